Source: an optimization exercise on an open RTL-to-GDS flow (aim: small area, a short achievable clock period and few clock cycles). Production flows keep margins and buffers that such runs may drop. Function was checked by simulation only, so behaviour that the tests miss may differ from the original. Runs are listed by start time; runs that overlapped did not see each other's results, and the first one shown may already differ from the original design. The series may have gaps, and a smaller design here may also do less where the tests do not look.

--- design/flow/design.v ---
module lcd_draw (
    input  wire        clk,
    input  wire        rst,           
    input  wire        cmd_valid,
    output wire        cmd_ready,
    input  wire [7:0]  cmd_op,
    input  wire [31:0] cmd_arg0,
    input  wire [31:0] cmd_arg1,
    input  wire [15:0] cmd_color,
    output reg         out_valid,
    input  wire        out_ready,
    output reg  [7:0]  out_data,
    output reg         out_dc,
    output reg         out_last,
    output wire        idle
);
    localparam [7:0] OP_SET_WINDOW = 8'h02,
                     OP_ROTATION   = 8'h03,
                     OP_FILL       = 8'h04,
                     OP_FILL_RECT  = 8'h05,
                     OP_PIXEL      = 8'h06,
                     OP_HLINE      = 8'h07,
                     OP_VLINE      = 8'h08,
                     OP_RECT       = 8'h09,
                     OP_LINE       = 8'h0A;
    localparam [7:0] CMD_CASET  = 8'h2A,
                     CMD_PASET  = 8'h2B,
                     CMD_RAMWR  = 8'h2C,
                     CMD_MADCTL = 8'h36;
    localparam [3:0] S_IDLE     = 4'd0,
                     S_DISPATCH = 4'd1,
                     S_PREP     = 4'd2,
                     S_EMIT     = 4'd3,
                     S_RETURN   = 4'd4,
                     S_LSETUP1  = 4'd5,
                     S_LSETUP2  = 4'd6,
                     S_LWALK    = 4'd7;
    localparam [1:0] CL_NONE = 2'd0, CL_H = 2'd1, CL_V = 2'd2;
    localparam [1:0] EK_WIN = 2'd0, EK_WINDATA = 2'd1, EK_ROT = 2'd2;
    localparam integer W = 20;    
    reg [3:0]  state;
    reg [7:0]  op;
    reg [31:0] a0, a1;
    reg [15:0] color;
    reg        swapped;
    wire signed [W-1:0] width  = swapped ? 20'sd320 : 20'sd240;
    wire signed [W-1:0] height = swapped ? 20'sd240 : 20'sd320;
    reg signed [W-1:0] rx, ry, rw, rh;
    reg [1:0]  rclamp;
    reg        rdata;      
    reg [1:0]  ekind;
    reg [3:0]  hidx;       
    reg        in_data;
    reg [17:0] dleft;      
    reg [15:0] wx0, wx1, wy0, wy1;
    reg [7:0]  madctl;
    reg [1:0]  rect_step;
    reg               steep;
    reg signed [W-1:0] lx0, ly0, lx1, ly1;   
    reg signed [W-1:0] lx, ly, lxs, ldx, ldy, lerr, ldlen;
    reg               lystep_neg;
    reg               walk_done;
    assign cmd_ready = (state == S_IDLE);
    assign idle      = (state == S_IDLE);
    reg signed [W-1:0] pw, ph, px1, py1;
    reg               pvalid;
    reg [16:0]        pcount;
    always @(*) begin
        pw = rw;
        ph = rh;
        if (rclamp == CL_H && (rx + rw > width))
            pw = width - rx;
        if (rclamp == CL_V && (ry + rh > height))
            ph = height - ry;
        px1 = rx + pw - 1;
        py1 = ry + ph - 1;
        pvalid = (rx >= 0) && (pw >= 1) && (px1 < width) &&
                 (ry >= 0) && (ph >= 1) && (py1 < height);
        pcount = pw[8:0] * ph[8:0];
    end
    wire signed [W-1:0] c_x0 = {{(W-16){a0[15]}}, a0[15:0]};
    wire signed [W-1:0] c_y0 = {{(W-16){a0[31]}}, a0[31:16]};
    wire signed [W-1:0] c_x1 = {{(W-16){a1[15]}}, a1[15:0]};
    wire signed [W-1:0] c_y1 = {{(W-16){a1[31]}}, a1[31:16]};
    wire signed [W-1:0] c_w  = {{(W-16){a1[15]}}, a1[15:0]};
    wire signed [W-1:0] c_h  = {{(W-16){a1[31]}}, a1[31:16]};
    wire signed [W-1:0] adx = (c_x1 > c_x0) ? c_x1 - c_x0 : c_x0 - c_x1;
    wire signed [W-1:0] ady = (c_y1 > c_y0) ? c_y1 - c_y0 : c_y0 - c_y1;
    wire signed [W-1:0] w_dlen = ldlen + 1;
    wire signed [W-1:0] w_err  = lerr - ldy;
    always @(*) begin
        out_valid = (state == S_EMIT);
        out_data  = 8'h00;
        out_dc    = 1'b1;
        out_last  = 1'b0;
        if (ekind == EK_ROT) begin
            if (hidx == 4'd0) begin
                out_data = CMD_MADCTL;
                out_dc   = 1'b0;
            end else begin
                out_data = madctl;
                out_last = 1'b1;
            end
        end else if (!in_data) begin
            case (hidx)
                4'd0:  begin out_data = CMD_CASET; out_dc = 1'b0; end
                4'd1:  out_data = wx0[15:8];
                4'd2:  out_data = wx0[7:0];
                4'd3:  out_data = wx1[15:8];
                4'd4:  begin out_data = wx1[7:0]; out_last = 1'b1; end
                4'd5:  begin out_data = CMD_PASET; out_dc = 1'b0; end
                4'd6:  out_data = wy0[15:8];
                4'd7:  out_data = wy0[7:0];
                4'd8:  out_data = wy1[15:8];
                4'd9:  begin out_data = wy1[7:0]; out_last = 1'b1; end
                default: begin out_data = CMD_RAMWR; out_dc = 1'b0; out_last = 1'b1; end
            endcase
        end else begin
            out_data = dleft[0] ? color[7:0] : color[15:8];
            out_last = (dleft == 18'd1);
        end
    end
    always @(posedge clk) begin
        if (rst) begin
            state     <= S_IDLE;
            swapped   <= 1'b0;
            op        <= 8'h00;
            ekind     <= EK_WIN;
            hidx      <= 4'd0;
            in_data   <= 1'b0;
            dleft     <= 18'd0;
            rect_step <= 2'd0;
            walk_done <= 1'b0;
        end else begin
            case (state)
            S_IDLE: begin
                if (cmd_valid) begin
                    op    <= cmd_op;
                    a0    <= cmd_arg0;
                    a1    <= cmd_arg1;
                    color <= cmd_color;
                    state <= S_DISPATCH;
                end
            end
            S_DISPATCH: begin
                rect_step <= 2'd0;
                rdata     <= 1'b1;
                rclamp    <= CL_NONE;
                state     <= S_PREP;
                case (op)
                OP_SET_WINDOW: begin
                    rx    <= c_x0;
                    ry    <= c_x1;
                    rw    <= c_y0 - c_x0 + 1;
                    rh    <= c_y1 - c_x1 + 1;
                    rdata <= 1'b0;
                end
                OP_ROTATION: begin
                    swapped <= a0[0];
                    case (a0[2:0])
                        3'd0: madctl <= 8'h08;
                        3'd1: madctl <= 8'h68;
                        3'd2: madctl <= 8'hC8;
                        3'd3: madctl <= 8'hA8;
                        3'd4: madctl <= 8'h48;
                        3'd5: madctl <= 8'h28;
                        3'd6: madctl <= 8'h88;
                        default: madctl <= 8'hE8;
                    endcase
                    ekind   <= EK_ROT;
                    hidx    <= 4'd0;
                    in_data <= 1'b0;
                    state   <= S_EMIT;
                end
                OP_FILL: begin
                    rx <= 0;
                    ry <= 0;
                    rw <= width;
                    rh <= height;
                end
                OP_FILL_RECT: begin
                    rx <= c_x0;
                    ry <= c_y0;
                    rw <= c_w;
                    rh <= c_h;
                end
                OP_PIXEL: begin
                    rx <= c_x0;
                    ry <= c_y0;
                    rw <= 1;
                    rh <= 1;
                end
                OP_HLINE, OP_RECT: begin
                    rx     <= c_x0;
                    ry     <= c_y0;
                    rw     <= c_w;
                    rh     <= 1;
                    rclamp <= CL_H;
                end
                OP_VLINE: begin
                    rx     <= c_x0;
                    ry     <= c_y0;
                    rw     <= 1;
                    rh     <= c_w;
                    rclamp <= CL_V;
                end
                OP_LINE: begin
                    state <= S_LSETUP1;
                end
                default: begin
                    state <= S_IDLE;
                end
                endcase
            end
            S_PREP: begin
                if (pvalid) begin
                    wx0     <= rx[15:0];
                    wx1     <= px1[15:0];
                    wy0     <= ry[15:0];
                    wy1     <= py1[15:0];
                    dleft   <= {pcount, 1'b0};
                    ekind   <= rdata ? EK_WINDATA : EK_WIN;
                    hidx    <= 4'd0;
                    in_data <= 1'b0;
                    state   <= S_EMIT;
                end else begin
                    state <= S_RETURN;
                end
            end
            S_EMIT: begin
                if (out_ready) begin
                    if (ekind == EK_ROT) begin
                        if (hidx == 4'd1)
                            state <= S_RETURN;
                        hidx <= hidx + 1;
                    end else if (!in_data) begin
                        if (hidx == 4'd10) begin
                            if (ekind == EK_WINDATA)
                                in_data <= 1'b1;
                            else
                                state <= S_RETURN;
                        end
                        hidx <= hidx + 1;
                    end else begin
                        dleft <= dleft - 1;
                        if (dleft == 18'd1)
                            state <= S_RETURN;
                    end
                end
            end
            S_RETURN: begin
                if (op == OP_RECT && rect_step != 2'd3) begin
                    rect_step <= rect_step + 1;
                    state     <= S_PREP;
                    case (rect_step)
                    2'd0: begin    
                        rx <= c_x0;  ry <= c_y0;  rw <= 1;  rh <= c_h;  rclamp <= CL_V;
                    end
                    2'd1: begin    
                        rx <= c_x0;  ry <= c_y0 + c_h - 1;  rw <= c_w;  rh <= 1;  rclamp <= CL_H;
                    end
                    default: begin  
                        rx <= c_x0 + c_w - 1;  ry <= c_y0;  rw <= 1;  rh <= c_h;  rclamp <= CL_V;
                    end
                    endcase
                end else if (op == OP_LINE && !walk_done) begin
                    state <= S_LWALK;
                end else begin
                    state <= S_IDLE;
                end
            end
            S_LSETUP1: begin
                steep <= (ady > adx);
                if (ady > adx) begin
                    lx0 <= c_y0;  ly0 <= c_x0;  lx1 <= c_y1;  ly1 <= c_x1;
                end else begin
                    lx0 <= c_x0;  ly0 <= c_y0;  lx1 <= c_x1;  ly1 <= c_y1;
                end
                walk_done <= 1'b0;
                state     <= S_LSETUP2;
            end
            S_LSETUP2: begin
                if (lx0 > lx1) begin
                    lx  <= lx1;  lxs <= lx1;  ly <= ly1;
                    lx1 <= lx0;  ly1 <= ly0;
                    ldx <= lx0 - lx1;
                    lerr <= (lx0 - lx1) >>> 1;
                    ldy <= (ly0 > ly1) ? ly0 - ly1 : ly1 - ly0;
                    lystep_neg <= !(ly1 < ly0);
                end else begin
                    lx  <= lx0;  lxs <= lx0;  ly <= ly0;
                    ldx <= lx1 - lx0;
                    lerr <= (lx1 - lx0) >>> 1;
                    ldy <= (ly0 > ly1) ? ly0 - ly1 : ly1 - ly0;
                    lystep_neg <= !(ly0 < ly1);
                end
                ldlen <= 0;
                state <= S_LWALK;
            end
            S_LWALK: begin
                if (w_err < 0) begin
                    lerr  <= w_err + ldx;
                    ldlen <= 0;
                    ly    <= lystep_neg ? ly - 1 : ly + 1;
                    lxs   <= lx + 1;
                    lx    <= lx + 1;
                    walk_done <= (lx == lx1);
                    state <= S_PREP;
                    if (steep) begin
                        rx <= ly;  ry <= lxs;  rw <= 1;  rh <= w_dlen;  rclamp <= CL_V;
                    end else begin
                        rx <= lxs;  ry <= ly;  rw <= w_dlen;  rh <= 1;  rclamp <= CL_H;
                    end
                end else begin
                    lerr  <= w_err;
                    ldlen <= w_dlen;
                    lx    <= lx + 1;
                    if (lx == lx1) begin
                        walk_done <= 1'b1;
                        state <= S_PREP;
                        if (steep) begin
                            rx <= ly;  ry <= lxs;  rw <= 1;  rh <= w_dlen;  rclamp <= CL_V;
                        end else begin
                            rx <= lxs;  ry <= ly;  rw <= w_dlen;  rh <= 1;  rclamp <= CL_H;
                        end
                    end
                end
            end
            default: state <= S_IDLE;
            endcase
        end
    end
endmodule
--- design/flow/run.sh ---
#!/bin/bash
# synth_recipe.tcl (not shown) runs the flow's synth.tcl, then flattens the netlist and writes it again
# the make line also repeats each setting of config.mk as NAME=value (left out here)
make -C /OpenROAD-flow-scripts/flow DESIGN_CONFIG=/design/flow/config.mk WORK_HOME=/design/flow/orfs CLKGATE_MAP_FILE= SYNTH_SCRIPT=/design/flow/synth_recipe.tcl finish
--- design/flow/config.mk ---
export PLATFORM = sky130hd
export DESIGN_NAME = lcd_draw
export DESIGN_NICKNAME = lcd_draw
export VERILOG_FILES = /design/flow/design.v
export SDC_FILE = /design/flow/constraint.sdc
export NUM_CORES = 4
export LEC_CHECK = 0
export CAP_MARGIN = 20
export CORE_MARGIN = 2
export CORE_UTILIZATION = 40
export SLEW_MARGIN = 20
--- design/flow/constraint.sdc ---
create_clock -name core_clock -period 9.5 [get_ports {clk}]
set_input_delay 1.9000 -clock core_clock [delete_from_list [all_inputs] [get_ports {clk}]]
set_output_delay 1.9000 -clock core_clock [all_outputs]
set_load 0.01 [all_outputs]
==> results of run 1 <==
==> routing by layer <==
layer	routed length [um]	track usage	vias up
met5	49	0	-
met4	11300	0.171	8
met3	12300	0.0430	388
met2	70100	0.445	1561
met1	67600	0.379	17900
li1	-	-	17600
==> cells in the mapped netlist (27+ instances only) <==
master,number
a21oi_1,399
a21boi_0,29
a211oi_1,37
mux2i_1,153
xor2_1,84
o211ai_1,27
nor2_1,372
inv_1,517
nor4_1,43
o221ai_1,39
clkbuf_1,145
nor3_1,84
a21o_1,81
nand3_1,91
nand4_1,41
dfxtp_1,40
edfxtp_1,436
fa_1,68
ha_1,509
o21ai_0,304
a31oi_1,32
nor2b_1,52
nand2b_1,53
o21a_1,39
nand2_1,412
xnor2_1,201
a221oi_1,41
o21bai_1,51
==> worst max-delay path: cells and delay by family, from the launching register on <==
| family | cells | cell delay [ps] |
|---|---|---|
| AND/OR/NAND/NOR | 10 | 2720 |
| AO/OA/AOI/OAI | 12 | 2510 |
| adder cells (fa/ha/maj) | 5 | 1520 |
| flip-flops | 1 | 470 |
| XOR/XNOR | 2 | 250 |
| multiplexers | 1 | 440 |
| buffers and inverters | 6 | 790 |
==> cells by family (layout without fill, tap and decap cells) <==
group	Yosys count	count (layout)	share of synthesized area
AO/OA/AOI/OAI	1304	1304	0.194
XOR/XNOR	285	285	0.0580
adder cells (fa/ha/maj)	577	577	0.180
buffers and inverters	697	857	0.0616
flip-flops	476	476	0.323
multiplexers	179	179	0.0424
other	0	3	0
AND/OR/NAND/NOR	1299	1299	0.141
==> how the worst max path moves through the flow <==
stage / from / endpoint / slack (ps)
6_report: rw[2]$_DFFE_PP_ / wx1[15]$_DFFE_PP_ / 460
5_1_grt: ry[0]$_DFFE_PP_ / dleft[11]$_SDFFE_PP0P_ / -70
4_1_cts: rx[2]$_DFFE_PP_ / wy1[6]$_DFFE_PP_ / 60
3_5_place_dp: rx[2]$_DFFE_PP_ / wx1[15]$_DFFE_PP_ / 60
3_3_place_gp: rx[2]$_DFFE_PP_ / wx1[13]$_DFFE_PP_ / 330
2_1_floorplan: ry[0]$_DFFE_PP_ / wx0[0]$_DFFE_PP_ / 360
==> through the flow <==
stage | std cells | setup slack [ps]
floorplan | 4817 | 359
global placement | 6260 | 334
detailed placement | 6260 | 62.0
CTS | 6366 | 59.7
global route | 6380 | -73.9
finish | 6383 | 459
==> area by class of cell <==
class,count,area share
diodes,3,0.000155
clock buffers,66,0.0302
clock inverters,40,0.0104
inverters,519,0.0402
multi-input cells,3644,0.553
flip-flops and latches,476,0.287
well taps,1403,0.0363
repair buffers,232,0.0433
==> what timing repair did <==
item	4_1_cts	5_1_grt
setup endpoints to repair	0	90
gates resized for setup	0	27
setup buffers	0	12
==> impl_metrics.json, run 1 <==
{
  "grt_usage": 0.287,
  "r2r_end": "wx1[15]$_DFFE_PP_",
  "fillers": 10500,
  "viasPerCell": 5.87,
  "most-common-layout-cells": "516 x inv_1, 508 x ha_1, 436 x edfxtp_1, 410 x nand2_1, 395 x a21oi_1",
  "port_buffers": 104,
  "ff_latch_area_um2": 13900,
  "drtIter0Drc": 3877,
  "place.gp.congestion": 1.06,
  "drtAntennaViolNets": 0,
  "min_period_over_period": 0.952,
  "antenna_found_initial": 8,
  "clkTransAtPathRegs_ps": 60,
  "synth_top_area_cell": "edfxtp_1",
  "outcome": "finished clean",
  "vias": 37500,
  "async_reset_ff_frac": 0,
  "slew_headroom": 0.225,
  "wl_per_cell_um": 25.3,
  "grt_max_degree": 79,
  "yosysSeqAreaShare": 0.323,
  "yosys_warnings": 1,
  "final_common_cell": "inv_1",
  "nNetsFinal": 5599,
  "crit_arrival_ps": 9400,
  "maxSlewViolCount": 0,
  "syn_avg_cell_area_um2": 8.93,
  "clock-sinks": 476,
  "die-area_um2": 110000,
  "hold_depth": 2,
  "dpl.hpwl_um": 126000,
  "first_pass_iters": 7,
  "routed_wirelength_um": 161000,
  "cts_max_level": 2,
  "synth_cell_types": 93,
  "crit_path_max_incr_delay_ps": 540,
  "syn_area_um2": 43000,
  "grt_pass1_vias": 35900,
  "cpMaxStageDelayCell": "or4_4",
  "rrSetupSlack_ps": 460,
  "worstReg2RegStart": "rw[2]$_DFFE_PP_",
  "drc": 0,
  "hold_viol_final": 0,
  "syn_nets": 5486,
  "min_from": "op[6]$_SDFFE_PP0P_",
  "clock-skew-final_ps": 44.7,
  "top_regs": "a0: 32 flops, a1: 32 flops",
  "rsz0062_at_grt": "yes",
  "rr_worst_depth": 36,
  "stdcell_area_um2": 48400,
  "pin_count": 105,
  "ys.flop_type": "edfxtp_1",
  "cap_violations": 0,
  "postCtsHoldBufs": 0,
  "fp.dieH_um": 332,
  "required_ps": 9860,
  "hold_end": "op[6]$_SDFFE_PP0P_",
  "synth_top_area_frac": 0.304,
  "grt_overflow": 0,
  "worst_pin_slew_ps": 1160,
  "crit_fanout": 26,
  "end_kind": "register",
  "max_freq_mhz": 111,
  "clock_latency_ps": 680,
  "period_minus_slack_ps": 9040,
  "worst_hold_path_type": "register to register",
  "cts_max_path_buffers": 3,
  "fin_setup_tns_ps": 0,
  "root_buffer": "clkbuf_16",
  "whs_ps": 457,
  "multi_input_area_um2": 26700,
  "core_um2": 107000,
  "setup_viol": 0,
  "synth-edff-count": 436,
  "cts_tree": "done",
  "startpoint_type": "register",
  "drive_above_1_share": 0.0675,
  "synth_area_leaders": "edfxtp_1 30%, ha_1 15%, a21oi_1 4.6%",
  "worst-setup-path-type": "register to register",
  "grt_pass1_wl_um": 236000,
  "syn_to_final_growth_pct": 12.5,
  "initial_core_util": 0.403,
  "ys_ff_latch": 476,
  "fin_util": 0.453,
  "placed_area_um2": 46200,
  "die_w_um": 332,
  "syn-instance-count": 4817,
  "core.rowCount": 120,
  "cts_buffers": 57
}
Testbench counts, summed over its fixed seeds: cycles 595,271.
Power of run 1 is not shown: the default activity estimate is doubtful for this run.
==> run 2, diff against run 1 <==
==> design/flow/design.v (replaced) <==
module lcd_draw (
    input  wire        clk,
    input  wire        rst,           
    input  wire        cmd_valid,
    output wire        cmd_ready,
    input  wire [7:0]  cmd_op,
    input  wire [31:0] cmd_arg0,
    input  wire [31:0] cmd_arg1,
    input  wire [15:0] cmd_color,
    output reg         out_valid,
    input  wire        out_ready,
    output reg  [7:0]  out_data,
    output reg         out_dc,
    output reg         out_last,
    output wire        idle
);
    localparam [3:0] K_NONE = 4'h0, K_WIN = 4'h2, K_ROT = 4'h3, K_FILL = 4'h4,
                     K_FRECT = 4'h5, K_PIX = 4'h6, K_HL = 4'h7, K_VL = 4'h8,
                     K_RECT = 4'h9, K_LINE = 4'hA;
    localparam [3:0] G_IDLE = 4'd0,
                     G_D1 = 4'd1, G_D2 = 4'd2, G_D3 = 4'd3, G_D4 = 4'd4,    
                     G_RUN = 4'd5,                                        
                     G_S1 = 4'd6, G_S2 = 4'd7, G_S3 = 4'd8, G_S4 = 4'd9,  
                     G_S5 = 4'd10, G_S6 = 4'd11, G_S7 = 4'd12, G_S8 = 4'd13,
                     G_WALK = 4'd14;
    localparam [1:0] M_WIN = 2'd0, M_DATA = 2'd1, M_ROT = 2'd2;
    reg  [3:0]  g;
    reg  [3:0]  kind;
    reg  [1:0]  rstep;
    reg         swapped;
    reg  signed [15:0] XA, YA;
    reg  signed [16:0] XB, YB, K, DY;
    reg  [15:0] col;
    reg  [8:0]  xs;                       
    reg         xsf;                      
    reg         steep, sxn, syn;
    reg         em_busy;
    reg  [1:0]  em_mode;
    reg  [3:0]  bidx;
    reg         in_data, phase;
    reg  [8:0]  wx0, wx1, wy0, wy1;
    wire [8:0] scr_w = swapped ? 9'd320 : 9'd240;
    wire [8:0] scr_h = swapped ? 9'd240 : 9'd320;
    wire [10:0] vXA = {XA[15], XA[15:9] == 7'd0, XA[8:0]};
    wire [10:0] vYA = {YA[15], YA[15:9] == 7'd0, YA[8:0]};
    wire [10:0] vXB = {XB[16], XB[16:9] == 8'd0, XB[8:0]};
    wire [10:0] vYB = {YB[16], YB[16:9] == 8'd0, YB[8:0]};
    wire [10:0] vXS = {1'b0, xsf, xs};
    localparam [10:0] V0 = 11'b01_000000000, VBIG = 11'b00_000000000;
    reg  [10:0] cxa, cxb, cya, cyb;
    reg         clx, cly;
    always @(*) begin
        cxa = vXA; cxb = vXA; cya = vYA; cyb = vYA;
        clx = 1'b0; cly = 1'b0;
        case (kind)
            K_WIN: begin cxb = vYA; cya = vXB; cyb = vYB; end
            K_FILL: begin cxa = V0; cxb = VBIG; cya = V0; cyb = VBIG; clx = 1'b1; cly = 1'b1; end
            K_FRECT: begin cxb = vXB; cyb = vYB; end
            K_HL: begin cxb = vXB; clx = 1'b1; end
            K_VL: begin cyb = vYB; cly = 1'b1; end
            K_RECT: case (rstep)
                2'd0: begin cxb = vXB; clx = 1'b1; end
                2'd1: begin cyb = vYB; cly = 1'b1; end
                2'd2: begin cxb = vXB; cya = vYB; cyb = vYB; clx = 1'b1; end
                default: begin cxa = vXB; cxb = vXB; cyb = vYB; cly = 1'b1; end
            endcase
            K_LINE: if (steep) begin
                cxa = vYA; cxb = vYA; cya = vXS; cyb = vXA;
            end else begin
                cxa = vXS;
            end
            default: ;
        endcase
    end
    function [9:0] chk;    
        input [10:0] a, b;
        input [8:0]  ext;
        input        clamp;
        reg a_in, b_over, b_ge;
        begin
            a_in   = !a[10] && a[9] && (a[8:0] < ext);
            b_over = !b[10] && (!b[9] || (b[8:0] >= ext));
            b_ge   = !b[10] && (!b[9] || (b[8:0] >= a[8:0]));
            chk[9]   = a_in && b_ge && (clamp || !b_over);
            chk[8:0] = b_over ? ext - 9'd1 : b[8:0];
        end
    endfunction
    wire [9:0] chx = chk(cxa, cxb, scr_w, clx);
    wire [9:0] chy = chk(cya, cyb, scr_h, cly);
    wire cand_ok = chx[9] & chy[9];
    wire x_end = (wx0 == wx1);
    wire y_end = (wy0 == wy1);
    wire em_last = (em_mode == M_ROT) ? bidx[0] :
                   in_data ? (phase & x_end & y_end) :
                   (em_mode == M_WIN) && (bidx == 4'd10);
    wire em_finish = em_busy & out_ready & em_last;
    wire em_free = !em_busy | em_finish;
    always @(*) begin
        out_valid = em_busy;
        out_data  = 8'h00;
        out_dc    = 1'b1;
        out_last  = 1'b0;
        if (em_mode == M_ROT) begin
            if (!bidx[0]) begin
                out_data = 8'h36;
                out_dc   = 1'b0;
            end else begin
                out_data = wx0[7:0];
                out_last = 1'b1;
            end
        end else if (in_data) begin
            out_data = phase ? col[7:0] : col[15:8];
            out_last = phase & x_end & y_end;
        end else begin
            case (bidx)
                4'd0:  begin out_data = 8'h2A; out_dc = 1'b0; end
                4'd1:  out_data = {7'd0, wx0[8]};
                4'd2:  out_data = wx0[7:0];
                4'd3:  out_data = {7'd0, wx1[8]};
                4'd4:  begin out_data = wx1[7:0]; out_last = 1'b1; end
                4'd5:  begin out_data = 8'h2B; out_dc = 1'b0; end
                4'd6:  out_data = {7'd0, wy0[8]};
                4'd7:  out_data = wy0[7:0];
                4'd8:  out_data = {7'd0, wy1[8]};
                4'd9:  begin out_data = wy1[7:0]; out_last = 1'b1; end
                default: begin out_data = 8'h2C; out_dc = 1'b0; out_last = 1'b1; end
            endcase
        end
    end
    wire fneg = YB[16];
    reg  [16:0] p, q;
    reg         inv;
    always @(*) begin
        p = 17'd0; q = 17'd0; inv = 1'b0;
        case (g)
            G_D1: begin p = (kind == K_VL) ? XB : XB; inv = 1'b1; end    
            G_D2: begin p = (kind == K_VL) ? YB : XB; q = (kind == K_VL) ? {YA[15], YA} : {XA[15], XA}; end
            G_D3: begin p = YB; inv = 1'b1; end                         
            G_D4: begin p = YB; q = {YA[15], YA}; end
            G_S1: begin p = XB; q = {XA[15], XA}; inv = 1'b1; end       
            G_S2: begin p = YB; q = {YA[15], YA}; inv = 1'b1; end       
            G_S3: begin q = K;  inv = 1'b1; end                         
            G_S4: begin q = DY; inv = 1'b1; end                         
            G_S5: begin p = K;  q = DY; inv = 1'b1; end                 
            G_S7: begin p = {1'b0, K[16:1]}; q = DY; inv = 1'b1; end    
            G_S8: begin p = K;  q = DY; inv = 1'b1; end                 
            default: begin p = YB; q = fneg ? K : DY; inv = !fneg; end  
        endcase
    end
    wire [16:0] s = p + (q ^ {17{inv}}) + {16'd0, inv & (g != G_D1) & (g != G_D3)};
    wire [8:0] ext_maj = steep ? scr_h : scr_w;
    wire [8:0] ext_min = steep ? scr_w : scr_h;
    wire x_last  = ({XA[15], XA} == XB);
    wire x_clip  = !XA[15] && ((XA[15:9] != 7'd0) || (XA[8:0] >= ext_maj - 9'd1));
    wire ypos    = !(sxn ^ syn);
    wire y_gone  = ypos ? (!YA[15] && ((YA[15:9] != 7'd0) || (YA[8:0] >= ext_min)))
                        : YA[15];
    wire [16:0] XA1 = {XA[15], XA} + 17'd1;
    wire walk_flush = fneg | x_last | x_clip;
    wire accept = cmd_valid & cmd_ready;
    assign cmd_ready = (g == G_IDLE) & !em_busy;
    assign idle      = (g == G_IDLE) & !em_busy;
    reg  [7:0] rot_m;
    always @(*) begin
        case (XA[2:0])
            3'd0: rot_m = 8'h08;
            3'd1: rot_m = 8'h68;
            3'd2: rot_m = 8'hC8;
            3'd3: rot_m = 8'hA8;
            3'd4: rot_m = 8'h48;
            3'd5: rot_m = 8'h28;
            3'd6: rot_m = 8'h88;
            default: rot_m = 8'hE8;
        endcase
    end
    reg offer;           
    always @(*) begin
        offer = 1'b0;
        if (g == G_RUN)
            offer = (kind == K_ROT) | cand_ok;
        else if (g == G_WALK)
            offer = !y_gone & walk_flush & cand_ok;
    end
    wire take = offer & em_free;
    always @(posedge clk) begin
        if (rst) begin
            g       <= G_IDLE;
            swapped <= 1'b0;
            em_busy <= 1'b0;
        end else begin
            if (take) begin
                em_busy <= 1'b1;
                em_mode <= (kind == K_ROT) ? M_ROT : (kind == K_WIN) ? M_WIN : M_DATA;
                bidx    <= 4'd0;
                in_data <= 1'b0;
                phase   <= 1'b0;
                wx0     <= (kind == K_ROT) ? {1'b0, rot_m} : cxa[8:0];
                wx1     <= chx[8:0];
                wy0     <= cya[8:0];
                wy1     <= chy[8:0];
            end else if (em_busy && out_ready) begin
                if (em_finish)
                    em_busy <= 1'b0;
                if (in_data) begin
                    phase <= !phase;
                    if (phase) begin
                        if (x_end) begin
                            wy0 <= wy0 + 9'd1;
                            if (kind == K_FRECT || kind == K_FILL)
                                wx0 <= cxa[8:0];
                        end else
                            wx0 <= wx0 + 9'd1;
                    end
                end else begin
                    bidx <= bidx + 4'd1;
                    if (bidx == 4'd10)
                        in_data <= 1'b1;
                end
            end
            case (g)
            G_IDLE: begin
                rstep <= 2'd0;
                if (cmd_ready) begin
                    XA   <= cmd_arg0[15:0];
                    YA   <= cmd_arg0[31:16];
                    XB   <= {cmd_arg1[15], cmd_arg1[15:0]};
                    YB   <= {cmd_arg1[31], cmd_arg1[31:16]};
                    col  <= cmd_color;
                end
                if (accept) begin
                    kind <= (cmd_op[7:4] == 4'd0 && cmd_op[3:0] >= 4'h2 && cmd_op[3:0] <= 4'hA)
                            ? cmd_op[3:0] : K_NONE;
                    steep <= 1'b0;
                    if (cmd_op[7:4] == 4'd0)
                        case (cmd_op[3:0])
                            K_ROT: begin swapped <= cmd_arg0[0]; g <= G_RUN; end
                            K_WIN, K_PIX, K_FILL: g <= G_RUN;
                            K_FRECT, K_HL, K_VL, K_RECT: g <= G_D1;
                            K_LINE: g <= G_S1;
                            default: ;
                        endcase
                end
            end
            G_D1: begin
                if (kind == K_VL) YB <= s; else XB <= s;
                g <= G_D2;
            end
            G_D2: begin
                if (kind == K_VL) YB <= s; else XB <= s;
                g <= (kind == K_HL || kind == K_VL) ? G_RUN : G_D3;
            end
            G_D3: begin
                YB <= s;
                g  <= G_D4;
            end
            G_D4: begin
                YB <= s;
                g  <= G_RUN;
            end
            G_RUN: begin
                if (take || !offer) begin
                    rstep <= rstep + 2'd1;
                    if (kind != K_RECT || rstep == 2'd3)
                        g <= G_IDLE;
                end
            end
            G_S1: begin
                K <= s;
                g <= G_S2;
            end
            G_S2: begin
                DY <= s;
                g  <= G_S3;
            end
            G_S3: begin
                sxn <= K[16];
                if (K[16]) K <= s;
                g <= G_S4;
            end
            G_S4: begin
                syn <= DY[16];
                if (DY[16]) DY <= s;
                g <= G_S5;
            end
            G_S5: begin
                if (s[16]) begin
                    steep <= 1'b1;
                    XA <= YA;  YA <= XA;
                    XB <= YB;  YB <= XB;
                    g  <= G_S1;
                end else
                    g  <= G_S6;
            end
            G_S6: begin
                if (sxn) begin
                    XA <= XB[15:0];  YA <= YB[15:0];
                    XB <= {XA[15], XA};
                end
                g <= G_S7;
            end
            G_S7: begin
                YB  <= s;
                xs  <= XA[8:0];
                xsf <= (XA[15:9] == 7'd0);
                g   <= G_S8;
            end
            G_S8: begin
                K <= s;
                g <= G_WALK;
            end
            G_WALK: begin
                if (y_gone) begin
                    g <= G_IDLE;
                end else if (walk_flush) begin
                    if (take || !offer) begin
                        if (x_last || x_clip)
                            g <= G_IDLE;
                        YB  <= s;
                        XA  <= XA1[15:0];
                        xs  <= XA1[8:0];
                        xsf <= (XA1[16:9] == 8'd0);
                        if (fneg)
                            YA <= ypos ? YA + 16'sd1 : YA - 16'sd1;
                    end
                end else begin
                    YB <= s;
                    XA <= XA1[15:0];
                end
            end
            default: g <= G_IDLE;
            endcase
        end
    end
endmodule
==> impl_metrics.json, run 2 <==
{
  "cts_buffers": 17,
  "syn_to_final_growth_pct": 13.4,
  "worst_pin_slew_ps": 1060,
  "diodes": 0,
  "viasPerCell": 6.50,
  "cts_tree": "done",
  "clock-sinks": 185,
  "nNetsFinal": 1926,
  "fillers": 3773,
  "syn-instance-count": 1718,
  "grtUsageMet2": 0.476,
  "crit_chain": "nor2_1, nand2_1, and3_1, o21bai_1, a222oi_1, nand2_1, xor2_1, fa_1, a211oi_1, o21bai_1, o31a_1, a41o_1, o21ba_2, a31oi_1, xor2_2, a221oi_1, nand2_1, nor2_1, buf_4",
  "final_common_cell": "edfxtp_1",
  "synth-edff-count": 179,
  "synth_most_common_cell": "edfxtp_1",
  "synth_top_area_cell": "edfxtp_1",
  "hold_end": "syn$_DFFE_PP_",
  "drive_above_1_share": 0.0722,
  "yosys.area_share.simple": 0.166,
  "ys_ff_latch": 185,
  "clock_latency_ps": 480,
  "yosys_warnings": 1,
  "end_kind": "register",
  "clock-skew-final_ps": 18.9,
  "synth_top_area_frac": 0.349,
  "root_buffer": "clkbuf_16",
  "max_freq_mhz": 153,
  "syn_nets": 1898,
  "core.rowCount": 71,
  "outcome": "finished clean",
  "crit_path_frequent_cell": "nand2_1",
  "antenna_found_initial": 0,
  "startpoint_type": "register",
  "synth-adder-area-share": 0.0729,
  "min_period_over_period": 0.688,
  "rr_worst_depth": 19,
  "synth_cell_types": 94,
  "placed_area_um2": 16900,
  "async_reset_ff_frac": 0,
  "crit_fanout": 30,
  "stdcell_area_um2": 17500,
  "postCtsHoldBufs": 0,
  "grt_overflow": 0,
  "ys.flop_type": "edfxtp_1",
  "synth-compound-area-share": 0.262,
  "slew_headroom": 0.291,
  "routed_wirelength_um": 60100,
  "drc": 0,
  "grt_usage": 0.293,
  "cap_violations": 0,
  "pin_count": 105,
  "dp_worst_setup_slack_ps": 3140,
  "cts_max_level": 4,
  "grt_pass1_vias": 14100,
  "ctsResizeCount": 0,
  "core_um2": 37800,
  "grt_pass1_wl_um": 89000,
  "period_minus_slack_ps": 6540,
  "gr-usage-met1": 0.366,
  "cpMaxStageDelayCell": "dfxtp_1",
  "drtIter0Drc": 1745,
  "multi_input_area_um2": 9190,
  "dpl.hpwl_um": 44100,
  "port_buffers": 104,
  "r2r_end": "YA[8]$_DFFE_PP_",
  "synth_xor_area_frac": 0.0702,
  "maxSlewViolCount": 0,
  "synth_comb_area_leader": "compound AO/OA/AOI/OAI gates",
  "setup_ws_ps": 2960,
  "synth_common_cells": "179 x edfxtp_1, 150 x nor2_1, 147 x nand2_1",
  "fp.dieH_um": 200,
  "synthMuxAreaShare": 0.0204,
  "top_usage_layer": "met2",
  "vias": 14800,
  "worst_hold_path_type": "register to register",
  "die-area_um2": 40100,
  "most-common-layout-cells": "179 x edfxtp_1, 147 x nor2_1, 147 x nand2_1, 119 x o21ai_0, 115 x a21oi_1",
  "initial_core_util": 0.407,
  "worstReg2RegStart": "g[2]$_SDFFE_PP0P_",
  "rsz0062_at_grt": "no",
  "crit_path_max_incr_delay_ps": 990,
  "hold_depth": 0,
  "fin_setup_tns_ps": 0,
  "rrSetupSlack_ps": 2960,
  "first_pass_iters": 9,
  "worst-setup-path-type": "register to register",
  "die_w_um": 200,
  "crit_arrival_ps": 6690,
  "required_ps": 9660,
  "yosysSeqAreaShare": 0.356,
  "cts_max_path_buffers": 2,
  "ff_latch_area_um2": 5500,
  "min_from": "DY[16]$_DFFE_PP_",
  "syn_area_um2": 15400,
  "grt_max_degree": 62,
  "synth_area_leaders": "edfxtp_1 35%, ha_1 6.9%, o21ai_0 3.9%",
  "postCtsSetupBuffers": 0,
  "wl_per_cell_um": 26.5,
  "hold_viol_final": 0,
  "place.gp.congestion": 0.992,
  "drtAntennaViolNets": 0,
  "setup_viol": 0,
  "grtUsageMet3": 0.0553,
  "clkTransAtPathRegs_ps": 80,
  "syn_avg_cell_area_um2": 8.97
}
==> run 2: logic make-up (layout without fill, tap and decap cells) <==
family,count (synthesis),in the layout
adder cells (fa/ha/maj),88,88
AND/OR/NAND/NOR,530,530
flip-flops,185,185
multiplexers,30,30
XOR/XNOR,121,121
buffers and inverters,201,242
AO/OA/AOI/OAI,563,563
==> run 2: final cells by class <==
class                   count  share of cell area
clock buffers              18              0.0245
well taps                 511              0.0366
clock inverters            14             0.00987
inverters                  73              0.0157
repair buffers            137              0.0739
multi-input cells        1332               0.525
flip-flops and latches    185               0.314
==> run 2: worst max-delay path, delay by kind of cell (launching register included) <==
kind / cells / cell delay [ps]
flip-flops: 1 / 990
AND/OR/NAND/NOR: 6 / 1500
buffers and inverters: 1 / 270
adder cells (fa/ha/maj): 1 / 460
XOR/XNOR: 2 / 410
AO/OA/AOI/OAI: 9 / 2560
==> run 2: worst max path at each step <==
stage	from	end	slack [ps]	depth (start not counted)
5_1_grt	g[2]$_SDFFE_PP0P_	XA[11]$_DFFE_PP_	2620	19
4_1_cts	kind[2]$_SDFFCE_PN0P_	YB[13]$_DFFE_PP_	3100	20
3_3_place_gp	kind[2]$_SDFFCE_PN0P_	XA[7]$_DFFE_PP_	3190	21
6_report	g[2]$_SDFFE_PP0P_	YA[8]$_DFFE_PP_	2960	19
3_5_place_dp	kind[2]$_SDFFCE_PN0P_	YB[10]$_DFFE_PP_	3140	20
2_1_floorplan	kind[3]$_SDFFCE_PN0P_	XB[0]$_DFFE_PP_	1830	18
==> run 2: per-stage QoR <==
step / hold slack [ps] / utilization / std cells
global placement: 578 / 0.446 / 2237
floorplan: 499 / - / 1718
finish: 591 / 0.462 / 2270
detailed placement: 589 / 0.446 / 2237
global route: 619 / 0.462 / 2270
CTS: 606 / 0.462 / 2269
==> run 2: metal layers <==
| metal | vias up | wire length, um | share of wire |
|---|---|---|---|
| met5 | - | 0 | 0 |
| met4 | 0 | 3530 | 0.059 |
| met3 | 205 | 5140 | 0.086 |
| met2 | 887 | 27600 | 0.46 |
| met1 | 7085 | 23800 | 0.40 |
| li1 | 6586 | - | - |
Testbench counts for the RTL of run 2, summed over its fixed seeds: cycles 478,800.
Power of run 2 is not shown: the default activity estimate is doubtful for this run.
==> run 3, diff against run 2 <==
--- a/design/flow/config.mk
+++ b/design/flow/config.mk
@@ -6,6 +6,8 @@
 export NUM_CORES = 4
 export LEC_CHECK = 0
+export ABC_CLOCK_PERIOD_IN_PS = 4000
 export CAP_MARGIN = 20
 export CORE_MARGIN = 2
 export CORE_UTILIZATION = 40
+export SETUP_SLACK_MARGIN = 5
 export SLEW_MARGIN = 20
==> impl_metrics.json, run 3 <==
{
  "ys_ff_latch": 185,
  "first_pass_iters": 7,
  "hold_viol_final": 0,
  "crit_chain": "or4b_4, nor2_4, nor2_4, a222oi_1, o21ai_1, a21oi_2, xor2_2, fa_2, inv_2, fa_2, a211oi_2, o21bai_1, o31a_1, a41o_1, o21ba_4, a31oi_4, xor2_4, a221oi_4, nor3b_4, buf_6, buf_16",
  "required_ps": 9690,
  "dp_worst_setup_slack_ps": 3110,
  "setup_viol": 0,
  "fin_setup_tns_ps": 0,
  "outcome": "finished clean",
  "antenna_found_initial": 0,
  "grt_overflow": 0,
  "cpMaxStageDelayCell": "or4b_4",
  "async_reset_ff_frac": 0,
  "cts_tree": "done",
  "initial_core_util": 0.407,
  "clkTransAtPathRegs_ps": 80,
  "final_common_cell": "edfxtp_1",
  "cts_buffers": 17,
  "core_um2": 37800,
  "crit_fanout": 8,
  "viasPerCell": 6.43,
  "wl_per_cell_um": 26.5,
  "rrSetupSlack_ps": 4300,
  "cts_max_level": 4,
  "clock-sinks": 185,
  "rsz0062_at_grt": "yes",
  "fin_util": 0.530,
  "vias": 15700,
  "syn-instance-count": 1718,
  "setup_ws_ps": 4300,
  "clock_latency_ps": 480,
  "root_buffer": "clkbuf_16",
  "grt_pass1_vias": 15200,
  "synth_area_leaders": "edfxtp_1 35%, ha_1 6.9%, o21ai_0 3.9%",
  "yosysSeqAreaShare": 0.356,
  "crit_path_max_incr_delay_ps": 600,
  "max_freq_mhz": 192,
  "pin_count": 105,
  "synth_top_area_cell": "edfxtp_1",
  "slew_headroom": 0.220,
  "grt_pass1_wl_um": 94800,
  "diodes": 0,
  "drc": 0,
  "fp.dieH_um": 200,
  "dpl.hpwl_um": 44700,
  "clock-skew-final_ps": 17.8,
  "postCtsHoldBufs": 0,
  "cts_max_path_buffers": 2,
  "crit_arrival_ps": 5390,
  "synth-edff-count": 179,
  "worst-setup-path-type": "register to register",
  "syn_nets": 1898,
  "grt_usage": 0.310,
  "drtIter0Drc": 1826,
  "startpoint_type": "register",
  "worst_hold_path_type": "register to register",
  "cap_violations": 0,
  "ys.flop_type": "edfxtp_1",
  "grt_max_degree": 68,
  "synth_cell_types": 94,
  "place.gp.congestion": 1.00,
  "die_w_um": 200,
  "end_kind": "register",
  "most-common-layout-cells": "179 x edfxtp_1, 157 x buf_4, 142 x nand2_1, 134 x nor2_1",
  "maxSlewViolCount": 0,
  "syn_to_final_growth_pct": 30.2,
  "port_buffers": 104,
  "core.rowCount": 71,
  "drtAntennaViolNets": 0,
  "nNetsFinal": 2099,
  "drive_above_1_share": 0.228,
  "syn_area_um2": 15400,
  "syn_avg_cell_area_um2": 8.97,
  "die-area_um2": 40100,
  "crit_family": "compound AO/OA/AOI/OAI gates",
  "yosys_warnings": 1,
  "synth_top_area_frac": 0.349,
  "synth_common_cells": "179 x edfxtp_1, 150 x nor2_1, 147 x nand2_1",
  "routed_wirelength_um": 64700,
  "synth_most_common_cell": "edfxtp_1",
  "period_minus_slack_ps": 5200,
  "min_period_over_period": 0.547,
  "worst_pin_slew_ps": 1170,
  "path_buf_inv": 3
}
run 3: layout make-up:
cell class                 count  area, um^2
fill                        3442       17800
multi-input combinational   1334       10200
sequential                   185        5500
timing repair buffer         308        2830
tap                          511         639
clock buffer                  17         425
inverter                      73         278
clock inverter                15         179
run 3: cells by family (layout without fill, tap and decap cells):
family	count (synthesis)	after routing	synth area share
AO/OA/AOI/OAI	563	564	0.262
adder cells (fa/ha/maj)	88	88	0.0729
AND/OR/NAND/NOR	530	531	0.166
multiplexers	30	30	0.0204
XOR/XNOR	121	121	0.0702
buffers and inverters	201	413	0.0516
flip-flops	185	185	0.356
run 3: worst register-to-register path: cells and delay by family (launching register included):
kind,cells,cell delay (ps)
compound gates,10,2210
buf+inv,3,330
simple gates,4,1060
fa+ha+maj,2,590
xor+xnor,2,290
flops,1,430
run 3: path summary, 6_finish.rpt:
kind                            cells after the start             startpoint          endpoint
worst min register to register                      0       DY[16]$_DFFE_PP_     syn$_DFFE_PP_
worst max register to register                     21  kind[1]$_SDFFCE_PN0P_  YB[16]$_DFFE_PP_
worst max-delay path                               21  kind[1]$_SDFFCE_PN0P_  YB[16]$_DFFE_PP_
worst min-delay path                                0       DY[16]$_DFFE_PP_     syn$_DFFE_PP_
run 3: through the flow:
stage	cells	instance area, um^2	hold slack (ps)
floorplan	1718	15500	499
global placement	2244	17000	590
detailed placement	2244	17000	619
CTS	2382	19100	637
global route	2443	20100	643
finish	2443	20100	619
run 3: repair_timing:
item,in CTS,in global routing
gates cloned,3,2
gates resized for setup,159,121
endpoints found under the hold margin,0,0
setup buffers,103,59
setup endpoints to repair,214,197
pin swaps,44,66
run 3: per-layer routing:
| metal | up-vias | global-route usage | part of all wire |
|---|---|---|---|
| met5 | - | 0 | 0 |
| met1 | 7677 | 0.386 | 0.39 |
| met2 | 852 | 0.517 | 0.47 |
| met3 | 225 | 0.0522 | 0.079 |
| li1 | 6944 | - | - |
| met4 | 0 | 0.161 | 0.056 |
Power of run 3 is not shown: the default activity estimate is doubtful for this run.
==> run 4, diff against run 3 <==
--- a/design/flow/design.v
+++ b/design/flow/design.v
@@ -23,8 +23,10 @@
                      G_S1 = 4'd6, G_S2 = 4'd7, G_S3 = 4'd8, G_S4 = 4'd9,  
                      G_S5 = 4'd10, G_S6 = 4'd11, G_S7 = 4'd12, G_S8 = 4'd13,
-                     G_WALK = 4'd14;
+                     G_WALK = 4'd14, G_S5B = 4'd15;
     localparam [1:0] M_WIN = 2'd0, M_DATA = 2'd1, M_ROT = 2'd2;
     reg  [3:0]  g;
-    reg  [3:0]  kind;
+    reg         k_win, k_rot, k_fill, k_frect, k_hl, k_vl, k_rect, k_line;
+    reg         cmp;
+    reg         ps_xb, ps_yb, ps_k, ps_kh, qs_xa, qs_ya, qs_k, qs_dy, a_inv, a_cin, a_walk;
     reg  [1:0]  rstep;
     reg         swapped;
@@ -53,11 +55,16 @@
         cxa = vXA; cxb = vXA; cya = vYA; cyb = vYA;
         clx = 1'b0; cly = 1'b0;
-        case (kind)
-            K_WIN: begin cxb = vYA; cya = vXB; cyb = vYB; end
-            K_FILL: begin cxa = V0; cxb = VBIG; cya = V0; cyb = VBIG; clx = 1'b1; cly = 1'b1; end
-            K_FRECT: begin cxb = vXB; cyb = vYB; end
-            K_HL: begin cxb = vXB; clx = 1'b1; end
-            K_VL: begin cyb = vYB; cly = 1'b1; end
-            K_RECT: case (rstep)
+        if (k_win) begin
+            cxb = vYA; cya = vXB; cyb = vYB;
+        end else if (k_fill) begin
+            cxa = V0; cxb = VBIG; cya = V0; cyb = VBIG; clx = 1'b1; cly = 1'b1;
+        end else if (k_frect) begin
+            cxb = vXB; cyb = vYB;
+        end else if (k_hl) begin
+            cxb = vXB; clx = 1'b1;
+        end else if (k_vl) begin
+            cyb = vYB; cly = 1'b1;
+        end else if (k_rect) begin
+            case (rstep)
                 2'd0: begin cxb = vXB; clx = 1'b1; end
                 2'd1: begin cyb = vYB; cly = 1'b1; end
@@ -65,11 +72,11 @@
                 default: begin cxa = vXB; cxb = vXB; cyb = vYB; cly = 1'b1; end
             endcase
-            K_LINE: if (steep) begin
+        end else if (k_line) begin
+            if (steep) begin
                 cxa = vYA; cxb = vYA; cya = vXS; cyb = vXA;
             end else begin
                 cxa = vXS;
             end
-            default: ;
-        endcase
+        end
     end
     function [9:0] chk;    
@@ -129,24 +136,11 @@
     end
     wire fneg = YB[16];
-    reg  [16:0] p, q;
-    reg         inv;
-    always @(*) begin
-        p = 17'd0; q = 17'd0; inv = 1'b0;
-        case (g)
-            G_D1: begin p = (kind == K_VL) ? XB : XB; inv = 1'b1; end    
-            G_D2: begin p = (kind == K_VL) ? YB : XB; q = (kind == K_VL) ? {YA[15], YA} : {XA[15], XA}; end
-            G_D3: begin p = YB; inv = 1'b1; end                         
-            G_D4: begin p = YB; q = {YA[15], YA}; end
-            G_S1: begin p = XB; q = {XA[15], XA}; inv = 1'b1; end       
-            G_S2: begin p = YB; q = {YA[15], YA}; inv = 1'b1; end       
-            G_S3: begin q = K;  inv = 1'b1; end                         
-            G_S4: begin q = DY; inv = 1'b1; end                         
-            G_S5: begin p = K;  q = DY; inv = 1'b1; end                 
-            G_S7: begin p = {1'b0, K[16:1]}; q = DY; inv = 1'b1; end    
-            G_S8: begin p = K;  q = DY; inv = 1'b1; end                 
-            default: begin p = YB; q = fneg ? K : DY; inv = !fneg; end  
-        endcase
-    end
-    wire [16:0] s = p + (q ^ {17{inv}}) + {16'd0, inv & (g != G_D1) & (g != G_D3)};
+    wire [16:0] p = ({17{ps_xb}} & XB) | ({17{ps_yb | a_walk}} & YB) |
+                    ({17{ps_k}} & K) | ({17{ps_kh}} & {1'b0, K[16:1]});
+    wire [16:0] q = ({17{qs_xa}} & {XA[15], XA}) | ({17{qs_ya}} & {YA[15], YA}) |
+                    ({17{qs_k | (a_walk & fneg)}} & K) | ({17{qs_dy | (a_walk & !fneg)}} & DY);
+    wire        inv = a_inv | (a_walk & !fneg);
+    wire        cin = a_cin | (a_walk & !fneg);
+    wire [16:0] s = p + (q ^ {17{inv}}) + {16'd0, cin};
     wire [8:0] ext_maj = steep ? scr_h : scr_w;
     wire [8:0] ext_min = steep ? scr_w : scr_h;
@@ -178,22 +172,71 @@
         offer = 1'b0;
         if (g == G_RUN)
-            offer = (kind == K_ROT) | cand_ok;
+            offer = k_rot | cand_ok;
         else if (g == G_WALK)
             offer = !y_gone & walk_flush & cand_ok;
     end
     wire take = offer & em_free;
+    reg [3:0] gn;
+    always @(*) begin
+        gn = g;
+        case (g)
+        G_IDLE: if (accept && cmd_op[7:4] == 4'd0)
+                    case (cmd_op[3:0])
+                        K_ROT, K_WIN, K_PIX, K_FILL: gn = G_RUN;
+                        K_FRECT, K_HL, K_VL, K_RECT: gn = G_D1;
+                        K_LINE: gn = G_S1;
+                        default: ;
+                    endcase
+        G_D1: gn = G_D2;
+        G_D2: gn = (k_hl || k_vl) ? G_RUN : G_D3;
+        G_D3: gn = G_D4;
+        G_D4: gn = G_RUN;
+        G_RUN: if ((take || !offer) && (!k_rect || rstep == 2'd3)) gn = G_IDLE;
+        G_S1: gn = G_S2;
+        G_S2: gn = G_S3;
+        G_S3: gn = G_S4;
+        G_S4: gn = G_S5;
+        G_S5: gn = G_S5B;
+        G_S5B: gn = cmp ? G_S1 : G_S6;
+        G_S6: gn = G_S7;
+        G_S7: gn = G_S8;
+        G_S8: gn = G_WALK;
+        default: begin    
+            if (y_gone)
+                gn = G_IDLE;
+            else if (walk_flush && (take || !offer) && (x_last || x_clip))
+                gn = G_IDLE;
+        end
+        endcase
+    end
+    wire vl_n = (g == G_IDLE) ? (cmd_op == 8'h08) : k_vl;
     always @(posedge clk) begin
         if (rst) begin
             g       <= G_IDLE;
+            {ps_xb, ps_yb, ps_k, ps_kh, qs_xa, qs_ya, qs_k, qs_dy, a_inv, a_cin, a_walk} <= 11'd0;
             swapped <= 1'b0;
             em_busy <= 1'b0;
         end else begin
+            g <= gn;
+            ps_xb  <= (gn == G_D1) || (gn == G_D2 && !vl_n) || (gn == G_S1);
+            ps_yb  <= (gn == G_D2 && vl_n) || (gn == G_D3) || (gn == G_D4) || (gn == G_S2);
+            ps_k   <= (gn == G_S5) || (gn == G_S8);
+            ps_kh  <= (gn == G_S7);
+            qs_xa  <= (gn == G_D2 && !vl_n) || (gn == G_S1);
+            qs_ya  <= (gn == G_D2 && vl_n) || (gn == G_D4) || (gn == G_S2);
+            qs_k   <= (gn == G_S3);
+            qs_dy  <= (gn == G_S4) || (gn == G_S5) || (gn == G_S7) || (gn == G_S8);
+            a_inv  <= (gn == G_D1) || (gn == G_D3) || (gn == G_S1) || (gn == G_S2) || (gn == G_S3) ||
+                      (gn == G_S4) || (gn == G_S5) || (gn == G_S7) || (gn == G_S8);
+            a_cin  <= (gn == G_S1) || (gn == G_S2) || (gn == G_S3) ||
+                      (gn == G_S4) || (gn == G_S5) || (gn == G_S7) || (gn == G_S8);
+            a_walk <= (gn == G_WALK);
             if (take) begin
                 em_busy <= 1'b1;
-                em_mode <= (kind == K_ROT) ? M_ROT : (kind == K_WIN) ? M_WIN : M_DATA;
+                em_mode <= k_rot ? M_ROT : k_win ? M_WIN : M_DATA;
                 bidx    <= 4'd0;
                 in_data <= 1'b0;
                 phase   <= 1'b0;
-                wx0     <= (kind == K_ROT) ? {1'b0, rot_m} : cxa[8:0];
+                wx0     <= k_rot ? {1'b0, rot_m} : cxa[8:0];
                 wx1     <= chx[8:0];
                 wy0     <= cya[8:0];
@@ -207,5 +250,5 @@
                         if (x_end) begin
                             wy0 <= wy0 + 9'd1;
-                            if (kind == K_FRECT || kind == K_FILL)
+                            if (k_frect || k_fill)
                                 wx0 <= cxa[8:0];
                         end else
@@ -229,66 +272,57 @@
                 end
                 if (accept) begin
-                    kind <= (cmd_op[7:4] == 4'd0 && cmd_op[3:0] >= 4'h2 && cmd_op[3:0] <= 4'hA)
-                            ? cmd_op[3:0] : K_NONE;
+                    k_win   <= (cmd_op == 8'h02);
+                    k_rot   <= (cmd_op == 8'h03);
+                    k_fill  <= (cmd_op == 8'h04);
+                    k_frect <= (cmd_op == 8'h05);
+                    k_hl    <= (cmd_op == 8'h07);
+                    k_vl    <= (cmd_op == 8'h08);
+                    k_rect  <= (cmd_op == 8'h09);
+                    k_line  <= (cmd_op == 8'h0A);
                     steep <= 1'b0;
-                    if (cmd_op[7:4] == 4'd0)
-                        case (cmd_op[3:0])
-                            K_ROT: begin swapped <= cmd_arg0[0]; g <= G_RUN; end
-                            K_WIN, K_PIX, K_FILL: g <= G_RUN;
-                            K_FRECT, K_HL, K_VL, K_RECT: g <= G_D1;
-                            K_LINE: g <= G_S1;
-                            default: ;
-                        endcase
+                    if (cmd_op == 8'h03)
+                        swapped <= cmd_arg0[0];
                 end
             end
             G_D1: begin
-                if (kind == K_VL) YB <= s; else XB <= s;
-                g <= G_D2;
+                if (k_vl) YB <= s; else XB <= s;
             end
             G_D2: begin
-                if (kind == K_VL) YB <= s; else XB <= s;
-                g <= (kind == K_HL || kind == K_VL) ? G_RUN : G_D3;
+                if (k_vl) YB <= s; else XB <= s;
             end
             G_D3: begin
                 YB <= s;
-                g  <= G_D4;
             end
             G_D4: begin
                 YB <= s;
-                g  <= G_RUN;
             end
             G_RUN: begin
                 if (take || !offer) begin
                     rstep <= rstep + 2'd1;
-                    if (kind != K_RECT || rstep == 2'd3)
-                        g <= G_IDLE;
                 end
             end
             G_S1: begin
                 K <= s;
-                g <= G_S2;
             end
             G_S2: begin
                 DY <= s;
-                g  <= G_S3;
             end
             G_S3: begin
                 sxn <= K[16];
                 if (K[16]) K <= s;
-                g <= G_S4;
             end
             G_S4: begin
                 syn <= DY[16];
                 if (DY[16]) DY <= s;
-                g <= G_S5;
             end
             G_S5: begin
-                if (s[16]) begin
+                cmp <= s[16];
+            end
+            G_S5B: begin
+                if (cmp) begin
                     steep <= 1'b1;
                     XA <= YA;  YA <= XA;
                     XB <= YB;  YB <= XB;
-                    g  <= G_S1;
-                end else
-                    g  <= G_S6;
+                end
             end
             G_S6: begin
@@ -297,5 +331,4 @@
                     XB <= {XA[15], XA};
                 end
-                g <= G_S7;
             end
             G_S7: begin
@@ -303,17 +336,12 @@
                 xs  <= XA[8:0];
                 xsf <= (XA[15:9] == 7'd0);
-                g   <= G_S8;
             end
             G_S8: begin
                 K <= s;
-                g <= G_WALK;
             end
             G_WALK: begin
                 if (y_gone) begin
-                    g <= G_IDLE;
                 end else if (walk_flush) begin
                     if (take || !offer) begin
-                        if (x_last || x_clip)
-                            g <= G_IDLE;
                         YB  <= s;
                         XA  <= XA1[15:0];
@@ -328,5 +356,5 @@
                 end
             end
-            default: g <= G_IDLE;
+            default: ;
             endcase
         end
--- a/design/flow/config.mk
+++ b/design/flow/config.mk
@@ -6,8 +6,6 @@
 export NUM_CORES = 4
 export LEC_CHECK = 0
-export ABC_CLOCK_PERIOD_IN_PS = 4000
 export CAP_MARGIN = 20
 export CORE_MARGIN = 2
 export CORE_UTILIZATION = 40
-export SETUP_SLACK_MARGIN = 5
 export SLEW_MARGIN = 20
==> impl_metrics.json, run 4 <==
{
  "outcome": "finished clean",
  "cts_tree": "done",
  "first_pass_iters": 9,
  "postCtsHoldBufs": 0,
  "fin_util": 0.463,
  "yosysSeqAreaShare": 0.364,
  "synth_cell_types": 94,
  "ctsResizeCount": 0,
  "maxSlewViolCount": 0,
  "worst_hold_path_type": "register to register",
  "viasPerCell": 6.47,
  "fin_setup_tns_ps": 0,
  "crit_family": "compound AO/OA/AOI/OAI gates",
  "clock-sinks": 201,
  "drtIter0Drc": 2378,
  "die_w_um": 205,
  "syn_area_um2": 16100,
  "grt_pass1_wl_um": 95600,
  "ys.flop_type": "edfxtp_1",
  "max_freq_mhz": 160,
  "vias": 15700,
  "synth-edff-count": 184,
  "drtAntennaViolNets": 0,
  "synth_top_area_frac": 0.343,
  "cts_max_level": 1,
  "cts_buffers": 25,
  "initial_core_util": 0.406,
  "nNetsFinal": 2065,
  "synth_top_area_cell": "edfxtp_1",
  "wl_per_cell_um": 26.5,
  "whs_ps": 538,
  "fillers": 3870,
  "synth_most_common_cell": "nor2_1",
  "async_reset_ff_frac": 0,
  "die-area_um2": 41900,
  "dp_worst_setup_slack_ps": 3420,
  "port_buffers": 104,
  "place.gp.congestion": 1.01,
  "clkTransAtPathRegs_ps": 70,
  "worst_pin_slew_ps": 1130,
  "yosys_warnings": 1,
  "routed_wirelength_um": 64200,
  "setup_ws_ps": 3240,
  "antenna_found_initial": 4,
  "syn_to_final_growth_pct": 14.0,
  "synth_common_cells": "201 x nor2_1, 193 x nand2_1, 184 x edfxtp_1",
  "drc": 0,
  "grt_overflow": 0,
  "syn_avg_cell_area_um2": 8.67,
  "syn-instance-count": 1860,
  "grt_usage": 0.302,
  "period_minus_slack_ps": 6260,
  "crit_path_max_incr_delay_ps": 1000,
  "hold_viol_final": 0,
  "end_kind": "register",
  "crit_fanout": 28,
  "postCtsSetupBuffers": 0,
  "grt_max_degree": 69,
  "path_buf_inv": 2,
  "grt_pass1_vias": 14900,
  "root_buffer": "clkbuf_16",
  "drive_above_1_share": 0.0700,
  "required_ps": 9670,
  "syn_nets": 2042,
  "setup_viol": 0,
  "rsz0062_at_grt": "no",
  "core.rowCount": 73,
  "startpoint_type": "register",
  "ys_ff_latch": 201,
  "pin_count": 105,
  "crit_chain": "nand2_1, nor2_1, nor2_1, o22ai_1, a2111oi_0, a21oi_1, inv_1, ha_1, a211o_1, a221o_1, a21oi_1, nand4_1, a221oi_2, o311ai_1, or2_4, nor2_4, o21a_1, buf_4, a21oi_1, nor2_1",
  "clock_latency_ps": 560,
  "synth_area_leaders": "edfxtp_1 34%, ha_1 6.8%, nor2_1 4.7%",
  "slew_headroom": 0.245,
  "final_common_cell": "nor2_1",
  "min_period_over_period": 0.659,
  "dpl.hpwl_um": 46100,
  "clock-skew-final_ps": 30.0,
  "fp.dieH_um": 205,
  "crit_arrival_ps": 6430,
  "cts_max_path_buffers": 3,
  "cpMaxStageDelayCell": "edfxtp_1",
  "core_um2": 39700,
  "most-common-layout-cells": "196 x nor2_1, 193 x nand2_1, 184 x edfxtp_1, 144 x o21ai_0, 120 x a21oi_1",
  "cap_violations": 0,
  "worst-setup-path-type": "register to register"
}
run 4: changes by cell type in the layout (fill, tap and decap cells not counted), sizes merged, moves of 10 or more:
cell	delta
and3	-11
o21ai	+26
nand2	+46
a22o	-20
dfxtp	+11
nor2	+53
a31oi	-10
a221o	-20
buf	-166
clkbuf	+11
run 4: final timing paths:
kind                        startpoint              endpoint  slack [ps]  depth (start not counted)
setup reg to reg       steep$_DFFE_PP_      wx0[2]$_DFFE_PP_        3240                         20
setup / recovery       steep$_DFFE_PP_      wx0[2]$_DFFE_PP_        3240                         20
hold reg to reg   swapped$_SDFFE_PP0P_  swapped$_SDFFE_PP0P_         540                          2
hold / removal    swapped$_SDFFE_PP0P_  swapped$_SDFFE_PP0P_         540                          2
run 4: final cells by class:
cell class	instances	area, um^2	share of cell area
multi-input cells	1436	9430	0.513
flip-flops and latches	201	5870	0.319
repair buffers	143	1330	0.0724
clock buffers	32	683	0.0372
well taps	525	657	0.0357
inverters	76	285	0.0155
clock inverters	13	123	0.00667
diodes	2	5.00	0.000272
run 4: per-stage QoR:
step           std cells  cell area (um^2)
5_1_grt             2426             18400
3_5_place_dp        2380             17600
2_1_floorplan       1860             16100
3_3_place_gp        2379             17500
6_report            2428             18400
4_1_cts             2425             18400
run 4: worst min-delay path, delay by kind of cell, from the launching register on:
family | cells | cell delay [ps]
DFF | 1 | 360
and+or+nand+nor | 1 | 80
AOI/OAI and AO/OA | 1 | 50
run 4: metal layers:
metal	share of wire	vias up	global-route usage
met3	0.11	174	0.0649
li1	-	6996	-
met1	0.40	7609	0.409
met2	0.45	919	0.469
met5	0	-	0
met4	0.044	0	0.122
run 4: kinds of logic (layout without fill, tap and decap cells):
family / after synthesis / after routing / synth area share
mux: 28 / 28 / 0.0182
compound gates: 567 / 567 / 0.244
other cells: 0 / 2 / 0
fa+ha+maj: 90 / 90 / 0.0712
simple gates: 632 / 632 / 0.183
xor+xnor: 119 / 119 / 0.0646
buf+inv: 223 / 264 / 0.0549
flops: 201 / 201 / 0.364
Testbench counts for the RTL of run 4, summed over its fixed seeds: cycles 479,414.
Power of run 4 is not shown: the default activity estimate is doubtful for this run.
==> run 5, diff against run 4 <==
--- a/design/flow/config.mk
+++ b/design/flow/config.mk
@@ -6,6 +6,8 @@
 export NUM_CORES = 4
 export LEC_CHECK = 0
+export ABC_CLOCK_PERIOD_IN_PS = 4000
 export CAP_MARGIN = 20
 export CORE_MARGIN = 2
 export CORE_UTILIZATION = 40
+export SETUP_SLACK_MARGIN = 5
 export SLEW_MARGIN = 20
==> impl_metrics.json, run 5 <==
{
  "worst-setup-path-type": "register to register",
  "die_w_um": 205,
  "syn_area_um2": 16100,
  "min_period_over_period": 0.508,
  "dp_worst_setup_slack_ps": 3360,
  "root_buffer": "clkbuf_16",
  "grt_overflow": 0,
  "rsz0062_at_grt": "yes",
  "max_freq_mhz": 207,
  "worst_pin_slew_ps": 1050,
  "first_pass_iters": 9,
  "viasPerCell": 6.47,
  "syn_avg_cell_area_um2": 8.67,
  "cts_tree": "done",
  "routed_wirelength_um": 69600,
  "postCtsHoldBufs": 0,
  "pin_count": 105,
  "core.rowCount": 73,
  "ff_latch_area_um2": 5870,
  "ys.flop_type": "edfxtp_1",
  "synth-edff-count": 184,
  "crit_arrival_ps": 5100,
  "yosysSeqAreaShare": 0.364,
  "grt_pass1_wl_um": 101000,
  "synth_top_area_cell": "edfxtp_1",
  "slew_headroom": 0.303,
  "die-area_um2": 41900,
  "grt_pass1_vias": 15600,
  "drive_above_1_share": 0.218,
  "syn_nets": 2042,
  "clock_latency_ps": 570,
  "final_common_cell": "nand2_1",
  "cts_max_path_buffers": 3,
  "diodes": 0,
  "antenna_found_initial": 0,
  "cap_violations": 0,
  "wl_per_cell_um": 27.0,
  "hold_viol_final": 0,
  "outcome": "finished clean",
  "most-common-layout-cells": "188 x nand2_1, 184 x edfxtp_1, 184 x nor2_1, 152 x buf_4, 116 x o21ai_0",
  "syn_to_final_growth_pct": 29.6,
  "place.gp.congestion": 0.990,
  "yosys_warnings": 1,
  "rrSetupSlack_ps": 4680,
  "clock-sinks": 201,
  "cts_buffers": 26,
  "fillers": 3594,
  "worst_hold_path_type": "register to register",
  "clkTransAtPathRegs_ps": 60,
  "nNetsFinal": 2218,
  "fin_cells": 2581,
  "synth_area_leaders": "edfxtp_1 34%, ha_1 6.8%, nor2_1 4.7%",
  "maxSlewViolCount": 0,
  "synth_cell_types": 94,
  "synth_top_area_frac": 0.343,
  "synth_most_common_cell": "nor2_1",
  "synth_common_cells": "201 x nor2_1, 193 x nand2_1, 184 x edfxtp_1",
  "fin_setup_tns_ps": 0,
  "required_ps": 9780,
  "end_kind": "register",
  "fp.dieH_um": 205,
  "period_minus_slack_ps": 4820,
  "multi_input_area_um2": 10500,
  "ys_ff_latch": 201,
  "drtIter0Drc": 2651,
  "fin_util": 0.526,
  "grt_usage": 0.323,
  "setup_viol": 0,
  "clock-skew-final_ps": 32.8,
  "drc": 0,
  "cts_max_level": 1,
  "syn-instance-count": 1860,
  "grt_max_degree": 69,
  "dpl.hpwl_um": 47400,
  "core_um2": 39700,
  "placed_cells": 2376,
  "vias": 16700,
  "async_reset_ff_frac": 0,
  "setup_ws_ps": 4680,
  "port_buffers": 104,
  "startpoint_type": "register",
  "drtAntennaViolNets": 0,
  "crit_fanout": 13,
  "initial_core_util": 0.406
}
[run 5: changes by cell type in the layout (fill, tap and decap cells not counted), sizes merged, moves of 3 or more]
cell / previous run / this run
buf: 38 / 189
clkbuf: 33 / 40
clkdlybuf4s50: 104 / 94
dlygate4sd2: 0 / 4
inv: 80 / 77
[run 5: cells by family (layout without fill, tap and decap cells)]
kind of cell / after synthesis / after routing / synth area share
AOI/OAI and AO/OA: 567 / 569 / 0.244
xor gates and xnor gates: 119 / 119 / 0.0646
adders and majority gates: 90 / 90 / 0.0712
buffers and inverters: 223 / 415 / 0.0549
DFF: 201 / 201 / 0.364
muxes: 28 / 28 / 0.0182
and+or+nand+nor: 632 / 634 / 0.183
[run 5: critical path, stage by stage, from the launching register on]
cell	delay (ps)
edfxtp_1	870
nor4bb_1	170
o211a_1	310
o41ai_2	630
ha_1	360
o2111ai_1	110
a21oi_1	60
a2111oi_1	360
o2111ai_1	220
o311ai_2	150
or2_4	210
nor2_4	60
nor2_4	170
o21ai_4	80
a2111oi_4	370
buf_4	180
buf_6	100
buf_12	110
[run 5: per-layer routing]
metal  vias up  global-route usage  wire (um)
li1       7328                   -          -
met1      8140               0.443      27800
met2      1002               0.500      31300
met3       221              0.0609       7410
met5         -                   0          0
met4         0               0.129       2980
[run 5: final cells by class]
| type | instances | share of cell area |
|---|---|---|
| well taps | 525 | 0.0314 |
| clock inverters | 10 | 0.00263 |
| repair buffers | 291 | 0.132 |
| inverters | 76 | 0.0138 |
| flip-flops and latches | 201 | 0.281 |
| multi-input cells | 1440 | 0.503 |
| clock buffers | 38 | 0.0373 |
[run 5: path summary, 6_finish.rpt]
path / start / cells past startpoint / end
max: YA[6]$_DFFE_PP_ / 17 / xs[7]$_DFFE_PP_
min: swapped$_SDFFE_PP0P_ / 2 / swapped$_SDFFE_PP0P_
max reg2reg: YA[6]$_DFFE_PP_ / 17 / xs[7]$_DFFE_PP_
min reg2reg: swapped$_SDFFE_PP0P_ / 2 / swapped$_SDFFE_PP0P_
[run 5: stage by stage]
step                      cell area, um^2  hold slack, ps
after floorplan                     16200             499
after global placement              17600             570
after detailed placement            17600             557
after CTS                           20100             574
after global routing                20900             597
final                               20900             575
[run 5: what timing repair did]
item,CTS,global route
setup endpoints to repair,191,176
pin swaps,73,82
resized for setup,173,123
setup buffers,116,35
gates cloned,5,1
Power of run 5 is not shown: the default activity estimate is doubtful for this run.
==> run 6, diff against run 5 <==
--- a/design/flow/design.v
+++ b/design/flow/design.v
@@ -35,5 +35,6 @@
     reg  [15:0] col;
     reg  [8:0]  xs;                       
-    reg         xsf;                      
+    reg         xs_ok;                    
+    reg         rph, okr;                 
     reg         steep, sxn, syn;
     reg         em_busy;
@@ -48,5 +49,5 @@
     wire [10:0] vXB = {XB[16], XB[16:9] == 8'd0, XB[8:0]};
     wire [10:0] vYB = {YB[16], YB[16:9] == 8'd0, YB[8:0]};
-    wire [10:0] vXS = {1'b0, xsf, xs};
+    wire [10:0] vXS = {2'b01, xs};
     localparam [10:0] V0 = 11'b01_000000000, VBIG = 11'b00_000000000;
     reg  [10:0] cxa, cxb, cya, cyb;
@@ -152,4 +153,5 @@
     wire [16:0] XA1 = {XA[15], XA} + 17'd1;
     wire walk_flush = fneg | x_last | x_clip;
+    wire y_ok    = !YA[15] && (YA[15:9] == 7'd0) && (YA[8:0] < ext_min);
     wire accept = cmd_valid & cmd_ready;
     assign cmd_ready = (g == G_IDLE) & !em_busy;
@@ -172,9 +174,10 @@
         offer = 1'b0;
         if (g == G_RUN)
-            offer = k_rot | cand_ok;
+            offer = rph & okr;
         else if (g == G_WALK)
-            offer = !y_gone & walk_flush & cand_ok;
+            offer = walk_flush & xs_ok & y_ok;
     end
     wire take = offer & em_free;
+    wire adv  = !offer | em_free;      
     reg [3:0] gn;
     always @(*) begin
@@ -192,5 +195,5 @@
         G_D3: gn = G_D4;
         G_D4: gn = G_RUN;
-        G_RUN: if ((take || !offer) && (!k_rect || rstep == 2'd3)) gn = G_IDLE;
+        G_RUN: if (rph && adv && (!k_rect || rstep == 2'd3)) gn = G_IDLE;
         G_S1: gn = G_S2;
         G_S2: gn = G_S3;
@@ -205,5 +208,5 @@
             if (y_gone)
                 gn = G_IDLE;
-            else if (walk_flush && (take || !offer) && (x_last || x_clip))
+            else if (walk_flush && adv && (x_last || x_clip))
                 gn = G_IDLE;
         end
@@ -232,6 +235,6 @@
                       (gn == G_S4) || (gn == G_S5) || (gn == G_S7) || (gn == G_S8);
             a_walk <= (gn == G_WALK);
-            if (take) begin
-                em_busy <= 1'b1;
+            if (em_free) begin
+                em_busy <= offer;
                 em_mode <= k_rot ? M_ROT : k_win ? M_WIN : M_DATA;
                 bidx    <= 4'd0;
@@ -264,4 +267,5 @@
             G_IDLE: begin
                 rstep <= 2'd0;
+                rph   <= 1'b0;
                 if (cmd_ready) begin
                     XA   <= cmd_arg0[15:0];
@@ -298,5 +302,7 @@
             end
             G_RUN: begin
-                if (take || !offer) begin
+                rph <= !rph | !adv;
+                okr <= k_rot | cand_ok;
+                if (rph && adv) begin
                     rstep <= rstep + 2'd1;
                 end
@@ -335,5 +341,5 @@
                 YB  <= s;
                 xs  <= XA[8:0];
-                xsf <= (XA[15:9] == 7'd0);
+                xs_ok <= !XA[15] && (XA[15:9] == 7'd0) && (XA[8:0] < ext_maj);
             end
             G_S8: begin
@@ -343,9 +349,9 @@
                 if (y_gone) begin
                 end else if (walk_flush) begin
-                    if (take || !offer) begin
+                    if (adv) begin
                         YB  <= s;
                         XA  <= XA1[15:0];
                         xs  <= XA1[8:0];
-                        xsf <= (XA1[16:9] == 8'd0);
+                        xs_ok <= (XA1[16:9] == 8'd0) && (XA1[8:0] < ext_maj);
                         if (fneg)
                             YA <= ypos ? YA + 16'sd1 : YA - 16'sd1;
--- a/design/flow/config.mk
+++ b/design/flow/config.mk
@@ -6,5 +6,4 @@
 export NUM_CORES = 4
 export LEC_CHECK = 0
-export ABC_CLOCK_PERIOD_IN_PS = 4000
 export CAP_MARGIN = 20
 export CORE_MARGIN = 2
==> impl_metrics.json, run 6 <==
{
  "cts_buffers": 26,
  "most-common-layout-cells": "199 x nor2_1, 192 x nand2_1, 186 x edfxtp_1, 136 x a21oi_1, 125 x o21ai_0",
  "core.rowCount": 72,
  "yosys_warnings": 1,
  "worst_hold_path_type": "register to register",
  "crit_fanout": 6,
  "clock-skew-final_ps": 21.6,
  "synth-edff-count": 186,
  "routed_wirelength_um": 59100,
  "end_kind": "primary output",
  "place.gp.congestion": 0.946,
  "drive_above_1_share": 0.106,
  "max_freq_mhz": 220,
  "cts_max_level": 1,
  "syn-instance-count": 1808,
  "clock-sinks": 203,
  "pin_count": 105,
  "outcome": "finished clean",
  "wl_per_cell_um": 24.6,
  "ys.flop_type": "edfxtp_1",
  "synth_cell_types": 82,
  "drtIter0Drc": 2139,
  "die-area_um2": 41100,
  "grt_usage": 0.281,
  "syn_nets": 1983,
  "async_reset_ff_frac": 0,
  "antenna_found_initial": 0,
  "synth_top_area_cell": "edfxtp_1",
  "drtAntennaViolNets": 0,
  "root_buffer": "clkbuf_16",
  "syn_avg_cell_area_um2": 8.74,
  "min_period_over_period": 0.478,
  "startpoint_type": "register",
  "synth_common_cells": "206 x nor2_1, 194 x nand2_1, 186 x edfxtp_1",
  "core_um2": 38800,
  "ys_ff_latch": 203,
  "nNetsFinal": 2038,
  "synth_area_leaders": "edfxtp_1 35%, ha_1 6.3%, nor2_1 4.9%",
  "synth_top_area_frac": 0.353,
  "period_minus_slack_ps": 4540,
  "cts_max_path_buffers": 3,
  "dpl.hpwl_um": 42600,
  "clock_latency_ps": 560,
  "grt_overflow": 0,
  "synth_most_common_cell": "nor2_1",
  "postCtsHoldBufs": 0,
  "ff_latch_area_um2": 5930,
  "hold_viol_final": 0,
  "grt_pass1_vias": 14700,
  "grt_max_degree": 67,
  "syn_to_final_growth_pct": 17.9,
  "cts_tree": "done",
  "fp.dieH_um": 203,
  "required_ps": 7600,
  "port_buffers": 104,
  "multi_input_area_um2": 9380,
  "viasPerCell": 6.40,
  "worst-setup-path-type": "register to primary output",
  "first_pass_iters": 10,
  "clkTransAtPathRegs_ps": 60,
  "initial_core_util": 0.407,
  "die_w_um": 203,
  "maxSlewViolCount": 0,
  "vias": 15400,
  "syn_area_um2": 15800,
  "worst_pin_slew_ps": 1060,
  "slew_headroom": 0.296,
  "fillers": 3661,
  "fin_setup_tns_ps": 0,
  "grt_pass1_wl_um": 89700,
  "drc": 0,
  "diodes": 0,
  "rsz0062_at_grt": "yes",
  "yosysSeqAreaShare": 0.375,
  "cap_violations": 0,
  "setup_viol": 0,
  "crit_arrival_ps": 2640,
  "final_common_cell": "nor2_1"
}
-- run 6: path summary, 6_finish.rpt --
kind / cells after the start / slack, ps / start / to
worst min-delay path: 0 / 560 / DY[16]$_DFFE_PP_ / syn$_DFFE_PP_
worst min register to register: 0 / 560 / DY[16]$_DFFE_PP_ / syn$_DFFE_PP_
worst max register to register: 17 / 5160 / YB[16]$_DFFE_PP_ / cmp$_DFFE_PP_
worst max-delay path: 8 / 4960 / bidx[0]$_SDFFCE_PN0P_ / out_data[4]
-- run 6: cell families (layout without fill, tap and decap cells) --
| family | after synthesis | in the layout | synth area share |
|---|---|---|---|
| buffers and inverters | 202 | 276 | 0.0500 |
| AND/OR/NAND/NOR | 616 | 616 | 0.183 |
| AO/OA/AOI/OAI | 561 | 561 | 0.242 |
| adder cells (fa/ha/maj) | 83 | 83 | 0.0671 |
| multiplexers | 22 | 22 | 0.0153 |
| flip-flops | 203 | 203 | 0.375 |
| XOR/XNOR | 121 | 121 | 0.0675 |
-- run 6: what timing repair did --
action                                  in CTS  in global routing
endpoints found under the setup margin      24                 40
setup buffers                               21                 16
resized for setup                           51                 37
pin swaps                                    7                  9
-- run 6: critical path, cell delays in order, from the launching register on --
cell,delay (ps)
edfxtp_1,450
buf_6,170
ha_4,180
and2_4,160
a222oi_1,480
nand2_1,140
a221oi_2,270
a31oi_1,70
buf_2,160
-- run 6: final cells by class --
cell class,instances,area share
well taps,518,0.0348
repair buffers,167,0.0799
inverters,62,0.0125
flip-flops and latches,203,0.318
clock inverters,19,0.0149
multi-input cells,1403,0.503
clock buffers,28,0.0364
-- run 6: per-layer routing --
layer,global-route usage,vias to the layer above,part of all wire
met5,0,-,0
met4,0.109,0,0.039
met3,0.0520,159,0.095
met2,0.464,915,0.47
met1,0.366,7385,0.39
li1,-,6892,-
-- run 6: through the flow --
step / instances / instance area (um^2) / setup WS (ps) / hold slack (ps) / utilization
6_report: 2400 / 18600 / 4960 / 562 / 0.480
3_5_place_dp: 2316 / 17200 / 4620 / 547 / 0.443
3_3_place_gp: 2316 / 17200 / 4700 / 547 / 0.443
4_1_cts: 2384 / 18500 / 4830 / 561 / 0.476
2_1_floorplan: 1808 / 15800 / 5210 / 467 / -
5_1_grt: 2400 / 18600 / 4930 / 577 / 0.480
Testbench counts for the RTL of run 6, summed over its fixed seeds: cycles 480,432.
Power of run 6 is not shown: the default activity estimate is doubtful for this run.
==> run 7, diff against run 6 <==
--- a/design/flow/design.v
+++ b/design/flow/design.v
@@ -39,5 +39,4 @@
     reg         steep, sxn, syn;
     reg         em_busy;
-    reg  [1:0]  em_mode;
     reg  [3:0]  bidx;
     reg         in_data, phase;
@@ -97,9 +96,22 @@
     wire [9:0] chy = chk(cya, cyb, scr_h, cly);
     wire cand_ok = chx[9] & chy[9];
+    reg  [7:0] rot_m;
+    always @(*) begin
+        case (XA[2:0])
+            3'd0: rot_m = 8'h08;
+            3'd1: rot_m = 8'h68;
+            3'd2: rot_m = 8'hC8;
+            3'd3: rot_m = 8'hA8;
+            3'd4: rot_m = 8'h48;
+            3'd5: rot_m = 8'h28;
+            3'd6: rot_m = 8'h88;
+            default: rot_m = 8'hE8;
+        endcase
+    end
     wire x_end = (wx0 == wx1);
     wire y_end = (wy0 == wy1);
-    wire em_last = (em_mode == M_ROT) ? bidx[0] :
+    wire em_last = k_rot ? bidx[0] :
                    in_data ? (phase & x_end & y_end) :
-                   (em_mode == M_WIN) && (bidx == 4'd10);
+                   k_win && (bidx == 4'd10);
     wire em_finish = em_busy & out_ready & em_last;
     wire em_free = !em_busy | em_finish;
@@ -109,10 +121,10 @@
         out_dc    = 1'b1;
         out_last  = 1'b0;
-        if (em_mode == M_ROT) begin
+        if (k_rot) begin
             if (!bidx[0]) begin
                 out_data = 8'h36;
                 out_dc   = 1'b0;
             end else begin
-                out_data = wx0[7:0];
+                out_data = rot_m;
                 out_last = 1'b1;
             end
@@ -157,17 +169,4 @@
     assign cmd_ready = (g == G_IDLE) & !em_busy;
     assign idle      = (g == G_IDLE) & !em_busy;
-    reg  [7:0] rot_m;
-    always @(*) begin
-        case (XA[2:0])
-            3'd0: rot_m = 8'h08;
-            3'd1: rot_m = 8'h68;
-            3'd2: rot_m = 8'hC8;
-            3'd3: rot_m = 8'hA8;
-            3'd4: rot_m = 8'h48;
-            3'd5: rot_m = 8'h28;
-            3'd6: rot_m = 8'h88;
-            default: rot_m = 8'hE8;
-        endcase
-    end
     reg offer;           
     always @(*) begin
@@ -237,9 +236,8 @@
             if (em_free) begin
                 em_busy <= offer;
-                em_mode <= k_rot ? M_ROT : k_win ? M_WIN : M_DATA;
                 bidx    <= 4'd0;
                 in_data <= 1'b0;
                 phase   <= 1'b0;
-                wx0     <= k_rot ? {1'b0, rot_m} : cxa[8:0];
+                wx0     <= cxa[8:0];
                 wx1     <= chx[8:0];
                 wy0     <= cya[8:0];
==> impl_metrics.json, run 7 <==
{
  "fin_setup_tns_ps": 0,
  "end_kind": "primary output",
  "async_reset_ff_frac": 0,
  "setup_viol": 0,
  "outcome": "finished clean",
  "die-area_um2": 40600,
  "grt_overflow": 0,
  "clkTransAtPathRegs_ps": 50,
  "worst_hold_path_type": "register to register",
  "core.rowCount": 72,
  "worst-setup-path-type": "register to primary output",
  "wl_per_cell_um": 25.7,
  "die_w_um": 202,
  "grt_pass1_wl_um": 91500,
  "cts_buffers": 26,
  "drtIter0Drc": 2165,
  "antenna_found_initial": 0,
  "required_ps": 7600,
  "place.gp.congestion": 1.01,
  "clock-skew-final_ps": 24.7,
  "max_freq_mhz": 218,
  "dpl.hpwl_um": 42600,
  "routed_wirelength_um": 61800,
  "synth_top_area_frac": 0.354,
  "yosysSeqAreaShare": 0.376,
  "drive_above_1_share": 0.112,
  "most-common-layout-cells": "184 x edfxtp_1, 182 x nand2_1, 181 x nor2_1, 131 x a21oi_1, 120 x o21ai_0",
  "syn-instance-count": 1787,
  "stdcell_area_um2": 18500,
  "crit_arrival_ps": 2690,
  "startpoint_type": "register",
  "syn_area_um2": 15600,
  "viasPerCell": 6.51,
  "synth_top_area_cell": "edfxtp_1",
  "drc": 0,
  "pin_count": 105,
  "period_minus_slack_ps": 4590,
  "yosys_warnings": 1,
  "grt_usage": 0.292,
  "ys_ff_latch": 201,
  "clock-sinks": 201,
  "ys.flop_type": "edfxtp_1",
  "cts_max_path_buffers": 3,
  "syn_avg_cell_area_um2": 8.74,
  "maxSlewViolCount": 0,
  "dp_worst_setup_slack_ps": 4640,
  "clock_latency_ps": 560,
  "first_pass_iters": 10,
  "final_common_cell": "edfxtp_1",
  "min_period_over_period": 0.483,
  "synth_most_common_cell": "nor2_1",
  "cts_max_level": 1,
  "grt_pass1_vias": 14900,
  "core_um2": 38600,
  "cts_tree": "done",
  "fp.dieH_um": 202,
  "port_buffers": 104,
  "crit_fanout": 7,
  "root_buffer": "clkbuf_16",
  "placed_area_um2": 17100,
  "synth-edff-count": 184,
  "slew_headroom": 0.270,
  "synth_area_leaders": "edfxtp_1 35%, ha_1 6.3%, nor2_1 4.5%",
  "postCtsHoldBufs": 0,
  "setup_ws_ps": 4910,
  "drtAntennaViolNets": 0,
  "rsz0062_at_grt": "yes",
  "cap_violations": 0,
  "worst_pin_slew_ps": 1090,
  "vias": 15600,
  "synth_common_cells": "186 x nor2_1, 184 x edfxtp_1, 183 x nand2_1",
  "syn_nets": 1961,
  "synth_cell_types": 80,
  "hold_viol_final": 0,
  "syn_to_final_growth_pct": 18.7,
  "initial_core_util": 0.405,
  "grt_max_degree": 66,
  "nNetsFinal": 2037
}
==> run 7: worst max-delay path, cell delays in order, from the launching register on <==
cell and delay, ps:
edfxtp_1 440, buf_4 150, inv_2 50, ha_4 190, buf_6 140, o41ai_4 330
a21oi_4 130, a221oi_2 320, a21oi_1 130, clkdlybuf4s15_1 280
==> run 7: timing repair <==
action | in CTS | in global routing
gates resized for setup | 45 | 36
pin swaps | 7 | 12
setup endpoints to repair | 22 | 35
setup buffers | 25 | 23
==> run 7: logic make-up after synthesis <==
kind of cell             count (synthesis)  synth area share
AND/OR/NAND/NOR                        594             0.175
flip-flops                             201             0.376
AO/OA/AOI/OAI                          571             0.251
XOR/XNOR                               118            0.0667
buffers and inverters                  198            0.0483
multiplexers                            23            0.0159
adder cells (fa/ha/maj)                 82            0.0671
==> run 7: final timing paths <==
kind / cells after the start / slack (ps) / start / endpoint
worst max-delay path: 9 / 4910 / bidx[0]$_SDFFCE_PP0P_ / out_data[1]
worst min-delay path: 0 / 640 / DY[16]$_DFFE_PP_ / syn$_DFFE_PP_
worst max register to register: 16 / 5220 / YB[16]$_DFFE_PP_ / XB[15]$_DFFE_PP_
worst min register to register: 0 / 640 / DY[16]$_DFFE_PP_ / syn$_DFFE_PP_
==> run 7: final cells by class <==
class,instances,area [um^2]
clock inverter,15,124
multi-input combinational,1388,9310
sequential,201,5870
inverter,58,218
antenna,1,2.50
tap,518,648
fill,3744,20000
timing repair buffer,188,1670
clock buffer,33,698
==> run 7: metal layers <==
metal	share of wire	global-route usage
met3	0.10	0.0557
met4	0.053	0.147
met5	0	0
met1	0.38	0.370
met2	0.46	0.478
==> run 7: per-stage QoR <==
stage	std cells	hold WS, ps	utilization
after floorplan	1787	476	-
after CTS	2378	636	0.473
after global placement	2305	608	0.443
after detailed placement	2305	626	0.444
final	2402	642	0.481
after global routing	2401	642	0.481
Testbench counts for the RTL of run 7, summed over its fixed seeds: cycles 480,432.
Power of run 7 is not shown: the default activity estimate is doubtful for this run.
==> run 8, diff against run 7 <==
--- a/design/flow/design.v
+++ b/design/flow/design.v
@@ -8,9 +8,9 @@
     input  wire [31:0] cmd_arg1,
     input  wire [15:0] cmd_color,
-    output reg         out_valid,
+    output wire        out_valid,
     input  wire        out_ready,
-    output reg  [7:0]  out_data,
-    output reg         out_dc,
-    output reg         out_last,
+    output wire [7:0]  out_data,
+    output wire        out_dc,
+    output wire        out_last,
     output wire        idle
 );
@@ -114,35 +114,43 @@
                    in_data ? (phase & x_end & y_end) :
                    k_win && (bidx == 4'd10);
-    wire em_finish = em_busy & out_ready & em_last;
+    reg        ov, sv;
+    reg [9:0]  ob, sb;            
+    wire       e_go = em_busy & !sv;
+    assign out_valid = ov;
+    assign out_data  = ob[7:0];
+    assign out_dc    = ob[8];
+    assign out_last  = ob[9];
+    wire em_finish = e_go & em_last;
     wire em_free = !em_busy | em_finish;
+    reg  [7:0] e_data;    
+    reg        e_dc, e_last;
     always @(*) begin
-        out_valid = em_busy;
-        out_data  = 8'h00;
-        out_dc    = 1'b1;
-        out_last  = 1'b0;
+                e_data  = 8'h00;
+        e_dc    = 1'b1;
+        e_last  = 1'b0;
         if (k_rot) begin
             if (!bidx[0]) begin
-                out_data = 8'h36;
-                out_dc   = 1'b0;
+                e_data = 8'h36;
+                e_dc   = 1'b0;
             end else begin
-                out_data = rot_m;
-                out_last = 1'b1;
+                e_data = rot_m;
+                e_last = 1'b1;
             end
         end else if (in_data) begin
-            out_data = phase ? col[7:0] : col[15:8];
-            out_last = phase & x_end & y_end;
+            e_data = phase ? col[7:0] : col[15:8];
+            e_last = phase & x_end & y_end;
         end else begin
             case (bidx)
-                4'd0:  begin out_data = 8'h2A; out_dc = 1'b0; end
-                4'd1:  out_data = {7'd0, wx0[8]};
-                4'd2:  out_data = wx0[7:0];
-                4'd3:  out_data = {7'd0, wx1[8]};
-                4'd4:  begin out_data = wx1[7:0]; out_last = 1'b1; end
-                4'd5:  begin out_data = 8'h2B; out_dc = 1'b0; end
-                4'd6:  out_data = {7'd0, wy0[8]};
-                4'd7:  out_data = wy0[7:0];
-                4'd8:  out_data = {7'd0, wy1[8]};
-                4'd9:  begin out_data = wy1[7:0]; out_last = 1'b1; end
-                default: begin out_data = 8'h2C; out_dc = 1'b0; out_last = 1'b1; end
+                4'd0:  begin e_data = 8'h2A; e_dc = 1'b0; end
+                4'd1:  e_data = {7'd0, wx0[8]};
+                4'd2:  e_data = wx0[7:0];
+                4'd3:  e_data = {7'd0, wx1[8]};
+                4'd4:  begin e_data = wx1[7:0]; e_last = 1'b1; end
+                4'd5:  begin e_data = 8'h2B; e_dc = 1'b0; end
+                4'd6:  e_data = {7'd0, wy0[8]};
+                4'd7:  e_data = wy0[7:0];
+                4'd8:  e_data = {7'd0, wy1[8]};
+                4'd9:  begin e_data = wy1[7:0]; e_last = 1'b1; end
+                default: begin e_data = 8'h2C; e_dc = 1'b0; e_last = 1'b1; end
             endcase
         end
@@ -168,5 +176,5 @@
     wire accept = cmd_valid & cmd_ready;
     assign cmd_ready = (g == G_IDLE) & !em_busy;
-    assign idle      = (g == G_IDLE) & !em_busy;
+    assign idle      = (g == G_IDLE) & !em_busy & !ov & !sv;
     reg offer;           
     always @(*) begin
@@ -212,8 +220,13 @@
         endcase
     end
-    wire vl_n = (g == G_IDLE) ? (cmd_op == 8'h08) : k_vl;
+    wire vl_n = k_vl;
+    wire s1_again = (g == G_S5B) & cmp;
+    wire idle_line = (g == G_IDLE) & cmd_op[3] & cmd_op[1];
+    wire idle_rect = (g == G_IDLE) & !(cmd_op[3] & cmd_op[1]);
     always @(posedge clk) begin
         if (rst) begin
             g       <= G_IDLE;
+            ov      <= 1'b0;
+            sv      <= 1'b0;
             {ps_xb, ps_yb, ps_k, ps_kh, qs_xa, qs_ya, qs_k, qs_dy, a_inv, a_cin, a_walk} <= 11'd0;
             swapped <= 1'b0;
@@ -221,17 +234,30 @@
         end else begin
             g <= gn;
-            ps_xb  <= (gn == G_D1) || (gn == G_D2 && !vl_n) || (gn == G_S1);
+            ps_xb  <= idle_line | idle_rect | (gn == G_D2 && !vl_n) | s1_again;
             ps_yb  <= (gn == G_D2 && vl_n) || (gn == G_D3) || (gn == G_D4) || (gn == G_S2);
             ps_k   <= (gn == G_S5) || (gn == G_S8);
             ps_kh  <= (gn == G_S7);
-            qs_xa  <= (gn == G_D2 && !vl_n) || (gn == G_S1);
+            qs_xa  <= idle_line | (gn == G_D2 && !vl_n) | s1_again;
             qs_ya  <= (gn == G_D2 && vl_n) || (gn == G_D4) || (gn == G_S2);
             qs_k   <= (gn == G_S3);
             qs_dy  <= (gn == G_S4) || (gn == G_S5) || (gn == G_S7) || (gn == G_S8);
-            a_inv  <= (gn == G_D1) || (gn == G_D3) || (gn == G_S1) || (gn == G_S2) || (gn == G_S3) ||
+            a_inv  <= idle_line | idle_rect | s1_again | (gn == G_D3) || (gn == G_S2) || (gn == G_S3) ||
                       (gn == G_S4) || (gn == G_S5) || (gn == G_S7) || (gn == G_S8);
-            a_cin  <= (gn == G_S1) || (gn == G_S2) || (gn == G_S3) ||
+            a_cin  <= idle_line | s1_again || (gn == G_S2) || (gn == G_S3) ||
                       (gn == G_S4) || (gn == G_S5) || (gn == G_S7) || (gn == G_S8);
             a_walk <= (gn == G_WALK);
+            if (!ov || out_ready) begin
+                if (sv) begin
+                    ob <= sb;
+                    ov <= 1'b1;
+                    sv <= 1'b0;
+                end else begin
+                    ob <= {e_last, e_dc, e_data};
+                    ov <= em_busy;
+                end
+            end else if (e_go) begin
+                sb <= {e_last, e_dc, e_data};
+                sv <= 1'b1;
+            end
             if (em_free) begin
                 em_busy <= offer;
@@ -243,5 +269,5 @@
                 wy0     <= cya[8:0];
                 wy1     <= chy[8:0];
-            end else if (em_busy && out_ready) begin
+            end else if (e_go) begin
                 if (em_finish)
                     em_busy <= 1'b0;
==> impl_metrics.json, run 8 <==
{
  "outcome": "finished clean",
  "vias": 15500,
  "most-common-layout-cells": "204 x edfxtp_1, 192 x nand2_1, 185 x nor2_1, 127 x a21oi_1, 111 x o21ai_0",
  "core_um2": 41100,
  "slew_headroom": 0.239,
  "async_reset_ff_frac": 0,
  "drtIter0Drc": 2069,
  "first_pass_iters": 7,
  "wl_met2_um": 28100,
  "cts_tree": "done",
  "clock_latency_ps": 570,
  "max_freq_mhz": 233,
  "antenna_found_initial": 0,
  "required_ps": 7600,
  "syn_to_final_growth_pct": 13.6,
  "setup_ws_ps": 5210,
  "hold_viol_final": 0,
  "crit_path_max_incr_delay_ps": 580,
  "worst-setup-path-type": "register to primary output",
  "drive_above_1_share": 0.0760,
  "grt_pass1_vias": 14900,
  "nNetsFinal": 2050,
  "hold_end": "ob[4]$_DFFE_PP_",
  "worstReg2RegStart": "YB[16]$_DFFE_PP_",
  "yosys_warnings": 1,
  "hold_depth": 1,
  "syn_area_um2": 16700,
  "crit_chain": "nor2_2, nand2_1, nor4_1, clkdlybuf4s50_1",
  "fillers": 3976,
  "synth_area_leaders": "edfxtp_1 37%, ha_1 5.9%, nand2_1 4.3%",
  "maxSlewViolCount": 0,
  "startpoint_type": "register",
  "rsz0062_at_grt": "no",
  "min_period_over_period": 0.452,
  "grt_max_degree": 68,
  "rrSetupSlack_ps": 5250,
  "r2r_end": "XB[16]$_DFFE_PP_",
  "port_buffers": 104,
  "met3_length_um": 4920,
  "dpl.hpwl_um": 43800,
  "dp_worst_setup_slack_ps": 4780,
  "root_buffer": "clkbuf_16",
  "cpMaxStageDelayCell": "clkdlybuf4s50_1",
  "drtAntennaViolNets": 0,
  "cts_max_level": 1,
  "diodes": 0,
  "setup_viol": 0,
  "ys.flop_type": "edfxtp_1",
  "clock-sinks": 223,
  "initial_core_util": 0.407,
  "rr_worst_depth": 15,
  "crit_fanout": 19,
  "ys_ff_latch": 223,
  "synth_common_cells": "204 x edfxtp_1, 192 x nand2_1, 190 x nor2_1",
  "min_from": "sb[4]$_DFFE_PP_",
  "grt_overflow": 0,
  "clock-skew-final_ps": 12.8,
  "wl_per_cell_um": 24.9,
  "viasPerCell": 6.39,
  "end_kind": "primary output",
  "worst_pin_slew_ps": 1140,
  "syn_avg_cell_area_um2": 9.00,
  "top_layer": "met4",
  "routed_wirelength_um": 60500,
  "cts_max_path_buffers": 3,
  "synth_top_area_cell": "edfxtp_1",
  "clkTransAtPathRegs_ps": 60,
  "core.rowCount": 74,
  "synth_top_area_frac": 0.366,
  "period_minus_slack_ps": 4290,
  "fp.dieH_um": 209,
  "fin_setup_tns_ps": 0,
  "cts_buffers": 26,
  "crit_arrival_ps": 2390,
  "place.gp.congestion": 0.950,
  "placed_cells": 2371,
  "grt_pass1_wl_um": 91400,
  "grt_usage": 0.271,
  "met1_length_um": 25200,
  "final_common_cell": "edfxtp_1",
  "cap_violations": 0,
  "synth_most_common_cell": "edfxtp_1",
  "fin_cells": 2427,
  "syn_nets": 2034,
  "pin_count": 105,
  "drc": 0,
  "worst_hold_path_type": "register to register",
  "synth-edff-count": 204,
  "die_w_um": 209,
  "yosysSeqAreaShare": 0.389,
  "die-area_um2": 43500,
  "syn-instance-count": 1860,
  "synth_cell_types": 92
}
-- run 8: critical path, delay by kind of cell, from the launching register on --
kind,cells,cell delay (ps)
buf+inv,1,580
flops,1,520
simple gates,3,730
-- run 8: logic make-up after synthesis --
logic type / synth area share
XOR/XNOR: 0.0617
AND/OR/NAND/NOR: 0.180
flip-flops: 0.389
multiplexers: 0.0257
AO/OA/AOI/OAI: 0.230
buffers and inverters: 0.0513
adder cells (fa/ha/maj): 0.0632
-- run 8: area by class of cell --
| class | instances | area [um^2] | area share |
|---|---|---|---|
| flip-flops and latches | 223 | 6510 | 0.342 |
| well taps | 532 | 666 | 0.0350 |
| clock inverters | 19 | 164 | 0.00862 |
| multi-input cells | 1428 | 9500 | 0.499 |
| inverters | 58 | 218 | 0.0115 |
| repair buffers | 139 | 1300 | 0.0686 |
| clock buffers | 28 | 658 | 0.0346 |
-- run 8: worst max path at each step --
stage | start | to | slack (ps) | cells past startpoint
floorplan | rst | col[0]$_DFFE_PP_ | 5420 | 4
global placement | YB[16]$_DFFE_PP_ | XB[16]$_DFFE_PP_ | 4850 | 14
detailed placement | YB[16]$_DFFE_PP_ | XB[16]$_DFFE_PP_ | 4780 | 14
CTS | YB[16]$_DFFE_PP_ | XB[16]$_DFFE_PP_ | 5010 | 15
global route | YB[16]$_DFFE_PP_ | XB[16]$_DFFE_PP_ | 5010 | 16
finish | g[2]$_SDFF_PP0_ | idle | 5210 | 4
-- run 8: routing by layer --
layer,up-vias,track usage
met1,7580,0.364
met4,0,0.104
met5,-,0
met2,807,0.441
met3,128,0.0409
li1,7002,-
-- run 8: metrics by stage --
stage	instance area, um^2	hold WS [ps]	utilization
2_1_floorplan	16700	498	-
3_3_place_gp	18100	533	0.439
3_5_place_dp	18100	540	0.439
4_1_cts	18900	554	0.459
5_1_grt	19000	573	0.463
6_report	19000	552	0.463
-- run 8: timing repair --
action / in CTS / in global routing
gates resized for setup: 3 / 9
gates cloned: 0 / 0
hold buffers: 0 / 0
setup buffers: 0 / 9
pin swaps: 0 / 4
setup endpoints to repair: 11 / 17
Testbench counts for the RTL of run 8, summed over its fixed seeds: cycles 480,437.
Power of run 8 is not shown: the default activity estimate is doubtful for this run.
==> run 9, diff against run 8 <==
--- a/design/flow/design.v
+++ b/design/flow/design.v
@@ -222,29 +222,23 @@
     wire vl_n = k_vl;
     wire s1_again = (g == G_S5B) & cmp;
+    wire d2_d3    = (g == G_D2) & !k_hl & !k_vl;
+    wire a_cin_n  = idle_line | s1_again | (g == G_S1) | (g == G_S2) | (g == G_S3) |
+                    (g == G_S4) | (g == G_S6) | (g == G_S7);
     wire idle_line = (g == G_IDLE) & cmd_op[3] & cmd_op[1];
     wire idle_rect = (g == G_IDLE) & !(cmd_op[3] & cmd_op[1]);
     always @(posedge clk) begin
-        if (rst) begin
-            g       <= G_IDLE;
-            ov      <= 1'b0;
-            sv      <= 1'b0;
-            {ps_xb, ps_yb, ps_k, ps_kh, qs_xa, qs_ya, qs_k, qs_dy, a_inv, a_cin, a_walk} <= 11'd0;
-            swapped <= 1'b0;
-            em_busy <= 1'b0;
-        end else begin
+        begin
             g <= gn;
-            ps_xb  <= idle_line | idle_rect | (gn == G_D2 && !vl_n) | s1_again;
-            ps_yb  <= (gn == G_D2 && vl_n) || (gn == G_D3) || (gn == G_D4) || (gn == G_S2);
-            ps_k   <= (gn == G_S5) || (gn == G_S8);
-            ps_kh  <= (gn == G_S7);
-            qs_xa  <= idle_line | (gn == G_D2 && !vl_n) | s1_again;
-            qs_ya  <= (gn == G_D2 && vl_n) || (gn == G_D4) || (gn == G_S2);
-            qs_k   <= (gn == G_S3);
-            qs_dy  <= (gn == G_S4) || (gn == G_S5) || (gn == G_S7) || (gn == G_S8);
-            a_inv  <= idle_line | idle_rect | s1_again | (gn == G_D3) || (gn == G_S2) || (gn == G_S3) ||
-                      (gn == G_S4) || (gn == G_S5) || (gn == G_S7) || (gn == G_S8);
-            a_cin  <= idle_line | s1_again || (gn == G_S2) || (gn == G_S3) ||
-                      (gn == G_S4) || (gn == G_S5) || (gn == G_S7) || (gn == G_S8);
-            a_walk <= (gn == G_WALK);
+            ps_xb  <= (g == G_IDLE) | ((g == G_D1) & !k_vl) | s1_again;
+            ps_yb  <= ((g == G_D1) & k_vl) | d2_d3 | (g == G_D3) | (g == G_S1);
+            ps_k   <= (g == G_S4) | (g == G_S7);
+            ps_kh  <= (g == G_S6);
+            qs_xa  <= idle_line | ((g == G_D1) & !k_vl) | s1_again;
+            qs_ya  <= ((g == G_D1) & k_vl) | (g == G_D3) | (g == G_S1);
+            qs_k   <= (g == G_S2);
+            qs_dy  <= (g == G_S3) | (g == G_S4) | (g == G_S6) | (g == G_S7);
+            a_inv  <= idle_rect | d2_d3 | a_cin_n;
+            a_cin  <= a_cin_n;
+            a_walk <= (g == G_S8) | (g == G_WALK);
             if (!ov || out_ready) begin
                 if (sv) begin
@@ -389,4 +383,11 @@
             endcase
         end
+        if (rst) begin
+            g       <= G_IDLE;
+            ov      <= 1'b0;
+            sv      <= 1'b0;
+            swapped <= 1'b0;
+            em_busy <= 1'b0;
+        end
     end
 endmodule
==> impl_metrics.json, run 9 <==
{
  "worst_pin_slew_ps": 1080,
  "async_reset_ff_frac": 0,
  "drc": 0,
  "hold_viol_final": 0,
  "clock_latency_ps": 570,
  "slew_headroom": 0.282,
  "rr_worst_depth": 15,
  "initial_core_util": 0.403,
  "synth_top_area_cell": "edfxtp_1",
  "max_freq_mhz": 228,
  "place.gp.congestion": 0.951,
  "cpMaxStageDelayCell": "clkdlybuf4s50_1",
  "path_buf_inv": 2,
  "dp_worst_setup_slack_ps": 4810,
  "nNetsFinal": 2018,
  "min_from": "sb[5]$_DFFE_PP_",
  "cts_max_level": 1,
  "crit_arrival_ps": 2490,
  "fin_util": 0.465,
  "grt_max_degree": 69,
  "syn_area_um2": 16400,
  "pin_count": 105,
  "grt_pass1_wl_um": 92600,
  "cts_tree": "done",
  "first_pass_iters": 8,
  "dpl.hpwl_um": 44500,
  "placed_cells": 2337,
  "cap_violations": 0,
  "path_depth": 5,
  "postCtsHoldBufs": 0,
  "maxSlewViolCount": 0,
  "critPathLaunch": "g[3]$_SDFFE_PP0P_",
  "worstReg2RegStart": "rstep[0]$_SDFFCE_PN0P_",
  "routed_wirelength_um": 62100,
  "yosys_warnings": 1,
  "die_w_um": 206,
  "port_buffers": 104,
  "ys_ff_latch": 223,
  "syn_avg_cell_area_um2": 9.08,
  "die-area_um2": 42600,
  "grt_pass1_vias": 15000,
  "drtAntennaViolNets": 0,
  "cts_buffers": 29,
  "rrSetupSlack_ps": 5250,
  "crit_path_frequent_cell": "nor2_1",
  "required_ps": 7600,
  "ff_latch_area_um2": 6450,
  "drive_above_1_share": 0.0906,
  "multi_input_area_um2": 9210,
  "grt_usage": 0.288,
  "crit_fanout": 19,
  "outcome": "finished clean",
  "min_period_over_period": 0.463,
  "antenna_found_initial": 0,
  "r2r_end": "okr$_DFFE_PP_",
  "end_kind": "primary output",
  "syn_nets": 1981,
  "top_layer": "met4",
  "crit_family": "buffers and inverters",
  "met3_length_um": 4940,
  "synth_most_common_cell": "edfxtp_1",
  "clock-sinks": 223,
  "syn_to_final_growth_pct": 15.2,
  "diodes": 0,
  "crit_path_max_incr_delay_ps": 590,
  "startpoint_type": "register",
  "drtIter0Drc": 1870,
  "fin_cells": 2397,
  "core_um2": 40600,
  "cts_max_path_buffers": 3,
  "core.rowCount": 74,
  "synth_top_area_frac": 0.363,
  "crit_chain": "nor2_1, nand2_2, nor2_1, buf_4, clkdlybuf4s50_1",
  "clkTransAtPathRegs_ps": 60,
  "root_buffer": "clkbuf_16",
  "synth_cell_types": 87,
  "worst-setup-path-type": "register to primary output",
  "syn-instance-count": 1806,
  "met1_length_um": 25600,
  "synth-edff-count": 198,
  "yosysSeqAreaShare": 0.393,
  "clock-skew-final_ps": 10.7,
  "ys.flop_type": "edfxtp_1",
  "worst_hold_path_type": "register to register",
  "most-common-layout-cells": "198 x edfxtp_1, 187 x nand2_1, 166 x nor2_1, 127 x o21ai_0, 104 x clkdlybuf4s50_1",
  "fp.dieH_um": 206,
  "grt_overflow": 0,
  "critPathCapture": "cmd_ready",
  "viasPerCell": 6.38,
  "wl_met2_um": 29100,
  "fillers": 3858,
  "setup_viol": 0,
  "fin_setup_tns_ps": 0,
  "wl_per_cell_um": 25.9,
  "setup_ws_ps": 5110,
  "synth_common_cells": "198 x edfxtp_1, 189 x nand2_1, 169 x nor2_1",
  "vias": 15300,
  "rsz0062_at_grt": "no",
  "period_minus_slack_ps": 4390,
  "final_common_cell": "edfxtp_1",
  "synth_area_leaders": "edfxtp_1 36%, ha_1 6.1%, nand2_1 4.3%"
}
==> run 9: cell count changes after synthesis, moves of 9 or more <==
cell,previous run,this run
o21ai_0,111,128
buf_2,19,10
a22o_1,5,14
nor2_1,190,169
clkbuf_1,104,116
a21oi_1,130,102
==> run 9: cell families after synthesis <==
logic type,Yosys count,synth area share
AND/OR/NAND/NOR,582,0.165
AO/OA/AOI/OAI,556,0.240
flip-flops,223,0.393
buffers and inverters,207,0.0500
XOR/XNOR,117,0.0629
adder cells (fa/ha/maj),84,0.0653
multiplexers,37,0.0241
==> run 9: layout make-up <==
class / count / area share
inverters: 64 / 0.0127
well taps: 532 / 0.0352
clock inverters: 23 / 0.0114
clock buffers: 30 / 0.0386
multi-input cells: 1376 / 0.488
flip-flops and latches: 223 / 0.341
repair buffers: 149 / 0.0730
==> run 9: stage by stage <==
step / area [um^2] / hold slack, ps
floorplan: 16400 / 475
global placement: 17800 / 535
detailed placement: 17800 / 541
CTS: 18800 / 549
global route: 18900 / 568
finish: 18900 / 543
==> run 9: timing repair <==
| action | CTS | global route |
|---|---|---|
| gates resized for setup | 4 | 11 |
| pin swaps | 0 | 2 |
| setup buffers | 2 | 5 |
| setup endpoints to repair | 7 | 16 |
==> run 9: how the worst min path moves through the flow <==
| stage | depth (start not counted) | to |
|---|---|---|
| global route | 1 | ob[9]$_DFFE_PP_ |
| detailed placement | 1 | ob[5]$_DFFE_PP_ |
| floorplan | 0 | syn$_DFFE_PP_ |
| CTS | 1 | ob[5]$_DFFE_PP_ |
| global placement | 1 | ob[0]$_DFFE_PP_ |
| finish | 1 | ob[5]$_DFFE_PP_ |
==> run 9: routing by layer <==
metal | up-vias | global-route usage
li1 | 6868 | -
met4 | 0 | 0.113
met3 | 144 | 0.0393
met2 | 792 | 0.468
met5 | - | 0
met1 | 7492 | 0.387
==> run 9: worst register-to-register path, stage by stage, from the launching register on <==
cell and delay [ps]:
edfxtp_1 470, inv_1 130, ha_1 210, and2b_1 290, o31ai_2 270, o21ai_2 220
a221oi_1 670, inv_1 120, ha_1 340, a21oi_1 130, o21ai_0 120, nand3_1 120
a21oi_1 90, a2111oi_0 420, o21ai_0 170, a41o_1 230
Testbench counts for the RTL of run 9, summed over its fixed seeds: cycles 480,437.
Power of run 9 is not shown: the default activity estimate is doubtful for this run.
==> run 10, diff against run 9 <==
==> design/flow/flow/run.sh (new file) <==
#!/bin/bash
set -euo pipefail
bash standard.sh SETUP_SLACK_MARGIN=5.6 finish > standard_flow.log 2>&1
==> design/flow/standard.sh (new file) <==
#!/bin/bash
# synth_recipe.tcl (not shown) runs the flow's synth.tcl, then flattens the netlist and writes it again
# the make line also repeats each setting of config.mk as NAME=value (left out here)
make -C /OpenROAD-flow-scripts/flow DESIGN_CONFIG=/design/flow/config.mk WORK_HOME=/design/flow/orfs CLKGATE_MAP_FILE= SYNTH_SCRIPT=/design/flow/synth_recipe.tcl "${@:-finish}"
--- a/design/flow/config.mk
+++ b/design/flow/config.mk
@@ -9,4 +9,3 @@
 export CORE_MARGIN = 2
 export CORE_UTILIZATION = 40
-export SETUP_SLACK_MARGIN = 5
 export SLEW_MARGIN = 20
removed: design/flow/run.sh
==> impl_metrics.json, run 10 <==
{
  "cap_violations": 0,
  "syn-instance-count": 1806,
  "final_common_cell": "edfxtp_1",
  "pin_count": 105,
  "postCtsHoldBufs": 0,
  "rrSetupSlack_ps": 5660,
  "synth-edff-count": 198,
  "worst-setup-path-type": "register to primary output",
  "syn_area_um2": 16400,
  "dp_worst_setup_slack_ps": 4770,
  "async_reset_ff_frac": 0,
  "synthMuxAreaShare": 0.0241,
  "hold_depth": 1,
  "end_kind": "primary output",
  "viasPerCell": 6.35,
  "startpoint_type": "register",
  "outcome": "finished clean",
  "vias": 15600,
  "crit_chain": "nor2_4, nand2_2, nor2_2, buf_6, clkdlybuf4s50_1",
  "yosysSeqAreaShare": 0.393,
  "cts_max_level": 1,
  "yosys.area_share.simple": 0.165,
  "synth_comb_area_leader": "compound AO/OA/AOI/OAI gates",
  "path_buf_inv": 2,
  "clock_latency_ps": 560,
  "grt_overflow": 0,
  "synth_common_cells": "198 x edfxtp_1, 189 x nand2_1, 169 x nor2_1",
  "syn_to_final_growth_pct": 19.7,
  "fin_util": 0.483,
  "synth_cell_types": 87,
  "die-area_um2": 42600,
  "syn_avg_cell_area_um2": 9.08,
  "synth_xor_area_frac": 0.0629,
  "drtIter0Drc": 2019,
  "cpMaxStageDelayCell": "clkdlybuf4s50_1",
  "first_pass_iters": 9,
  "initial_core_util": 0.403,
  "period_minus_slack_ps": 3840,
  "synth_most_common_cell": "edfxtp_1",
  "yosys_warnings": 1,
  "grt_usage": 0.289,
  "synth_top_area_cell": "edfxtp_1",
  "wl_per_cell_um": 25.8,
  "worst_hold_path_type": "register to register",
  "rr_worst_depth": 14,
  "root_buffer": "clkbuf_16",
  "routed_wirelength_um": 63200,
  "drtAntennaViolNets": 0,
  "grt_pass1_vias": 14900,
  "ys.flop_type": "edfxtp_1",
  "maxSlewViolCount": 0,
  "syn_nets": 1981,
  "crit_family": "buffers and inverters",
  "grt_pass1_wl_um": 92900,
  "clkTransAtPathRegs_ps": 60,
  "hold_viol_final": 0,
  "crit_fanout": 18,
  "worst_pin_slew_ps": 1020,
  "die_w_um": 206,
  "crit_arrival_ps": 1940,
  "clock-sinks": 223,
  "rsz0062_at_grt": "no",
  "crit_path_max_incr_delay_ps": 520,
  "slew_headroom": 0.315,
  "setup_viol": 0,
  "ys_ff_latch": 223,
  "place.gp.congestion": 0.958,
  "clock-skew-final_ps": 17.7,
  "nNetsFinal": 2071,
  "most-common-layout-cells": "198 x edfxtp_1, 187 x nand2_1, 163 x nor2_1, 122 x o21ai_0, 103 x clkdlybuf4s50_1",
  "synth_area_leaders": "edfxtp_1 36%, ha_1 6.1%, nand2_1 4.3%",
  "worstReg2RegStart": "rstep[0]$_SDFFCE_PN0P_",
  "setup_ws_ps": 5660,
  "fp.dieH_um": 206,
  "cts_buffers": 27,
  "max_freq_mhz": 261,
  "cts_tree": "done",
  "dpl.hpwl_um": 44500,
  "cts_max_path_buffers": 3,
  "grt_max_degree": 53,
  "min_from": "sb[9]$_DFFE_PP_",
  "drc": 0,
  "whs_ps": 555,
  "core_um2": 40600,
  "synth-compound-area-share": 0.240,
  "antenna_found_initial": 1,
  "synth_top_area_frac": 0.363,
  "port_buffers": 104,
  "fin_setup_tns_ps": 0,
  "synth-adder-area-share": 0.0653,
  "diodes": 0,
  "required_ps": 7600,
  "core.rowCount": 74,
  "hold_end": "ob[9]$_DFFE_PP_",
  "r2r_end": "okr$_DFFE_PP_",
  "min_period_over_period": 0.404,
  "drive_above_1_share": 0.136
}
## run 10: worst max-delay path by stage
stage / startpoint / to / slack, ps / depth (start not counted)
finish: g[2]$_SDFFE_PP0P_ / cmd_ready / 5660 / 5
global placement: YB[16]$_DFFE_PP_ / YB[16]$_DFFE_PP_ / 4860 / 14
detailed placement: YB[16]$_DFFE_PP_ / YB[16]$_DFFE_PP_ / 4770 / 14
floorplan: YB[16]$_DFFE_PP_ / YB[16]$_DFFE_PP_ / 5730 / 14
CTS: g[1]$_SDFFE_PP0P_ / cmd_ready / 5610 / 5
global route: YB[16]$_DFFE_PP_ / XB[10]$_DFFE_PP_ / 5580 / 15
## run 10: logic make-up after synthesis
family	count (synthesis)
AND/OR/NAND/NOR	582
flip-flops	223
AO/OA/AOI/OAI	556
multiplexers	37
buffers and inverters	207
XOR/XNOR	117
adder cells (fa/ha/maj)	84
## run 10: area by class of cell
class	count	area (um^2)
clock inverter	14	204
multi-input combinational	1378	9530
fill	3807	21000
timing repair buffer	202	1800
sequential	223	6460
inverter	64	243
clock buffer	35	736
tap	532	666
## run 10: metrics by stage
| stage | cell area (um^2) | instances |
|---|---|---|
| 2_1_floorplan | 16400 | 1806 |
| 3_3_place_gp | 17800 | 2336 |
| 3_5_place_dp | 17800 | 2336 |
| 4_1_cts | 19100 | 2409 |
| 5_1_grt | 19600 | 2448 |
| 6_report | 19600 | 2448 |
## run 10: timing repair
action,4_1_cts,5_1_grt
setup endpoints to repair,105,94
endpoints found under the hold margin,0,0
setup buffers,24,37
cloned,0,2
gates resized for setup,38,54
pin swaps,10,29
## run 10: routing by layer
| metal | track usage | routed length [um] | up-vias |
|---|---|---|---|
| li1 | - | - | 6991 |
| met1 | 0.382 | 25600 | 7523 |
| met2 | 0.474 | 29500 | 874 |
| met3 | 0.0484 | 5510 | 168 |
| met4 | 0.109 | 2570 | 0 |
| met5 | 0 | 0 | - |
## run 10: worst reg2reg max path: stages, from the launching register on
cell,delay (ps)
edfxtp_1,440
ha_2,230
or3b_4,420
and2_4,190
o211ai_1,250
a22o_1,230
ha_1,260
a21o_1,190
a31oi_1,150
o21ai_1,120
a2111oi_2,380
nor2_1,100
nor4b_2,310
nor3_2,90
a41o_1,250
Power of run 10 is not shown: the default activity estimate is doubtful for this run.
==> run 11, diff against run 10 <==
==> design/flow/run.sh (new file) <==
#!/bin/bash
# synth_recipe.tcl (not shown) runs the flow's synth.tcl, then flattens the netlist and writes it again
# the make line also repeats each setting of config.mk as NAME=value (left out here)
make -C /OpenROAD-flow-scripts/flow DESIGN_CONFIG=/design/flow/config.mk WORK_HOME=/design/flow/orfs CLKGATE_MAP_FILE= SYNTH_SCRIPT=/design/flow/synth_recipe.tcl finish
--- a/design/flow/config.mk
+++ b/design/flow/config.mk
@@ -8,4 +8,5 @@
 export CAP_MARGIN = 20
 export CORE_MARGIN = 2
-export CORE_UTILIZATION = 40
+export CORE_UTILIZATION = 60
+export SETUP_SLACK_MARGIN = 5
 export SLEW_MARGIN = 20
removed: design/flow/flow/run.sh
removed: design/flow/standard.sh
==> impl_metrics.json, run 11 <==
{
  "syn_to_final_growth_pct": 12.8,
  "hold_viol_final": 0,
  "synth_area_leaders": "edfxtp_1 36%, ha_1 6.1%, nand2_1 4.3%",
  "clock_latency_ps": 570,
  "nNetsFinal": 2006,
  "drtIter0Drc": 2798,
  "setup_viol": 0,
  "ff_latch_area_um2": 6450,
  "port_buffers": 104,
  "root_buffer": "clkbuf_16",
  "die_w_um": 169,
  "startpoint_type": "register",
  "viasPerCell": 7.18,
  "worstReg2RegStart": "YB[16]$_DFFE_PP_",
  "vias": 15700,
  "placed_cells": 2134,
  "synth_common_cells": "198 x edfxtp_1, 189 x nand2_1, 169 x nor2_1",
  "min_from": "sb[1]$_DFFE_PP_",
  "clock-skew-final_ps": 42.4,
  "core.rowCount": 60,
  "worst-setup-path-type": "register to primary output",
  "yosysSeqAreaShare": 0.393,
  "rr_worst_depth": 15,
  "wl_per_cell_um": 26.9,
  "routed_wirelength_um": 59000,
  "most-common-layout-cells": "198 x edfxtp_1, 188 x nand2_1, 166 x nor2_1, 126 x o21ai_0, 104 x clkdlybuf4s50_1",
  "multi_input_area_um2": 9210,
  "grt_pass1_wl_um": 87700,
  "async_reset_ff_frac": 0,
  "critPathLaunch": "g[2]$_SDFFE_PP0P_",
  "synth-edff-count": 198,
  "fin_setup_tns_ps": 0,
  "stdcell_area_um2": 18500,
  "pin_count": 105,
  "required_ps": 7600,
  "clock-sinks": 223,
  "crit_arrival_ps": 2440,
  "grt_overflow": 0,
  "cts_max_path_buffers": 3,
  "worst_pin_slew_ps": 1040,
  "first_pass_iters": 12,
  "clkTransAtPathRegs_ps": 60,
  "synth_most_common_cell": "edfxtp_1",
  "hold_depth": 1,
  "maxSlewViolCount": 0,
  "ys_ff_latch": 223,
  "core_um2": 26900,
  "diodes": 0,
  "cts_max_level": 1,
  "fillers": 2120,
  "max_freq_mhz": 230,
  "drc": 0,
  "end_kind": "primary output",
  "cap_violations": 0,
  "synth_cell_types": 87,
  "synth_top_area_cell": "edfxtp_1",
  "grt_usage": 0.401,
  "syn_avg_cell_area_um2": 9.08,
  "syn-instance-count": 1806,
  "initial_core_util": 0.610,
  "rsz0062_at_grt": "no",
  "fp.dieH_um": 169,
  "rrSetupSlack_ps": 5220,
  "ys.flop_type": "edfxtp_1",
  "yosys_warnings": 1,
  "syn_area_um2": 16400,
  "cts_buffers": 26,
  "fin_cells": 2192,
  "syn_nets": 1981,
  "final_common_cell": "edfxtp_1",
  "period_minus_slack_ps": 4340,
  "worst_hold_path_type": "register to register",
  "synth_top_area_frac": 0.363,
  "min_period_over_period": 0.457,
  "dpl.hpwl_um": 42200,
  "placed_area_um2": 17500,
  "drtAntennaViolNets": 0,
  "cts_tree": "done",
  "grt_max_degree": 69,
  "die-area_um2": 28700,
  "slew_headroom": 0.303,
  "grt_pass1_vias": 14800,
  "r2r_end": "DY[16]$_DFFE_PP_",
  "place.gp.congestion": 1.06,
  "postCtsHoldBufs": 0,
  "antenna_found_initial": 0,
  "outcome": "finished clean",
  "crit_fanout": 18,
  "drive_above_1_share": 0.0778,
  "hold_end": "ob[1]$_DFFE_PP_"
}
-- run 11: critical path, stage by stage, from the launching register on --
cell	delay, ps
dfxtp_1	490
nor2_1	240
nand2_2	190
nor2_1	150
buf_4	250
clkdlybuf4s50_1	570
-- run 11: logic make-up (layout without fill, tap and decap cells) --
logic type      after synthesis  after routing  share of synthesized area
flops                       223            223                      0.393
buf+inv                     207            252                     0.0500
xor+xnor                    117            117                     0.0629
compound gates              556            556                      0.240
mux                          37             37                     0.0241
fa+ha+maj                    84             84                     0.0653
simple gates                582            582                      0.165
-- run 11: cell type report --
cell class,instances,share of cell area
Clock buffer,32,0.0369
Clock inverter,16,0.00886
Inverter,64,0.0130
Multi-Input combinational cell,1376,0.498
Sequential cell,223,0.348
Tap cell,341,0.0231
Timing Repair Buffer,140,0.0720
-- run 11: worst max path at each step --
stage                     cells after the start  slack (ps)                to
after floorplan                              14        5570  YB[16]$_DFFE_PP_
after global placement                       13        4900  YB[16]$_DFFE_PP_
after detailed placement                     13        4730  YB[16]$_DFFE_PP_
after CTS                                    14        4990  YB[16]$_DFFE_PP_
after global routing                         15        5000  DY[16]$_DFFE_PP_
final                                         5        5160         cmd_ready
-- run 11: layer usage --
metal	track usage	share of wire
met1	0.499	0.36
met2	0.658	0.46
met3	0.0569	0.099
met4	0.254	0.079
met5	0	0
-- run 11: metrics by stage --
stage,hold WS (ps),utilization,setup WS (ps)
after floorplan,475,-,5570
after global placement,530,0.651,4900
after detailed placement,543,0.652,4730
after CTS,559,0.684,4990
after global routing,578,0.688,5000
final,551,0.688,5160
-- run 11: timing repair --
action,in CTS,in global routing
pin swaps,0,3
gates resized for setup,4,11
hold endpoints to repair,0,0
setup endpoints to repair,9,24
setup buffers,0,10
gates cloned,0,0
Power of run 11 is not shown: the default activity estimate is doubtful for this run.
==> run 12, diff against run 11 <==
==> design/flow/flow/run.sh (new file) <==
#!/bin/bash
set -euo pipefail
bash standard.sh SETUP_SLACK_MARGIN=6.0 finish > standard_flow.log 2>&1
==> design/flow/standard.sh (new file) <==
#!/bin/bash
# synth_recipe.tcl (not shown) runs the flow's synth.tcl, then flattens the netlist and writes it again
# the make line also repeats each setting of config.mk as NAME=value (left out here)
make -C /OpenROAD-flow-scripts/flow DESIGN_CONFIG=/design/flow/config.mk WORK_HOME=/design/flow/orfs CLKGATE_MAP_FILE= SYNTH_SCRIPT=/design/flow/synth_recipe.tcl "${@:-finish}"
--- a/design/flow/config.mk
+++ b/design/flow/config.mk
@@ -9,4 +9,3 @@
 export CORE_MARGIN = 2
 export CORE_UTILIZATION = 60
-export SETUP_SLACK_MARGIN = 5
 export SLEW_MARGIN = 20
removed: design/flow/run.sh
==> impl_metrics.json, run 12 <==
{
  "outcome": "finished clean",
  "cts_max_path_buffers": 3,
  "vias": 16300,
  "grt_max_degree": 70,
  "synth_area_leaders": "edfxtp_1 36%, ha_1 6.1%, nand2_1 4.3%",
  "yosys_warnings": 1,
  "dp_worst_setup_slack_ps": 5090,
  "fillers": 2013,
  "pin_count": 105,
  "required_ps": 9820,
  "stdcell_area_um2": 19900,
  "async_reset_ff_frac": 0,
  "first_pass_iters": 9,
  "synth-edff-count": 198,
  "postCtsHoldBufs": 0,
  "worst_hold_path_type": "register to register",
  "wl_per_cell_um": 27.2,
  "drc": 0,
  "slew_headroom": 0.234,
  "synth_most_common_cell": "edfxtp_1",
  "place.gp.congestion": 1.04,
  "maxSlewViolCount": 0,
  "synth_common_cells": "198 x edfxtp_1, 189 x nand2_1, 169 x nor2_1",
  "fin_cells": 2293,
  "viasPerCell": 7.12,
  "ys.flop_type": "edfxtp_1",
  "synth_xor_area_frac": 0.0629,
  "routed_wirelength_um": 62500,
  "syn_to_final_growth_pct": 21.4,
  "syn_area_um2": 16400,
  "core_um2": 26900,
  "ys_ff_latch": 223,
  "synth_top_area_cell": "edfxtp_1",
  "core.rowCount": 60,
  "synth-adder-area-share": 0.0653,
  "synth-compound-area-share": 0.240,
  "clock-sinks": 223,
  "min_period_over_period": 0.412,
  "grt_overflow": 0,
  "worst-setup-path-type": "register to register",
  "cts_buffers": 25,
  "root_buffer": "clkbuf_16",
  "syn_nets": 1981,
  "synthMuxAreaShare": 0.0241,
  "setup_ws_ps": 5580,
  "ff_latch_area_um2": 6460,
  "setup_viol": 0,
  "drtIter0Drc": 2314,
  "drtAntennaViolNets": 0,
  "initial_core_util": 0.610,
  "diodes": 0,
  "fp.dieH_um": 169,
  "clock_latency_ps": 560,
  "end_kind": "register",
  "syn_avg_cell_area_um2": 9.08,
  "rsz0062_at_grt": "yes",
  "final_common_cell": "edfxtp_1",
  "placed_area_um2": 17600,
  "crit_arrival_ps": 4240,
  "multi_input_area_um2": 9770,
  "worst_pin_slew_ps": 1140,
  "syn-instance-count": 1806,
  "grt_usage": 0.425,
  "dpl.hpwl_um": 42300,
  "placed_cells": 2145,
  "synth_comb_area_leader": "compound AO/OA/AOI/OAI gates",
  "nNetsFinal": 2108,
  "die-area_um2": 28700,
  "drive_above_1_share": 0.173,
  "synth_cell_types": 87,
  "grt_pass1_vias": 15600,
  "die_w_um": 169,
  "grt_pass1_wl_um": 92200,
  "port_buffers": 104,
  "yosysSeqAreaShare": 0.393,
  "antenna_found_initial": 1,
  "cts_tree": "done",
  "clkTransAtPathRegs_ps": 70,
  "max_freq_mhz": 255,
  "fin_setup_tns_ps": 0,
  "hold_viol_final": 0,
  "cap_violations": 0,
  "clock-skew-final_ps": 14.4,
  "yosys.area_share.simple": 0.165,
  "most-common-layout-cells": "198 x edfxtp_1, 187 x nand2_1, 157 x nor2_1, 121 x buf_4, 115 x o21ai_0",
  "synth_top_area_frac": 0.363,
  "crit_fanout": 30,
  "period_minus_slack_ps": 3920,
  "cts_max_level": 1,
  "startpoint_type": "register"
}
-- run 12: cell counts after synthesis --
No cell type changed its count.
-- run 12: timing repair --
item | 4_1_cts | 5_1_grt
setup buffers | 70 | 31
cloned | 0 | 1
hold endpoints to repair | 0 | 0
pin swaps | 44 | 38
endpoints found under the setup margin | 120 | 131
resized for setup | 89 | 78
-- run 12: cell type report --
type                       instances  area share
sequential                       223       0.325
timing repair buffer             243       0.108
clock inverter                    13     0.00898
clock buffer                      33      0.0334
inverter                          64      0.0128
tap                              341      0.0214
multi-input combinational       1376       0.491
-- run 12: metal layers --
metal / vias up / track usage / part of all wire
met5: - / 0 / 0.00022
met4: 2 / 0.334 / 0.096
met3: 385 / 0.0868 / 0.11
met2: 1243 / 0.687 / 0.45
met1: 7631 / 0.495 / 0.34
li1: 7058 / - / -
-- run 12: stage by stage --
step,hold WS [ps],utilization
floorplan,475,-
global placement,535,0.655
detailed placement,533,0.655
CTS,551,0.720
global route,560,0.741
finish,536,0.741
-- run 12: path summary, 6_finish.rpt --
kind	startpoint	to	slack [ps]	cells after the start
worst max-delay path	k_win$_DFFE_PP_	okr$_DFFE_PP_	5580	12
worst min-delay path	DY[16]$_DFFE_PP_	syn$_DFFE_PP_	540	0
worst max register to register	k_win$_DFFE_PP_	okr$_DFFE_PP_	5580	12
worst min register to register	DY[16]$_DFFE_PP_	syn$_DFFE_PP_	540	0
-- run 12: cell families (layout without fill, tap and decap cells) --
| group | Yosys count | in the layout |
|---|---|---|
| buffers and inverters | 207 | 353 |
| DFF | 223 | 223 |
| muxes | 37 | 37 |
| and+or+nand+nor | 582 | 582 |
| AOI/OAI and AO/OA | 556 | 556 |
| adders and majority gates | 84 | 84 |
| xor gates and xnor gates | 117 | 117 |
-- run 12: critical path, stage by stage, from the launching register on --
cell	delay, ps
edfxtp_1	360
buf_4	350
or2_2	430
nor2_1	210
a311o_1	350
a21oi_1	620
ha_1	350
o21a_1	160
o21ai_0	130
nor2_1	100
nor4b_2	270
nor3_1	100
a41o_1	240
Power of run 12 is not shown: the default activity estimate is doubtful for this run.
==> run 13, diff against run 12 <==
==> design/flow/flow/run.sh (replaced) <==
#!/bin/bash
set -euo pipefail
bash standard.sh SETUP_SLACK_MARGIN=6.5 finish > standard_flow.log 2>&1
==> impl_metrics.json, run 13 <==
{
  "yosys_warnings": 1,
  "dpl.hpwl_um": 41500,
  "grt_pass1_vias": 16000,
  "final_common_cell": "edfxtp_1",
  "synth_common_cells": "198 x edfxtp_1, 189 x nand2_1, 169 x nor2_1",
  "setup_viol": 0,
  "synth_comb_area_leader": "compound AO/OA/AOI/OAI gates",
  "synth_top_area_cell": "edfxtp_1",
  "initial_core_util": 0.610,
  "yosysSeqAreaShare": 0.393,
  "syn_avg_cell_area_um2": 9.08,
  "grt_pass1_wl_um": 94100,
  "synth_area_leaders": "edfxtp_1 36%, ha_1 6.1%, nand2_1 4.3%",
  "max_freq_mhz": 268,
  "worst-setup-path-type": "register to register",
  "drtAntennaViolNets": 0,
  "grt_overflow": 0,
  "first_pass_iters": 10,
  "startpoint_type": "register",
  "clock_latency_ps": 550,
  "root_buffer": "clkbuf_16",
  "syn_nets": 1981,
  "nNetsFinal": 2188,
  "cts_tree": "done",
  "crit_path_max_incr_delay_ps": 440,
  "diodes": 0,
  "cts_max_path_buffers": 3,
  "crit_arrival_ps": 4000,
  "fp.dieH_um": 169,
  "clock-skew-final_ps": 23.1,
  "cts_buffers": 25,
  "core_um2": 26900,
  "grtUsageMet2": 0.687,
  "drc": 0,
  "grt_usage": 0.430,
  "port_buffers": 104,
  "ys_ff_latch": 223,
  "postCtsHoldBufs": 0,
  "drtIter0Drc": 2974,
  "crit_fanout": 5,
  "fin_cells": 2373,
  "ys.flop_type": "edfxtp_1",
  "synth_cell_types": 87,
  "core.rowCount": 60,
  "wl_per_cell_um": 27.6,
  "synth-edff-count": 198,
  "required_ps": 9760,
  "end_kind": "register",
  "fin_setup_tns_ps": 0,
  "slew_headroom": 0.189,
  "worst_pin_slew_ps": 1210,
  "cpMaxStageDelayCell": "edfxtp_1",
  "grt_max_degree": 71,
  "crit_chain": "a21o_4, a222oi_1, nand2_1, xor2_1, fa_2, fa_2, nor2b_4, o31ai_4, a211oi_4, o31ai_4, o2111ai_2, a21oi_2, xnor2_2, o21ai_1",
  "whs_ps": 552,
  "routed_wirelength_um": 65400,
  "viasPerCell": 7.18,
  "die_w_um": 169,
  "yosys.area_share.simple": 0.165,
  "synth_most_common_cell": "edfxtp_1",
  "synth_xor_area_frac": 0.0629,
  "grtUsageMet3": 0.0802,
  "antenna_found_initial": 1,
  "worst_hold_path_type": "register to register",
  "gr-usage-met1": 0.522,
  "cap_violations": 0,
  "pin_count": 105,
  "fillers": 1742,
  "synth-adder-area-share": 0.0653,
  "clkTransAtPathRegs_ps": 60,
  "maxSlewViolCount": 0,
  "synthMuxAreaShare": 0.0241,
  "cts_max_level": 1,
  "min_period_over_period": 0.393,
  "drive_above_1_share": 0.254,
  "outcome": "finished clean",
  "multi_input_area_um2": 10400,
  "crit_family": "compound AO/OA/AOI/OAI gates",
  "place.gp.congestion": 1.06,
  "die-area_um2": 28700,
  "synth-compound-area-share": 0.240,
  "path_buf_inv": 0,
  "async_reset_ff_frac": 0,
  "most-common-layout-cells": "198 x edfxtp_1, 183 x nand2_1, 164 x buf_4, 145 x nor2_1, 100 x o21ai_0",
  "synth_top_area_frac": 0.363,
  "period_minus_slack_ps": 3740,
  "ff_latch_area_um2": 6470,
  "hold_viol_final": 0,
  "top_usage_layer": "met2",
  "syn-instance-count": 1806,
  "vias": 17100,
  "placed_cells": 2133,
  "syn_to_final_growth_pct": 29.9,
  "rsz0062_at_grt": "yes",
  "clock-sinks": 223,
  "syn_area_um2": 16400
}
==> run 13: changes by cell type in the layout (fill, tap and decap cells not counted), sizes merged <==
cell,change
clkdlybuf4s50,-15
dlygate4sd2,+3
and3b,+1
o21ai,+1
clkbuf,+2
dlymetal6s2s,+2
buf,+86
==> run 13: layout make-up <==
class	count	share of cell area
Inverter	64	0.0122
Clock buffer	33	0.0322
Timing Repair Buffer	321	0.137
Sequential cell	223	0.304
Tap cell	341	0.0200
Multi-Input combinational cell	1378	0.486
Clock inverter	13	0.00822
==> run 13: final timing paths <==
path	end	cells after the start	slack [ps]	from
max	XB[16]$_DFFE_PP_	14	5760	YB[16]$_DFFE_PP_
min	syn$_DFFE_PP_	0	550	DY[16]$_DFFE_PP_
max reg2reg	XB[16]$_DFFE_PP_	14	5760	YB[16]$_DFFE_PP_
min reg2reg	syn$_DFFE_PP_	0	550	DY[16]$_DFFE_PP_
==> run 13: per-stage QoR <==
| stage | setup WS (ps) | util | area [um^2] |
|---|---|---|---|
| 6_report | 5760 | 0.793 | 21300 |
| 4_1_cts | 5870 | 0.753 | 20200 |
| 5_1_grt | 5650 | 0.793 | 21300 |
| 3_3_place_gp | 5150 | 0.661 | 17800 |
| 3_5_place_dp | 5040 | 0.661 | 17800 |
| 2_1_floorplan | 5960 | - | 16700 |
==> run 13: logic make-up (layout without fill, tap and decap cells) <==
logic type	Yosys count	after routing
buffers and inverters	207	431
and+or+nand+nor	582	583
DFF	223	223
muxes	37	37
xor gates and xnor gates	117	117
adders and majority gates	84	84
AOI/OAI and AO/OA	556	557
==> run 13: repair_timing <==
item	CTS	global route
resized for setup	190	122
cloned	4	2
setup endpoints to repair	221	192
pin swaps	67	47
setup buffers	133	55
==> run 13: layer usage <==
layer	share of wire	up-vias	wire length (um)
met5	0.00035	-	23
met4	0.092	4	6010
li1	-	7217	-
met2	0.45	1404	29400
met1	0.34	8006	22300
met3	0.12	419	7640
Power of run 13 is not shown: the default activity estimate is doubtful for this run.
==> run 14, diff against run 13 <==
==> design/flow/flow/run.sh (replaced) <==
#!/bin/bash
set -euo pipefail
bash standard.sh SETUP_SLACK_MARGIN=6.0 "BUFFER_PORTS_ARGS=-buffer_cell sky130_fd_sc_hd__buf_1" finish > standard_flow.log 2>&1
--- a/design/flow/config.mk
+++ b/design/flow/config.mk
@@ -8,4 +8,4 @@
 export CAP_MARGIN = 20
 export CORE_MARGIN = 2
-export CORE_UTILIZATION = 60
+export CORE_UTILIZATION = 50
 export SLEW_MARGIN = 20
==> impl_metrics.json, run 14 <==
{
  "cts_tree": "done",
  "core_um2": 32500,
  "yosys_warnings": 1,
  "grt_overflow": 0,
  "first_pass_iters": 8,
  "crit_arrival_ps": 4120,
  "place.gp.congestion": 0.986,
  "syn-instance-count": 1806,
  "required_ps": 9800,
  "hold_viol_final": 0,
  "dpl.hpwl_um": 45500,
  "synth-edff-count": 198,
  "synth-compound-area-share": 0.240,
  "rsz0062_at_grt": "yes",
  "synth_xor_area_frac": 0.0629,
  "die_w_um": 185,
  "worst-setup-path-type": "register to register",
  "nNetsFinal": 2130,
  "fillers": 2874,
  "multi_input_area_um2": 10000,
  "synthMuxAreaShare": 0.0241,
  "grt_usage": 0.378,
  "syn_area_um2": 16400,
  "fp.dieH_um": 185,
  "syn_nets": 1981,
  "root_buffer": "clkbuf_16",
  "max_freq_mhz": 261,
  "setup_viol": 0,
  "synth_area_leaders": "edfxtp_1 36%, ha_1 6.1%, nand2_1 4.3%",
  "viasPerCell": 6.64,
  "diodes": 0,
  "slew_headroom": 0.171,
  "cts_max_path_buffers": 3,
  "synth_top_area_cell": "edfxtp_1",
  "yosys.area_share.simple": 0.165,
  "ys.flop_type": "edfxtp_1",
  "synth_comb_area_leader": "compound AO/OA/AOI/OAI gates",
  "vias": 16000,
  "wl_per_cell_um": 27.2,
  "cts_buffers": 26,
  "ff_latch_area_um2": 6460,
  "end_kind": "register",
  "synth_most_common_cell": "edfxtp_1",
  "startpoint_type": "register",
  "grt_max_degree": 48,
  "clock-skew-final_ps": 22.5,
  "cap_violations": 0,
  "pin_count": 105,
  "drive_above_1_share": 0.195,
  "synth_top_area_frac": 0.363,
  "yosysSeqAreaShare": 0.393,
  "fin_setup_tns_ps": 0,
  "async_reset_ff_frac": 0,
  "core.rowCount": 66,
  "drc": 0,
  "clock_latency_ps": 550,
  "final_common_cell": "edfxtp_1",
  "most-common-layout-cells": "198 x edfxtp_1, 184 x nand2_1, 157 x nor2_1, 138 x buf_4, 108 x o21ai_0",
  "routed_wirelength_um": 65800,
  "syn_avg_cell_area_um2": 9.08,
  "drtIter0Drc": 1806,
  "worst_pin_slew_ps": 1240,
  "initial_core_util": 0.505,
  "antenna_found_initial": 0,
  "ys_ff_latch": 223,
  "synth_common_cells": "198 x edfxtp_1, 189 x nand2_1, 169 x nor2_1",
  "period_minus_slack_ps": 3820,
  "worst_hold_path_type": "register to register",
  "drtAntennaViolNets": 0,
  "maxSlewViolCount": 0,
  "clock-sinks": 223,
  "clkTransAtPathRegs_ps": 60,
  "synth_cell_types": 87,
  "die-area_um2": 34300,
  "crit_fanout": 30,
  "port_buffers": 104,
  "min_period_over_period": 0.403,
  "syn_to_final_growth_pct": 21.3,
  "postCtsHoldBufs": 0,
  "synth-adder-area-share": 0.0653,
  "outcome": "finished clean",
  "cts_max_level": 1,
  "grt_pass1_wl_um": 96200,
  "grt_pass1_vias": 15200
}
## run 14: changes by cell type in the layout (fill, tap and decap cells not counted), moves of 7 or more
cell | previous run | this run
buf_1 | 0 | 102
clkdlybuf4s50_1 | 87 | 0
buf_6 | 42 | 13
buf_4 | 164 | 138
nor2_1 | 145 | 157
buf_2 | 11 | 2
o21ai_0 | 100 | 108
ha_1 | 62 | 69
nor2_2 | 11 | 4
## run 14: final cells by class
type,count,area share
Clock buffer,35,0.0375
Clock inverter,13,0.00465
Inverter,64,0.0127
Multi-Input combinational cell,1377,0.504
Sequential cell,223,0.325
Tap cell,442,0.0278
Timing Repair Buffer,263,0.0882
## run 14: worst max-delay path, cell delays in order, from the launching register on
cell       delay [ps]
edfxtp_1          370
buf_4             260
or2_2             500
nor2_1            660
a311o_1           330
a21oi_1           170
ha_1              280
a2111oi_2         350
nor2_1            110
nor4b_2           230
nor3_1             70
a41o_1            230
## run 14: logic make-up after synthesis
family | Yosys count
simple gates | 582
compound gates | 556
flops | 223
buf+inv | 207
xor+xnor | 117
fa+ha+maj | 84
mux | 37
## run 14: layer usage
layer | wire length, um | part of all wire | vias up | GRT usage
met5 | 0 | 0 | - | 0
met4 | 5730 | 0.087 | 0 | 0.270
met3 | 5620 | 0.085 | 275 | 0.0495
met2 | 30400 | 0.46 | 955 | 0.617
met1 | 24100 | 0.37 | 7699 | 0.462
li1 | - | - | 7115 | -
## run 14: worst paths after layout
kind                   start              end  slack [ps]  depth (start not counted)
min reg2reg  sb[9]$_DFFE_PP_  ob[9]$_DFFE_PP_         550                          1
max reg2reg  k_win$_DFFE_PP_    okr$_DFFE_PP_        5680                         11
max          k_win$_DFFE_PP_    okr$_DFFE_PP_        5680                         11
min          sb[9]$_DFFE_PP_  ob[9]$_DFFE_PP_         550                          1
## run 14: stage by stage
stage	cell area (um^2)	worst slack (ps)	hold slack, ps	std cells	util
floorplan	16400	5930	475	1806	-
global placement	17100	4930	530	2250	0.528
detailed placement	17100	5010	534	2250	0.528
CTS	19000	5810	549	2372	0.585
global route	19900	5530	571	2417	0.613
finish	19900	5680	545	2417	0.613
## run 14: timing repair
item	in CTS	in global routing
cloned	2	2
setup buffers	72	43
resized for setup	98	112
endpoints found under the setup margin	129	117
pin swaps	45	75
Power of run 14 is not shown: the default activity estimate is doubtful for this run.
==> run 15, diff against run 14 <==
==> design/flow/flow/run.sh (replaced) <==
#!/bin/bash
set -euo pipefail
bash standard.sh SETUP_SLACK_MARGIN=5.8 finish > standard_flow.log 2>&1
--- a/design/flow/config.mk
+++ b/design/flow/config.mk
@@ -8,4 +8,5 @@
 export CAP_MARGIN = 20
 export CORE_MARGIN = 2
-export CORE_UTILIZATION = 50
+export CORE_UTILIZATION = 40
 export SLEW_MARGIN = 20
+export TNS_END_PERCENT = 10
==> impl_metrics.json, run 15 <==
{
  "outcome": "finished clean",
  "synth_cell_types": 87,
  "syn_avg_cell_area_um2": 9.08,
  "synth_top_area_cell": "edfxtp_1",
  "synthMuxAreaShare": 0.0241,
  "worst_hold_path_type": "register to register",
  "path_buf_inv": 2,
  "most-common-layout-cells": "198 x edfxtp_1, 187 x nand2_1, 163 x nor2_1, 121 x o21ai_0, 103 x clkdlybuf4s50_1",
  "clock-skew-final_ps": 29.3,
  "cts_buffers": 28,
  "synth_top_area_frac": 0.363,
  "synth_xor_area_frac": 0.0629,
  "dpl.hpwl_um": 43800,
  "grt_pass1_wl_um": 93000,
  "ys_ff_latch": 223,
  "hold_depth": 0,
  "setup_viol": 0,
  "worstReg2RegStart": "YB[16]$_DFFE_PP_",
  "worst-setup-path-type": "register to primary output",
  "dp_worst_setup_slack_ps": 4890,
  "slew_headroom": 0.252,
  "drc": 0,
  "grt_usage": 0.289,
  "required_ps": 7600,
  "root_buffer": "clkbuf_16",
  "drtAntennaViolNets": 0,
  "placed_cells": 2331,
  "syn_nets": 1981,
  "yosys.area_share.simple": 0.165,
  "placed_area_um2": 17800,
  "viasPerCell": 6.33,
  "initial_core_util": 0.403,
  "nNetsFinal": 2062,
  "core_um2": 40600,
  "crit_fanout": 19,
  "place.gp.congestion": 0.970,
  "die-area_um2": 42600,
  "clock_latency_ps": 600,
  "synth-compound-area-share": 0.240,
  "crit_family": "buffers and inverters",
  "synth_most_common_cell": "edfxtp_1",
  "cts_tree": "done",
  "syn-instance-count": 1806,
  "yosysSeqAreaShare": 0.393,
  "clkTransAtPathRegs_ps": 60,
  "stdcell_area_um2": 19500,
  "min_period_over_period": 0.405,
  "cap_violations": 0,
  "wl_per_cell_um": 25.7,
  "die_w_um": 206,
  "pin_count": 105,
  "r2r_end": "XB[16]$_DFFE_PP_",
  "final_common_cell": "edfxtp_1",
  "path_depth": 5,
  "max_freq_mhz": 260,
  "antenna_found_initial": 0,
  "port_buffers": 104,
  "fp.dieH_um": 206,
  "crit_path_frequent_cell": "nor2_2",
  "critPathCapture": "cmd_ready",
  "vias": 15500,
  "synth-adder-area-share": 0.0653,
  "grt_overflow": 0,
  "setup_ws_ps": 5650,
  "async_reset_ff_frac": 0,
  "grt_max_degree": 69,
  "hold_viol_final": 0,
  "crit_chain": "nor2_2, nand2_2, nor2_2, buf_6, clkdlybuf4s50_1",
  "diodes": 0,
  "critPathLaunch": "g[3]$_SDFFE_PP0P_",
  "rr_worst_depth": 15,
  "yosys_warnings": 1,
  "period_minus_slack_ps": 3850,
  "min_from": "DY[16]$_DFFE_PP_",
  "maxSlewViolCount": 0,
  "synth-edff-count": 198,
  "cts_max_path_buffers": 3,
  "synth_area_leaders": "edfxtp_1 36%, ha_1 6.1%, nand2_1 4.3%",
  "grt_pass1_vias": 14900,
  "drive_above_1_share": 0.135,
  "ys.flop_type": "edfxtp_1",
  "routed_wirelength_um": 62700,
  "fin_cells": 2441,
  "syn_area_um2": 16400,
  "syn_to_final_growth_pct": 19.1,
  "cpMaxStageDelayCell": "clkdlybuf4s50_1",
  "worst_pin_slew_ps": 1110,
  "synth_comb_area_leader": "compound AO/OA/AOI/OAI gates",
  "startpoint_type": "register",
  "drtIter0Drc": 2082,
  "cts_max_level": 1,
  "rrSetupSlack_ps": 5680,
  "first_pass_iters": 9,
  "core.rowCount": 74,
  "crit_arrival_ps": 1950,
  "clock-sinks": 223,
  "end_kind": "primary output",
  "fin_setup_tns_ps": 0,
  "synth_common_cells": "198 x edfxtp_1, 189 x nand2_1, 169 x nor2_1",
  "rsz0062_at_grt": "yes",
  "crit_path_max_incr_delay_ps": 520
}
-- run 15: through the flow --
step                      hold slack [ps]  utilization
final                                 549        0.481
after global routing                  557        0.481
after CTS                             552        0.474
after detailed placement              536        0.438
after global placement                533        0.438
after floorplan                       475            -
-- run 15: worst min path at each step --
stage,to
global route,ob[5]$_DFFE_PP_
global placement,ob[5]$_DFFE_PP_
finish,syn$_DFFE_PP_
CTS,syn$_DFFE_PP_
detailed placement,syn$_DFFE_PP_
floorplan,syn$_DFFE_PP_
-- run 15: timing repair --
item,4_1_cts,5_1_grt
hold buffers,0,0
setup buffers,43,15
setup endpoints to repair,124,104
gates resized for setup,55,34
pin swaps,26,18
-- run 15: routing by layer --
layer  global-route usage  wire length [um]  vias to the layer above
met2                0.474             29200                      801
met3               0.0399              5260                      170
met5                    0                 0                        -
li1                     -                 -                     6961
met1                0.390             25800                     7520
met4                0.101              2480                        0
-- run 15: cell families after synthesis --
kind of cell	count (synthesis)
compound gates	556
xor+xnor	117
fa+ha+maj	84
buf+inv	207
flops	223
mux	37
simple gates	582
-- run 15: layout make-up --
type,instances,area (um^2)
clock buffers,36,741
clock inverters,16,220
fillers,3857,21100
inverters,64,243
multi-input cells,1376,9470
flip-flops and latches,223,6460
well taps,532,666
repair buffers,194,1730
Power of run 15 is not shown: the default activity estimate is doubtful for this run.
==> run 16, diff against run 15 <==
--- a/design/flow/config.mk
+++ b/design/flow/config.mk
@@ -10,3 +10,3 @@
 export CORE_UTILIZATION = 40
 export SLEW_MARGIN = 20
-export TNS_END_PERCENT = 10
+export TNS_END_PERCENT = 50
==> impl_metrics.json, run 16 <==
{
  "synth_xor_area_frac": 0.0629,
  "yosys.area_share.simple": 0.165,
  "most-common-layout-cells": "198 x edfxtp_1, 187 x nand2_1, 162 x nor2_1, 116 x o21ai_0, 105 x buf_4",
  "syn_nets": 1981,
  "fin_setup_tns_ps": 0,
  "required_ps": 9800,
  "synth-edff-count": 198,
  "cpMaxStageDelayCell": "edfxtp_1",
  "synth_area_leaders": "edfxtp_1 36%, ha_1 6.1%, nand2_1 4.3%",
  "synth_cell_types": 87,
  "yosys_warnings": 1,
  "hold_depth": 0,
  "die-area_um2": 42600,
  "hold_viol_final": 0,
  "rrSetupSlack_ps": 5690,
  "synthMuxAreaShare": 0.0241,
  "grt_overflow": 0,
  "cts_max_level": 1,
  "crit_path_max_incr_delay_ps": 410,
  "cts_tree": "done",
  "cts_max_path_buffers": 3,
  "die_w_um": 206,
  "initial_core_util": 0.403,
  "maxSlewViolCount": 0,
  "cap_violations": 0,
  "hold_end": "syn$_DFFE_PP_",
  "worst_hold_path_type": "register to register",
  "clock-sinks": 223,
  "placed_area_um2": 17800,
  "stdcell_area_um2": 19800,
  "pin_count": 105,
  "clock-skew-final_ps": 18.8,
  "syn_to_final_growth_pct": 21.0,
  "period_minus_slack_ps": 3810,
  "synth-adder-area-share": 0.0653,
  "wl_per_cell_um": 25.6,
  "ys_ff_latch": 223,
  "fillers": 3832,
  "routed_wirelength_um": 62900,
  "core_um2": 40600,
  "drtAntennaViolNets": 0,
  "max_freq_mhz": 263,
  "crit_fanout": 12,
  "first_pass_iters": 12,
  "antenna_found_initial": 0,
  "outcome": "finished clean",
  "synth_most_common_cell": "edfxtp_1",
  "grt_max_degree": 69,
  "synth_common_cells": "198 x edfxtp_1, 189 x nand2_1, 169 x nor2_1",
  "viasPerCell": 6.32,
  "nNetsFinal": 2082,
  "startpoint_type": "register",
  "min_period_over_period": 0.401,
  "yosysSeqAreaShare": 0.393,
  "multi_input_area_um2": 9620,
  "port_buffers": 104,
  "worstReg2RegStart": "YB[16]$_DFFE_PP_",
  "crit_arrival_ps": 4100,
  "slew_headroom": 0.245,
  "clkTransAtPathRegs_ps": 60,
  "ys.flop_type": "edfxtp_1",
  "synth_top_area_cell": "edfxtp_1",
  "drc": 0,
  "grt_pass1_vias": 15000,
  "syn_avg_cell_area_um2": 9.08,
  "synth_comb_area_leader": "compound AO/OA/AOI/OAI gates",
  "vias": 15600,
  "dpl.hpwl_um": 43800,
  "setup_viol": 0,
  "grt_pass1_wl_um": 93000,
  "synth-compound-area-share": 0.240,
  "r2r_end": "XB[16]$_DFFE_PP_",
  "grt_usage": 0.289,
  "worst_pin_slew_ps": 1120,
  "end_kind": "register",
  "clock_latency_ps": 590,
  "syn-instance-count": 1806,
  "crit_chain": "a21o_4, buf_4, buf_6, a222oi_1, nand2_1, xnor2_1, ha_2, nor3_2, or3_4, a211oi_4, o31ai_4, o2111ai_2, a21oi_2, xnor2_2, o21ai_1",
  "rr_worst_depth": 15,
  "crit_family": "compound AO/OA/AOI/OAI gates",
  "path_buf_inv": 2,
  "drtIter0Drc": 2101,
  "ff_latch_area_um2": 6460,
  "async_reset_ff_frac": 0,
  "final_common_cell": "edfxtp_1",
  "worst-setup-path-type": "register to register",
  "root_buffer": "clkbuf_16",
  "cts_buffers": 28,
  "rsz0062_at_grt": "yes",
  "fp.dieH_um": 206,
  "place.gp.congestion": 0.970,
  "drive_above_1_share": 0.154,
  "diodes": 0,
  "min_from": "DY[16]$_DFFE_PP_",
  "core.rowCount": 74,
  "synth_top_area_frac": 0.363,
  "syn_area_um2": 16400
}
## run 16: cell counts after synthesis
Identical to the previous run, type by type.
## run 16: worst max path at each step
stage	startpoint	endpoint	cells past startpoint
2_1_floorplan	YB[16]$_DFFE_PP_	YB[16]$_DFFE_PP_	15
3_3_place_gp	YB[16]$_DFFE_PP_	YB[16]$_DFFE_PP_	14
3_5_place_dp	YB[16]$_DFFE_PP_	YB[16]$_DFFE_PP_	14
4_1_cts	g[2]$_SDFFE_PP0P_	cmd_ready	5
5_1_grt	YB[16]$_DFFE_PP_	XB[16]$_DFFE_PP_	14
6_report	YB[16]$_DFFE_PP_	XB[16]$_DFFE_PP_	15
## run 16: final cells by class
type,count,area share
clock buffers,36,0.0373
clock inverters,16,0.0111
inverters,64,0.0124
multi-input cells,1376,0.485
flip-flops and latches,223,0.326
well taps,532,0.0335
repair buffers,214,0.0951
## run 16: cell families (layout without fill, tap and decap cells)
family                     Yosys count  after routing
AOI/OAI and AO/OA                  556            556
xor gates and xnor gates           117            117
adders and majority gates           84             84
buffers and inverters              207            330
DFF                                223            223
muxes                               37             37
and+or+nand+nor                    582            582
## run 16: metrics by stage
step	hold slack, ps	setup slack (ps)	util	cells
global route	557	5600	0.488	2461
global placement	533	4940	0.438	2331
floorplan	475	5800	-	1806
CTS	552	5620	0.475	2426
finish	548	5690	0.488	2461
detailed placement	536	4890	0.438	2331
## run 16: metal layers
layer	up-vias	routed length, um	GRT usage
li1	6990	-	-
met1	7588	25700	0.390
met2	826	29400	0.475
met3	157	5410	0.0391
met4	0	2470	0.102
met5	-	0	0
## run 16: worst reg2reg max path: stages, from the launching register on
cell       delay (ps)
edfxtp_1          410
a21o_4            240
buf_4             150
buf_6             150
a222oi_1          340
nand2_1           130
xnor2_1           150
ha_2              380
nor3_2             50
or3_4             400
a211oi_4          230
o31ai_4           100
o2111ai_2         290
a21oi_2           110
xnor2_2           300
o21ai_1            90
## run 16: timing repair
item	4_1_cts	5_1_grt
hold buffers	0	0
hold endpoints to repair	0	0
pin swaps	26	39
endpoints found under the setup margin	124	89
setup buffers	43	35
gates resized for setup	62	63
Power of run 16 is not shown: the default activity estimate is doubtful for this run.
==> run 17, diff against run 16 <==
--- a/design/flow/config.mk
+++ b/design/flow/config.mk
@@ -9,4 +9,5 @@
 export CORE_MARGIN = 2
 export CORE_UTILIZATION = 40
+export CTS_BUF_LIST = sky130_fd_sc_hd__clkbuf_4 sky130_fd_sc_hd__clkbuf_8
 export SLEW_MARGIN = 20
-export TNS_END_PERCENT = 50
+export TNS_END_PERCENT = 10
==> impl_metrics.json, run 17 <==
{
  "cap_violations": 0,
  "ys_ff_latch": 223,
  "dp_worst_setup_slack_ps": 4890,
  "nNetsFinal": 2078,
  "crit_arrival_ps": 1960,
  "slew_headroom": 0.262,
  "maxSlewViolCount": 0,
  "synth_most_common_cell": "edfxtp_1",
  "postCtsHoldBufs": 0,
  "startpoint_type": "register",
  "async_reset_ff_frac": 0,
  "cts_buffers": 43,
  "pin_count": 105,
  "ff_latch_area_um2": 6460,
  "synth-edff-count": 198,
  "diodes": 0,
  "synth_top_area_frac": 0.363,
  "fillers": 3900,
  "outcome": "finished clean",
  "drtIter0Drc": 2043,
  "initial_core_util": 0.403,
  "syn_nets": 1981,
  "setup_ws_ps": 5640,
  "drc": 0,
  "cts_max_path_buffers": 3,
  "multi_input_area_um2": 9430,
  "required_ps": 7600,
  "clkTransAtPathRegs_ps": 60,
  "syn_area_um2": 16400,
  "root_buffer": "clkbuf_8",
  "antenna_found_initial": 0,
  "cts_tree": "done",
  "most-common-layout-cells": "198 x edfxtp_1, 187 x nand2_1, 163 x nor2_1, 123 x o21ai_0, 103 x clkdlybuf4s50_1",
  "drtAntennaViolNets": 0,
  "hold_viol_final": 0,
  "first_pass_iters": 9,
  "viasPerCell": 6.27,
  "die_w_um": 206,
  "rsz0062_at_grt": "yes",
  "fin_setup_tns_ps": 0,
  "cts_max_level": 2,
  "synth_top_area_cell": "edfxtp_1",
  "period_minus_slack_ps": 3860,
  "drive_above_1_share": 0.139,
  "grt_usage": 0.291,
  "yosys_warnings": 1,
  "min_period_over_period": 0.407,
  "vias": 15500,
  "clock-skew-final_ps": 28.5,
  "crit_fanout": 6,
  "grt_max_degree": 69,
  "synth_cell_types": 87,
  "stdcell_area_um2": 19300,
  "routed_wirelength_um": 62900,
  "grt_pass1_vias": 15000,
  "final_common_cell": "edfxtp_1",
  "core_um2": 40600,
  "synth_common_cells": "198 x edfxtp_1, 189 x nand2_1, 169 x nor2_1",
  "port_buffers": 104,
  "worst_pin_slew_ps": 1100,
  "clock-sinks": 223,
  "setup_viol": 0,
  "grt_pass1_wl_um": 93000,
  "dpl.hpwl_um": 43800,
  "core.rowCount": 74,
  "syn-instance-count": 1806,
  "yosysSeqAreaShare": 0.393,
  "grt_overflow": 0,
  "wl_per_cell_um": 25.5,
  "syn_avg_cell_area_um2": 9.08,
  "max_freq_mhz": 259,
  "syn_to_final_growth_pct": 18.0,
  "ys.flop_type": "edfxtp_1",
  "fp.dieH_um": 206,
  "die-area_um2": 42600,
  "end_kind": "primary output",
  "placed_area_um2": 17800,
  "synth_area_leaders": "edfxtp_1 36%, ha_1 6.1%, nand2_1 4.3%",
  "clock_latency_ps": 630,
  "worst_hold_path_type": "register to register",
  "worst-setup-path-type": "register to primary output",
  "place.gp.congestion": 0.970
}
[run 17: cell counts after synthesis]
Identical to the previous run, type by type.
[run 17: cells by family (layout without fill, tap and decap cells)]
kind of cell	after synthesis	after routing	share of synthesized area
mux	37	37	0.0241
buf+inv	207	336	0.0500
xor+xnor	117	117	0.0629
compound gates	556	556	0.240
fa+ha+maj	84	84	0.0653
flops	223	223	0.393
simple gates	582	582	0.165
[run 17: path summary, 6_finish.rpt]
path                     startpoint                to  depth (start not counted)  slack (ps)
setup / recovery  g[2]$_SDFFE_PP0P_         cmd_ready                          5        5640
setup reg to reg   YB[16]$_DFFE_PP_  XB[11]$_DFFE_PP_                         14        5710
hold reg to reg     sb[5]$_DFFE_PP_   ob[5]$_DFFE_PP_                          1         550
hold / removal      sb[5]$_DFFE_PP_   ob[5]$_DFFE_PP_                          1         550
[run 17: worst max-delay path: stages (launching register included)]
cell	delay (ps)
dfxtp_4	360
nor2_2	140
nand2_2	110
nor2_2	110
buf_6	100
clkdlybuf4s50_1	520
[run 17: through the flow]
| step | utilization | std cells | hold WS [ps] |
|---|---|---|---|
| after floorplan | - | 1806 | 475 |
| after global placement | 0.438 | 2331 | 533 |
| after detailed placement | 0.438 | 2331 | 536 |
| after CTS | 0.469 | 2447 | 551 |
| after global routing | 0.476 | 2467 | 557 |
| final | 0.476 | 2467 | 548 |
[run 17: final cells by class]
type,count,share of cell area
Inverter,64,0.0127
Tap cell,532,0.0344
Multi-Input combinational cell,1376,0.488
Sequential cell,223,0.334
Clock inverter,21,0.00537
Timing Repair Buffer,195,0.0897
Clock buffer,56,0.0363
[run 17: per-layer routing]
layer,part of all wire,vias to the layer above,GRT usage
met1,0.41,7506,0.384
li1,-,6996,-
met3,0.086,186,0.0528
met2,0.47,792,0.474
met4,0.040,0,0.110
met5,0,-,0
[run 17: timing repair]
item / in CTS / in global routing
setup buffers: 39 / 20
setup endpoints to repair: 122 / 110
gates cloned: 0 / 0
pin swaps: 26 / 12
resized for setup: 54 / 23
Power of run 17 is not shown: the default activity estimate is doubtful for this run.
==> run 18, diff against run 17 <==
==> design/flow/flow/run.sh (replaced) <==
#!/bin/bash
set -euo pipefail
bash standard.sh SETUP_SLACK_MARGIN=5.8 "BUFFER_PORTS_ARGS=-buffer_cell sky130_fd_sc_hd__buf_1" finish > standard_flow.log 2>&1
--- a/design/flow/config.mk
+++ b/design/flow/config.mk
@@ -9,5 +9,4 @@
 export CORE_MARGIN = 2
 export CORE_UTILIZATION = 40
-export CTS_BUF_LIST = sky130_fd_sc_hd__clkbuf_4 sky130_fd_sc_hd__clkbuf_8
 export SLEW_MARGIN = 20
 export TNS_END_PERCENT = 10
==> impl_metrics.json, run 18 <==
{
  "outcome": "finished clean",
  "rrSetupSlack_ps": 5700,
  "fillers": 3872,
  "grt_overflow": 0,
  "nNetsFinal": 2059,
  "cts_max_level": 1,
  "root_buffer": "clkbuf_16",
  "grt_pass1_wl_um": 91800,
  "synth_xor_area_frac": 0.0629,
  "crit_fanout": 11,
  "core_um2": 40600,
  "die-area_um2": 42600,
  "min_from": "sb[4]$_DFFE_PP_",
  "crit_arrival_ps": 4110,
  "antenna_found_initial": 0,
  "synth_common_cells": "198 x edfxtp_1, 189 x nand2_1, 169 x nor2_1",
  "rsz0062_at_grt": "yes",
  "synth_most_common_cell": "edfxtp_1",
  "async_reset_ff_frac": 0,
  "worst_hold_path_type": "register to register",
  "worstReg2RegStart": "k_hl$_DFFE_PP_",
  "drive_above_1_share": 0.132,
  "synth_comb_area_leader": "compound AO/OA/AOI/OAI gates",
  "postCtsHoldBufs": 0,
  "rr_worst_depth": 12,
  "die_w_um": 206,
  "synthMuxAreaShare": 0.0241,
  "grt_usage": 0.285,
  "required_ps": 9810,
  "syn-instance-count": 1806,
  "drc": 0,
  "period_minus_slack_ps": 3800,
  "maxSlewViolCount": 0,
  "worst_pin_slew_ps": 1130,
  "synth_top_area_cell": "edfxtp_1",
  "ff_latch_area_um2": 6450,
  "initial_core_util": 0.403,
  "startpoint_type": "register",
  "cap_violations": 0,
  "yosys_warnings": 1,
  "clock-sinks": 223,
  "syn_avg_cell_area_um2": 9.08,
  "synth_top_area_frac": 0.363,
  "diodes": 0,
  "dpl.hpwl_um": 43400,
  "yosysSeqAreaShare": 0.393,
  "core.rowCount": 74,
  "yosys.area_share.simple": 0.165,
  "setup_viol": 0,
  "final_common_cell": "edfxtp_1",
  "synth_area_leaders": "edfxtp_1 36%, ha_1 6.1%, nand2_1 4.3%",
  "slew_headroom": 0.238,
  "fin_setup_tns_ps": 0,
  "hold_end": "ob[4]$_DFFE_PP_",
  "worst-setup-path-type": "register to register",
  "ys_ff_latch": 223,
  "routed_wirelength_um": 61800,
  "syn_area_um2": 16400,
  "grt_pass1_vias": 14900,
  "hold_depth": 1,
  "crit_path_max_incr_delay_ps": 510,
  "most-common-layout-cells": "198 x edfxtp_1, 187 x nand2_1, 166 x nor2_1, 117 x o21ai_0, 104 x buf_1",
  "synth-adder-area-share": 0.0653,
  "vias": 15600,
  "cpMaxStageDelayCell": "edfxtp_1",
  "r2r_end": "wx1[7]$_DFFE_PP_",
  "port_buffers": 104,
  "cts_tree": "done",
  "cts_max_path_buffers": 3,
  "viasPerCell": 6.40,
  "syn_nets": 1981,
  "min_period_over_period": 0.400,
  "drtIter0Drc": 2127,
  "synth-compound-area-share": 0.240,
  "wl_per_cell_um": 25.4,
  "grt_max_degree": 69,
  "drtAntennaViolNets": 0,
  "syn_to_final_growth_pct": 15.1,
  "cts_buffers": 27,
  "synth-edff-count": 198,
  "pin_count": 105,
  "ys.flop_type": "edfxtp_1",
  "multi_input_area_um2": 9540,
  "synth_cell_types": 87,
  "crit_chain": "or3_4, buf_12, o31ai_4, buf_4, a22o_1, inv_1, ha_1, nand3_1, o31ai_1, nand4_1, a21oi_2, mux2_2",
  "fp.dieH_um": 206,
  "place.gp.congestion": 0.976,
  "first_pass_iters": 12,
  "hold_viol_final": 0,
  "clkTransAtPathRegs_ps": 60,
  "max_freq_mhz": 263,
  "clock_latency_ps": 570,
  "clock-skew-final_ps": 14.4,
  "end_kind": "register"
}
run 18: cell count changes in the layout (fill, tap and decap cells not counted), moves of 5 or more:
cell	change
buf_4	-5
clkdlybuf4s50_1	-103
o21ai_0	-6
o21ai_1	+5
clkbuf_8	-45
clkbuf_16	+27
buf_1	+104
clkinv_1	-7
clkbuf_4	-11
run 18: final cells by class:
cell class              count  share of cell area
clock inverters            18              0.0107
clock buffers              31              0.0366
inverters                  64              0.0131
multi-input cells        1377               0.506
well taps                 532              0.0353
flip-flops and latches    223               0.342
repair buffers            191              0.0571
run 18: worst max-delay path by stage:
| stage | start | endpoint | cells past startpoint |
|---|---|---|---|
| global route | rstep[0]$_SDFFCE_PN0P_ | okr$_DFFE_PP_ | 15 |
| global placement | YB[16]$_DFFE_PP_ | YB[16]$_DFFE_PP_ | 13 |
| floorplan | YB[16]$_DFFE_PP_ | YB[16]$_DFFE_PP_ | 15 |
| CTS | rstep[0]$_SDFFCE_PN0P_ | okr$_DFFE_PP_ | 16 |
| finish | k_hl$_DFFE_PP_ | wx1[7]$_DFFE_PP_ | 12 |
| detailed placement | YB[16]$_DFFE_PP_ | XB[16]$_DFFE_PP_ | 13 |
run 18: stage by stage:
step	instance area, um^2	util	instances	setup WS [ps]	hold WS (ps)
final	18900	0.464	2436	5700	563
after global routing	18900	0.464	2436	5500	573
after CTS	18500	0.455	2409	5700	556
after detailed placement	17200	0.422	2332	4710	537
after global placement	17200	0.422	2332	4790	537
after floorplan	16400	-	1806	5800	475
run 18: cells by family (layout without fill, tap and decap cells):
family                     after synthesis  after routing
AOI/OAI and AO/OA                      556            557
xor gates and xnor gates               117            117
adders and majority gates               84             84
buffers and inverters                  207            304
DFF                                    223            223
muxes                                   37             37
and+or+nand+nor                        582            582
run 18: routing by layer:
metal,vias to the layer above,global-route usage,wire (um)
met5,-,0,0
met4,0,0.120,2680
met3,182,0.0490,5500
met2,873,0.461,28900
met1,7574,0.376,24800
li1,6957,-,-
run 18: what timing repair did:
| item | in CTS | in global routing |
|---|---|---|
| setup buffers | 28 | 25 |
| pin swaps | 17 | 42 |
| resized for setup | 52 | 43 |
| endpoints found under the setup margin | 92 | 72 |
| cloned | 0 | 2 |
run 18: worst max-delay path, delay by kind of cell, from the launching register on:
family,cells,cell delay [ps]
mux,1,410
compound gates,4,1160
buf+inv,3,440
flops,1,510
fa+ha+maj,1,280
simple gates,3,720
Power of run 18 is not shown: the default activity estimate is doubtful for this run.
==> run 19, diff against run 18 <==
--- a/design/flow/config.mk
+++ b/design/flow/config.mk
@@ -9,4 +9,5 @@
 export CORE_MARGIN = 2
 export CORE_UTILIZATION = 40
+export CTS_BUF_LIST = sky130_fd_sc_hd__clkbuf_4 sky130_fd_sc_hd__clkbuf_8
 export SLEW_MARGIN = 20
 export TNS_END_PERCENT = 10
==> impl_metrics.json, run 19 <==
{
  "outcome": "finished clean",
  "crit_path_max_incr_delay_ps": 450,
  "grt_pass1_wl_um": 92100,
  "syn-instance-count": 1806,
  "cts_buffers": 43,
  "grt_max_degree": 69,
  "clock-sinks": 223,
  "clock-skew-final_ps": 28.1,
  "worstReg2RegStart": "rstep[0]$_SDFFCE_PN0P_",
  "fin_util": 0.464,
  "synth_cell_types": 87,
  "postCtsHoldBufs": 0,
  "grt_overflow": 0,
  "syn_area_um2": 16400,
  "worst_hold_path_type": "register to register",
  "startpoint_type": "register",
  "syn_to_final_growth_pct": 15.0,
  "min_period_over_period": 0.399,
  "dpl.hpwl_um": 43400,
  "root_buffer": "clkbuf_8",
  "synth_common_cells": "198 x edfxtp_1, 189 x nand2_1, 169 x nor2_1",
  "core_um2": 40600,
  "synth_most_common_cell": "edfxtp_1",
  "port_buffers": 104,
  "drtAntennaViolNets": 0,
  "cpMaxStageDelayCell": "dfxtp_2",
  "nNetsFinal": 2071,
  "viasPerCell": 6.32,
  "die_w_um": 206,
  "crit_arrival_ps": 1890,
  "synth-edff-count": 198,
  "clock_latency_ps": 640,
  "setup_viol": 0,
  "end_kind": "primary output",
  "most-common-layout-cells": "198 x edfxtp_1, 187 x nand2_1, 163 x nor2_1, 120 x o21ai_0, 104 x buf_1",
  "dp_worst_setup_slack_ps": 4710,
  "async_reset_ff_frac": 0,
  "hold_viol_final": 0,
  "core.rowCount": 74,
  "wl_per_cell_um": 25.2,
  "fillers": 3879,
  "synth_top_area_frac": 0.363,
  "ys_ff_latch": 223,
  "critPathLaunch": "g[1]$_SDFFE_PP0P_",
  "period_minus_slack_ps": 3790,
  "yosys_warnings": 1,
  "path_buf_inv": 2,
  "die-area_um2": 42600,
  "required_ps": 7600,
  "syn_nets": 1981,
  "cts_max_path_buffers": 3,
  "pin_count": 105,
  "setup_ws_ps": 5710,
  "worst_pin_slew_ps": 1110,
  "max_freq_mhz": 264,
  "initial_core_util": 0.403,
  "syn_avg_cell_area_um2": 9.08,
  "diodes": 0,
  "whs_ps": 561,
  "synth_area_leaders": "edfxtp_1 36%, ha_1 6.1%, nand2_1 4.3%",
  "cap_violations": 0,
  "maxSlewViolCount": 0,
  "antenna_found_initial": 0,
  "cts_tree": "done",
  "worst-setup-path-type": "register to primary output",
  "clkTransAtPathRegs_ps": 60,
  "routed_wirelength_um": 62000,
  "crit_family": "flip-flops",
  "min_from": "DY[16]$_DFFE_PP_",
  "drtIter0Drc": 2302,
  "ys.flop_type": "edfxtp_1",
  "rsz0062_at_grt": "yes",
  "fp.dieH_um": 206,
  "drc": 0,
  "yosysSeqAreaShare": 0.393,
  "slew_headroom": 0.254,
  "drive_above_1_share": 0.149,
  "final_common_cell": "edfxtp_1",
  "place.gp.congestion": 0.976,
  "cts_max_level": 2,
  "crit_fanout": 24,
  "grt_usage": 0.287,
  "vias": 15600,
  "crit_chain": "nor2_2, nand2_2, nor2_1, buf_6, buf_1",
  "fin_setup_tns_ps": 0,
  "grt_pass1_vias": 15000,
  "first_pass_iters": 12,
  "synth_top_area_cell": "edfxtp_1"
}
## run 19: per-layer routing
metal,track usage,vias up,routed length [um]
met2,0.468,875,29300
met4,0.116,0,2420
met1,0.379,7535,24600
li1,-,6983,-
met5,0,-,0
met3,0.0484,174,5710
## run 19: through the flow
| stage | instances | instance area [um^2] |
|---|---|---|
| after floorplan | 1806 | 16400 |
| after global routing | 2463 | 18900 |
| final | 2463 | 18900 |
| after CTS | 2440 | 18500 |
| after detailed placement | 2332 | 17200 |
| after global placement | 2332 | 17200 |
## run 19: area by class of cell
type / count / area [um^2] / area share
inverters: 64 / 246 / 0.0131
flip-flops and latches: 223 / 6450 / 0.342
repair buffers: 187 / 1050 / 0.0556
clock inverters: 18 / 154 / 0.00816
multi-input cells: 1377 / 9540 / 0.506
well taps: 532 / 666 / 0.0353
clock buffers: 62 / 753 / 0.0399
## run 19: cells by family (layout without fill, tap and decap cells)
logic type,count (synthesis),after routing,share of synthesized area
muxes,37,37,0.0241
xor gates and xnor gates,117,117,0.0629
adders and majority gates,84,84,0.0653
AOI/OAI and AO/OA,556,557,0.240
DFF,223,223,0.393
buffers and inverters,207,331,0.0500
and+or+nand+nor,582,582,0.165
## run 19: worst paths after layout
| check | slack [ps] | cells past startpoint | endpoint |
|---|---|---|---|
| setup / recovery | 5710 | 5 | cmd_ready |
| hold / removal | 560 | 0 | syn$_DFFE_PP_ |
| setup reg to reg | 5740 | 14 | okr$_DFFE_PP_ |
| hold reg to reg | 560 | 0 | syn$_DFFE_PP_ |
## run 19: timing repair
item / CTS / global route
gates cloned: 0 / 1
endpoints found under the setup margin: 95 / 72
pin swaps: 13 / 33
gates resized for setup: 50 / 47
setup buffers: 28 / 22
## run 19: worst reg2reg max path, delay by kind of cell, from the launching register on
kind | cells | cell delay (ps)
fa+ha+maj | 2 | 440
compound gates | 7 | 1540
flops | 1 | 400
simple gates | 5 | 1130
Power of run 19 is not shown: the default activity estimate is doubtful for this run.
==> run 20, diff against run 19 <==
==> design/flow/flow/run.sh (replaced) <==
#!/bin/bash
set -euo pipefail
bash standard.sh SETUP_SLACK_MARGIN=6.0 "BUFFER_PORTS_ARGS=-buffer_cell sky130_fd_sc_hd__buf_1" finish > standard_flow.log 2>&1
==> impl_metrics.json, run 20 <==
{
  "synth-edff-count": 198,
  "antenna_found_initial": 0,
  "synth_top_area_frac": 0.363,
  "r2r_end": "okr$_DFFE_PP_",
  "end_kind": "register",
  "final_common_cell": "edfxtp_1",
  "drc": 0,
  "setup_viol": 0,
  "clock_latency_ps": 640,
  "clock-skew-final_ps": 51.5,
  "maxSlewViolCount": 0,
  "rrSetupSlack_ps": 5710,
  "initial_core_util": 0.403,
  "cap_violations": 0,
  "clock-sinks": 223,
  "fin_util": 0.473,
  "grt_max_degree": 68,
  "hold_viol_final": 0,
  "drtAntennaViolNets": 0,
  "postCtsHoldBufs": 0,
  "synth_area_leaders": "edfxtp_1 36%, ha_1 6.1%, nand2_1 4.3%",
  "root_buffer": "clkbuf_8",
  "yosysSeqAreaShare": 0.393,
  "ys_ff_latch": 223,
  "most-common-layout-cells": "198 x edfxtp_1, 187 x nand2_1, 163 x nor2_1, 115 x o21ai_0, 104 x buf_1",
  "syn_to_final_growth_pct": 17.3,
  "nNetsFinal": 2101,
  "die-area_um2": 42600,
  "synth_top_area_cell": "edfxtp_1",
  "core.rowCount": 74,
  "worst-setup-path-type": "register to register",
  "hold_depth": 0,
  "period_minus_slack_ps": 3790,
  "fp.dieH_um": 206,
  "viasPerCell": 6.35,
  "diodes": 0,
  "fin_setup_tns_ps": 0,
  "die_w_um": 206,
  "wl_per_cell_um": 25.4,
  "rsz0062_at_grt": "yes",
  "cts_max_path_buffers": 3,
  "hold_end": "syn$_DFFE_PP_",
  "rr_worst_depth": 14,
  "async_reset_ff_frac": 0,
  "drtIter0Drc": 2134,
  "port_buffers": 104,
  "yosys_warnings": 1,
  "core_um2": 40600,
  "gr-usage-met1": 0.382,
  "top_usage_layer": "met2",
  "syn_nets": 1981,
  "dpl.hpwl_um": 43400,
  "first_pass_iters": 7,
  "outcome": "finished clean",
  "syn_avg_cell_area_um2": 9.08,
  "worst_pin_slew_ps": 1210,
  "placed_cells": 2329,
  "crit_fanout": 6,
  "cts_tree": "done",
  "synth_cell_types": 87,
  "worstReg2RegStart": "rstep[0]$_SDFFCE_PN0P_",
  "fillers": 3842,
  "routed_wirelength_um": 63200,
  "grt_pass1_wl_um": 93500,
  "ys.flop_type": "edfxtp_1",
  "crit_arrival_ps": 4140,
  "cts_buffers": 42,
  "syn-instance-count": 1806,
  "synth_common_cells": "198 x edfxtp_1, 189 x nand2_1, 169 x nor2_1",
  "grt_overflow": 0,
  "grt_usage": 0.291,
  "max_freq_mhz": 264,
  "synth_most_common_cell": "edfxtp_1",
  "pin_count": 105,
  "slew_headroom": 0.189,
  "worst_hold_path_type": "register to register",
  "multi_input_area_um2": 9660,
  "grt_pass1_vias": 15100,
  "fin_cells": 2490,
  "required_ps": 9850,
  "ff_latch_area_um2": 6460,
  "drive_above_1_share": 0.166,
  "grtUsageMet2": 0.459,
  "grtUsageMet3": 0.0598,
  "min_period_over_period": 0.398,
  "startpoint_type": "register",
  "place.gp.congestion": 0.981,
  "vias": 15800,
  "syn_area_um2": 16400,
  "min_from": "DY[16]$_DFFE_PP_",
  "cts_max_level": 2,
  "clkTransAtPathRegs_ps": 60
}
==> run 20: per-layer routing <==
layer | routed length, um | vias to the layer above
li1 | - | 7044
met1 | 25300 | 7560
met2 | 28300 | 969
met3 | 6110 | 227
met4 | 3520 | 0
met5 | 0 | -
==> run 20: area by class of cell <==
type,count,share of cell area
multi-input cells,1378,0.502
flip-flops and latches,223,0.336
repair buffers,217,0.0681
clock buffers,64,0.0409
well taps,532,0.0346
inverters,64,0.0127
clock inverters,12,0.00598
==> run 20: critical path, cell delays in order, from the launching register on <==
cell	delay, ps
edfxtp_1	490
ha_4	220
or3b_4	410
and2_4	200
o211ai_1	240
a22o_1	210
ha_1	270
a21o_1	200
a31oi_2	160
o21ai_1	110
a2111oi_2	350
nor2_1	100
nor4b_2	230
nor3_1	90
a41o_1	240
==> run 20: worst max path at each step <==
stage / depth (start not counted) / endpoint / from
after CTS: 14 / okr$_DFFE_PP_ / rstep[0]$_SDFFCE_PN0P_
final: 14 / okr$_DFFE_PP_ / rstep[0]$_SDFFCE_PN0P_
after global placement: 13 / XB[16]$_DFFE_PP_ / YB[16]$_DFFE_PP_
after detailed placement: 13 / K[16]$_DFFE_PP_ / YB[16]$_DFFE_PP_
after global routing: 14 / okr$_DFFE_PP_ / rstep[0]$_SDFFCE_PN0P_
after floorplan: 15 / XB[16]$_DFFE_PP_ / YB[16]$_DFFE_PP_
==> run 20: through the flow <==
stage / cell area (um^2) / hold WS (ps) / worst slack, ps
2_1_floorplan: 16400 / 475 / 5930
4_1_cts: 18700 / 548 / 5790
3_5_place_dp: 17100 / 534 / 4860
5_1_grt: 19200 / 565 / 5570
6_report: 19200 / 556 / 5710
3_3_place_gp: 17100 / 536 / 4990
==> run 20: cells by family after synthesis <==
family / share of synthesized area
AND/OR/NAND/NOR: 0.165
AO/OA/AOI/OAI: 0.240
adder cells (fa/ha/maj): 0.0653
XOR/XNOR: 0.0629
multiplexers: 0.0241
flip-flops: 0.393
buffers and inverters: 0.0500
==> run 20: timing repair <==
item | 4_1_cts | 5_1_grt
cloned | 1 | 3
pin swaps | 33 | 47
resized for setup | 68 | 54
endpoints found under the hold margin | 0 | 0
setup endpoints to repair | 138 | 124
setup buffers | 51 | 30
Power of run 20 is not shown: the default activity estimate is doubtful for this run.

==> port drivers added, routing unchanged <==
No port has a modelled driver above. Below, the same layouts with a new extraction and two added sets of constraints. Step 1 (the two cells are an assumption about what drives the block):
set clk [get_ports {clk}]
set_driving_cell -lib_cell sky130_fd_sc_hd__clkbuf_16 $clk
set_driving_cell -lib_cell sky130_fd_sc_hd__buf_2 [delete_from_list [all_inputs] $clk]
Step 2 adds t to the input delays and takes it off the output delays; t is the mean of the earliest and latest rising clock arrival at the registers after step 1. Input paths then give back, and output paths get back, about the clock's delay inside the block. a / b / c = no drivers / after step 1 / after step 2; a / b = the first two.
| run | t, ns | setup slack, ns | worst slew at a driven data input, ns |
|---|---|---|---|
| run 1 | 0.736 | 0.459 / 0.459 / 0.459 | 0.06 |
| run 2 | 0.514 | 2.963 / 2.963 / 2.963 | 0.07 |
| run 3 | 0.521 | 4.299 / 4.299 / 4.299 | 0.06 |
| run 4 | 0.609 | 3.244 / 3.244 / 3.244 | 0.06 |
| run 5 | 0.607 | 4.677 / 4.677 / 4.677 | 0.05 |
| run 6 | 0.611 | 4.960 / 4.903 / 4.785 | 0.06 |
| run 7 | 0.601 | 4.911 / 4.856 / 4.657 | 0.08 |
| run 8 | 0.619 | 5.205 / 5.145 / 5.001 | 0.06 |
| run 9 | 0.623 | 5.106 / 5.049 / 5.253 | 0.05 |
| run 10 | 0.612 | 5.662 / 5.602 / 5.432 | 0.05 |
| run 11 | 0.599 | 5.158 / 5.105 / 5.219 | 0.04 |
| run 12 | 0.605 | 5.582 / 5.582 / 5.576 | 0.06 |
| run 13 | 0.590 | 5.764 / 5.764 / 5.764 | 0.06 |
| run 14 | 0.594 | 5.676 / 5.676 / 5.676 | 0.04 |
| run 15 | 0.635 | 5.650 / 5.595 / 5.548 | 0.05 |
| run 16 | 0.633 | 5.693 / 5.693 / 5.520 | 0.05 |
| run 17 | 0.661 | 5.638 / 5.589 / 5.525 | 0.05 |
| run 18 | 0.623 | 5.698 / 5.645 / 5.698 | 0.05 |
| run 19 | 0.676 | 5.708 / 5.653 / 5.736 | 0.05 |
| run 20 | 0.667 | 5.714 / 5.714 / 5.714 | 0.05 |
After both steps every run listed still meets setup and hold. For run 7, which loses most, drivers alone change the setup slack by -0.055 ns; drivers and shift together by -0.254 ns.
